This is an optimization exercise on Yosys and OpenROAD, whose aim is small area, a short achievable clock period and few clock cycles per item, not a production implementation. Where RTL was checked, it was by simulation tests only, not by an equivalence proof against the original. Order is by start time. A run may have started before the one above it ended, and the first run may already hold edits. The series may have gaps, and a smaller design here may also do less where the tests do not look. Function not checked in runs 1, 3 to 5, 11, 18, 20 and 21: the RTL went through the layout flow alone. No activity file was given, so power comes from the tool's default toggle rates.

==> design/flow/config.mk <==
export PLATFORM = sky130hd
export DESIGN_NAME = llmp16_alu
export DESIGN_NICKNAME = llmp16_alu
export VERILOG_FILES = /design/flow/design.v
export SDC_FILE = /design/flow/constraint.sdc
export NUM_CORES = 4
export LEC_CHECK = 0
export CAP_MARGIN = 20
export CORE_MARGIN = 2
export CORE_UTILIZATION = 40
export SLEW_MARGIN = 20
==> design/flow/constraint.sdc <==
create_clock -name core_clock -period 10.0 [get_ports {clk}]
set_input_delay 2.0000 -clock core_clock [delete_from_list [all_inputs] [get_ports {clk}]]
set_output_delay 2.0000 -clock core_clock [all_outputs]
set_load 0.01 [all_outputs]
==> design/flow/design.v <==
module llmp16_alu_ops (
    input  wire [15:0] instr,       
    input  wire [15:0] a,           
    input  wire [15:0] b,           
    output reg  [15:0] result,
    output reg  [3:0]  dest,
    output reg         reg_we,
    output reg  [3:0]  flags,       
    output reg         flags_we
);
    wire [3:0] cls = instr[15:12];
    wire [3:0] t   = instr[11:8];
    wire [3:0] fx  = instr[7:4];
    wire [3:0] fy  = instr[3:0];
    function [19:0] add_op(input [15:0] x, input [15:0] y);
        reg [16:0] s;
        begin
            s = {1'b0, x} + {1'b0, y};
            add_op = {s[15:0], s[15], s[15:0] == 16'd0, s[16],
                      (x[15] == y[15]) && (s[15] != x[15])};
        end
    endfunction
    function [19:0] sub_op(input [15:0] x, input [15:0] y);
        reg [16:0] d;
        begin
            d = {1'b0, x} - {1'b0, y};
            sub_op = {d[15:0], d[15], d[15:0] == 16'd0, x < y,
                      (x[15] != y[15]) && (d[15] != x[15])};
        end
    endfunction
    function [19:0] logic_op(input [15:0] r);
        logic_op = {r, r[15], r == 16'd0, 1'b0, 1'b0};
    endfunction
    function [19:0] shl_op(input [15:0] v, input [15:0] n);
        reg [31:0] s;
        reg        big;
        begin
            big = (|n[15:5]) || (n[4] && (|n[3:0]));
            s   = {16'd0, v} << n[4:0];
            if (big) shl_op = {16'd0, 1'b0, 1'b1, 1'b0, 1'b0};
            else     shl_op = {s[15:0], s[15], s[15:0] == 16'd0, s[16], 1'b0};
        end
    endfunction
    function [19:0] shr_op(input [15:0] v, input [15:0] n);
        reg [31:0] s;
        reg        big;
        begin
            big = (|n[15:5]) || (n[4] && (|n[3:0]));
            s   = {v, 16'd0} >> n[4:0];
            if (big) shr_op = {16'd0, 1'b0, 1'b1, 1'b0, 1'b0};
            else     shr_op = {s[31:16], s[31], s[31:16] == 16'd0, s[15], 1'b0};
        end
    endfunction
    function [19:0] sar_op(input [15:0] v, input [15:0] n);
        reg [31:0] s;
        reg [15:0] r;
        begin
            if (|n[15:4]) begin
                r = {16{v[15]}};
                sar_op = {r, r[15], r == 16'd0, v[15], 1'b0};
            end else begin
                s = $signed({v, 16'd0}) >>> n[3:0];
                sar_op = {s[31:16], s[31], s[31:16] == 16'd0, s[15], 1'b0};
            end
        end
    endfunction
    reg [31:0] prod;
    reg [19:0] rf;    
    always @* begin
        result   = 16'd0;
        dest     = 4'd0;
        reg_we   = 1'b0;
        flags    = 4'd0;
        flags_we = 1'b0;
        rf       = 20'd0;
        prod     = a * b;
        if ((cls == 4'h2 || cls == 4'h3) && t <= 4'd9) begin
            dest     = 4'd0;
            reg_we   = (t != 4'd8) && (t != 4'd9);
            flags_we = 1'b1;
            case (t)
                4'd0: rf = add_op(a, b);
                4'd1: rf = sub_op(a, b);
                4'd2: rf = {prod[15:0], prod[15], prod[15:0] == 16'd0, |prod[31:16], 1'b0};
                4'd5: rf = logic_op(a & b);
                4'd6: rf = logic_op(a | b);
                4'd7: rf = logic_op(a ^ b);
                4'd8: rf = sub_op(a, b);
                4'd9: rf = logic_op(a & b);
                default: rf = 20'd0;    
            endcase
            if ((t == 4'd3 || t == 4'd4) && b == 16'd0) begin
                reg_we   = 1'b0;
                flags_we = 1'b0;
            end
        end else if (cls == 4'h4 && t <= 4'd9) begin
            dest     = fx;
            reg_we   = 1'b1;
            flags_we = 1'b1;
            case (t)
                4'd0: rf = add_op(a, 16'd1);
                4'd1: rf = sub_op(a, 16'd1);
                4'd2: rf = logic_op(~a);
                4'd3: rf = sub_op(16'd0, a);
                4'd4: rf = shl_op(a, b);
                4'd5: rf = shr_op(a, b);
                4'd6: rf = sar_op(a, b);
                4'd7: rf = shl_op(a, {12'd0, fy});
                4'd8: rf = shr_op(a, {12'd0, fy});
                default: rf = sar_op(a, {12'd0, fy});
            endcase
        end
        result = rf[19:4];
        flags  = rf[3:0];
    end
endmodule
module llmp16_divider (
    input  wire        clk,
    input  wire        rst,
    input  wire        start,       
    input  wire [15:0] dividend,
    input  wire [15:0] divisor,
    output wire        busy,
    output wire        last,        
    output wire [15:0] quotient,    
    output wire [15:0] remainder    
);
    reg        running;
    reg [3:0]  count;
    reg [15:0] rem_q;
    reg [15:0] quo_q;
    reg [15:0] div_q;
    wire [16:0] shifted = {rem_q, quo_q[15]};
    wire [16:0] trial   = shifted - {1'b0, div_q};
    wire        fits    = !trial[16];
    wire [15:0] rem_d   = fits ? trial[15:0] : shifted[15:0];
    wire [15:0] quo_d   = {quo_q[14:0], fits};
    assign busy      = running;
    assign last      = running && (count == 4'd15);
    assign quotient  = quo_d;
    assign remainder = rem_d;
    always @(posedge clk) begin
        if (rst) begin
            running <= 1'b0;
            count   <= 4'd0;
        end else if (start) begin
            running <= 1'b1;
            count   <= 4'd0;
            rem_q   <= 16'd0;
            quo_q   <= dividend;
            div_q   <= divisor;
        end else if (running) begin
            rem_q <= rem_d;
            quo_q <= quo_d;
            count <= count + 4'd1;
            if (count == 4'd15)
                running <= 1'b0;
        end
    end
endmodule
module llmp16_alu (
    input  wire        clk,
    input  wire        rst,           
    input  wire        in_valid,
    output wire        in_ready,
    input  wire [15:0] in_instr,      
    input  wire [15:0] in_a,          
    input  wire [15:0] in_b,          
    output reg         out_valid,
    output reg  [15:0] out_result,
    output reg  [3:0]  out_dest,
    output reg         out_reg_we,
    output reg  [3:0]  out_flags,     
    output reg         out_flags_we
);
    wire [15:0] ops_result;
    wire [3:0]  ops_dest;
    wire        ops_reg_we;
    wire [3:0]  ops_flags;
    wire        ops_flags_we;
    llmp16_alu_ops u_ops (
        .instr    (in_instr),
        .a        (in_a),
        .b        (in_b),
        .result   (ops_result),
        .dest     (ops_dest),
        .reg_we   (ops_reg_we),
        .flags    (ops_flags),
        .flags_we (ops_flags_we)
    );
    wire        accept = in_valid && in_ready;
    wire [3:0]  cls    = in_instr[15:12];
    wire [3:0]  t      = in_instr[11:8];
    wire        is_div = (cls == 4'h2 || cls == 4'h3) && (t == 4'd3 || t == 4'd4)
                         && (in_b != 16'd0);
    wire        div_busy, div_last;
    wire [15:0] div_quo, div_rem;
    reg         div_mod;    
    llmp16_divider u_div (
        .clk       (clk),
        .rst       (rst),
        .start     (accept && is_div),
        .dividend  (in_a),
        .divisor   (in_b),
        .busy      (div_busy),
        .last      (div_last),
        .quotient  (div_quo),
        .remainder (div_rem)
    );
    assign in_ready = !div_busy;
    wire [15:0] div_res = div_mod ? div_rem : div_quo;
    always @(posedge clk) begin
        if (rst) begin
            out_valid    <= 1'b0;
            out_result   <= 16'd0;
            out_dest     <= 4'd0;
            out_reg_we   <= 1'b0;
            out_flags    <= 4'd0;
            out_flags_we <= 1'b0;
            div_mod      <= 1'b0;
        end else begin
            out_valid <= 1'b0;
            if (accept && is_div) begin
                div_mod <= (t == 4'd4);
            end else if (accept) begin
                out_valid    <= 1'b1;
                out_result   <= ops_result;
                out_dest     <= ops_dest;
                out_reg_we   <= ops_reg_we;
                out_flags    <= ops_flags;
                out_flags_we <= ops_flags_we;
            end else if (div_last) begin
                out_valid    <= 1'b1;
                out_result   <= div_res;
                out_dest     <= 4'd0;
                out_reg_we   <= 1'b1;
                out_flags    <= {div_res[15], div_res == 16'd0, 2'b00};
                out_flags_we <= 1'b1;
            end
        end
    end
endmodule
==> design/flow/run.sh <==
#!/bin/bash
# synth_recipe.tcl (not shown) runs the flow's synth.tcl, then flattens the netlist and writes it again
# the make line also repeats each setting of config.mk as NAME=value (left out here)
make -C /OpenROAD-flow-scripts/flow DESIGN_CONFIG=/design/flow/config.mk WORK_HOME=/design/flow/orfs CLKGATE_MAP_FILE= SYNTH_SCRIPT=/design/flow/synth_recipe.tcl finish
==> out/results.ini, run 1 <==
[outcome]
status = timing/DRC/antenna clean

[detailed_routing]
ant_nets = 0
firstDrtPassIters = 6
wl_met1_mm = 43.30
drt-initial-drc-count = 2817
routed_wl_mm = 103.3
routed.top_layer = met5
met3_length_mm = 10.74
via_count = 22820
met2RoutedLength_mm = 44.10
post-route-drc-count = 0
vias_per_cell = 6.607
wl_per_cell_um = 29.89

[clock_tree]
clk_pin_slew_ps = 70
clock_latency_ps = 360
cts.sinks = 80
tritoncts = built
postCtsSetupBuffers = 0
cts_buffers = 9
cts_hold_buf = 0
clockBufferDepth = 2
cts-htree-levels = 3
cts_resized = 0
root_buffer = clkbuf_16

[global_routing]
grt-ovfl-total = 0
antenna_found_initial = 4
grt_usage = 0.3654
grt_pass1_wl_mm = 153.0
grt_max_degree = 49
grt_pass1_vias = 22430

[sta]
tightest_slew_ps = 1133
max_freq_mhz = 109.6
finalHoldViolCount = 0
setup_viol = 0
finClkSkew_ps = 17.11
slew_violations = 0
tns_ps = 0
period_needed_ps = 9125
rsz0062_at_grt = false
fin_crit_sh = 0.9125
relSlewSlack = 0.2428

[logic_synthesis]
synth.area.top_cells = fa_1 (18%), ha_1 (10%), edfxtp_1 (6.6%)
postSynth.asyncResetShare = 0
ys.flop_type = edfxtp_1
syn_avg_cell_area_um2 = 7.926
synth.top_cell.area_share = 0.1805
yosysTopAreaCell = fa_1
synth_warnings = 3
synth_edf_count = 48
synth_cells = 2757
ys_ff_latch = 80
synth_nets = 3181
syn_area_mm2 = 0.02185
synth_cell_types = 98
yosysSeqAreaShare = 0.09528

[floorplanning]
coreArea_mm2 = 0.05392
start_util = 0.4053
num_rows = 85
die_w_um = 237.7
dieArea_mm2 = 0.05652
die_y_um = 237.7
ioPinCount = 79

[placed_design]
routabilityCongestion = 1.041
hpwl_mm = 80.00
port-buffer-count = 78
place_area_mm2 = 0.02348

[layout]
regArea_mm2 = 0.002082
mostFrequentLayoutCells = nand2_1 (313), inv_1 (268), nor2_1 (256)
stdcell_area_mm2 = 0.02383
multi_input_area_mm2 = 0.01784
drive_gt1_frac = 0.09513
area_growth_pct = 9.030
final_common_cell = nand2_1
nNetsFinal = 3173
nFillCells = 5469

[worst_setup_path]
worstReg2RegStart = u_div.quo_q[15]
crit_type = primary input to flop
cp.required_ps = 10240
crit_path_start_kind = primary input
startpoint = in_b[5]
ff2ff_path_depth = 13
r2r_end = out_flags[2]
cp_max_fo = 11
worstSetupEndpointType = flop
r2r_slack_ps = 5630
arrival_ps = 9370

[power_and_ir_drop]
p_comb_frac = 0.874
p_clk_frac = 0.064
peakVddDrop_uv = 862.3
internal_power_w = 0.002407
power.density_mw_per_mm2 = 241.9
p_switching_w = 0.003357
p_leak_nw = 9.761
switching_share = 0.5824
pwr-share-seq = 0.061

[hold_path]
hold_start = out_result[6]
hold_depth = 2
hp-class = flop to flop
min_to = out_result[6]

[run]
cap_violations = 0

[metal layers]
metal | vias up | global-route usage
li1 | 9790 | -
met3 | 269 | 0.07676
met5 | - | 0
met4 | 2 | 0.1607
met2 | 1452 | 0.5462
met1 | 11310 | 0.5079
[stage by stage]
stage | total power [W] | std cells | hold slack, ps | worst slack (ps) | util
final | 0.005764 | 3454 | 461.5 | 875.0 | 0.4419
after detailed placement | 0.005291 | 3434 | 457.2 | 685.3 | 0.4355
after floorplan | 0.003705 | 2757 | 476.1 | 1170 | -
after global routing | 0.006275 | 3451 | 496.7 | 574.6 | 0.4417
after CTS | 0.005702 | 3450 | 465.7 | 1060 | 0.4416
after global placement | 0.005272 | 3433 | 447.3 | 641.5 | 0.4350
[how the worst max path moves through the flow]
stage              endpoint  slack (ps)  cells past startpoint
3_5_place_dp   out_flags[1]         690                     21
3_3_place_gp   out_flags[1]         640                     22
6_report       out_flags[2]         880                     23
5_1_grt        out_flags[1]         570                     21
2_1_floorplan  out_flags[1]        1170                     25
4_1_cts        out_flags[1]        1060                     21
[worst max-delay path, stage by stage]
cell and delay, ps:
clkdlybuf4s50_1 920, inv_2 260, nor2_1 210, fa_1 430, inv_1 70, fa_1 450
fa_1 530, fa_1 550, inv_1 50, fa_1 510, fa_1 430, ha_1 390
a21oi_1 340, o21ai_0 210, a221oi_1 380, a21boi_0 220, o2111ai_1 540, o41ai_1 120
buf_4 180, a22oi_1 150, a31oi_1 110, a41oi_1 220, nand2_1 70
[synthesized netlist by cell type, drive strengths merged, types with 30 or more instances]
cell and number:
a211oi 38, a21oi 162, buf 72, clkbuf 137, dfxtp 32, edfxtp 48
fa 197, ha 176, inv 272, mux2i 45, mux4 54, nand2 313
nand2b 30, nand3 59, nand4 36, nor2 257, nor3 67, nor4 34
o21ai 106, xnor2 58
[power groups by stage]
stage	registers (W)	logic [W]	clock network [W]
final	0.000354	0.00504	0.000372
after global routing	0.000354	0.00553	0.000389
after CTS	0.000354	0.00497	0.000375
after detailed placement	0.000361	0.00493	0
after global placement	0.000361	0.00491	0
after floorplan	0.000361	0.00334	0
[cell families after synthesis]
family | after synthesis | synth area share
AOI/OAI and AO/OA | 645 | 0.2021
DFF | 80 | 0.09528
xor gates and xnor gates | 81 | 0.03332
and+or+nand+nor | 963 | 0.2089
buffers and inverters | 490 | 0.08949
adders and majority gates | 373 | 0.2812
muxes | 125 | 0.08967
[sequential cells by signal (all words and copies together) (netlist names)]
signal / flops
div_mod: 1
out_dest: 4
out_flags: 3
out_flags_we: 1
out_reg_we: 1
out_result: 16
out_valid: 1
u_div.count: 4
u_div.div_q: 16
u_div.quo_q: 16
u_div.rem_q: 16
u_div.running: 1
[final cells by class]
cell class,count,share of cell area
multi-input cells,2187,0.7489
flip-flops and latches,80,0.08739
repair buffers,192,0.06911
inverters,279,0.04396
well taps,696,0.03655
clock buffers,11,0.01155
clock inverters,5,0.002153
diodes,4,0.0004201
==> inputs of run 2 (changes only) <==
==> design/flow/design.v (replaced) <==
module llmp16_mul_csa (
    input  wire [15:0] a,
    input  wire [15:0] b,
    output wire [15:0] s,
    output wire [15:0] c,
    output wire        x
);
    wire [15:0] pp [0:15];
    genvar gi;
    generate for (gi = 0; gi < 16; gi = gi + 1) begin : g_pp
        assign pp[gi] = b & {16{a[gi]}};
    end endgenerate
    wire s1 = pp[0][13] ^ pp[1][12];
    wire c2 = pp[0][13] & pp[1][12];
    wire s3 = pp[0][14] ^ pp[1][13] ^ pp[2][12];
    wire c4 = (pp[0][14] & pp[1][13]) | (pp[0][14] & pp[2][12]) | (pp[1][13] & pp[2][12]);
    wire s5 = pp[3][11] ^ pp[4][10];
    wire c6 = pp[3][11] & pp[4][10];
    wire s7 = pp[0][15] ^ pp[1][14] ^ pp[2][13];
    wire c8 = (pp[0][15] & pp[1][14]) | (pp[0][15] & pp[2][13]) | (pp[1][14] & pp[2][13]);
    wire s9 = pp[3][12] ^ pp[4][11] ^ pp[5][10];
    wire c10 = (pp[3][12] & pp[4][11]) | (pp[3][12] & pp[5][10]) | (pp[4][11] & pp[5][10]);
    wire s11 = pp[6][9] ^ pp[7][8];
    wire c12 = pp[6][9] & pp[7][8];
    wire s13 = pp[1][15] ^ pp[2][14] ^ pp[3][13];
    wire c14 = (pp[1][15] & pp[2][14]) | (pp[1][15] & pp[3][13]) | (pp[2][14] & pp[3][13]);
    wire s15 = pp[4][12] ^ pp[5][11] ^ pp[6][10];
    wire c16 = (pp[4][12] & pp[5][11]) | (pp[4][12] & pp[6][10]) | (pp[5][11] & pp[6][10]);
    wire s17 = pp[7][9] ^ pp[8][8];
    wire c18 = pp[7][9] & pp[8][8];
    wire s19 = pp[0][9] ^ pp[1][8];
    wire c20 = pp[0][9] & pp[1][8];
    wire s21 = pp[0][10] ^ pp[1][9] ^ pp[2][8];
    wire c22 = (pp[0][10] & pp[1][9]) | (pp[0][10] & pp[2][8]) | (pp[1][9] & pp[2][8]);
    wire s23 = pp[3][7] ^ pp[4][6];
    wire c24 = pp[3][7] & pp[4][6];
    wire s25 = pp[0][11] ^ pp[1][10] ^ pp[2][9];
    wire c26 = (pp[0][11] & pp[1][10]) | (pp[0][11] & pp[2][9]) | (pp[1][10] & pp[2][9]);
    wire s27 = pp[3][8] ^ pp[4][7] ^ pp[5][6];
    wire c28 = (pp[3][8] & pp[4][7]) | (pp[3][8] & pp[5][6]) | (pp[4][7] & pp[5][6]);
    wire s29 = pp[6][5] ^ pp[7][4];
    wire c30 = pp[6][5] & pp[7][4];
    wire s31 = pp[0][12] ^ pp[1][11] ^ pp[2][10];
    wire c32 = (pp[0][12] & pp[1][11]) | (pp[0][12] & pp[2][10]) | (pp[1][11] & pp[2][10]);
    wire s33 = pp[3][9] ^ pp[4][8] ^ pp[5][7];
    wire c34 = (pp[3][9] & pp[4][8]) | (pp[3][9] & pp[5][7]) | (pp[4][8] & pp[5][7]);
    wire s35 = pp[6][6] ^ pp[7][5] ^ pp[8][4];
    wire c36 = (pp[6][6] & pp[7][5]) | (pp[6][6] & pp[8][4]) | (pp[7][5] & pp[8][4]);
    wire s37 = pp[9][3] ^ pp[10][2];
    wire c38 = pp[9][3] & pp[10][2];
    wire s39 = s1 ^ pp[2][11] ^ pp[3][10];
    wire c40 = (s1 & pp[2][11]) | (s1 & pp[3][10]) | (pp[2][11] & pp[3][10]);
    wire s41 = pp[4][9] ^ pp[5][8] ^ pp[6][7];
    wire c42 = (pp[4][9] & pp[5][8]) | (pp[4][9] & pp[6][7]) | (pp[5][8] & pp[6][7]);
    wire s43 = pp[7][6] ^ pp[8][5] ^ pp[9][4];
    wire c44 = (pp[7][6] & pp[8][5]) | (pp[7][6] & pp[9][4]) | (pp[8][5] & pp[9][4]);
    wire s45 = pp[10][3] ^ pp[11][2] ^ pp[12][1];
    wire c46 = (pp[10][3] & pp[11][2]) | (pp[10][3] & pp[12][1]) | (pp[11][2] & pp[12][1]);
    wire s47 = c2 ^ s3 ^ s5;
    wire c48 = (c2 & s3) | (c2 & s5) | (s3 & s5);
    wire s49 = pp[5][9] ^ pp[6][8] ^ pp[7][7];
    wire c50 = (pp[5][9] & pp[6][8]) | (pp[5][9] & pp[7][7]) | (pp[6][8] & pp[7][7]);
    wire s51 = pp[8][6] ^ pp[9][5] ^ pp[10][4];
    wire c52 = (pp[8][6] & pp[9][5]) | (pp[8][6] & pp[10][4]) | (pp[9][5] & pp[10][4]);
    wire s53 = pp[11][3] ^ pp[12][2] ^ pp[13][1];
    wire c54 = (pp[11][3] & pp[12][2]) | (pp[11][3] & pp[13][1]) | (pp[12][2] & pp[13][1]);
    wire s55 = c4 ^ c6 ^ s7;
    wire c56 = (c4 & c6) | (c4 & s7) | (c6 & s7);
    wire s57 = s9 ^ s11 ^ pp[8][7];
    wire c58 = (s9 & s11) | (s9 & pp[8][7]) | (s11 & pp[8][7]);
    wire s59 = pp[9][6] ^ pp[10][5] ^ pp[11][4];
    wire c60 = (pp[9][6] & pp[10][5]) | (pp[9][6] & pp[11][4]) | (pp[10][5] & pp[11][4]);
    wire s61 = pp[12][3] ^ pp[13][2] ^ pp[14][1];
    wire c62 = (pp[12][3] & pp[13][2]) | (pp[12][3] & pp[14][1]) | (pp[13][2] & pp[14][1]);
    wire s63 = c8 ^ c10 ^ c12;
    wire c64 = (c8 & c10) | (c8 & c12) | (c10 & c12);
    wire s65 = s13 ^ s15 ^ s17;
    wire c66 = (s13 & s15) | (s13 & s17) | (s15 & s17);
    wire s67 = pp[9][7] ^ pp[10][6] ^ pp[11][5];
    wire c68 = (pp[9][7] & pp[10][6]) | (pp[9][7] & pp[11][5]) | (pp[10][6] & pp[11][5]);
    wire s69 = pp[12][4] ^ pp[13][3] ^ pp[14][2];
    wire c70 = (pp[12][4] & pp[13][3]) | (pp[12][4] & pp[14][2]) | (pp[13][3] & pp[14][2]);
    wire s71 = pp[0][6] ^ pp[1][5];
    wire c72 = pp[0][6] & pp[1][5];
    wire s73 = pp[0][7] ^ pp[1][6] ^ pp[2][5];
    wire c74 = (pp[0][7] & pp[1][6]) | (pp[0][7] & pp[2][5]) | (pp[1][6] & pp[2][5]);
    wire s75 = pp[3][4] ^ pp[4][3];
    wire c76 = pp[3][4] & pp[4][3];
    wire s77 = pp[0][8] ^ pp[1][7] ^ pp[2][6];
    wire c78 = (pp[0][8] & pp[1][7]) | (pp[0][8] & pp[2][6]) | (pp[1][7] & pp[2][6]);
    wire s79 = pp[3][5] ^ pp[4][4] ^ pp[5][3];
    wire c80 = (pp[3][5] & pp[4][4]) | (pp[3][5] & pp[5][3]) | (pp[4][4] & pp[5][3]);
    wire s81 = pp[6][2] ^ pp[7][1];
    wire c82 = pp[6][2] & pp[7][1];
    wire s83 = s19 ^ pp[2][7] ^ pp[3][6];
    wire c84 = (s19 & pp[2][7]) | (s19 & pp[3][6]) | (pp[2][7] & pp[3][6]);
    wire s85 = pp[4][5] ^ pp[5][4] ^ pp[6][3];
    wire c86 = (pp[4][5] & pp[5][4]) | (pp[4][5] & pp[6][3]) | (pp[5][4] & pp[6][3]);
    wire s87 = pp[7][2] ^ pp[8][1] ^ pp[9][0];
    wire c88 = (pp[7][2] & pp[8][1]) | (pp[7][2] & pp[9][0]) | (pp[8][1] & pp[9][0]);
    wire s89 = c20 ^ s21 ^ s23;
    wire c90 = (c20 & s21) | (c20 & s23) | (s21 & s23);
    wire s91 = pp[5][5] ^ pp[6][4] ^ pp[7][3];
    wire c92 = (pp[5][5] & pp[6][4]) | (pp[5][5] & pp[7][3]) | (pp[6][4] & pp[7][3]);
    wire s93 = pp[8][2] ^ pp[9][1] ^ pp[10][0];
    wire c94 = (pp[8][2] & pp[9][1]) | (pp[8][2] & pp[10][0]) | (pp[9][1] & pp[10][0]);
    wire s95 = c22 ^ c24 ^ s25;
    wire c96 = (c22 & c24) | (c22 & s25) | (c24 & s25);
    wire s97 = s27 ^ s29 ^ pp[8][3];
    wire c98 = (s27 & s29) | (s27 & pp[8][3]) | (s29 & pp[8][3]);
    wire s99 = pp[9][2] ^ pp[10][1] ^ pp[11][0];
    wire c100 = (pp[9][2] & pp[10][1]) | (pp[9][2] & pp[11][0]) | (pp[10][1] & pp[11][0]);
    wire s101 = c26 ^ c28 ^ c30;
    wire c102 = (c26 & c28) | (c26 & c30) | (c28 & c30);
    wire s103 = s31 ^ s33 ^ s35;
    wire c104 = (s31 & s33) | (s31 & s35) | (s33 & s35);
    wire s105 = s37 ^ pp[11][1] ^ pp[12][0];
    wire c106 = (s37 & pp[11][1]) | (s37 & pp[12][0]) | (pp[11][1] & pp[12][0]);
    wire s107 = c32 ^ c34 ^ c36;
    wire c108 = (c32 & c34) | (c32 & c36) | (c34 & c36);
    wire s109 = c38 ^ s39 ^ s41;
    wire c110 = (c38 & s39) | (c38 & s41) | (s39 & s41);
    wire s111 = s43 ^ s45 ^ pp[13][0];
    wire c112 = (s43 & s45) | (s43 & pp[13][0]) | (s45 & pp[13][0]);
    wire s113 = c40 ^ c42 ^ c44;
    wire c114 = (c40 & c42) | (c40 & c44) | (c42 & c44);
    wire s115 = c46 ^ s47 ^ s49;
    wire c116 = (c46 & s47) | (c46 & s49) | (s47 & s49);
    wire s117 = s51 ^ s53 ^ pp[14][0];
    wire c118 = (s51 & s53) | (s51 & pp[14][0]) | (s53 & pp[14][0]);
    wire s119 = c48 ^ c50 ^ c52;
    wire c120 = (c48 & c50) | (c48 & c52) | (c50 & c52);
    wire s121 = c54 ^ s55 ^ s57;
    wire c122 = (c54 & s55) | (c54 & s57) | (s55 & s57);
    wire s123 = s59 ^ s61 ^ pp[15][0];
    wire c124 = (s59 & s61) | (s59 & pp[15][0]) | (s61 & pp[15][0]);
    wire s125 = c56 ^ c58 ^ c60;
    wire c126 = (c56 & c58) | (c56 & c60) | (c58 & c60);
    wire s127 = c62 ^ s63 ^ s65;
    wire c128 = (c62 & s63) | (c62 & s65) | (s63 & s65);
    wire s129 = s67 ^ s69 ^ pp[15][1];
    wire c130 = (s67 & s69) | (s67 & pp[15][1]) | (s69 & pp[15][1]);
    wire s131 = pp[0][4] ^ pp[1][3];
    wire c132 = pp[0][4] & pp[1][3];
    wire s133 = pp[0][5] ^ pp[1][4] ^ pp[2][3];
    wire c134 = (pp[0][5] & pp[1][4]) | (pp[0][5] & pp[2][3]) | (pp[1][4] & pp[2][3]);
    wire s135 = pp[3][2] ^ pp[4][1];
    wire c136 = pp[3][2] & pp[4][1];
    wire s137 = s71 ^ pp[2][4] ^ pp[3][3];
    wire c138 = (s71 & pp[2][4]) | (s71 & pp[3][3]) | (pp[2][4] & pp[3][3]);
    wire s139 = pp[4][2] ^ pp[5][1] ^ pp[6][0];
    wire c140 = (pp[4][2] & pp[5][1]) | (pp[4][2] & pp[6][0]) | (pp[5][1] & pp[6][0]);
    wire s141 = c72 ^ s73 ^ s75;
    wire c142 = (c72 & s73) | (c72 & s75) | (s73 & s75);
    wire s143 = pp[5][2] ^ pp[6][1] ^ pp[7][0];
    wire c144 = (pp[5][2] & pp[6][1]) | (pp[5][2] & pp[7][0]) | (pp[6][1] & pp[7][0]);
    wire s145 = c74 ^ c76 ^ s77;
    wire c146 = (c74 & c76) | (c74 & s77) | (c76 & s77);
    wire s147 = s79 ^ s81 ^ pp[8][0];
    wire c148 = (s79 & s81) | (s79 & pp[8][0]) | (s81 & pp[8][0]);
    wire s149 = c78 ^ c80 ^ c82;
    wire c150 = (c78 & c80) | (c78 & c82) | (c80 & c82);
    wire s151 = s83 ^ s85 ^ s87;
    wire c152 = (s83 & s85) | (s83 & s87) | (s85 & s87);
    wire s153 = c84 ^ c86 ^ c88;
    wire c154 = (c84 & c86) | (c84 & c88) | (c86 & c88);
    wire s155 = s89 ^ s91 ^ s93;
    wire c156 = (s89 & s91) | (s89 & s93) | (s91 & s93);
    wire s157 = c90 ^ c92 ^ c94;
    wire c158 = (c90 & c92) | (c90 & c94) | (c92 & c94);
    wire s159 = s95 ^ s97 ^ s99;
    wire c160 = (s95 & s97) | (s95 & s99) | (s97 & s99);
    wire s161 = c96 ^ c98 ^ c100;
    wire c162 = (c96 & c98) | (c96 & c100) | (c98 & c100);
    wire s163 = s101 ^ s103 ^ s105;
    wire c164 = (s101 & s103) | (s101 & s105) | (s103 & s105);
    wire s165 = c102 ^ c104 ^ c106;
    wire c166 = (c102 & c104) | (c102 & c106) | (c104 & c106);
    wire s167 = s107 ^ s109 ^ s111;
    wire c168 = (s107 & s109) | (s107 & s111) | (s109 & s111);
    wire s169 = c108 ^ c110 ^ c112;
    wire c170 = (c108 & c110) | (c108 & c112) | (c110 & c112);
    wire s171 = s113 ^ s115 ^ s117;
    wire c172 = (s113 & s115) | (s113 & s117) | (s115 & s117);
    wire s173 = c114 ^ c116 ^ c118;
    wire c174 = (c114 & c116) | (c114 & c118) | (c116 & c118);
    wire s175 = s119 ^ s121 ^ s123;
    wire c176 = (s119 & s121) | (s119 & s123) | (s121 & s123);
    wire s177 = c120 ^ c122 ^ c124;
    wire c178 = (c120 & c122) | (c120 & c124) | (c122 & c124);
    wire s179 = s125 ^ s127 ^ s129;
    wire c180 = (s125 & s127) | (s125 & s129) | (s127 & s129);
    wire s181 = pp[0][3] ^ pp[1][2];
    wire c182 = pp[0][3] & pp[1][2];
    wire s183 = s131 ^ pp[2][2] ^ pp[3][1];
    wire c184 = (s131 & pp[2][2]) | (s131 & pp[3][1]) | (pp[2][2] & pp[3][1]);
    wire s185 = c132 ^ s133 ^ s135;
    wire c186 = (c132 & s133) | (c132 & s135) | (s133 & s135);
    wire s187 = c134 ^ c136 ^ s137;
    wire c188 = (c134 & c136) | (c134 & s137) | (c136 & s137);
    wire s189 = c138 ^ c140 ^ s141;
    wire c190 = (c138 & c140) | (c138 & s141) | (c140 & s141);
    wire s191 = c142 ^ c144 ^ s145;
    wire c192 = (c142 & c144) | (c142 & s145) | (c144 & s145);
    wire s193 = c146 ^ c148 ^ s149;
    wire c194 = (c146 & c148) | (c146 & s149) | (c148 & s149);
    wire s195 = c150 ^ c152 ^ s153;
    wire c196 = (c150 & c152) | (c150 & s153) | (c152 & s153);
    wire s197 = c154 ^ c156 ^ s157;
    wire c198 = (c154 & c156) | (c154 & s157) | (c156 & s157);
    wire s199 = c158 ^ c160 ^ s161;
    wire c200 = (c158 & c160) | (c158 & s161) | (c160 & s161);
    wire s201 = c162 ^ c164 ^ s165;
    wire c202 = (c162 & c164) | (c162 & s165) | (c164 & s165);
    wire s203 = c166 ^ c168 ^ s169;
    wire c204 = (c166 & c168) | (c166 & s169) | (c168 & s169);
    wire s205 = c170 ^ c172 ^ s173;
    wire c206 = (c170 & c172) | (c170 & s173) | (c172 & s173);
    wire s207 = c174 ^ c176 ^ s177;
    wire c208 = (c174 & c176) | (c174 & s177) | (c176 & s177);
    wire s209 = pp[0][2] ^ pp[1][1];
    wire c210 = pp[0][2] & pp[1][1];
    wire s211 = s181 ^ pp[2][1] ^ pp[3][0];
    wire c212 = (s181 & pp[2][1]) | (s181 & pp[3][0]) | (pp[2][1] & pp[3][0]);
    wire s213 = c182 ^ s183 ^ pp[4][0];
    wire c214 = (c182 & s183) | (c182 & pp[4][0]) | (s183 & pp[4][0]);
    wire s215 = c184 ^ s185 ^ pp[5][0];
    wire c216 = (c184 & s185) | (c184 & pp[5][0]) | (s185 & pp[5][0]);
    wire s217 = c186 ^ s187 ^ s139;
    wire c218 = (c186 & s187) | (c186 & s139) | (s187 & s139);
    wire s219 = c188 ^ s189 ^ s143;
    wire c220 = (c188 & s189) | (c188 & s143) | (s189 & s143);
    wire s221 = c190 ^ s191 ^ s147;
    wire c222 = (c190 & s191) | (c190 & s147) | (s191 & s147);
    wire s223 = c192 ^ s193 ^ s151;
    wire c224 = (c192 & s193) | (c192 & s151) | (s193 & s151);
    wire s225 = c194 ^ s195 ^ s155;
    wire c226 = (c194 & s195) | (c194 & s155) | (s195 & s155);
    wire s227 = c196 ^ s197 ^ s159;
    wire c228 = (c196 & s197) | (c196 & s159) | (s197 & s159);
    wire s229 = c198 ^ s199 ^ s163;
    wire c230 = (c198 & s199) | (c198 & s163) | (s199 & s163);
    wire s231 = c200 ^ s201 ^ s167;
    wire c232 = (c200 & s201) | (c200 & s167) | (s201 & s167);
    wire s233 = c202 ^ s203 ^ s171;
    wire c234 = (c202 & s203) | (c202 & s171) | (s203 & s171);
    wire s235 = c204 ^ s205 ^ s175;
    wire c236 = (c204 & s205) | (c204 & s175) | (s205 & s175);
    wire s237 = c206 ^ s207 ^ s179;
    wire c238 = (c206 & s207) | (c206 & s179) | (s207 & s179);
    assign s[0] = pp[0][0];
    assign c[0] = 1'b0;
    assign s[1] = pp[0][1];
    assign c[1] = pp[1][0];
    assign s[2] = s209;
    assign c[2] = pp[2][0];
    assign s[3] = c210;
    assign c[3] = s211;
    assign s[4] = c212;
    assign c[4] = s213;
    assign s[5] = c214;
    assign c[5] = s215;
    assign s[6] = c216;
    assign c[6] = s217;
    assign s[7] = c218;
    assign c[7] = s219;
    assign s[8] = c220;
    assign c[8] = s221;
    assign s[9] = c222;
    assign c[9] = s223;
    assign s[10] = c224;
    assign c[10] = s225;
    assign s[11] = c226;
    assign c[11] = s227;
    assign s[12] = c228;
    assign c[12] = s229;
    assign s[13] = c230;
    assign c[13] = s231;
    assign s[14] = c232;
    assign c[14] = s233;
    assign s[15] = c234;
    assign c[15] = s235;
    assign x = c236 ^ s237;
endmodule
module llmp16_msb (
    input  wire [15:0] v,
    output wire [3:0]  p
);
    wire h3 = |v[15:8];
    wire [7:0] v8 = h3 ? v[15:8] : v[7:0];
    wire h2 = |v8[7:4];
    wire [3:0] v4 = h2 ? v8[7:4] : v8[3:0];
    wire h1 = |v4[3:2];
    wire [1:0] v2 = h1 ? v4[3:2] : v4[1:0];
    assign p = {h3, h2, h1, v2[1]};
endmodule
module llmp16_alu (
    input  wire        clk,
    input  wire        rst,           
    input  wire        in_valid,
    output wire        in_ready,
    input  wire [15:0] in_instr,      
    input  wire [15:0] in_a,          
    input  wire [15:0] in_b,          
    output reg         out_valid,
    output reg  [15:0] out_result,
    output reg  [3:0]  out_dest,
    output reg         out_reg_we,
    output wire [3:0]  out_flags,     
    output reg         out_flags_we
);
    localparam [3:0] OP_NOP = 4'd0,  OP_ADD = 4'd1,  OP_SUB = 4'd2,  OP_CMP = 4'd3,
                     OP_AND = 4'd4,  OP_TST = 4'd5,  OP_OR  = 4'd6,  OP_XOR = 4'd7,
                     OP_SHL = 4'd8,  OP_SHR = 4'd9,  OP_SAR = 4'd10, OP_MUL = 4'd11,
                     OP_DIV = 4'd12, OP_MOD = 4'd13;
    wire [3:0] cls = in_instr[15:12];
    wire [3:0] t   = in_instr[11:8];
    wire [3:0] fx  = in_instr[7:4];
    wire [3:0] fy  = in_instr[3:0];
    wire       c23 = (cls == 4'h2) || (cls == 4'h3);
    wire       c4  = (cls == 4'h4);
    reg  [3:0]  d_op;
    reg  [15:0] d_a, d_b;
    always @* begin
        d_op = OP_NOP;
        d_a  = in_a;
        d_b  = in_b;
        if (c23) begin
            case (t)
                4'd0: d_op = OP_ADD;
                4'd1: d_op = OP_SUB;
                4'd2: d_op = OP_MUL;
                4'd3: d_op = OP_DIV;
                4'd4: d_op = OP_MOD;
                4'd5: d_op = OP_AND;
                4'd6: d_op = OP_OR;
                4'd7: d_op = OP_XOR;
                4'd8: d_op = OP_CMP;
                4'd9: d_op = OP_TST;
                default: d_op = OP_NOP;
            endcase
        end else if (c4) begin
            case (t)
                4'd0: begin d_op = OP_ADD; d_b = 16'd1; end             
                4'd1: begin d_op = OP_SUB; d_b = 16'd1; end             
                4'd2: begin d_op = OP_XOR; d_b = 16'hFFFF; end          
                4'd3: begin d_op = OP_SUB; d_a = 16'd0; d_b = in_a; end  
                4'd4: d_op = OP_SHL;
                4'd5: d_op = OP_SHR;
                4'd6: d_op = OP_SAR;
                4'd7: begin d_op = OP_SHL; d_b = {12'd0, fy}; end
                4'd8: begin d_op = OP_SHR; d_b = {12'd0, fy}; end
                4'd9: begin d_op = OP_SAR; d_b = {12'd0, fy}; end
                default: d_op = OP_NOP;
            endcase
        end
    end
    wire d_shl = (d_op == OP_SHL);
    wire d_big = |d_b[15:5];
    wire [15:0] d_a_rev;
    genvar gi;
    generate for (gi = 0; gi < 16; gi = gi + 1) begin : g_arev
        assign d_a_rev[gi] = in_a[15 - gi];
    end endgenerate
    wire d_multi = in_valid && (d_op == OP_MUL || d_op == OP_DIV || d_op == OP_MOD);
    reg        ready_r;       
    reg        v_r;           
    reg [3:0]  op_r;
    reg [3:0]  dest_r;
    reg [15:0] a_r, b_r;      
    reg        mul_p2;        
    reg        h_r, x_r;      
    reg        big_r;         
    reg        fc_r, fv_r;    
    reg        div_run;       
    reg [3:0]  cnt;           
    assign in_ready = ready_r;
    assign out_flags = {out_result[15], out_result == 16'd0, fc_r, fv_r};
    wire e_add = (op_r == OP_ADD);
    wire e_sub = (op_r == OP_SUB) || (op_r == OP_CMP);
    wire e_and = (op_r == OP_AND) || (op_r == OP_TST);
    wire e_or  = (op_r == OP_OR);
    wire e_xor = (op_r == OP_XOR);
    wire e_shl = (op_r == OP_SHL);
    wire e_shr = (op_r == OP_SHR);
    wire e_sar = (op_r == OP_SAR);
    wire e_mul = (op_r == OP_MUL);
    wire e_mod = (op_r == OP_MOD);
    wire e_dm  = (op_r == OP_DIV) || e_mod;
    wire e_nop = (op_r == OP_NOP);
    wire        sub_mode = e_sub || e_dm;
    wire [15:0] bx  = b_r ^ {16{sub_mode}};
    wire [16:0] sum = {1'b0, a_r} + {1'b0, bx} + {16'd0, sub_mode};
    wire        cout = sum[16];
    wire        add_c = sub_mode ? !cout : cout;
    wire        add_v = (a_r[15] == bx[15]) && (sum[15] != a_r[15]);
    wire        div_first = e_dm && !div_run;
    wire        b_zero = (b_r == 16'd0);
    wire        fits   = cout;                  
    wire [3:0]  msb_a, msb_b;
    llmp16_msb u_msb_a (.v(a_r), .p(msb_a));
    llmp16_msb u_msb_b (.v(b_r), .p(msb_b));
    wire [3:0]  k = msb_a - msb_b;              
    wire        div_done_first = b_zero || !fits;
    wire [15:0] quo = div_run ? {out_result[14:0], fits} : 16'd0;
    wire [15:0] rem = fits ? sum[15:0] : a_r;
    wire        sh_left = e_shl || div_first;
    wire [15:0] sh_x;
    wire [15:0] sh_r;
    generate for (gi = 0; gi < 16; gi = gi + 1) begin : g_rev
        assign sh_x[gi] = div_first ? b_r[15 - gi] : a_r[gi];
    end endgenerate
    wire        sh_f   = e_sar && a_r[15];
    wire [4:0]  sh_n   = div_first ? {1'b0, k} : b_r[4:0];
    wire        sh_big = !div_first && big_r;
    wire [16:0] s0 = {sh_x, 1'b0};
    wire [16:0] s1 = sh_n[0] ? {sh_f, s0[16:1]} : s0;
    wire [16:0] s2 = sh_n[1] ? {{2{sh_f}}, s1[16:2]} : s1;
    wire [16:0] s3 = sh_n[2] ? {{4{sh_f}}, s2[16:4]} : s2;
    wire [16:0] s4 = sh_n[3] ? {{8{sh_f}}, s3[16:8]} : s3;
    wire [16:0] s5 = sh_big ? {17{sh_f}} : sh_n[4] ? {{16{sh_f}}, s4[16]} : s4;
    generate for (gi = 0; gi < 16; gi = gi + 1) begin : g_rev2
        assign sh_r[gi] = sh_left ? s5[16 - gi] : s5[gi + 1];
    end endgenerate
    wire        sh_c = s5[0];
    wire [15:0] csa_s, csa_c;
    wire        csa_x;
    llmp16_mul_csa u_csa (.a(a_r), .b(b_r), .s(csa_s), .c(csa_c), .x(csa_x));
    wire [15:0] pb;    
    assign pb[15] = b_r[15];
    generate for (gi = 0; gi < 15; gi = gi + 1) begin : g_pb
        assign pb[gi] = pb[gi + 1] | b_r[gi];
    end endgenerate
    wire [15:1] hterm;
    generate for (gi = 1; gi < 16; gi = gi + 1) begin : g_h
        assign hterm[gi] = a_r[gi] & pb[16 - gi];
    end endgenerate
    wire        mul_h = |hterm;
    reg  [15:0] r;
    reg         fc, fv;
    always @* begin
        r  = sum[15:0];
        fc = 1'b0;
        fv = 1'b0;
        if (e_add || e_sub) begin
            fc = add_c; fv = add_v;
        end else if (e_mul) begin
            fc = h_r || (x_r ^ cout);
        end else if (e_and) r = a_r & b_r;
        else if (e_or)  r = a_r | b_r;
        else if (e_xor) r = a_r ^ b_r;
        else if (e_shl || e_shr || e_sar) begin
            r = sh_r; fc = sh_c;
        end else if (e_dm) begin
            r = (e_mod && !(div_first && !div_done_first) && !(div_run && cnt != 4'd0)) ? rem : quo;
        end
    end
    wire mul_p1 = e_mul && !mul_p2;
    wire fin    = v_r && (e_mul ? mul_p2 :
                          e_dm  ? (div_run ? (cnt == 4'd0) : div_done_first) : 1'b1);
    always @(posedge clk) begin
        out_result   <= r;
        fc_r         <= fc;
        fv_r         <= fv;
        out_dest     <= dest_r;
        out_reg_we   <= !(e_nop || op_r == OP_CMP || op_r == OP_TST || (e_dm && b_zero));
        out_flags_we <= !(e_nop || (e_dm && b_zero));
        if (ready_r) begin
            a_r    <= d_shl ? d_a_rev : d_a;
            big_r  <= d_big;
            b_r    <= d_b;
            op_r   <= d_op;
            dest_r <= c4 ? fx : 4'd0;
        end else if (mul_p1) begin
            a_r <= csa_s;
            b_r <= csa_c;
        end else if (div_first) begin
            b_r <= sh_r;
        end else begin
            if (fits) a_r <= sum[15:0];
            b_r <= {1'b0, b_r[15:1]};
        end
        h_r <= mul_h;
        x_r <= csa_x;
        cnt <= div_run ? cnt - 4'd1 : k;
        if (rst) begin
            ready_r   <= 1'b1;
            v_r       <= 1'b0;
            out_valid <= 1'b0;
            mul_p2    <= 1'b0;
            div_run   <= 1'b0;
        end else begin
            out_valid <= fin;
            v_r       <= ready_r ? in_valid : !fin;
            mul_p2    <= v_r && mul_p1;
            div_run   <= v_r && e_dm && (div_run ? (cnt != 4'd0) : !div_done_first);
            ready_r   <= ready_r ? !d_multi :
                         mul_p1  ? 1'b1 :
                         div_run ? (cnt == 4'd1) :
                         (div_done_first || k == 4'd0);
        end
    end
endmodule
==> run 2 against run 1 <==
Net effect: first-iteration DRC count is 25% lower; wire length is 44% lower; cell area is 44% lower; hold slack worse by 130 ps; largest cell class unchanged; synthesized cell count is 40% lower.
==> out/results.ini, run 2 <==
[sta]
finalHoldViolCount = 0  ; unchanged
setup_viol = 0  ; unchanged
rsz0062_at_grt = false
relSlewSlack = 0.2437  ; +0.0008720
tns_ps = 0  ; unchanged
fin_crit_sh = 0.5884  ; -0.3241
finClkSkew_ps = 17.98  ; +0.8687 ps
max_freq_mhz = 170.0  ; +55%
tightest_slew_ps = 1123  ; -10.43 ps
period_needed_ps = 5884  ; -3241 ps
slew_violations = 0  ; unchanged

[detailed_routing]
drt-initial-drc-count = 2106  ; -25%
vias_per_cell = 6.450  ; -2.4%
via_count = 13200  ; -42%
ant_nets = 0  ; unchanged
wl_per_cell_um = 28.33  ; -5.2%
post-route-drc-count = 0  ; unchanged
routed_wl_mm = 57.99  ; -44%
firstDrtPassIters = 9  ; +3

[logic_synthesis]
synth_cell_types = 83  ; -15%
ys_ff_latch = 76  ; -5.0%
synth_warnings = 2  ; -1
synth_nets = 1863  ; -41%
synth.area.top_cells = fa_1 (15%), dfxtp_1 (8.5%), ha_1 (7.4%)
syn_avg_cell_area_um2 = 7.328  ; -7.5%
yosysTopAreaCell = fa_1
yosys-top-cells-count = nor2_1 (222), nand2_1 (193), a21oi_1 (149)
ys.flop_type = dfxtp_1
yosysSeqAreaShare = 0.1467  ; +0.05143
syn_area_mm2 = 0.01208  ; -45%
synth.top_cell.area_share = 0.1542  ; -0.02631
synth_edf_count = 25  ; -48%
postSynth.asyncResetShare = 0  ; unchanged
yosysMostFrequentCell = nor2_1
synth_cells = 1648  ; -40%

[placed_design]
hpwl_mm = 43.87  ; -45%
place_inst = 2030  ; -41%
place_area_mm2 = 0.01314  ; -44%
port-buffer-count = 78  ; unchanged
routabilityCongestion = 1.033  ; -0.78%

[floorplanning]
dieArea_mm2 = 0.03160  ; -44%
start_util = 0.4064  ; +0.001115
die_w_um = 177.8  ; -25%
ioPinCount = 79  ; unchanged
coreArea_mm2 = 0.02972  ; -45%
num_rows = 63  ; -26%
die_y_um = 177.8  ; -25%

[clock_tree]
clockBufferDepth = 2  ; unchanged
root_buffer = clkbuf_16
cts-htree-levels = 3  ; unchanged
clk_pin_slew_ps = 70  ; about the same
cts_hold_buf = 0  ; unchanged
cts_buffers = 9  ; unchanged
postCtsSetupBuffers = 0  ; unchanged
clock_latency_ps = 360  ; about the same
cts.sinks = 76  ; -5.0%
cts_resized = 0  ; unchanged
tritoncts = built

[hold_path]
hold_start = dest_r[1]
min_to = out_dest[1]
hp-class = flop to flop
hold_depth = 0  ; -2

[layout]
nNetsFinal = 1866  ; -41%
largestRegisters = a_r (16), b_r (16), out_result (16)
drive_gt1_frac = 0.04771  ; -0.04743
area_growth_pct = 11.30
mostFrequentLayoutCells = nor2_1 (222), nand2_1 (193), a21oi_1 (149)
stdcell_area_mm2 = 0.01344  ; -44%
final_cell_count_no_fill = 2047  ; -41%
final_common_cell = nor2_1

[power_and_ir_drop]
internal_power_w = 0.001029  ; -57%
p_comb_frac = 0.599  ; -0.275
p_clk_frac = 0.180  ; +0.116
power.density_mw_per_mm2 = 145.8  ; -40%
switching_share = 0.4751  ; -0.1074
pwr-share-seq = 0.221  ; +0.160
p_switching_w = 0.0009310  ; -72%
total_power_w = 0.001960  ; -66%
peakVddDrop_uv = 86.38  ; -90%
p_leak_nw = 5.635  ; -42%

[worst_setup_path]
slowest_stage = mux2i_1
r2r_end = b_r[12]
critPathTopFamily = compound AO/OA/AOI/OAI gates
crit_chain = or4_1 > o21bai_1 > nor2_1 > a211oi_1 > a21oi_1 > ha_1 > inv_1 > fa_1 > buf_4 > mux2i_1 > nor2_1 > o31ai_1 > o32a_1 > o221ai_1 > o21ai_0 > o22ai_1
ff2ff_path_depth = 16  ; +3
cp.required_ps = 10210  ; -30 ps
crit_type = flop to flop
r2r_slack_ps = 4120  ; -1510 ps
arrival_ps = 6090  ; -3280 ps
cp.buffers_inverters = 2  ; -3
cpMostUsedCell = nor2_1
worstReg2RegStart = a_r[11]
worstSetupEndpointType = flop
crit_path_start_kind = flop
slowest_delay_ps = 750  ; -170 ps
cp_max_fo = 26  ; +15

[outcome]
status = timing/DRC/antenna clean

[global_routing]
grt_pass1_wl_mm = 85.33  ; -44%
grt-ovfl-total = 0  ; unchanged
antenna_found_initial = 2  ; -2
grt_max_degree = 57  ; +16%
grt_usage = 0.3702  ; +0.004806
grt_pass1_vias = 12620  ; -44%

[run]
cap_violations = 0  ; unchanged

run 2: cell count changes after synthesis, sizes merged, moves of 47 or more:
cell    before  now
clkbuf     137   90
ha         176   71
inv        272  145
nand2      313  193
fa         197   93
mux4        54    4
run 2: cells by family after synthesis:
group | synth area share
adder cells (fa/ha/maj) | 0.2277
flip-flops | 0.1467
buffers and inverters | 0.08796
AO/OA/AOI/OAI | 0.2510
XOR/XNOR | 0.04559
multiplexers | 0.04175
AND/OR/NAND/NOR | 0.1992
run 2: worst reg2reg max path: cells and delay by family, from the launching register on:
family	cells	cell delay [ps]
adders and majority gates	2	590
buffers and inverters	2	340
AOI/OAI and AO/OA	8	2460
muxes	1	770
DFF	1	660
and+or+nand+nor	3	930
run 2: how the worst max path moves through the flow:
stage	depth (start not counted)	to	from	slack (ps)
after global placement	16	out_result[15]	a_r[11]	4240
final	16	b_r[12]	a_r[11]	4120
after CTS	16	out_result[15]	a_r[11]	4350
after global routing	17	b_r[15]	b_r[4]	3980
after floorplan	17	x_r	a_r[1]	5180
after detailed placement	16	out_result[15]	a_r[11]	4360
run 2: power groups by stage:
| stage | registers, W | logic, W | clock network (W) |
|---|---|---|---|
| 6_report | 0.000433 | 0.00117 | 0.000353 |
| 5_1_grt | 0.000434 | 0.00126 | 0.000360 |
| 4_1_cts | 0.000429 | 0.00116 | 0.000349 |
| 3_5_place_dp | 0.000436 | 0.00116 | 0 |
| 3_3_place_gp | 0.000435 | 0.00116 | 0 |
| 2_1_floorplan | 0.000407 | 0.000693 | 0 |
run 2: final cells by class:
type,count,area (um^2)
clock buffer,10,229.0
antenna,1,2.502
multi-input combinational,1299,9273
tap,390,488.0
timing repair buffer,112,1036
inverter,153,574.3
fill,3119,16280
sequential,76,1773
clock inverter,6,66.31
run 2: layer usage:
metal | vias up | part of all wire | track usage
met3 | 180 | 0.11 | 0.08440
met4 | 2 | 0.055 | 0.1762
met2 | 981 | 0.42 | 0.5501
met5 | - | 0.00022 | 0
met1 | 6306 | 0.41 | 0.5058
li1 | 5734 | - | -
run 2: metrics by stage:
stage,utilization,setup slack (ps),hold WS [ps]
final,0.4523,4116,336.4
after CTS,0.4522,4349,344.1
after global routing,0.4522,3979,355.6
after global placement,0.4423,4244,325.7
after floorplan,-,5182,323.3
after detailed placement,0.4423,4360,329.4
Testbench counts for the RTL of run 2, summed over its fixed seeds: cycles 16,848, ops 12,000.
==> inputs of run 3 (changes only) <==
==> design/flow/design.v (replaced) <==
module llmp16_mul_csa (
    input  wire [15:0] a,
    input  wire [15:0] b,
    output wire [15:0] r0,
    output wire [15:0] r1,
    output wire [15:0] r2,
    output wire        x,
    output wire [2:0]  xl
);
    wire [15:0] pp [0:15];
    genvar gi;
    generate for (gi = 0; gi < 16; gi = gi + 1) begin : g_pp
        assign pp[gi] = b & {16{a[gi]}};
    end endgenerate
    wire s1 = pp[0][13] ^ pp[1][12];
    wire c2 = pp[0][13] & pp[1][12];
    wire s3 = pp[0][14] ^ pp[1][13] ^ pp[2][12];
    wire c4 = (pp[0][14] & pp[1][13]) | (pp[0][14] & pp[2][12]) | (pp[1][13] & pp[2][12]);
    wire s5 = pp[3][11] ^ pp[4][10];
    wire c6 = pp[3][11] & pp[4][10];
    wire s7 = pp[0][15] ^ pp[1][14] ^ pp[2][13];
    wire c8 = (pp[0][15] & pp[1][14]) | (pp[0][15] & pp[2][13]) | (pp[1][14] & pp[2][13]);
    wire s9 = pp[3][12] ^ pp[4][11] ^ pp[5][10];
    wire c10 = (pp[3][12] & pp[4][11]) | (pp[3][12] & pp[5][10]) | (pp[4][11] & pp[5][10]);
    wire s11 = pp[6][9] ^ pp[7][8];
    wire c12 = pp[6][9] & pp[7][8];
    wire s13 = pp[0][9] ^ pp[1][8];
    wire c14 = pp[0][9] & pp[1][8];
    wire s15 = pp[0][10] ^ pp[1][9] ^ pp[2][8];
    wire c16 = (pp[0][10] & pp[1][9]) | (pp[0][10] & pp[2][8]) | (pp[1][9] & pp[2][8]);
    wire s17 = pp[3][7] ^ pp[4][6];
    wire c18 = pp[3][7] & pp[4][6];
    wire s19 = pp[0][11] ^ pp[1][10] ^ pp[2][9];
    wire c20 = (pp[0][11] & pp[1][10]) | (pp[0][11] & pp[2][9]) | (pp[1][10] & pp[2][9]);
    wire s21 = pp[3][8] ^ pp[4][7] ^ pp[5][6];
    wire c22 = (pp[3][8] & pp[4][7]) | (pp[3][8] & pp[5][6]) | (pp[4][7] & pp[5][6]);
    wire s23 = pp[6][5] ^ pp[7][4];
    wire c24 = pp[6][5] & pp[7][4];
    wire s25 = pp[0][12] ^ pp[1][11] ^ pp[2][10];
    wire c26 = (pp[0][12] & pp[1][11]) | (pp[0][12] & pp[2][10]) | (pp[1][11] & pp[2][10]);
    wire s27 = pp[3][9] ^ pp[4][8] ^ pp[5][7];
    wire c28 = (pp[3][9] & pp[4][8]) | (pp[3][9] & pp[5][7]) | (pp[4][8] & pp[5][7]);
    wire s29 = pp[6][6] ^ pp[7][5] ^ pp[8][4];
    wire c30 = (pp[6][6] & pp[7][5]) | (pp[6][6] & pp[8][4]) | (pp[7][5] & pp[8][4]);
    wire s31 = pp[9][3] ^ pp[10][2];
    wire c32 = pp[9][3] & pp[10][2];
    wire s33 = s1 ^ pp[2][11] ^ pp[3][10];
    wire c34 = (s1 & pp[2][11]) | (s1 & pp[3][10]) | (pp[2][11] & pp[3][10]);
    wire s35 = pp[4][9] ^ pp[5][8] ^ pp[6][7];
    wire c36 = (pp[4][9] & pp[5][8]) | (pp[4][9] & pp[6][7]) | (pp[5][8] & pp[6][7]);
    wire s37 = pp[7][6] ^ pp[8][5] ^ pp[9][4];
    wire c38 = (pp[7][6] & pp[8][5]) | (pp[7][6] & pp[9][4]) | (pp[8][5] & pp[9][4]);
    wire s39 = pp[10][3] ^ pp[11][2] ^ pp[12][1];
    wire c40 = (pp[10][3] & pp[11][2]) | (pp[10][3] & pp[12][1]) | (pp[11][2] & pp[12][1]);
    wire s41 = c2 ^ s3 ^ s5;
    wire c42 = (c2 & s3) | (c2 & s5) | (s3 & s5);
    wire s43 = pp[5][9] ^ pp[6][8] ^ pp[7][7];
    wire c44 = (pp[5][9] & pp[6][8]) | (pp[5][9] & pp[7][7]) | (pp[6][8] & pp[7][7]);
    wire s45 = pp[8][6] ^ pp[9][5] ^ pp[10][4];
    wire c46 = (pp[8][6] & pp[9][5]) | (pp[8][6] & pp[10][4]) | (pp[9][5] & pp[10][4]);
    wire s47 = pp[11][3] ^ pp[12][2] ^ pp[13][1];
    wire c48 = (pp[11][3] & pp[12][2]) | (pp[11][3] & pp[13][1]) | (pp[12][2] & pp[13][1]);
    wire s49 = c4 ^ c6 ^ s7;
    wire c50 = (c4 & c6) | (c4 & s7) | (c6 & s7);
    wire s51 = s9 ^ s11 ^ pp[8][7];
    wire c52 = (s9 & s11) | (s9 & pp[8][7]) | (s11 & pp[8][7]);
    wire s53 = pp[9][6] ^ pp[10][5] ^ pp[11][4];
    wire c54 = (pp[9][6] & pp[10][5]) | (pp[9][6] & pp[11][4]) | (pp[10][5] & pp[11][4]);
    wire s55 = pp[12][3] ^ pp[13][2] ^ pp[14][1];
    wire c56 = (pp[12][3] & pp[13][2]) | (pp[12][3] & pp[14][1]) | (pp[13][2] & pp[14][1]);
    wire s57 = pp[0][6] ^ pp[1][5];
    wire c58 = pp[0][6] & pp[1][5];
    wire s59 = pp[0][7] ^ pp[1][6] ^ pp[2][5];
    wire c60 = (pp[0][7] & pp[1][6]) | (pp[0][7] & pp[2][5]) | (pp[1][6] & pp[2][5]);
    wire s61 = pp[3][4] ^ pp[4][3];
    wire c62 = pp[3][4] & pp[4][3];
    wire s63 = pp[0][8] ^ pp[1][7] ^ pp[2][6];
    wire c64 = (pp[0][8] & pp[1][7]) | (pp[0][8] & pp[2][6]) | (pp[1][7] & pp[2][6]);
    wire s65 = pp[3][5] ^ pp[4][4] ^ pp[5][3];
    wire c66 = (pp[3][5] & pp[4][4]) | (pp[3][5] & pp[5][3]) | (pp[4][4] & pp[5][3]);
    wire s67 = pp[6][2] ^ pp[7][1];
    wire c68 = pp[6][2] & pp[7][1];
    wire s69 = s13 ^ pp[2][7] ^ pp[3][6];
    wire c70 = (s13 & pp[2][7]) | (s13 & pp[3][6]) | (pp[2][7] & pp[3][6]);
    wire s71 = pp[4][5] ^ pp[5][4] ^ pp[6][3];
    wire c72 = (pp[4][5] & pp[5][4]) | (pp[4][5] & pp[6][3]) | (pp[5][4] & pp[6][3]);
    wire s73 = pp[7][2] ^ pp[8][1] ^ pp[9][0];
    wire c74 = (pp[7][2] & pp[8][1]) | (pp[7][2] & pp[9][0]) | (pp[8][1] & pp[9][0]);
    wire s75 = c14 ^ s15 ^ s17;
    wire c76 = (c14 & s15) | (c14 & s17) | (s15 & s17);
    wire s77 = pp[5][5] ^ pp[6][4] ^ pp[7][3];
    wire c78 = (pp[5][5] & pp[6][4]) | (pp[5][5] & pp[7][3]) | (pp[6][4] & pp[7][3]);
    wire s79 = pp[8][2] ^ pp[9][1] ^ pp[10][0];
    wire c80 = (pp[8][2] & pp[9][1]) | (pp[8][2] & pp[10][0]) | (pp[9][1] & pp[10][0]);
    wire s81 = c16 ^ c18 ^ s19;
    wire c82 = (c16 & c18) | (c16 & s19) | (c18 & s19);
    wire s83 = s21 ^ s23 ^ pp[8][3];
    wire c84 = (s21 & s23) | (s21 & pp[8][3]) | (s23 & pp[8][3]);
    wire s85 = pp[9][2] ^ pp[10][1] ^ pp[11][0];
    wire c86 = (pp[9][2] & pp[10][1]) | (pp[9][2] & pp[11][0]) | (pp[10][1] & pp[11][0]);
    wire s87 = c20 ^ c22 ^ c24;
    wire c88 = (c20 & c22) | (c20 & c24) | (c22 & c24);
    wire s89 = s25 ^ s27 ^ s29;
    wire c90 = (s25 & s27) | (s25 & s29) | (s27 & s29);
    wire s91 = s31 ^ pp[11][1] ^ pp[12][0];
    wire c92 = (s31 & pp[11][1]) | (s31 & pp[12][0]) | (pp[11][1] & pp[12][0]);
    wire s93 = c26 ^ c28 ^ c30;
    wire c94 = (c26 & c28) | (c26 & c30) | (c28 & c30);
    wire s95 = c32 ^ s33 ^ s35;
    wire c96 = (c32 & s33) | (c32 & s35) | (s33 & s35);
    wire s97 = s37 ^ s39 ^ pp[13][0];
    wire c98 = (s37 & s39) | (s37 & pp[13][0]) | (s39 & pp[13][0]);
    wire s99 = c34 ^ c36 ^ c38;
    wire c100 = (c34 & c36) | (c34 & c38) | (c36 & c38);
    wire s101 = c40 ^ s41 ^ s43;
    wire c102 = (c40 & s41) | (c40 & s43) | (s41 & s43);
    wire s103 = s45 ^ s47 ^ pp[14][0];
    wire c104 = (s45 & s47) | (s45 & pp[14][0]) | (s47 & pp[14][0]);
    wire s105 = c42 ^ c44 ^ c46;
    wire c106 = (c42 & c44) | (c42 & c46) | (c44 & c46);
    wire s107 = c48 ^ s49 ^ s51;
    wire c108 = (c48 & s49) | (c48 & s51) | (s49 & s51);
    wire s109 = s53 ^ s55 ^ pp[15][0];
    wire c110 = (s53 & s55) | (s53 & pp[15][0]) | (s55 & pp[15][0]);
    wire s111 = pp[0][4] ^ pp[1][3];
    wire c112 = pp[0][4] & pp[1][3];
    wire s113 = pp[0][5] ^ pp[1][4] ^ pp[2][3];
    wire c114 = (pp[0][5] & pp[1][4]) | (pp[0][5] & pp[2][3]) | (pp[1][4] & pp[2][3]);
    wire s115 = pp[3][2] ^ pp[4][1];
    wire c116 = pp[3][2] & pp[4][1];
    wire s117 = s57 ^ pp[2][4] ^ pp[3][3];
    wire c118 = (s57 & pp[2][4]) | (s57 & pp[3][3]) | (pp[2][4] & pp[3][3]);
    wire s119 = pp[4][2] ^ pp[5][1] ^ pp[6][0];
    wire c120 = (pp[4][2] & pp[5][1]) | (pp[4][2] & pp[6][0]) | (pp[5][1] & pp[6][0]);
    wire s121 = c58 ^ s59 ^ s61;
    wire c122 = (c58 & s59) | (c58 & s61) | (s59 & s61);
    wire s123 = pp[5][2] ^ pp[6][1] ^ pp[7][0];
    wire c124 = (pp[5][2] & pp[6][1]) | (pp[5][2] & pp[7][0]) | (pp[6][1] & pp[7][0]);
    wire s125 = c60 ^ c62 ^ s63;
    wire c126 = (c60 & c62) | (c60 & s63) | (c62 & s63);
    wire s127 = s65 ^ s67 ^ pp[8][0];
    wire c128 = (s65 & s67) | (s65 & pp[8][0]) | (s67 & pp[8][0]);
    wire s129 = c64 ^ c66 ^ c68;
    wire c130 = (c64 & c66) | (c64 & c68) | (c66 & c68);
    wire s131 = s69 ^ s71 ^ s73;
    wire c132 = (s69 & s71) | (s69 & s73) | (s71 & s73);
    wire s133 = c70 ^ c72 ^ c74;
    wire c134 = (c70 & c72) | (c70 & c74) | (c72 & c74);
    wire s135 = s75 ^ s77 ^ s79;
    wire c136 = (s75 & s77) | (s75 & s79) | (s77 & s79);
    wire s137 = c76 ^ c78 ^ c80;
    wire c138 = (c76 & c78) | (c76 & c80) | (c78 & c80);
    wire s139 = s81 ^ s83 ^ s85;
    wire c140 = (s81 & s83) | (s81 & s85) | (s83 & s85);
    wire s141 = c82 ^ c84 ^ c86;
    wire c142 = (c82 & c84) | (c82 & c86) | (c84 & c86);
    wire s143 = s87 ^ s89 ^ s91;
    wire c144 = (s87 & s89) | (s87 & s91) | (s89 & s91);
    wire s145 = c88 ^ c90 ^ c92;
    wire c146 = (c88 & c90) | (c88 & c92) | (c90 & c92);
    wire s147 = s93 ^ s95 ^ s97;
    wire c148 = (s93 & s95) | (s93 & s97) | (s95 & s97);
    wire s149 = c94 ^ c96 ^ c98;
    wire c150 = (c94 & c96) | (c94 & c98) | (c96 & c98);
    wire s151 = s99 ^ s101 ^ s103;
    wire c152 = (s99 & s101) | (s99 & s103) | (s101 & s103);
    wire s153 = c100 ^ c102 ^ c104;
    wire c154 = (c100 & c102) | (c100 & c104) | (c102 & c104);
    wire s155 = s105 ^ s107 ^ s109;
    wire c156 = (s105 & s107) | (s105 & s109) | (s107 & s109);
    wire s157 = pp[0][3] ^ pp[1][2];
    wire c158 = pp[0][3] & pp[1][2];
    wire s159 = s111 ^ pp[2][2] ^ pp[3][1];
    wire c160 = (s111 & pp[2][2]) | (s111 & pp[3][1]) | (pp[2][2] & pp[3][1]);
    wire s161 = c112 ^ s113 ^ s115;
    wire c162 = (c112 & s113) | (c112 & s115) | (s113 & s115);
    wire s163 = c114 ^ c116 ^ s117;
    wire c164 = (c114 & c116) | (c114 & s117) | (c116 & s117);
    wire s165 = c118 ^ c120 ^ s121;
    wire c166 = (c118 & c120) | (c118 & s121) | (c120 & s121);
    wire s167 = c122 ^ c124 ^ s125;
    wire c168 = (c122 & c124) | (c122 & s125) | (c124 & s125);
    wire s169 = c126 ^ c128 ^ s129;
    wire c170 = (c126 & c128) | (c126 & s129) | (c128 & s129);
    wire s171 = c130 ^ c132 ^ s133;
    wire c172 = (c130 & c132) | (c130 & s133) | (c132 & s133);
    wire s173 = c134 ^ c136 ^ s137;
    wire c174 = (c134 & c136) | (c134 & s137) | (c136 & s137);
    wire s175 = c138 ^ c140 ^ s141;
    wire c176 = (c138 & c140) | (c138 & s141) | (c140 & s141);
    wire s177 = c142 ^ c144 ^ s145;
    wire c178 = (c142 & c144) | (c142 & s145) | (c144 & s145);
    wire s179 = c146 ^ c148 ^ s149;
    wire c180 = (c146 & c148) | (c146 & s149) | (c148 & s149);
    wire s181 = c150 ^ c152 ^ s153;
    wire c182 = (c150 & c152) | (c150 & s153) | (c152 & s153);
    assign r0[0] = pp[0][0];
    assign r1[0] = 1'b0;
    assign r2[0] = 1'b0;
    assign r0[1] = pp[0][1];
    assign r1[1] = pp[1][0];
    assign r2[1] = 1'b0;
    assign r0[2] = pp[0][2];
    assign r1[2] = pp[1][1];
    assign r2[2] = pp[2][0];
    assign r0[3] = s157;
    assign r1[3] = pp[2][1];
    assign r2[3] = pp[3][0];
    assign r0[4] = c158;
    assign r1[4] = s159;
    assign r2[4] = pp[4][0];
    assign r0[5] = c160;
    assign r1[5] = s161;
    assign r2[5] = pp[5][0];
    assign r0[6] = c162;
    assign r1[6] = s163;
    assign r2[6] = s119;
    assign r0[7] = c164;
    assign r1[7] = s165;
    assign r2[7] = s123;
    assign r0[8] = c166;
    assign r1[8] = s167;
    assign r2[8] = s127;
    assign r0[9] = c168;
    assign r1[9] = s169;
    assign r2[9] = s131;
    assign r0[10] = c170;
    assign r1[10] = s171;
    assign r2[10] = s135;
    assign r0[11] = c172;
    assign r1[11] = s173;
    assign r2[11] = s139;
    assign r0[12] = c174;
    assign r1[12] = s175;
    assign r2[12] = s143;
    assign r0[13] = c176;
    assign r1[13] = s177;
    assign r2[13] = s147;
    assign r0[14] = c178;
    assign r1[14] = s179;
    assign r2[14] = s151;
    assign r0[15] = c180;
    assign r1[15] = s181;
    assign r2[15] = s155;
    wire x183 = pp[1][15] ^ pp[2][14];
    wire x184 = pp[3][13] ^ pp[4][12];
    wire x185 = pp[5][11] ^ pp[6][10];
    wire x186 = pp[7][9] ^ pp[8][8];
    wire x187 = pp[9][7] ^ pp[10][6];
    wire x188 = pp[11][5] ^ pp[12][4];
    wire x189 = pp[13][3] ^ pp[14][2];
    wire x190 = pp[15][1] ^ x183;
    wire x191 = x184 ^ x185;
    wire x192 = x186 ^ x187;
    wire x193 = x188 ^ x189;
    wire x194 = x190 ^ x191;
    wire x195 = x192 ^ x193;
    wire x196 = c54 ^ c56;
    wire x197 = c8 ^ c10;
    wire x198 = c12 ^ x194;
    wire x199 = x195 ^ x196;
    wire x200 = x197 ^ x198;
    wire x201 = x199 ^ c110;
    wire x202 = c50 ^ c52;
    wire x203 = x200 ^ x201;
    wire x204 = x202 ^ x203;
    wire x205 = c106 ^ c108;
    wire x206 = x204 ^ x205;
    assign x = x206;
    assign xl = {c182, c154, c156};
endmodule
module llmp16_msb (
    input  wire [15:0] v,
    output wire [3:0]  p
);
    wire h3 = |v[15:8];
    wire [7:0] v8 = h3 ? v[15:8] : v[7:0];
    wire h2 = |v8[7:4];
    wire [3:0] v4 = h2 ? v8[7:4] : v8[3:0];
    wire h1 = |v4[3:2];
    wire [1:0] v2 = h1 ? v4[3:2] : v4[1:0];
    assign p = {h3, h2, h1, v2[1]};
endmodule
module llmp16_alu (
    input  wire        clk,
    input  wire        rst,           
    input  wire        in_valid,
    output wire        in_ready,
    input  wire [15:0] in_instr,      
    input  wire [15:0] in_a,          
    input  wire [15:0] in_b,          
    output reg         out_valid,
    output reg  [15:0] out_result,
    output reg  [3:0]  out_dest,
    output reg         out_reg_we,
    output wire [3:0]  out_flags,     
    output reg         out_flags_we
);
    localparam [3:0] OP_NOP = 4'd0,  OP_ADD = 4'd1,  OP_SUB = 4'd2,  OP_CMP = 4'd3,
                     OP_AND = 4'd4,  OP_TST = 4'd5,  OP_OR  = 4'd6,  OP_XOR = 4'd7,
                     OP_SHL = 4'd8,  OP_SHR = 4'd9,  OP_SAR = 4'd10, OP_MUL = 4'd11,
                     OP_DIV = 4'd12, OP_MOD = 4'd13;
    genvar gi;
    wire [3:0] cls = in_instr[15:12];
    wire [3:0] t   = in_instr[11:8];
    wire [3:0] fx  = in_instr[7:4];
    wire [3:0] fy  = in_instr[3:0];
    wire       c23 = (cls[3:1] == 3'b001);
    wire       c4  = (cls == 4'b0100);
    wire [9:0] tt;
    generate for (gi = 0; gi < 10; gi = gi + 1) begin : g_t
        assign tt[gi] = (t == gi);
    end endgenerate
    wire i_add = (c23 || c4) && tt[0];                        
    wire i_sub = c23 && tt[1] || c4 && (tt[1] || tt[3]);      
    wire i_cmp = c23 && tt[8];
    wire i_and = c23 && tt[5];
    wire i_tst = c23 && tt[9];
    wire i_or  = c23 && tt[6];
    wire i_xor = c23 && tt[7] || c4 && tt[2];                 
    wire i_shl = c4 && (tt[4] || tt[7]);
    wire i_shr = c4 && (tt[5] || tt[8]);
    wire i_sar = c4 && (tt[6] || tt[9]);
    wire i_mul = c23 && tt[2];
    wire i_div = c23 && tt[3];
    wire i_mod = c23 && tt[4];
    wire i_one = c4 && (tt[0] || tt[1]);                      
    wire i_not = c4 && tt[2];                                 
    wire i_neg = c4 && tt[3];                                 
    wire i_imm = c4 && (tt[7] || tt[8] || tt[9]);             
    reg [3:0] d_op;
    always @* begin
        d_op = OP_NOP;
        if (i_add) d_op = OP_ADD;
        if (i_sub) d_op = OP_SUB;
        if (i_cmp) d_op = OP_CMP;
        if (i_and) d_op = OP_AND;
        if (i_tst) d_op = OP_TST;
        if (i_or)  d_op = OP_OR;
        if (i_xor) d_op = OP_XOR;
        if (i_shl) d_op = OP_SHL;
        if (i_shr) d_op = OP_SHR;
        if (i_sar) d_op = OP_SAR;
        if (i_mul) d_op = OP_MUL;
        if (i_div) d_op = OP_DIV;
        if (i_mod) d_op = OP_MOD;
    end
    wire [15:0] in_a_rev;
    generate for (gi = 0; gi < 16; gi = gi + 1) begin : g_arev
        assign in_a_rev[gi] = in_a[15 - gi];
    end endgenerate
    wire [15:0] d_a = i_neg ? 16'd0 : i_shl ? in_a_rev : in_a;
    wire [15:0] d_b = i_one ? 16'd1 : i_not ? 16'hFFFF : i_neg ? in_a :
                      i_imm ? {12'd0, fy} : in_b;
    wire        d_big = !i_imm && (|in_b[15:5]);
    wire [3:0]  d_msb_a, d_msb_b;
    llmp16_msb u_msb_a (.v(in_a), .p(d_msb_a));
    llmp16_msb u_msb_b (.v(in_b), .p(d_msb_b));
    wire        d_multi = in_valid && (i_mul || i_div || i_mod);
    reg        ready_r;       
    reg        v_r;           
    reg [3:0]  op_r;
    reg [3:0]  dest_r;
    reg        sub_r;         
    reg        big_r;         
    reg [3:0]  msb_a, msb_b;  
    reg [15:0] a_r, b_r;      
    reg        mul_p2;        
    reg        h_r, x_r;      
    reg [2:0]  xl_r;          
    reg        fc_r, fv_r;    
    reg        div_run;       
    reg [3:0]  cnt;           
    assign in_ready  = ready_r;
    assign out_flags = {out_result[15], out_result == 16'd0, fc_r, fv_r};
    wire e_add = (op_r == OP_ADD);
    wire e_sub = (op_r == OP_SUB) || (op_r == OP_CMP);
    wire e_and = (op_r == OP_AND) || (op_r == OP_TST);
    wire e_or  = (op_r == OP_OR);
    wire e_xor = (op_r == OP_XOR);
    wire e_shl = (op_r == OP_SHL);
    wire e_shr = (op_r == OP_SHR);
    wire e_sar = (op_r == OP_SAR);
    wire e_mul = (op_r == OP_MUL);
    wire e_mod = (op_r == OP_MOD);
    wire e_dm  = (op_r == OP_DIV) || e_mod;
    wire e_nop = (op_r == OP_NOP);
    wire [15:0] f1_s = a_r ^ b_r ^ out_result;
    wire [15:0] f1_c = (a_r & b_r) | (a_r & out_result) | (b_r & out_result);
    wire [15:0] bx   = b_r ^ {16{sub_r}};
    wire [15:0] ad_x = mul_p2 ? f1_s : a_r;
    wire [15:0] ad_y = mul_p2 ? {f1_c[14:0], 1'b0} : bx;
    wire [16:0] sum  = {1'b0, ad_x} + {1'b0, ad_y} + {16'd0, sub_r};
    wire        cout = sum[16];
    wire        add_c = sub_r ? !cout : cout;
    wire        add_v = (a_r[15] == bx[15]) && (sum[15] != a_r[15]);
    wire        mul_c = h_r || (x_r ^ (^xl_r) ^ f1_c[15] ^ cout);
    wire        div_first = e_dm && !div_run;
    wire        b_zero = (b_r == 16'd0);
    wire        fits   = cout;                  
    wire [3:0]  k = msb_a - msb_b;              
    wire        div_done_first = b_zero || !fits;
    wire        div_fin = div_run ? (cnt == 4'd0) : div_done_first;
    wire [15:0] quo = div_run ? {out_result[14:0], fits} : 16'd0;
    wire [15:0] rem = fits ? sum[15:0] : a_r;
    wire        sh_left = e_shl || div_first;
    wire [15:0] sh_x;
    wire [15:0] sh_r;
    generate for (gi = 0; gi < 16; gi = gi + 1) begin : g_rev
        assign sh_x[gi] = div_first ? b_r[15 - gi] : a_r[gi];
    end endgenerate
    wire        sh_f   = e_sar && a_r[15];
    wire [4:0]  sh_n   = div_first ? {1'b0, k} : b_r[4:0];
    wire        sh_big = !div_first && big_r;
    wire [16:0] s0 = {sh_x, 1'b0};
    wire [16:0] s1 = sh_n[0] ? {sh_f, s0[16:1]} : s0;
    wire [16:0] s2 = sh_n[1] ? {{2{sh_f}}, s1[16:2]} : s1;
    wire [16:0] s3 = sh_n[2] ? {{4{sh_f}}, s2[16:4]} : s2;
    wire [16:0] s4 = sh_n[3] ? {{8{sh_f}}, s3[16:8]} : s3;
    wire [16:0] s5 = sh_big ? {17{sh_f}} : sh_n[4] ? {{16{sh_f}}, s4[16]} : s4;
    generate for (gi = 0; gi < 16; gi = gi + 1) begin : g_rev2
        assign sh_r[gi] = sh_left ? s5[16 - gi] : s5[gi + 1];
    end endgenerate
    wire        sh_c = s5[0];
    wire [15:0] csa_r0, csa_r1, csa_r2;
    wire        csa_x;
    wire [2:0]  csa_xl;
    llmp16_mul_csa u_csa (.a(a_r), .b(b_r), .r0(csa_r0), .r1(csa_r1), .r2(csa_r2),
                          .x(csa_x), .xl(csa_xl));
    wire [15:0] pb;    
    assign pb[15] = b_r[15];
    generate for (gi = 0; gi < 15; gi = gi + 1) begin : g_pb
        assign pb[gi] = pb[gi + 1] | b_r[gi];
    end endgenerate
    wire [15:1] hterm;
    generate for (gi = 1; gi < 16; gi = gi + 1) begin : g_h
        assign hterm[gi] = a_r[gi] & pb[16 - gi];
    end endgenerate
    wire        mul_h = |hterm;
    reg  [15:0] r;
    reg         fc, fv;
    always @* begin
        r  = sum[15:0];
        fc = 1'b0;
        fv = 1'b0;
        if (e_add || e_sub) begin
            fc = add_c; fv = add_v;
        end else if (e_mul) begin
            fc = mul_c;
        end else if (e_and) r = a_r & b_r;
        else if (e_or)  r = a_r | b_r;
        else if (e_xor) r = a_r ^ b_r;
        else if (e_shl || e_shr || e_sar) begin
            r = sh_r; fc = sh_c;
        end else if (e_dm) begin
            r = (e_mod && div_fin) ? rem : quo;
        end
    end
    wire mul_p1 = e_mul && !mul_p2;
    wire fin    = v_r && (e_mul ? mul_p2 : e_dm ? div_fin : 1'b1);
    always @(posedge clk) begin
        out_result   <= mul_p1 ? csa_r2 : r;
        fc_r         <= fc;
        fv_r         <= fv;
        out_dest     <= dest_r;
        out_reg_we   <= !(e_nop || op_r == OP_CMP || op_r == OP_TST || (e_dm && b_zero));
        out_flags_we <= !(e_nop || (e_dm && b_zero));
        if (ready_r) begin
            a_r    <= d_a;
            b_r    <= d_b;
            op_r   <= d_op;
            sub_r  <= i_sub || i_cmp || i_div || i_mod;
            big_r  <= d_big;
            msb_a  <= d_msb_a;
            msb_b  <= d_msb_b;
            dest_r <= c4 ? fx : 4'd0;
        end else if (mul_p1) begin
            a_r <= csa_r0;
            b_r <= csa_r1;
        end else if (div_first) begin
            b_r <= sh_r;
        end else begin
            if (fits) a_r <= sum[15:0];
            b_r <= {1'b0, b_r[15:1]};
        end
        h_r <= mul_h;
        x_r <= csa_x;
        xl_r <= csa_xl;
        cnt <= div_run ? cnt - 4'd1 : k;
        if (rst) begin
            ready_r   <= 1'b1;
            v_r       <= 1'b0;
            out_valid <= 1'b0;
            mul_p2    <= 1'b0;
            div_run   <= 1'b0;
        end else begin
            out_valid <= fin;
            v_r       <= ready_r ? in_valid : !fin;
            mul_p2    <= v_r && mul_p1;
            div_run   <= v_r && e_dm && !div_fin;
            ready_r   <= ready_r ? !d_multi :
                         mul_p1  ? 1'b1 :
                         div_run ? (cnt == 4'd1) :
                         (div_done_first || k == 4'd0);
        end
    end
endmodule
--- a/design/flow/config.mk
+++ b/design/flow/config.mk
@@ -7,5 +7,6 @@
 export LEC_CHECK = 0
 export CAP_MARGIN = 20
 export CORE_MARGIN = 2
-export CORE_UTILIZATION = 40
+export CORE_UTILIZATION = 45
+export SETUP_SLACK_MARGIN = 5
 export SLEW_MARGIN = 20
==> run 3 against run 2 <==
Net effect: sequential share of layout area is 1.8 points higher; synthesized cell count grew 1.8%; area after synthesis increased by 5.0%; combinational power fell by 15%; first-iteration DRC count increased by 4.9%; hold slack better by 8.7 ps; clock power is 12% higher.
==> out/results.ini, run 3 <==
[outcome]
status = timing/DRC/antenna clean

[sta]
relSlewSlack = 0.2803  ; +0.03661
setup_viol = 0  ; unchanged
finalHoldViolCount = 0  ; unchanged
max_freq_mhz = 207.9  ; +22%
tightest_slew_ps = 1077  ; -46.06 ps
setup_slack_ps = 5191  ; +1075 ps
slew_violations = 0  ; unchanged
tns_ps = 0  ; unchanged
period_needed_ps = 4809  ; -1075 ps
fin_crit_sh = 0.4809  ; -0.1075
finClkSkew_ps = 15.56  ; -2.416 ps
rsz0062_at_grt = false

[placed_design]
place_ws_ps = 4870  ; +510.2 ps
port-buffer-count = 78  ; unchanged
routabilityCongestion = 0.9818  ; -4.9%
hpwl_mm = 41.86  ; -4.6%

[detailed_routing]
firstDrtPassIters = 8  ; -1
post-route-drc-count = 0  ; unchanged
drt-initial-drc-count = 2210  ; +4.9%
wl_per_cell_um = 27.18  ; -4.1%
ant_nets = 0  ; unchanged
vias_per_cell = 6.515  ; +1.0%
via_count = 13480  ; +2.1%
routed_wl_mm = 56.23  ; -3.0%

[worst_setup_path]
crit_type = primary input to flop
arrival_ps = 4890  ; -1200 ps
worstSetupEndpointType = flop
cp_max_fo = 18  ; -31%
crit_path_start_kind = primary input
cp.required_ps = 10080  ; -130 ps

[global_routing]
grt_usage = 0.3850  ; +0.01483
grt_max_degree = 67  ; +18%
antenna_found_initial = 0  ; -2
grt_pass1_vias = 12610  ; -0.095%
grt-ovfl-total = 0  ; unchanged
grt_pass1_wl_mm = 82.49  ; -3.3%

[logic_synthesis]
postSynth.asyncResetShare = 0  ; unchanged
yosysSeqAreaShare = 0.1657  ; +0.01901
synth_cells = 1678  ; +1.8%
ys_ff_latch = 88  ; +16%
synth.top_cell.area_share = 0.1531  ; -0.001078
synth_nets = 1891  ; +1.5%
synth_warnings = 2  ; unchanged
synth_cell_types = 89  ; +7.2%
syn_area_mm2 = 0.01268  ; +5.0%
yosysMostFrequentCell = nor2_1
ys.flop_type = dfxtp_1
synth_edf_count = 34  ; +36%
synth.area.top_cells = fa_1 (15%), dfxtp_1 (8.5%), edfxtp_1 (8.0%)
yosysTopAreaCell = fa_1
yosys-top-cells-count = nor2_1 (212), nand2_1 (182), a21oi_1 (129)
syn_avg_cell_area_um2 = 7.559  ; +3.2%

[layout]
antennaDiodeCount = 0  ; -1
nNetsFinal = 1899  ; +1.8%
area_growth_pct = 10.96
mostFrequentLayoutCells = nor2_1 (212), nand2_1 (182), a21oi_1 (129)
drive_gt1_frac = 0.06091  ; +0.01321
final_common_cell = nor2_1
largestRegisters = a_r (16), b_r (16), out_result (16)

[clock_tree]
cts_resized = 0  ; unchanged
cts.sinks = 88  ; +16%
postCtsSetupBuffers = 0  ; unchanged
tritoncts = built
clockBufferDepth = 2  ; unchanged
cts_buffers = 9  ; unchanged
clock_latency_ps = 380  ; +20 ps
clk_pin_slew_ps = 80  ; about the same
cts_hold_buf = 0  ; unchanged
cts-htree-levels = 3  ; unchanged
root_buffer = clkbuf_16

[floorplanning]
coreArea_mm2 = 0.02778  ; -6.5%
die_y_um = 171.9  ; -3.3%
die_w_um = 171.9  ; -3.3%
num_rows = 61  ; -3.2%
start_util = 0.4566  ; +0.05020
dieArea_mm2 = 0.02955  ; -6.5%
ioPinCount = 79  ; unchanged

[power_and_ir_drop]
power.density_mw_per_mm2 = 135.2  ; -7.3%
p_leak_nw = 5.715  ; +1.4%
peakVddDrop_uv = 74.21  ; -14%

[hold_path]
hp-class = flop to flop

[run]
cap_violations = 0  ; unchanged

[run 3: cell count changes after synthesis, moves of 10 or more]
cell	previous run	this run
a21oi_1	149	129
buf_2	9	20
inv_1	143	128
mux2i_1	31	46
nand2_1	193	182
nor2_1	222	212
nor3_1	25	41
nor3b_1	3	17
o211ai_1	28	16
o21ai_0	110	97
o21ai_1	3	32
[run 3: final cells by class]
class / instances / area (um^2)
fill: 2778 / 13710
multi-input combinational: 1324 / 9547
sequential: 88 / 2105
timing repair buffer: 122 / 1111
inverter: 141 / 529.3
tap: 378 / 473.0
clock buffer: 9 / 225.2
clock inverter: 7 / 85.08
[run 3: per-layer routing]
| metal | global-route usage | vias up | share of wire |
|---|---|---|---|
| met4 | 0.2006 | 0 | 0.067 |
| met5 | 0 | - | 0 |
| met1 | 0.5416 | 6351 | 0.40 |
| met3 | 0.08377 | 237 | 0.13 |
| met2 | 0.5521 | 1027 | 0.40 |
| li1 | - | 5864 | - |
[run 3: power breakdown]
part	switching (W)	internal (W)	leakage (nW)
combinational	0.000610	0.000392	4.75
sequential	0.0000871	0.000419	0.810
clock	0.000194	0.000201	0.152
[run 3: per-stage QoR]
stage / total power (W) / std cells / area [um^2] / hold WS [ps] / util
after global placement: 0.001467 / 2053 / 13760 / 325.3 / 0.4955
after CTS: 0.001863 / 2069 / 14070 / 345.9 / 0.5066
after detailed placement: 0.001476 / 2053 / 13760 / 328.5 / 0.4955
after floorplan: 0.001050 / 1678 / 12680 / 323.3 / -
after global routing: 0.001976 / 2069 / 14070 / 351.5 / 0.5066
final: 0.001903 / 2069 / 14070 / 345.2 / 0.5066
[run 3: worst max-delay path, stage by stage]
cell,delay (ps)
clkdlybuf4s50_1,440
nor4b_2,730
nand3_1,970
mux2i_1,410
nor2_1,70
a21oi_1,150
o21ai_0,110
[run 3: cells by family (layout without fill, tap and decap cells)]
logic type	Yosys count	count (layout)	synth area share
AOI/OAI and AO/OA	463	463	0.2310
DFF	88	88	0.1657
xor gates and xnor gates	64	64	0.04419
buffers and inverters	266	279	0.08365
and+or+nand+nor	572	572	0.2040
muxes	63	63	0.05425
adders and majority gates	162	162	0.2172
[run 3: worst paths after layout]
path / start / end / slack [ps] / depth (start not counted)
worst min-delay path: dest_r[3] / out_dest[3] / 350 / 0
worst max register to register: a_r[2] / b_r[15] / 5340 / 12
worst min register to register: dest_r[3] / out_dest[3] / 350 / 0
worst max-delay path: in_instr[15] / a_r[13] / 5190 / 7
==> inputs of run 4 (changes only) <==
==> design/flow/flow/run.sh (new file) <==
#!/bin/bash
set -euo pipefail
bash standard.sh SETUP_SLACK_MARGIN=5.7 finish > standard_flow.log 2>&1
==> design/flow/standard.sh (new file) <==
#!/bin/bash
# synth_recipe.tcl (not shown) runs the flow's synth.tcl, then flattens the netlist and writes it again
# the make line also repeats each setting of config.mk as NAME=value (left out here)
make -C /OpenROAD-flow-scripts/flow DESIGN_CONFIG=/design/flow/config.mk WORK_HOME=/design/flow/orfs CLKGATE_MAP_FILE= SYNTH_SCRIPT=/design/flow/synth_recipe.tcl "${@:-finish}"
--- a/design/flow/config.mk
+++ b/design/flow/config.mk
@@ -8,5 +8,4 @@
 export CAP_MARGIN = 20
 export CORE_MARGIN = 2
 export CORE_UTILIZATION = 45
-export SETUP_SLACK_MARGIN = 5
 export SLEW_MARGIN = 20
removed: design/flow/run.sh
==> run 4 against run 3 <==
Net effect: area after synthesis unchanged; global-route usage up 0.098 points; non-clock buffer count up 20; via count up 1.0%; register-to-register slack better by 470 ps; sequential power about the same; highest routed layer unchanged; power up 1.1%.
==> out/results.ini, run 4 <==
[outcome]
status = timing/DRC/antenna clean

[clock_tree]
clock_latency_ps = 380  ; about the same
tritoncts = built
cts_hold_buf = 0  ; unchanged
clk_pin_slew_ps = 80  ; about the same
cts-htree-levels = 3  ; unchanged
root_buffer = clkbuf_16
cts.sinks = 88  ; unchanged
cts_buffers = 9  ; unchanged
clockBufferDepth = 2  ; unchanged

[worst_setup_path]
crit_chain = clkdlybuf4s50_1 > or3_1 > nand2_1 > nand2_1 > mux2_2 > o21ai_0 > o221ai_1
crit_type = primary input to flop
arrival_ps = 4440  ; -450 ps
cpMostUsedCell = nand2_1
r2r_slack_ps = 5810  ; +470 ps
cp_max_fo = 16  ; -2
slowest_stage = clkdlybuf4s50_1
crit_path_start_kind = primary input
worstSetupEndpointType = flop
slowest_delay_ps = 670  ; -300 ps
cp.required_ps = 10210  ; +130 ps

[logic_synthesis]
ys_ff_latch = 88  ; unchanged
synth_cells = 1678  ; unchanged
synth_xor_area_frac = 0.04419  ; unchanged
synth.area.top_cells = fa_1 (15%), dfxtp_1 (8.5%), edfxtp_1 (8.0%)
yosys-top-cells-count = nor2_1 (212), nand2_1 (182), a21oi_1 (129)
ys.flop_type = dfxtp_1
synth_adder_area_share = 0.2172  ; unchanged
postSynth.asyncResetShare = 0  ; unchanged
synth_cell_types = 89  ; unchanged
syn_area_mm2 = 0.01268  ; unchanged
synth_warnings = 2  ; unchanged
synth_mux_area_frac = 0.05425  ; unchanged
synth_edf_count = 34  ; unchanged
synth_compound_area_frac = 0.2310  ; unchanged
yosysMostFrequentCell = nor2_1
synth-simple-area-share = 0.2040  ; unchanged
synth_nets = 1891  ; unchanged
yosysSeqAreaShare = 0.1657  ; unchanged
yosysTopAreaCell = fa_1
syn_avg_cell_area_um2 = 7.559  ; unchanged
synth_comb_area_leader = compound AO/OA/AOI/OAI gates
synth.top_cell.area_share = 0.1531  ; unchanged

[detailed_routing]
post-route-drc-count = 0  ; unchanged
via_count = 13610  ; +1.0%
ant_nets = 0  ; unchanged
vias_per_cell = 6.517  ; about the same
wl_per_cell_um = 27.05  ; -0.48%
drt-initial-drc-count = 2363  ; +6.9%
firstDrtPassIters = 8  ; unchanged
routed_wl_mm = 56.50  ; +0.48%

[floorplanning]
num_rows = 61  ; unchanged
die_y_um = 171.9  ; unchanged
die_w_um = 171.9  ; unchanged
coreArea_mm2 = 0.02778  ; unchanged
dieArea_mm2 = 0.02955  ; unchanged
ioPinCount = 79  ; unchanged
start_util = 0.4566  ; unchanged

[sta]
setup_viol = 0  ; unchanged
fin_crit_sh = 0.4222  ; -0.05870
slew_violations = 0  ; unchanged
finalHoldViolCount = 0  ; unchanged
setup_slack_ps = 5778  ; +587.0 ps
finClkSkew_ps = 15.98  ; +0.4190 ps
relSlewSlack = 0.3303  ; +0.05000
period_needed_ps = 4222  ; -587.0 ps
tightest_slew_ps = 976.6  ; -99.93 ps
tns_ps = 0  ; unchanged
rsz0062_at_grt = true
max_freq_mhz = 236.9  ; +14%

[layout]
area_growth_pct = 13.09
final_util = 0.5163  ; +0.009728
final_cell_count_no_fill = 2089  ; +0.97%
antennaDiodeCount = 0  ; unchanged
final_common_cell = nor2_1
mostFrequentLayoutCells = nor2_1 (212), nand2_1 (181), a21oi_1 (127)
regArea_mm2 = 0.002106  ; about the same
drive_gt1_frac = 0.08358  ; +0.02267
largestRegisters = a_r (16), b_r (16), out_result (16)
nNetsFinal = 1919  ; +1.1%
multi_input_area_mm2 = 0.009629  ; +0.87%
nFillCells = 2755  ; -0.83%

[run]
cap_violations = 0  ; unchanged

[power_and_ir_drop]
switching_share = 0.4683  ; about the same
pwr-share-seq = 0.262  ; -0.004
total_power_w = 0.001924  ; +1.1%
power.density_mw_per_mm2 = 134.1  ; -0.80%
peakVddDrop_uv = 73.51  ; -0.93%
internal_power_w = 0.001023  ; +1.1%
p_clk_frac = 0.206  ; about the same
p_switching_w = 0.0009011  ; +1.1%
p_leak_nw = 5.840  ; +2.2%
p_comb_frac = 0.532  ; +0.005

[global_routing]
busiest_layer = met2
grt-ovfl-total = 0  ; unchanged
grt_pass1_wl_mm = 82.83  ; +0.42%
use_met1 = 0.5412  ; about the same
use_met2 = 0.5546  ; +0.002445
grt_max_degree = 67  ; unchanged
grt_usage = 0.3860  ; +0.0009832
use_met3 = 0.08972  ; +0.005951
grt_pass1_vias = 12660  ; +0.38%
antenna_found_initial = 0  ; unchanged

[hold_path]
hp-class = flop to flop

[placed_design]
hpwl_mm = 41.86  ; unchanged
place_inst = 2053  ; unchanged
port-buffer-count = 78  ; unchanged
place_ws_ps = 4870  ; unchanged
routabilityCongestion = 0.9818  ; unchanged

run 4: metrics by stage:
stage / hold WS (ps) / area, um^2
2_1_floorplan: 323.3 / 12680
3_3_place_gp: 325.3 / 13760
3_5_place_dp: 328.5 / 13760
4_1_cts: 345.9 / 14160
5_1_grt: 351.5 / 14350
6_report: 345.3 / 14350
run 4: metal layers:
metal	part of all wire	routed length, um
met2	0.41	22940
met3	0.13	7510
met4	0.064	3593
met5	0	0
met1	0.40	22460
run 4: cells by family after synthesis:
logic type / after synthesis
DFF: 88
AOI/OAI and AO/OA: 463
adders and majority gates: 162
muxes: 63
and+or+nand+nor: 572
buffers and inverters: 266
xor gates and xnor gates: 64
run 4: worst paths after layout:
check / startpoint / to / cells past startpoint
min reg2reg: dest_r[3] / out_dest[3] / 0
min: dest_r[3] / out_dest[3] / 0
max reg2reg: a_r[7] / a_r[6] / 11
max: in_instr[9] / b_r[3] / 7
run 4: critical path, delay by kind of cell:
kind	cells	cell delay (ps)
and+or+nand+nor	3	900
buffers and inverters	1	670
AOI/OAI and AO/OA	2	450
muxes	1	400
run 4: repair_timing:
action                     CTS  global route
setup endpoints to repair   21            47
cloned                       0             0
gates resized for setup     12            17
pin swaps                    0             1
setup buffers                5            15
run 4: final cells by class:
cell class	instances	share of cell area
clock buffer	9	0.01570
clock inverter	7	0.005931
inverter	141	0.03803
multi-input combinational	1324	0.6713
sequential	88	0.1468
tap	378	0.03297
timing repair buffer	142	0.08932
run 4: power groups by stage:
stage               sequential [W]  combinational (W)  clock, W
detailed placement        0.000509           0.000967         0
CTS                       0.000500           0.000978  0.000391
floorplan                 0.000482           0.000569         0
global placement          0.000510           0.000957         0
global route              0.000505            0.00109  0.000407
finish                    0.000504            0.00102  0.000397
==> inputs of run 5 (changes only) <==
==> design/flow/flow/run.sh (replaced) <==
#!/bin/bash
set -euo pipefail
bash standard.sh SETUP_SLACK_MARGIN=6.3 finish > standard_flow.log 2>&1
==> run 5 against run 4 <==
Net effect: still clean; sequential power barely moved; register-to-register slack improved by 480 ps; utilization rose by 4.2 points; clock power fell by 5%; critical path type is now flop to flop; largest power group unchanged; highest routed layer is now met5.
==> out/results.ini, run 5 <==
[placed_design]
port-buffer-count = 78  ; unchanged
routabilityCongestion = 0.9912  ; +0.96%
hpwl_mm = 41.94  ; +0.17%

[sta]
tightest_slew_ps = 1135  ; +158.4 ps
setup_viol = 0  ; unchanged
relSlewSlack = 0.2434  ; -0.08695
fin_crit_sh = 0.3707  ; -0.05152
slew_violations = 0  ; unchanged
tns_ps = 0  ; unchanged
period_needed_ps = 3707  ; -515.2 ps
rsz0062_at_grt = true
finClkSkew_ps = 18.57  ; +2.589 ps
max_freq_mhz = 269.8  ; +14%
finalHoldViolCount = 0  ; unchanged

[logic_synthesis]
syn_avg_cell_area_um2 = 7.559  ; unchanged
yosysMostFrequentCell = nor2_1
ys.flop_type = dfxtp_1
synth.area.top_cells = fa_1 (15%), dfxtp_1 (8.5%), edfxtp_1 (8.0%)
synth_nets = 1891  ; unchanged
postSynth.asyncResetShare = 0  ; unchanged
yosysTopAreaCell = fa_1
synth.top_cell.area_share = 0.1531  ; unchanged
synth_warnings = 2  ; unchanged
synth_cell_types = 89  ; unchanged
yosys-top-cells-count = nor2_1 (212), nand2_1 (182), a21oi_1 (129)
ys_ff_latch = 88  ; unchanged
yosysSeqAreaShare = 0.1657  ; unchanged
syn_area_mm2 = 0.01268  ; unchanged
synth_cells = 1678  ; unchanged
synth_edf_count = 34  ; unchanged

[hold_path]
min_to = out_dest[2]
hold_start = dest_r[2]
hp-class = flop to flop
hold_depth = 0  ; unchanged

[layout]
nFillCells = 2684  ; -2.6%
largestRegisters = a_r (16), b_r (16), out_result (16)
final_common_cell = nor2_1
area_growth_pct = 22.18
nNetsFinal = 1987  ; +3.5%
regArea_mm2 = 0.002132  ; +1.2%
mostFrequentLayoutCells = nor2_1 (205), nand2_1 (175), inv_1 (117)
drive_gt1_frac = 0.1759  ; +0.09236
multi_input_area_mm2 = 0.01009  ; +4.8%

[detailed_routing]
via_count = 14220  ; +4.4%
vias_per_cell = 6.581  ; +0.98%
firstDrtPassIters = 8  ; unchanged
routed_wl_mm = 59.82  ; +5.9%
post-route-drc-count = 0  ; unchanged
ant_nets = 0  ; unchanged
drt-initial-drc-count = 2249  ; -4.8%
wl_per_cell_um = 27.69  ; +2.4%

[global_routing]
grt_pass1_vias = 13190  ; +4.2%
grt_pass1_wl_mm = 87.19  ; +5.3%
grt-ovfl-total = 0  ; unchanged
antenna_found_initial = 2  ; +2
grt_usage = 0.4086  ; +0.02256
grt_max_degree = 67  ; unchanged

[worst_setup_path]
slowest_stage = fa_1
r2r_slack_ps = 6290  ; +480 ps
cp_max_fo = 11  ; -5
worstSetupEndpointType = flop
cpMostUsedCell = fa_1
critPathTopFamily = adder cells
crit_type = flop to flop
cp.required_ps = 10250  ; +40 ps
arrival_ps = 3960  ; -480 ps
crit_chain = buf_12 > clkinvlp_4 > buf_4 > nor2_1 > ha_1 > fa_1 > fa_1 > fa_1 > a21oi_1 > o21ai_0 > a21oi_1 > o21ai_1
slowest_delay_ps = 640  ; -30 ps
worstReg2RegStart = b_r[13]
r2r_end = out_result[13]
crit_path_start_kind = flop
cp.buffers_inverters = 3  ; +2
ff2ff_path_depth = 12  ; +1

[floorplanning]
dieArea_mm2 = 0.02955  ; unchanged
ioPinCount = 79  ; unchanged
coreArea_mm2 = 0.02778  ; unchanged
start_util = 0.4566  ; unchanged
num_rows = 61  ; unchanged
die_y_um = 171.9  ; unchanged
die_w_um = 171.9  ; unchanged

[outcome]
status = timing/DRC/antenna clean

[clock_tree]
clock_latency_ps = 390  ; about the same
clockBufferDepth = 2  ; unchanged
tritoncts = built
cts_buffers = 9  ; unchanged
cts.sinks = 88  ; unchanged
cts_hold_buf = 0  ; unchanged
cts-htree-levels = 3  ; unchanged
clk_pin_slew_ps = 80  ; about the same
root_buffer = clkbuf_16

[run]
cap_violations = 0  ; unchanged

[power_and_ir_drop]
power.density_mw_per_mm2 = 131.4  ; -2.0%
total_power_w = 0.002037  ; +5.9%
peakVddDrop_uv = 83.76  ; +14%
p_leak_nw = 6.337  ; +8.5%

==> run 5: changes by cell type in the layout (fill, tap and decap cells not counted), sizes merged, moves of 4 or more <==
| cell | before | now |
|---|---|---|
| dlygate4sd2 | 2 | 14 |
| inv | 132 | 128 |
| clkbuf | 9 | 14 |
| buf | 64 | 130 |
| clkinvlp | 5 | 11 |
| clkdlybuf4s50 | 75 | 54 |
==> run 5: stage by stage <==
stage / instance area, um^2 / std cells / setup slack (ps) / util / hold slack (ps)
6_report: 15500 / 2160 / 6293 / 0.5579 / 343.8
3_5_place_dp: 13770 / 2048 / 4836 / 0.4956 / 326.9
5_1_grt: 15490 / 2157 / 6139 / 0.5576 / 349.3
4_1_cts: 14850 / 2126 / 6271 / 0.5346 / 345.4
2_1_floorplan: 12750 / 1678 / 6175 / - / 323.3
3_3_place_gp: 13770 / 2048 / 4918 / 0.4956 / 324.7
==> run 5: cell type report <==
cell class | count | share of cell area
clock inverters | 7 | 0.004279
inverters | 141 | 0.03786
clock buffers | 9 | 0.01453
flip-flops and latches | 88 | 0.1376
multi-input cells | 1326 | 0.6512
well taps | 378 | 0.03052
diodes | 3 | 0.0004844
repair buffers | 208 | 0.1235
==> run 5: repair_timing <==
action	in CTS	in global routing
pin swaps	23	32
setup endpoints to repair	61	52
cloned	2	4
resized for setup	127	106
endpoints found under the hold margin	0	0
setup buffers	60	27
==> run 5: report_power, final <==
group / switching (W) / internal [W] / leakage, nW
Combinational: 0.000690 / 0.000463 / 5.39
Sequential: 0.0000840 / 0.000423 / 0.812
Clock: 0.000201 / 0.000177 / 0.138
Total: 0.000974 / 0.00106 / 6.34
==> run 5: kinds of logic (layout without fill, tap and decap cells) <==
kind of cell | after synthesis | in the layout | share of synthesized area
AOI/OAI and AO/OA | 463 | 463 | 0.2310
DFF | 88 | 88 | 0.1657
xor gates and xnor gates | 64 | 64 | 0.04419
and+or+nand+nor | 572 | 574 | 0.2040
buffers and inverters | 266 | 365 | 0.08365
adders and majority gates | 162 | 162 | 0.2172
other | 0 | 3 | 0
muxes | 63 | 63 | 0.05425
==> run 5: worst max-delay path by stage <==
stage	start	end	slack, ps	depth (start not counted)
2_1_floorplan	in_instr[12]	a_r[10]	6180	7
3_3_place_gp	in_instr[15]	a_r[13]	4920	7
3_5_place_dp	in_instr[15]	a_r[13]	4840	7
4_1_cts	a_r[0]	a_r[2]	6270	16
5_1_grt	a_r[0]	a_r[6]	6140	14
6_report	b_r[13]	out_result[13]	6290	12
==> run 5: layer usage <==
layer	GRT usage	vias to the layer above	wire length [um]
met2	0.5736	1123	23930
met5	0.01565	-	63
li1	-	6064	-
met1	0.5590	6743	23550
met4	0.2404	2	4392
met3	0.1112	283	7884
==> inputs of run 6 (changes only) <==
--- a/design/flow/design.v
+++ b/design/flow/design.v
@@ -356,7 +356,13 @@
     wire [3:0]  d_msb_a, d_msb_b;
     llmp16_msb u_msb_a (.v(in_a), .p(d_msb_a));
     llmp16_msb u_msb_b (.v(in_b), .p(d_msb_b));
-    wire        d_multi = in_valid && (i_mul || i_div || i_mod);
+    wire [15:0] in_b_pre;    
+    assign in_b_pre[15] = in_b[15];
+    generate for (gi = 0; gi < 15; gi = gi + 1) begin : g_bpre
+        assign in_b_pre[gi] = in_b_pre[gi + 1] | in_b[gi];
+    end endgenerate
+    wire        d_div_one = ((in_a & ~in_b_pre) == 16'd0) || !in_b_pre[0];
+    wire        d_multi = in_valid && (i_mul || ((i_div || i_mod) && !d_div_one));
     reg        ready_r;       
     reg        v_r;           
     reg [3:0]  op_r;
@@ -399,9 +405,10 @@
     wire        b_zero = (b_r == 16'd0);
     wire        fits   = cout;                  
     wire [3:0]  k = msb_a - msb_b;              
-    wire        div_done_first = b_zero || !fits;
+    wire        k_zero = (k == 4'd0);           
+    wire        div_done_first = b_zero || !fits || k_zero;
     wire        div_fin = div_run ? (cnt == 4'd0) : div_done_first;
-    wire [15:0] quo = div_run ? {out_result[14:0], fits} : 16'd0;
+    wire [15:0] quo = div_run ? {out_result[14:0], fits} : {15'd0, fits && k_zero};
     wire [15:0] rem = fits ? sum[15:0] : a_r;
     wire        sh_left = e_shl || div_first;
     wire [15:0] sh_x;
@@ -501,7 +508,7 @@
             ready_r   <= ready_r ? !d_multi :
                          mul_p1  ? 1'b1 :
                          div_run ? (cnt == 4'd1) :
-                         (div_done_first || k == 4'd0);
+                         div_done_first;
         end
     end
 endmodule
==> design/flow/flow/run.sh (replaced) <==
#!/bin/bash
set -euo pipefail
bash standard.sh SETUP_SLACK_MARGIN=5.7 finish > standard_flow.log 2>&1
==> run 6 against run 5 <==
Net effect: largest cell class unchanged; sequential power about the same; critical endpoint is now b_r[14]; worst setup slack worse by 550 ps; first-iteration DRC count is 16% lower.
==> out/results.ini, run 6 <==
[sta]
max_freq_mhz = 234.7  ; -13%
tns_ps = 0  ; unchanged
tightest_slew_ps = 1049  ; -85.71 ps
rsz0062_at_grt = false
finalHoldViolCount = 0  ; unchanged
finClkSkew_ps = 15.53  ; -3.039 ps
relSlewSlack = 0.3005  ; +0.05714
setup_viol = 0  ; unchanged
period_needed_ps = 4260  ; +553.7 ps
slew_violations = 0  ; unchanged
whs_ps = 344.6  ; +0.7170 ps
fin_crit_sh = 0.4260  ; +0.05537

[logic_synthesis]
synth_nets = 1920  ; +1.5%
synth.area.top_cells = fa_1 (15%), dfxtp_1 (8.3%), edfxtp_1 (7.9%)
ys.flop_type = dfxtp_1
syn_area_mm2 = 0.01295  ; +2.1%
synth.top_cell.area_share = 0.1500  ; -0.003107
synth_edf_count = 34  ; unchanged
ys_ff_latch = 88  ; unchanged
synth_warnings = 2  ; unchanged
synth_cell_types = 99  ; +11%
postSynth.asyncResetShare = 0  ; unchanged
yosysSeqAreaShare = 0.1624  ; -0.003363
yosys-top-cells-count = nor2_1 (207), nand2_1 (186), inv_1 (135)
syn_avg_cell_area_um2 = 7.589  ; +0.40%
synth_cells = 1706  ; +1.7%
yosysMostFrequentCell = nor2_1
yosysTopAreaCell = fa_1

[clock_tree]
cts-htree-levels = 3  ; unchanged
cts.sinks = 88  ; unchanged
cts_hold_buf = 0  ; unchanged
clockBufferDepth = 2  ; unchanged
cts_buffers = 9  ; unchanged
root_buffer = clkbuf_16
tritoncts = built
clk_pin_slew_ps = 70  ; about the same
clock_latency_ps = 370  ; -20 ps

[detailed_routing]
drt-initial-drc-count = 1898  ; -16%
routed_wl_mm = 60.81  ; +1.6%
post-route-drc-count = 0  ; unchanged
ant_nets = 0  ; unchanged
vias_per_cell = 6.598  ; +0.26%
wl_per_cell_um = 28.79  ; +4.0%
firstDrtPassIters = 8  ; unchanged
via_count = 13940  ; -2.0%

[worst_setup_path]
worstSetupEndpointType = flop
crit_path_start_kind = flop
cp.required_ps = 10220  ; -30 ps
crit_type = flop to flop
cp_max_fo = 10  ; -1
arrival_ps = 4480  ; +520 ps

[power_and_ir_drop]
peakVddDrop_uv = 93.23  ; +11%
power.density_mw_per_mm2 = 129.8  ; -1.2%
p_leak_nw = 5.947  ; -6.2%

[global_routing]
grt-ovfl-total = 0  ; unchanged
grt_pass1_vias = 13200  ; +0.13%
grt_usage = 0.3949  ; -0.01368
grt_pass1_wl_mm = 87.86  ; +0.78%
grt_max_degree = 66  ; -1.5%
antenna_found_initial = 1  ; -1

[floorplanning]
coreArea_mm2 = 0.02855  ; +2.8%
start_util = 0.4535  ; -0.003043
die_w_um = 173.6  ; +1.0%
dieArea_mm2 = 0.03015  ; +2.0%
ioPinCount = 79  ; unchanged
die_y_um = 173.6  ; +1.0%
num_rows = 62  ; +1.6%

[run]
cap_violations = 0  ; unchanged

[layout]
nFillCells = 2861  ; +6.6%
mostFrequentLayoutCells = nor2_1 (204), nand2_1 (184), inv_1 (134)
nNetsFinal = 1936  ; -2.6%
final_util = 0.5113  ; -0.04661
largestRegisters = a_r (16), b_r (16), out_result (16)
drive_gt1_frac = 0.08164  ; -0.09430
multi_input_area_mm2 = 0.009937  ; -1.5%
area_growth_pct = 12.73
regArea_mm2 = 0.002111  ; -1.0%
final_common_cell = nor2_1

[placed_design]
port-buffer-count = 78  ; unchanged
routabilityCongestion = 1.026  ; +3.5%
hpwl_mm = 45.10  ; +7.5%

[outcome]
status = timing/DRC/antenna clean

[hold_path]
hp-class = flop to flop

[run 6: layout make-up]
class | count | area share
Multi-Input combinational cell | 1346 | 0.6808
Sequential cell | 88 | 0.1446
Timing Repair Buffer | 131 | 0.08298
Inverter | 146 | 0.03832
Tap cell | 384 | 0.03292
Clock buffer | 9 | 0.01543
Clock inverter | 7 | 0.004715
Antenna cell | 1 | 0.0001715
[run 6: routing by layer]
layer  up-vias  global-route usage  part of all wire
met2      1054              0.5738              0.42
li1       6037                   -                 -
met4         0              0.2339             0.067
met3       211             0.09474              0.12
met1      6633              0.5336              0.39
met5         -                   0                 0
[run 6: power by group]
| part | leakage (nW) | switching (W) | internal (W) | total [W] |
|---|---|---|---|---|
| Sequential | 0.811 | 0.0000884 | 0.000418 | 0.000507 |
| Clock | 0.138 | 0.000178 | 0.000175 | 0.000354 |
| Combinational | 5.00 | 0.000625 | 0.000409 | 0.00103 |
| Total | 5.95 | 0.000891 | 0.00100 | 0.00189 |
[run 6: what timing repair did]
item / in CTS / in global routing
endpoints found under the setup margin: 50 / 39
gates resized for setup: 16 / 31
pin swaps: 0 / 5
gates cloned: 0 / 2
setup buffers: 5 / 8
[run 6: kinds of logic (layout without fill, tap and decap cells)]
family	count (synthesis)	in the layout	synth area share
mux	55	55	0.04619
compound gates	494	494	0.2520
buf+inv	274	293	0.08301
fa+ha+maj	163	163	0.2138
simple gates	567	569	0.1987
other cells	0	1	0
flops	88	88	0.1624
xor+xnor	65	65	0.04397
[run 6: metrics by stage]
step | instances | setup WS [ps] | instance area (um^2) | power [W]
final | 2112 | 5740 | 14600 | 0.001894
after global routing | 2111 | 5649 | 14590 | 0.001981
after CTS | 2101 | 5570 | 14410 | 0.001848
after detailed placement | 2080 | 4720 | 14010 | 0.001496
after global placement | 2080 | 4717 | 14010 | 0.001492
after floorplan | 1706 | 5791 | 12950 | 0.001061
[run 6: worst max-delay path, cell delays in order, from the launching register on]
cell	delay, ps
edfxtp_1	330
buf_4	260
clkinv_1	530
nor2_1	330
fa_1	460
fa_1	520
fa_1	420
fa_1	520
a221oi_1	540
o22ai_1	170
[run 6: path summary, 6_finish.rpt]
kind	startpoint	end	slack [ps]	depth (start not counted)
hold reg to reg	dest_r[1]	out_dest[1]	340	0
setup / recovery	a_r[6]	b_r[14]	5740	9
setup reg to reg	a_r[6]	b_r[14]	5740	9
hold / removal	dest_r[1]	out_dest[1]	340	0
Testbench counts for the RTL of run 6, summed over its fixed seeds: cycles 16,318, ops 12,000.
==> inputs of run 7 (changes only) <==
==> design/flow/flow/run.sh (replaced) <==
#!/bin/bash
set -euo pipefail
bash standard.sh SETUP_SLACK_MARGIN=6.8 finish > standard_flow.log 2>&1
==> run 7 against run 6 <==
Net effect: power increased by 17%; hold slack about the same; first-iteration DRC count increased by 1.9%; critical path depth is 8 higher; highest routed layer is now met5.
==> out/results.ini, run 7 <==
[outcome]
status = timing/DRC/antenna clean

[sta]
fin_crit_sh = 0.3862  ; -0.03982
setup_slack_ps = 6138  ; +398.2 ps
finalHoldViolCount = 0  ; unchanged
tns_ps = 0  ; unchanged
max_freq_mhz = 258.9  ; +10%
slew_violations = 0  ; unchanged
finClkSkew_ps = 17.80  ; +2.271 ps
whs_ps = 344.9  ; +0.3150 ps
period_needed_ps = 3862  ; -398.2 ps
rsz0062_at_grt = true
setup_viol = 0  ; unchanged
tightest_slew_ps = 1051  ; +1.733 ps
relSlewSlack = 0.2963  ; -0.004239

[layout]
nFillCells = 2649  ; -7.4%
final_common_cell = nor2_1
drive_gt1_frac = 0.2752  ; +0.1936
area_growth_pct = 33.75
mostFrequentLayoutCells = nor2_1 (185), nand2_1 (174), buf_4 (121)
nNetsFinal = 2073  ; +7.1%
largestRegisters = a_r (16), b_r (16), out_result (16)
final_util = 0.6066  ; +0.09533
stdcell_area_mm2 = 0.01732  ; +19%

[worst_setup_path]
crit_path_start_kind = flop
r2r_slack_ps = 6140  ; +400 ps
worstSetupEndpoint = a_r[11]
crit_type = flop to flop
arrival_ps = 4070  ; -410 ps
r2r_end = a_r[11]
ff2ff_path_depth = 17  ; +8
startpoint = a_r[0]
cp_max_fo = 6  ; -4
worstReg2RegStart = a_r[0]
worstSetupEndpointType = flop
cp.required_ps = 10210  ; about the same

[logic_synthesis]
yosysSeqAreaShare = 0.1624  ; unchanged
yosys-top-cells-count = nor2_1 (207), nand2_1 (186), inv_1 (135)
synth_edf_count = 34  ; unchanged
synth_warnings = 2  ; unchanged
yosysMostFrequentCell = nor2_1
ys_ff_latch = 88  ; unchanged
synth_nets = 1920  ; unchanged
ys.flop_type = dfxtp_1
synth.top_cell.area_share = 0.1500  ; unchanged
synth_cell_types = 99  ; unchanged
yosysTopAreaCell = fa_1
synth.area.top_cells = fa_1 (15%), dfxtp_1 (8.3%), edfxtp_1 (7.9%)
syn_area_mm2 = 0.01295  ; unchanged
synth_cells = 1706  ; unchanged
postSynth.asyncResetShare = 0  ; unchanged
syn_avg_cell_area_um2 = 7.589  ; unchanged

[floorplanning]
dieArea_mm2 = 0.03015  ; unchanged
num_rows = 62  ; unchanged
die_w_um = 173.6  ; unchanged
die_y_um = 173.6  ; unchanged
ioPinCount = 79  ; unchanged
start_util = 0.4535  ; unchanged
coreArea_mm2 = 0.02855  ; unchanged

[detailed_routing]
drt-initial-drc-count = 1935  ; +1.9%
routed_wl_mm = 66.25  ; +8.9%
post-route-drc-count = 0  ; unchanged
vias_per_cell = 6.644  ; +0.69%
wl_per_cell_um = 29.46  ; +2.3%
via_count = 14940  ; +7.2%
ant_nets = 0  ; unchanged
firstDrtPassIters = 8  ; unchanged

[clock_tree]
cts_buffers = 9  ; unchanged
clock_latency_ps = 380  ; about the same
clk_pin_slew_ps = 70  ; about the same
cts.sinks = 88  ; unchanged
cts-htree-levels = 3  ; unchanged
tritoncts = built
clockBufferDepth = 2  ; unchanged
root_buffer = clkbuf_16

[placed_design]
place_ws_ps = 5142  ; +422.1 ps
hpwl_mm = 45.35  ; +0.55%
place_area_mm2 = 0.01421  ; +1.4%
port-buffer-count = 78  ; unchanged
routabilityCongestion = 1.035  ; +0.82%

[power_and_ir_drop]
peakVddDrop_uv = 69.91  ; -25%
p_leak_nw = 7.140  ; +20%
power.density_mw_per_mm2 = 127.4  ; -1.8%

[global_routing]
grt_pass1_wl_mm = 95.82  ; +9.1%
grt_pass1_vias = 14270  ; +8.1%
grt_max_degree = 66  ; unchanged
grt_usage = 0.4315  ; +0.03661
antenna_found_initial = 2  ; +1
grt-ovfl-total = 0  ; unchanged

[run]
cap_violations = 0  ; unchanged

[hold_path]
hp-class = flop to flop

## run 7: cell counts after synthesis
No cell type changed its count.
## run 7: kinds of logic after synthesis
| family | synth area share |
|---|---|
| xor+xnor | 0.04397 |
| mux | 0.04619 |
| buf+inv | 0.08301 |
| fa+ha+maj | 0.2138 |
| flops | 0.1624 |
| simple gates | 0.1987 |
| compound gates | 0.2520 |
## run 7: cell type report
type | instances | area [um^2] | area share
inverter | 146 | 678.2 | 0.03916
timing repair inverter | 1 | 5.005 | 0.0002890
tap | 384 | 480.5 | 0.02775
clock inverter | 5 | 47.55 | 0.002746
multi-input combinational | 1349 | 11070 | 0.6395
antenna | 1 | 2.502 | 0.0001445
sequential | 88 | 2163 | 0.1249
timing repair buffer | 264 | 2601 | 0.1502
clock buffer | 11 | 264.0 | 0.01525
## run 7: worst max-delay path, stage by stage (launching register included)
cell and delay (ps):
edfxtp_1 400, buf_8 140, fa_1 470, nand2_1 60, o21ai_2 110, fa_2 280
inv_2 50, fa_2 360, nor2b_4 150, o31ai_4 90, a211oi_4 340, o22ai_4 120
buf_12 160, buf_6 120, buf_12 120, o211ai_1 370, o21ai_1 210, o22ai_1 150
## run 7: worst min-delay path by stage
| stage | startpoint | to | slack, ps | cells after the start |
|---|---|---|---|---|
| 2_1_floorplan | dest_r[0] | out_dest[0] | 320 | 0 |
| 3_3_place_gp | dest_r[3] | out_dest[3] | 330 | 0 |
| 3_5_place_dp | dest_r[0] | out_dest[0] | 330 | 0 |
| 4_1_cts | dest_r[0] | out_dest[0] | 340 | 0 |
| 5_1_grt | dest_r[2] | out_dest[2] | 350 | 0 |
| 6_report | dest_r[1] | out_dest[1] | 340 | 0 |
## run 7: what timing repair did
action / CTS / global route
cloned: 7 / 1
gates resized for setup: 420 / 158
setup endpoints to repair: 99 / 82
setup buffers: 114 / 30
hold buffers: 0 / 0
pin swaps: 91 / 84
## run 7: per-layer routing
metal	routed length, um	track usage	vias up
li1	-	-	6337
met1	25130	0.5573	7189
met2	27150	0.6277	1085
met3	8080	0.1257	329
met4	5876	0.2843	2
met5	13	0	-
## run 7: power breakdown
part           internal (W)  total [W]  switching, W
sequential         0.000430   0.000514     0.0000843
clock              0.000195   0.000374      0.000179
combinational      0.000557    0.00132      0.000761
## run 7: metrics by stage
| step | std cells | total power (W) |
|---|---|---|
| floorplan | 1706 | 0.001080 |
| global placement | 2080 | 0.001503 |
| detailed placement | 2080 | 0.001512 |
| CTS | 2217 | 0.002062 |
| global route | 2249 | 0.002279 |
| finish | 2249 | 0.002207 |
==> inputs of run 8 (changes only) <==
==> design/flow/flow/run.sh (replaced) <==
#!/bin/bash
set -euo pipefail
bash standard.sh SETUP_SLACK_MARGIN=6.3 finish > standard_flow.log 2>&1
--- a/design/flow/config.mk
+++ b/design/flow/config.mk
@@ -5,6 +5,7 @@
 export SDC_FILE = /design/flow/constraint.sdc
 export NUM_CORES = 4
 export LEC_CHECK = 0
+export ABC_AREA = 1
 export CAP_MARGIN = 20
 export CORE_MARGIN = 2
 export CORE_UTILIZATION = 45
==> run 8 against run 7 <==
Net effect: non-clock buffer count shrank 64; largest power group unchanged; clock skew shrank 1.6 ps; wire length shrank 13%; global-route usage shrank 5.4 points; hold slack lost 0.65 ps; cell count grew 11%; sequential power shrank 3.9%; clock power shrank 5.9%; synthesized cell count grew 16%; worst setup slack gained 87 ps; count of clock-buffer cells in the layout shrank 2.
==> out/results.ini, run 8 <==
[outcome]
status = timing/DRC/antenna clean

[placed_design]
routabilityCongestion = 1.040  ; +0.51%
port-buffer-count = 78  ; unchanged
hpwl_mm = 41.46  ; -8.6%

[global_routing]
grt_max_degree = 40  ; -39%
grt_pass1_wl_mm = 84.72  ; -12%
antenna_found_initial = 1  ; -1
grt-ovfl-total = 0  ; unchanged
grt_pass1_vias = 13530  ; -5.2%
grt_usage = 0.3774  ; -0.05409

[logic_synthesis]
synth_cell_types = 55  ; -44%
yosysSeqAreaShare = 0.1643  ; +0.001985
synth_nets = 2196  ; +14%
ys_ff_latch = 88  ; unchanged
yosys-top-cells-count = nand2_1 (573), inv_1 (341), nand3_1 (186)
yosysTopAreaCell = nand2_1
syn_area_mm2 = 0.01279  ; -1.2%
postSynth.asyncResetShare = 0  ; unchanged
syn_avg_cell_area_um2 = 6.454  ; -15%
synth.top_cell.area_share = 0.1682  ; +0.01817
synth_warnings = 2  ; unchanged
ys.flop_type = dfxtp_1
synth_cells = 1982  ; +16%
synth.area.top_cells = nand2_1 (17%), fa_1 (15%), inv_1 (10%)
synth_edf_count = 34  ; unchanged
yosysMostFrequentCell = nand2_1

[detailed_routing]
ant_nets = 0  ; unchanged
drt-initial-drc-count = 1799  ; -7.0%
via_count = 14590  ; -2.3%
vias_per_cell = 5.868  ; -12%
routed_wl_mm = 57.52  ; -13%
firstDrtPassIters = 6  ; -2
wl_per_cell_um = 23.13  ; -21%
post-route-drc-count = 0  ; unchanged

[power_and_ir_drop]
internal_power_w = 0.0009995  ; -15%
peakVddDrop_uv = 86.95  ; +24%
p_clk_frac = 0.189  ; +0.019
total_power_w = 0.001867  ; -15%
switching_share = 0.4645  ; about the same
power.density_mw_per_mm2 = 119.4  ; -6.3%
pwr-share-seq = 0.265  ; +0.032
p_leak_nw = 7.972  ; +12%
p_switching_w = 0.0008671  ; -15%
p_comb_frac = 0.547  ; -0.050

[layout]
largestRegisters = a_r (16), b_r (16), out_result (16)
area_growth_pct = 22.20
mostFrequentLayoutCells = nand2_1 (559), inv_1 (328), nand3_1 (176)
final_util = 0.5611  ; -0.04549
nFillCells = 2830  ; +6.8%
final_common_cell = nand2_1
antennaDiodeCount = 0  ; -1
drive_gt1_frac = 0.1361  ; -0.1391
nNetsFinal = 2318  ; +12%

[hold_path]
hold_depth = 0  ; unchanged
min_to = out_dest[0]
hold_start = dest_r[0]
hp-class = flop to flop

[floorplanning]
start_util = 0.4592  ; +0.005610
die_w_um = 172.6  ; -0.59%
coreArea_mm2 = 0.02786  ; -2.4%
num_rows = 61  ; -1.6%
ioPinCount = 79  ; unchanged
dieArea_mm2 = 0.02979  ; -1.2%
die_y_um = 172.6  ; -0.59%

[worst_setup_path]
crit_type = flop to flop
r2r_slack_ps = 6230  ; +90 ps
crit_path_start_kind = flop
arrival_ps = 4100  ; +30 ps
r2r_end = out_result[4]
cp.required_ps = 10320  ; +110 ps
worstSetupEndpointType = flop
ff2ff_path_depth = 24  ; +7
worstReg2RegStart = a_r[0]
cp_max_fo = 7  ; +1

[run]
cap_violations = 0  ; unchanged

[clock_tree]
cts.sinks = 88  ; unchanged
root_buffer = clkbuf_16
clockBufferDepth = 2  ; unchanged
clock_latency_ps = 380  ; about the same
clk_pin_slew_ps = 80  ; about the same
cts-htree-levels = 3  ; unchanged
cts_buffers = 9  ; unchanged
tritoncts = built

[sta]
relSlewSlack = 0.3505  ; +0.05429
period_needed_ps = 3775  ; -87.28 ps
tns_ps = 0  ; unchanged
finalHoldViolCount = 0  ; unchanged
slew_violations = 0  ; unchanged
max_freq_mhz = 264.9  ; +2.3%
finClkSkew_ps = 16.18  ; -1.622 ps
whs_ps = 344.2  ; -0.6510 ps
rsz0062_at_grt = true
setup_viol = 0  ; unchanged
tightest_slew_ps = 970.6  ; -80.40 ps
fin_crit_sh = 0.3775  ; -0.008728

==> run 8: cell types whose count changed after synthesis, moves of 17 or more <==
cell      delta
nor3_1      -24
o22ai_1     -25
a21o_1      -17
nand2_1    +387
clkbuf_1    -25
inv_1      +206
a21oi_1     -30
nor2_1     -128
mux2i_1     -39
a31oi_1     -21
a211oi_1    -20
nand3_1    +155
==> run 8: critical path, cell delays in order, from the launching register on <==
cell	delay [ps]
edfxtp_1	420
buf_12	150
fa_1	490
nand2_1	60
o21ai_2	80
fa_2	230
inv_2	40
fa_2	410
o21ai_4	200
nand3_2	120
nand2_4	110
nand2_8	70
nand2_8	130
nand3_4	140
buf_12	170
nand3b_4	120
buf_6	160
nand3_1	70
o21ai_1	90
nand2_1	60
o211ai_1	100
nand2_1	90
nand2_1	70
nand3_1	60
nand2_1	70
==> run 8: repair_timing <==
action,in CTS,in global routing
setup buffers,42,48
gates resized for setup,116,118
hold buffers,0,0
pin swaps,25,62
hold endpoints to repair,0,0
gates cloned,5,3
endpoints found under the setup margin,63,50
==> run 8: layer usage <==
layer / wire, um / track usage / up-vias / part of all wire
li1: - / - / 6588 / -
met1: 23230 / 0.5195 / 6875 / 0.40
met2: 24300 / 0.5674 / 935 / 0.42
met3: 6526 / 0.07542 / 193 / 0.11
met4: 3441 / 0.1816 / 2 / 0.060
met5: 19 / 0 / - / 0.00033
==> run 8: worst max path at each step <==
stage	from	to	cells after the start
3_5_place_dp	in_instr[11]	a_r[2]	11
6_report	a_r[0]	out_result[4]	24
2_1_floorplan	in_instr[15]	op_r[0]	7
3_3_place_gp	in_instr[11]	a_r[2]	11
5_1_grt	a_r[0]	out_result[12]	23
4_1_cts	a_r[0]	out_result[13]	22
==> run 8: logic make-up (layout without fill, tap and decap cells) <==
kind of cell / count (synthesis) / count (layout) / synth area share
XOR/XNOR: 57 / 57 / 0.03903
flip-flops: 88 / 88 / 0.1643
adder cells (fa/ha/maj): 163 / 163 / 0.2164
buffers and inverters: 449 / 569 / 0.1371
AND/OR/NAND/NOR: 900 / 907 / 0.2959
AO/OA/AOI/OAI: 324 / 324 / 0.1464
multiplexers: 1 / 1 / 0.0007826
==> run 8: through the flow <==
stage | setup slack, ps | std cells | cell area (um^2)
5_1_grt | 6092 | 2487 | 15630
2_1_floorplan | 6461 | 1982 | 12800
3_3_place_gp | 5061 | 2373 | 13860
6_report | 6225 | 2487 | 15630
3_5_place_dp | 4944 | 2373 | 13860
4_1_cts | 6284 | 2436 | 14850
==> run 8: area by class of cell <==
cell class	instances	area (um^2)	share of cell area
clock buffer	9	225.2	0.01441
inverter	352	1338	0.08557
tap	378	473.0	0.03026
sequential	88	2120	0.1356
timing repair inverter	1	6.256	0.0004002
timing repair buffer	200	1877	0.1201
multi-input combinational	1452	9539	0.6103
clock inverter	7	53.80	0.003442
==> run 8: power groups by stage <==
stage	Clock [W]	Sequential (W)	Combinational (W)
2_1_floorplan	0	0.000478	0.000524
3_3_place_gp	0	0.000502	0.000864
3_5_place_dp	0	0.000501	0.000872
4_1_cts	0.000351	0.000492	0.000941
5_1_grt	0.000365	0.000496	0.00111
6_report	0.000352	0.000494	0.00102
==> inputs of run 9 (changes only) <==
==> design/flow/flow/run.sh (replaced) <==
#!/bin/bash
set -euo pipefail
bash standard.sh SETUP_SLACK_MARGIN=5.9 finish > standard_flow.log 2>&1
==> run 9 against run 8 <==
Net effect: die area stayed put; global-route usage is 0.99 points lower; power is 3.2% lower; wire length is 2.9% lower; clock skew is 3.4 ps lower; via count is 3.3% lower; worst setup slack worse by 270 ps; flip-flop and latch count stayed put; combinational power is 7% lower; critical path type is now primary input to flop; largest power group unchanged.
==> out/results.ini, run 9 <==
[outcome]
status = timing/DRC/antenna clean

[global_routing]
antenna_found_initial = 0  ; -1
grt_max_degree = 41  ; +2.5%
grt_pass1_vias = 13070  ; -3.4%
grt-ovfl-total = 0  ; unchanged
grt_usage = 0.3675  ; -0.009901
grt_pass1_wl_mm = 82.52  ; -2.6%

[worst_setup_path]
cp_max_fo = 6  ; -1
r2r_end = out_result[2]
critPathTopFamily = compound AO/OA/AOI/OAI gates
worstSetupEndpointType = flop
worstReg2RegStart = a_r[15]
ff2ff_path_depth = 17  ; -29%
slowest_delay_ps = 570  ; +80 ps
cp.buffers_inverters = 3  ; -1
slowest_stage = clkdlybuf4s50_1
arrival_ps = 4150  ; +50 ps
crit_path_start_kind = primary input
cp.required_ps = 10110  ; -210 ps
crit_chain = clkdlybuf4s50_1 > nor2_2 > nand2_1 > nor2_1 > nand2_1 > nor2_4 > a21oi_1 > nand3_1 > a2111oi_1 > inv_1 > o21bai_1 > inv_1 > o211ai_1 > o21ai_1
crit_type = primary input to flop
r2r_slack_ps = 6070  ; -160 ps

[logic_synthesis]
synth_cells = 1982  ; unchanged
syn_area_mm2 = 0.01279  ; unchanged
synth_warnings = 2  ; unchanged
synth_cell_types = 55  ; unchanged
synth_nets = 2196  ; unchanged
yosysTopAreaCell = nand2_1
ys.flop_type = dfxtp_1
synth_comb_area_leader = simple AND/OR/NAND/NOR gates
synth_edf_count = 34  ; unchanged
syn_avg_cell_area_um2 = 6.454  ; unchanged
synth_adder_area_share = 0.2164  ; unchanged
yosysMostFrequentCell = nand2_1
yosysSeqAreaShare = 0.1643  ; unchanged
synth_xor_area_frac = 0.03903  ; unchanged
postSynth.asyncResetShare = 0  ; unchanged
synth_mux_area_frac = 0.0007825  ; unchanged
synth-simple-area-share = 0.2959  ; unchanged
synth.top_cell.area_share = 0.1682  ; unchanged
ys_ff_latch = 88  ; unchanged
yosys-top-cells-count = nand2_1 (573), inv_1 (341), nand3_1 (186)
synth_compound_area_frac = 0.1464  ; unchanged
synth.area.top_cells = nand2_1 (17%), fa_1 (15%), inv_1 (10%)

[detailed_routing]
via_count = 14120  ; -3.3%
ant_nets = 0  ; unchanged
post-route-drc-count = 0  ; unchanged
wl_per_cell_um = 22.93  ; -0.85%
firstDrtPassIters = 5  ; -1
routed_wl_mm = 55.86  ; -2.9%
drt-initial-drc-count = 1666  ; -7.4%
vias_per_cell = 5.795  ; -1.2%

[sta]
finClkSkew_ps = 12.77  ; -3.411 ps
period_needed_ps = 4042  ; +267.0 ps
setup_slack_ps = 5958  ; -267.0 ps
tightest_slew_ps = 958.0  ; -12.59 ps
finalHoldViolCount = 0  ; unchanged
slew_violations = 0  ; unchanged
tns_ps = 0  ; unchanged
max_freq_mhz = 247.4  ; -6.6%
fin_crit_sh = 0.4042  ; +0.02670
relSlewSlack = 0.3590  ; +0.008422
setup_viol = 0  ; unchanged
rsz0062_at_grt = true

[floorplanning]
num_rows = 61  ; unchanged
start_util = 0.4592  ; unchanged
coreArea_mm2 = 0.02786  ; unchanged
dieArea_mm2 = 0.02979  ; unchanged
die_y_um = 172.6  ; unchanged
ioPinCount = 79  ; unchanged
die_w_um = 172.6  ; unchanged

[clock_tree]
clock_latency_ps = 370  ; about the same
cts_hold_buf = 0  ; unchanged
clockBufferDepth = 2  ; unchanged
cts.sinks = 88  ; unchanged
clk_pin_slew_ps = 80  ; about the same
root_buffer = clkbuf_16
cts_buffers = 9  ; unchanged
cts-htree-levels = 3  ; unchanged
tritoncts = built

[layout]
drive_gt1_frac = 0.08163  ; -0.05445
largestRegisters = a_r (16), b_r (16), out_result (16)
multi_input_area_mm2 = 0.009224  ; -3.3%
nNetsFinal = 2267  ; -2.2%
nFillCells = 2857  ; +0.95%
regArea_mm2 = 0.002105  ; -0.71%
mostFrequentLayoutCells = nand2_1 (564), inv_1 (336), nand3_1 (183)
final_common_cell = nand2_1
antennaDiodeCount = 0  ; unchanged
area_growth_pct = 15.94

[placed_design]
hpwl_mm = 41.93  ; +1.1%
port-buffer-count = 78  ; unchanged
routabilityCongestion = 1.020  ; -1.9%
place_ws_ps = 4702  ; -241.8 ps

[hold_path]
hold_depth = 0  ; unchanged
min_to = out_dest[1]
hp-class = flop to flop
hold_start = dest_r[1]

[run]
cap_violations = 0  ; unchanged

[power_and_ir_drop]
p_comb_frac = 0.523  ; -0.024
p_leak_nw = 7.557  ; -5.2%
p_switching_w = 0.0008491  ; -2.1%
internal_power_w = 0.0009586  ; -4.1%
switching_share = 0.4697  ; +0.005179
p_clk_frac = 0.208  ; +0.019
peakVddDrop_uv = 82.36  ; -5.3%
pwr-share-seq = 0.269  ; +0.004
power.density_mw_per_mm2 = 121.9  ; +2.1%

run 9: cell families (layout without fill, tap and decap cells):
family / Yosys count / after routing
xor+xnor: 57 / 57
fa+ha+maj: 163 / 163
compound gates: 324 / 324
buf+inv: 449 / 522
flops: 88 / 88
simple gates: 900 / 903
mux: 1 / 1
run 9: layout make-up:
cell class | instances | share of cell area
inverters | 352 | 0.09053
repair buffers | 152 | 0.09171
flip-flops and latches | 88 | 0.1419
multi-input cells | 1448 | 0.6220
clock buffers | 9 | 0.01519
repair inverters | 2 | 0.0008437
clock inverters | 7 | 0.005990
well taps | 378 | 0.03189
run 9: power by group through the flow:
stage	Clock, W	Sequential, W	Combinational, W
after floorplan	0	0.000478	0.000524
after global placement	0	0.000499	0.000864
after detailed placement	0	0.000499	0.000869
after CTS	0.000375	0.000487	0.000893
after global routing	0.000387	0.000487	0.00103
final	0.000376	0.000486	0.000946
run 9: repair_timing:
item,in CTS,in global routing
pin swaps,2,15
setup endpoints to repair,55,49
cloned,3,2
gates resized for setup,35,44
hold endpoints to repair,0,0
setup buffers,10,30
run 9: how the worst max path moves through the flow:
stage	from	to	cells past startpoint
final	in_b[14]	msb_b[0]	14
after global routing	in_b[14]	ready_r	14
after CTS	a_r[0]	out_result[0]	21
after detailed placement	in_instr[14]	a_r[2]	10
after global placement	in_instr[14]	a_r[2]	10
after floorplan	in_instr[15]	op_r[0]	7
run 9: per-layer routing:
| metal | up-vias | part of all wire | global-route usage |
|---|---|---|---|
| li1 | 6468 | - | - |
| met1 | 6664 | 0.42 | 0.5117 |
| met2 | 834 | 0.43 | 0.5594 |
| met3 | 151 | 0.11 | 0.07168 |
| met4 | 0 | 0.045 | 0.1499 |
| met5 | - | 0 | 0 |
run 9: stage by stage:
| step | utilization | cell area (um^2) | instances | power (W) | hold slack (ps) |
|---|---|---|---|---|---|
| final | 0.5324 | 14830 | 2436 | 0.001808 | 350.7 |
| after detailed placement | 0.4978 | 13870 | 2375 | 0.001368 | 331.3 |
| after floorplan | - | 12790 | 1982 | 0.001002 | 323.3 |
| after global placement | 0.4978 | 13870 | 2375 | 0.001363 | 328.7 |
| after global routing | 0.5324 | 14830 | 2436 | 0.001901 | 367.0 |
| after CTS | 0.5171 | 14410 | 2404 | 0.001755 | 352.6 |
==> inputs of run 10 (changes only) <==
==> design/flow/flow/run.sh (replaced) <==
#!/bin/bash
set -euo pipefail
bash standard.sh SETUP_SLACK_MARGIN=6.3 finish > standard_flow.log 2>&1
--- a/design/flow/config.mk
+++ b/design/flow/config.mk
@@ -5,7 +5,6 @@
 export SDC_FILE = /design/flow/constraint.sdc
 export NUM_CORES = 4
 export LEC_CHECK = 0
-export ABC_AREA = 1
 export CAP_MARGIN = 20
 export CORE_MARGIN = 2
 export CORE_UTILIZATION = 45
==> run 10 against run 9 <==
Net effect: sequential share of layout area down 0.91 points; via count up 3.4%; highest routed layer is now met5; clock power is 4% lower; hold slack worse by 6.4 ps; still clean on timing, DRC and antenna; die area grew 1.2%.
==> out/results.ini, run 10 <==
[run]
cap_violations = 0  ; unchanged

[global_routing]
antenna_found_initial = 1  ; +1
grt_usage = 0.4163  ; +0.04881
grt_pass1_wl_mm = 92.12  ; +12%
grt-ovfl-total = 0  ; unchanged
grt_pass1_vias = 13700  ; +4.8%
grt_max_degree = 66  ; +61%

[worst_setup_path]
critPathTopFamily = compound AO/OA/AOI/OAI gates
cp.buffers_inverters = 2  ; -1
slowest_stage = xnor2_1
cp.required_ps = 10210  ; +100 ps
cp_max_fo = 4  ; -2
slowest_delay_ps = 580  ; about the same
crit_chain = buf_4 > fa_1 > nand2_1 > o21ai_2 > inv_1 > fa_2 > nor2b_4 > o31ai_4 > a211o_1 > and2_4 > xnor2_1 > a21oi_2 > o221ai_1
crit_path_start_kind = flop
arrival_ps = 4090  ; -60 ps
worstSetupEndpointType = flop
crit_type = flop to flop

[detailed_routing]
post-route-drc-count = 0  ; unchanged
drt-initial-drc-count = 1876  ; +13%
via_count = 14600  ; +3.4%
ant_nets = 0  ; unchanged
wl_per_cell_um = 29.24  ; +28%
vias_per_cell = 6.684  ; +15%
firstDrtPassIters = 6  ; +1
routed_wl_mm = 63.87  ; +14%

[power_and_ir_drop]
peakVddDrop_uv = 94.15  ; +14%
p_clk_frac = 0.170  ; -0.038
internal_power_w = 0.001113  ; +16%
p_switching_w = 0.001013  ; +19%
switching_share = 0.4765  ; +0.006756
power.density_mw_per_mm2 = 132.1  ; +8.4%
pwr-share-seq = 0.245  ; -0.024
p_comb_frac = 0.586  ; +0.063
p_leak_nw = 6.537  ; -13%

[logic_synthesis]
synth.top_cell.area_share = 0.1500  ; -0.01817
syn_area_mm2 = 0.01295  ; +1.2%
ys.flop_type = dfxtp_1
synth_cell_types = 99  ; +80%
synth_nets = 1920  ; -13%
postSynth.asyncResetShare = 0  ; unchanged
synth_cells = 1706  ; -14%
yosysSeqAreaShare = 0.1624  ; -0.001985
synth_warnings = 2  ; unchanged
yosysMostFrequentCell = nor2_1
ys_ff_latch = 88  ; unchanged
syn_avg_cell_area_um2 = 7.589  ; +18%
yosys-top-cells-count = nor2_1 (207), nand2_1 (186), inv_1 (135)
synth.area.top_cells = fa_1 (15%), dfxtp_1 (8.3%), edfxtp_1 (7.9%)
yosysTopAreaCell = fa_1
synth_edf_count = 34  ; unchanged

[floorplanning]
coreArea_mm2 = 0.02855  ; +2.5%
ioPinCount = 79  ; unchanged
num_rows = 62  ; +1.6%
dieArea_mm2 = 0.03015  ; +1.2%
die_w_um = 173.6  ; +0.60%
die_y_um = 173.6  ; +0.60%
start_util = 0.4535  ; -0.005610

[clock_tree]
tritoncts = built
root_buffer = clkbuf_16
cts-htree-levels = 3  ; unchanged
clock_latency_ps = 390  ; +20 ps
cts.sinks = 88  ; unchanged
cts_hold_buf = 0  ; unchanged
cts_buffers = 9  ; unchanged
clockBufferDepth = 2  ; unchanged
clk_pin_slew_ps = 80  ; about the same

[sta]
tightest_slew_ps = 946.5  ; -11.50 ps
max_freq_mhz = 257.6  ; +4.1%
setup_viol = 0  ; unchanged
tns_ps = 0  ; unchanged
relSlewSlack = 0.3683  ; +0.009330
period_needed_ps = 3882  ; -160.1 ps
finalHoldViolCount = 0  ; unchanged
finClkSkew_ps = 14.49  ; +1.717 ps
slew_violations = 0  ; unchanged
rsz0062_at_grt = true
fin_crit_sh = 0.3882  ; -0.01602

[layout]
area_growth_pct = 24.32
largestRegisters = a_r (16), b_r (16), out_result (16)
final_cell_count_no_fill = 2184  ; -10%
nNetsFinal = 2008  ; -11%
mostFrequentLayoutCells = nor2_1 (200), nand2_1 (181), inv_1 (121)
final_common_cell = nor2_1
drive_gt1_frac = 0.1968  ; +0.1151

[hold_path]
hp-class = flop to flop

[outcome]
status = timing/DRC/antenna clean

[placed_design]
port-buffer-count = 78  ; unchanged
routabilityCongestion = 1.050  ; +3.0%
hpwl_mm = 45.08  ; +7.5%
place_inst = 2075  ; -13%

## run 10: logic make-up after synthesis
logic type               share of synthesized area
multiplexers                               0.04619
AO/OA/AOI/OAI                               0.2520
buffers and inverters                      0.08301
flip-flops                                  0.1624
adder cells (fa/ha/maj)                     0.2138
XOR/XNOR                                   0.04397
AND/OR/NAND/NOR                             0.1987
## run 10: worst register-to-register path: cells and delay by family, from the launching register on
kind,cells,cell delay (ps)
XOR/XNOR,1,580
adder cells (fa/ha/maj),2,930
AO/OA/AOI/OAI,5,1020
AND/OR/NAND/NOR,3,430
flip-flops,1,460
buffers and inverters,2,280
## run 10: metrics by stage
| step | setup WS [ps] | cell area, um^2 | hold WS [ps] | power, W | util |
|---|---|---|---|---|---|
| 2_1_floorplan | 6244 | 12990 | 323.3 | 0.001062 | - |
| 3_3_place_gp | 5049 | 13990 | 330.7 | 0.001523 | 0.4900 |
| 3_5_place_dp | 5146 | 14020 | 329.3 | 0.001523 | 0.4910 |
| 4_1_cts | 6132 | 15350 | 348.0 | 0.001980 | 0.5378 |
| 5_1_grt | 6040 | 16090 | 353.6 | 0.002200 | 0.5638 |
| 6_report | 6118 | 16100 | 344.3 | 0.002126 | 0.5639 |
## run 10: final timing paths
path         startpoint           to  slack, ps  cells after the start
max              a_r[1]      a_r[10]       6120                     13
min reg2reg   dest_r[3]  out_dest[3]        340                      0
min           dest_r[3]  out_dest[3]        340                      0
max reg2reg      a_r[1]      a_r[10]       6120                     13
## run 10: layout make-up
cell class / instances / area, um^2
fill: 2772 / 12450
multi-input combinational: 1346 / 10630
sequential: 88 / 2137
timing repair buffer: 203 / 1946
inverter: 146 / 603.1
tap: 384 / 480.5
clock buffer: 9 / 225.2
clock inverter: 7 / 68.82
antenna: 1 / 2.502
## run 10: what timing repair did
action / 4_1_cts / 5_1_grt
endpoints found under the setup margin: 66 / 55
pin swaps: 34 / 61
gates resized for setup: 177 / 122
setup buffers: 54 / 32
gates cloned: 3 / 3
## run 10: routing by layer
metal,global-route usage,vias up,part of all wire
li1,-,6187,-
met1,0.5342,6943,0.37
met2,0.6177,1159,0.42
met3,0.1105,306,0.12
met4,0.2745,2,0.085
met5,0,-,0.00019
## run 10: power by group through the flow
stage | clock [W] | combinational [W] | sequential [W]
after CTS | 0.000360 | 0.00110 | 0.000517
after global placement | 0 | 0.000996 | 0.000527
after floorplan | 0 | 0.000581 | 0.000481
final | 0.000361 | 0.00125 | 0.000520
after detailed placement | 0 | 0.000998 | 0.000525
after global routing | 0.000372 | 0.00131 | 0.000521
==> inputs of run 11 (changes only) <==
--- a/design/flow/design.v
+++ b/design/flow/design.v
@@ -393,14 +393,13 @@
     wire e_nop = (op_r == OP_NOP);
     wire [15:0] f1_s = a_r ^ b_r ^ out_result;
     wire [15:0] f1_c = (a_r & b_r) | (a_r & out_result) | (b_r & out_result);
+    wire [16:0] mul_sum = {1'b0, f1_s} + {1'b0, f1_c[14:0], 1'b0};
+    wire        mul_c = h_r || (x_r ^ (^xl_r) ^ f1_c[15] ^ mul_sum[16]);
     wire [15:0] bx   = b_r ^ {16{sub_r}};
-    wire [15:0] ad_x = mul_p2 ? f1_s : a_r;
-    wire [15:0] ad_y = mul_p2 ? {f1_c[14:0], 1'b0} : bx;
-    wire [16:0] sum  = {1'b0, ad_x} + {1'b0, ad_y} + {16'd0, sub_r};
+    wire [16:0] sum  = {1'b0, a_r} + {1'b0, bx} + {16'd0, sub_r};
     wire        cout = sum[16];
     wire        add_c = sub_r ? !cout : cout;
     wire        add_v = (a_r[15] == bx[15]) && (sum[15] != a_r[15]);
-    wire        mul_c = h_r || (x_r ^ (^xl_r) ^ f1_c[15] ^ cout);
     wire        div_first = e_dm && !div_run;
     wire        b_zero = (b_r == 16'd0);
     wire        fits   = cout;                  
@@ -453,7 +452,7 @@
         if (e_add || e_sub) begin
             fc = add_c; fv = add_v;
         end else if (e_mul) begin
-            fc = mul_c;
+            r = mul_sum[15:0]; fc = mul_c;
         end else if (e_and) r = a_r & b_r;
         else if (e_or)  r = a_r | b_r;
         else if (e_xor) r = a_r ^ b_r;
--- a/design/flow/config.mk
+++ b/design/flow/config.mk
@@ -5,6 +5,7 @@
 export SDC_FILE = /design/flow/constraint.sdc
 export NUM_CORES = 4
 export LEC_CHECK = 0
+export ABC_AREA = 1
 export CAP_MARGIN = 20
 export CORE_MARGIN = 2
 export CORE_UTILIZATION = 45
==> run 11 against run 10 <==
Net effect: combinational power shrank 6%; synthesized cell count rose by 22%; sequential share of layout area down 0.22 points; critical path depth increased by 1; highest routed layer unchanged; still clean on timing, DRC and antenna; critical endpoint is now msb_b[0]; worst setup slack improved by 160 ps; via count grew 3.3%.
==> out/results.ini, run 11 <==
[global_routing]
grt_usage = 0.3553  ; -0.06102
grt-ovfl-total = 0  ; unchanged
grt_pass1_vias = 13850  ; +1.1%
grt_max_degree = 40  ; -39%
antenna_found_initial = 2  ; +1
grt_pass1_wl_mm = 82.30  ; -11%

[logic_synthesis]
yosysSeqAreaShare = 0.1577  ; -0.004663
yosys-top-cells-count = nand2_1 (632), inv_1 (360), nand3_1 (164)
synth_cell_types = 54  ; -45%
ys.flop_type = dfxtp_1
synth.top_cell.area_share = 0.1780  ; +0.02798
synth_edf_count = 34  ; unchanged
ys_ff_latch = 88  ; unchanged
yosysMostFrequentCell = nand2_1
synth_warnings = 2  ; unchanged
synth.area.top_cells = nand2_1 (18%), fa_1 (15%), inv_1 (10%)
syn_avg_cell_area_um2 = 6.427  ; -15%
synth_nets = 2303  ; +20%
yosysTopAreaCell = nand2_1
syn_area_mm2 = 0.01333  ; +3.0%
postSynth.asyncResetShare = 0  ; unchanged
synth_cells = 2074  ; +22%

[worst_setup_path]
worstSetupEndpointType = flop
crit_type = primary input to flop
cp_max_fo = 5  ; +1
critPathTopFamily = buffers and inverters
cp.required_ps = 10230  ; +20 ps
crit_chain = clkdlybuf4s50_1 > inv_2 > nand3_2 > nor2_4 > buf_6 > o21ai_4 > inv_1 > nor3_1 > inv_1 > nor2_1 > inv_1 > o21ai_0 > nand2_1 > nand3_1
cpMostUsedCell = inv_1
arrival_ps = 3960  ; -130 ps
slowest_delay_ps = 530  ; -50 ps
crit_path_start_kind = primary input
slowest_stage = clkdlybuf4s50_1
cp.buffers_inverters = 6  ; +4

[detailed_routing]
ant_nets = 0  ; unchanged
drt-initial-drc-count = 1830  ; -2.5%
vias_per_cell = 5.768  ; -14%
wl_per_cell_um = 21.71  ; -26%
firstDrtPassIters = 6  ; unchanged
routed_wl_mm = 56.73  ; -11%
via_count = 15070  ; +3.3%
post-route-drc-count = 0  ; unchanged

[sta]
fin_crit_sh = 0.3725  ; -0.01569
finClkSkew_ps = 15.79  ; +1.301 ps
slew_violations = 0  ; unchanged
finalHoldViolCount = 0  ; unchanged
period_needed_ps = 3725  ; -156.9 ps
rsz0062_at_grt = true
relSlewSlack = 0.2905  ; -0.07777
tightest_slew_ps = 1060  ; +113.8 ps
setup_viol = 0  ; unchanged
max_freq_mhz = 268.5  ; +4.2%
tns_ps = 0  ; unchanged

[placed_design]
port-buffer-count = 78  ; unchanged
hpwl_mm = 41.05  ; -8.9%
place_inst = 2486  ; +20%
routabilityCongestion = 0.9957  ; -5.2%
place_area_mm2 = 0.01445  ; +3.1%

[floorplanning]
die_y_um = 176.1  ; +1.4%
die_w_um = 176.1  ; +1.4%
num_rows = 63  ; +1.6%
dieArea_mm2 = 0.03101  ; +2.9%
ioPinCount = 79  ; unchanged
coreArea_mm2 = 0.02940  ; +3.0%
start_util = 0.4534  ; about the same

[power_and_ir_drop]
internal_power_w = 0.001059  ; -4.9%
p_leak_nw = 8.658  ; +32%
pwr-share-seq = 0.235  ; -0.010
p_clk_frac = 0.182  ; +0.012
total_power_w = 0.002028  ; -4.6%
p_comb_frac = 0.583  ; -0.003
peakVddDrop_uv = 85.88  ; -8.8%
power.density_mw_per_mm2 = 125.6  ; -4.9%
switching_share = 0.4778  ; +0.001374
p_switching_w = 0.0009693  ; -4.3%

[clock_tree]
cts_buffers = 9  ; unchanged
root_buffer = clkbuf_16
cts-htree-levels = 3  ; unchanged
tritoncts = built
cts_hold_buf = 0  ; unchanged
cts.sinks = 88  ; unchanged
clock_latency_ps = 380  ; about the same
clk_pin_slew_ps = 80  ; about the same
clockBufferDepth = 2  ; unchanged

[layout]
area_growth_pct = 21.17
final_cell_count_no_fill = 2613  ; +20%
nNetsFinal = 2446  ; +22%
final_common_cell = nand2_1
final_util = 0.5493  ; -0.01452
stdcell_area_mm2 = 0.01615  ; +0.34%
drive_gt1_frac = 0.1341  ; -0.06266
mostFrequentLayoutCells = nand2_1 (616), inv_1 (335), nand3_1 (159)
largestRegisters = a_r (16), b_r (16), out_result (16)

[run]
cap_violations = 0  ; unchanged

[outcome]
status = timing/DRC/antenna clean

[hold_path]
hp-class = flop to flop

## run 11: cell types whose count changed in the layout (fill, tap and decap cells not counted), moves of 22 or more
cell,delta
o22ai_1,-26
inv_1,+214
ha_1,+22
nand2_1,+435
nor2_1,-99
xnor2_1,-22
mux2i_1,-38
a21oi_1,-24
xor2_1,+26
nand3_1,+130
buf_4,+34
## run 11: what timing repair did
item                                    CTS  global route
gates cloned                              2             7
gates resized for setup                  71           130
setup buffers                            32            69
pin swaps                                20            45
endpoints found under the setup margin   61            57
## run 11: cell type report
type	instances	area, um^2
timing repair buffer	222	2017
clock inverter	7	86.33
antenna	1	2.502
inverter	367	1419
sequential	88	2108
timing repair inverter	2	12.51
fill	2905	13250
clock buffer	9	225.2
tap	390	488.0
multi-input combinational	1527	9793
## run 11: metrics by stage
| stage | hold WS [ps] | setup WS [ps] |
|---|---|---|
| after detailed placement | 328.5 | 4951 |
| after global routing | 349.9 | 6182 |
| after CTS | 346.7 | 6183 |
| after global placement | 327.9 | 5071 |
| after floorplan | 323.3 | 6306 |
| final | 344.7 | 6275 |
## run 11: power groups by stage
stage               Combinational (W)  Clock (W)  Sequential, W
global route                  0.00131   0.000381       0.000480
floorplan                    0.000699          0       0.000475
finish                        0.00118   0.000370       0.000477
global placement              0.00105          0       0.000485
CTS                           0.00110   0.000369       0.000476
detailed placement            0.00107          0       0.000485
## run 11: path summary, 6_finish.rpt
check	from	end	depth (start not counted)	slack [ps]
setup / recovery	in_b[10]	msb_b[0]	14	6280
hold reg to reg	dest_r[1]	out_dest[1]	0	340
hold / removal	dest_r[1]	out_dest[1]	0	340
setup reg to reg	op_r[1]	a_r[15]	13	6350
## run 11: metal layers
layer / share of wire / routed length [um] / track usage / up-vias
met5: 0.00018 / 10 / 0 / -
met4: 0.056 / 3166 / 0.1663 / 2
met3: 0.12 / 6557 / 0.07795 / 235
met2: 0.44 / 24790 / 0.5515 / 949
met1: 0.39 / 22210 / 0.4716 / 7030
li1: - / - / - / 6856
## run 11: logic make-up (layout without fill, tap and decap cells)
| logic type | after synthesis | count (layout) | share of synthesized area |
|---|---|---|---|
| AOI/OAI and AO/OA | 309 | 309 | 0.1381 |
| buffers and inverters | 463 | 607 | 0.1378 |
| DFF | 88 | 88 | 0.1577 |
| other | 0 | 1 | 0 |
| xor gates and xnor gates | 60 | 60 | 0.03942 |
| adders and majority gates | 178 | 178 | 0.2217 |
| and+or+nand+nor | 976 | 980 | 0.3053 |
==> inputs of run 12 (changes only) <==
--- a/design/flow/design.v
+++ b/design/flow/design.v
@@ -368,6 +368,8 @@
     reg [3:0]  op_r;
     reg [3:0]  dest_r;
     reg        sub_r;         
+    reg        dfirst_r;      
+    reg        sleft_r;       
     reg        big_r;         
     reg [3:0]  msb_a, msb_b;  
     reg [15:0] a_r, b_r;      
@@ -393,14 +395,15 @@
     wire e_nop = (op_r == OP_NOP);
     wire [15:0] f1_s = a_r ^ b_r ^ out_result;
     wire [15:0] f1_c = (a_r & b_r) | (a_r & out_result) | (b_r & out_result);
-    wire [16:0] mul_sum = {1'b0, f1_s} + {1'b0, f1_c[14:0], 1'b0};
-    wire        mul_c = h_r || (x_r ^ (^xl_r) ^ f1_c[15] ^ mul_sum[16]);
     wire [15:0] bx   = b_r ^ {16{sub_r}};
-    wire [16:0] sum  = {1'b0, a_r} + {1'b0, bx} + {16'd0, sub_r};
+    wire [15:0] ad_x = mul_p2 ? f1_s : a_r;
+    wire [15:0] ad_y = mul_p2 ? {f1_c[14:0], 1'b0} : bx;
+    wire [16:0] sum  = {1'b0, ad_x} + {1'b0, ad_y} + {16'd0, sub_r};
     wire        cout = sum[16];
     wire        add_c = sub_r ? !cout : cout;
     wire        add_v = (a_r[15] == bx[15]) && (sum[15] != a_r[15]);
-    wire        div_first = e_dm && !div_run;
+    wire        mul_c = h_r || (x_r ^ (^xl_r) ^ f1_c[15] ^ cout);
+    wire        div_first = dfirst_r;
     wire        b_zero = (b_r == 16'd0);
     wire        fits   = cout;                  
     wire [3:0]  k = msb_a - msb_b;              
@@ -409,7 +412,7 @@
     wire        div_fin = div_run ? (cnt == 4'd0) : div_done_first;
     wire [15:0] quo = div_run ? {out_result[14:0], fits} : {15'd0, fits && k_zero};
     wire [15:0] rem = fits ? sum[15:0] : a_r;
-    wire        sh_left = e_shl || div_first;
+    wire        sh_left = sleft_r;
     wire [15:0] sh_x;
     wire [15:0] sh_r;
     generate for (gi = 0; gi < 16; gi = gi + 1) begin : g_rev
@@ -452,7 +455,7 @@
         if (e_add || e_sub) begin
             fc = add_c; fv = add_v;
         end else if (e_mul) begin
-            r = mul_sum[15:0]; fc = mul_c;
+            fc = mul_c;
         end else if (e_and) r = a_r & b_r;
         else if (e_or)  r = a_r | b_r;
         else if (e_xor) r = a_r ^ b_r;
@@ -476,18 +479,23 @@
             b_r    <= d_b;
             op_r   <= d_op;
             sub_r  <= i_sub || i_cmp || i_div || i_mod;
+            dfirst_r <= i_div || i_mod;
+            sleft_r  <= i_shl || i_div || i_mod;
             big_r  <= d_big;
             msb_a  <= d_msb_a;
             msb_b  <= d_msb_b;
             dest_r <= c4 ? fx : 4'd0;
-        end else if (mul_p1) begin
-            a_r <= csa_r0;
-            b_r <= csa_r1;
-        end else if (div_first) begin
-            b_r <= sh_r;
         end else begin
-            if (fits) a_r <= sum[15:0];
-            b_r <= {1'b0, b_r[15:1]};
+            dfirst_r <= 1'b0;
+            if (mul_p1) begin
+                a_r <= csa_r0;
+                b_r <= csa_r1;
+            end else if (div_first) begin
+                b_r <= sh_r;
+            end else begin
+                if (fits) a_r <= sum[15:0];
+                b_r <= {1'b0, b_r[15:1]};
+            end
         end
         h_r <= mul_h;
         x_r <= csa_x;
==> run 12 against run 11 <==
Net effect: still clean; power fell by 6.5%; global-route usage up 2.0 points; synthesized cell count down 0.43%; sequential share of layout area is 0.55 points higher; non-clock buffer count is 40 lower; flip-flop and latch count is 2 higher; first-iteration DRC count increased by 38%; sequential power grew 5.2%.
==> out/results.ini, run 12 <==
[floorplanning]
coreArea_mm2 = 0.02940  ; unchanged
dieArea_mm2 = 0.03102  ; about the same
start_util = 0.4535  ; about the same
die_y_um = 176.1  ; about the same
die_w_um = 176.1  ; about the same
ioPinCount = 79  ; unchanged
num_rows = 63  ; unchanged

[detailed_routing]
drt-initial-drc-count = 2519  ; +38%
post-route-drc-count = 0  ; unchanged
firstDrtPassIters = 6  ; unchanged
ant_nets = 0  ; unchanged
wl_per_cell_um = 23.05  ; +6.2%
vias_per_cell = 5.808  ; +0.70%
via_count = 14850  ; -1.5%
routed_wl_mm = 58.93  ; +3.9%

[clock_tree]
clockBufferDepth = 2  ; unchanged
cts-htree-levels = 3  ; unchanged
cts_hold_buf = 0  ; unchanged
cts.sinks = 90  ; +2.3%
clk_pin_slew_ps = 70  ; about the same
root_buffer = clkbuf_16
clock_latency_ps = 370  ; about the same
cts_buffers = 9  ; unchanged
tritoncts = built

[hold_path]
hp-class = flop to flop
hold_start = dest_r[1]
min_to = out_dest[1]
hold_depth = 0  ; unchanged

[global_routing]
grt_usage = 0.3749  ; +0.01959
grt_pass1_wl_mm = 86.13  ; +4.7%
grt_pass1_vias = 13560  ; -2.1%
antenna_found_initial = 1  ; -1
grt_max_degree = 54  ; +35%
grt-ovfl-total = 0  ; unchanged

[logic_synthesis]
ys_ff_latch = 90  ; +2.3%
synth_edf_count = 35  ; +2.9%
ys.flop_type = dfxtp_1
synth_nets = 2279  ; -1.0%
synth_cell_types = 55  ; +1.9%
synth.top_cell.area_share = 0.1782  ; +0.0002481
yosysMostFrequentCell = nand2_1
synth.area.top_cells = nand2_1 (18%), fa_1 (15%), inv_1 (9.8%)
syn_avg_cell_area_um2 = 6.457  ; +0.45%
yosysSeqAreaShare = 0.1614  ; +0.003724
synth_cells = 2065  ; -0.43%
yosys-top-cells-count = nand2_1 (633), inv_1 (347), nand3_1 (201)
postSynth.asyncResetShare = 0  ; unchanged
syn_area_mm2 = 0.01333  ; about the same
yosysTopAreaCell = nand2_1
synth_warnings = 2  ; unchanged

[placed_design]
place_inst = 2464  ; -0.88%
hpwl_mm = 42.93  ; +4.6%
place_area_mm2 = 0.01432  ; -0.90%
routabilityCongestion = 0.9966  ; about the same
port-buffer-count = 78  ; unchanged

[sta]
slew_violations = 0  ; unchanged
tns_ps = 0  ; unchanged
max_freq_mhz = 266.6  ; -0.69%
setup_viol = 0  ; unchanged
period_needed_ps = 3751  ; +26.04 ps
relSlewSlack = 0.1643  ; -0.1262
finClkSkew_ps = 16.95  ; +1.158 ps
fin_crit_sh = 0.3751  ; +0.002604
whs_ps = 341.2  ; -3.539 ps
tightest_slew_ps = 1244  ; +183.6 ps
rsz0062_at_grt = true
finalHoldViolCount = 0  ; unchanged

[layout]
area_growth_pct = 19.50
mostFrequentLayoutCells = nand2_1 (610), inv_1 (335), nand3_1 (183)
final_cell_count_no_fill = 2556  ; -2.2%
drive_gt1_frac = 0.1311  ; -0.002996
largestRegisters = a_r (16), b_r (16), out_result (16)
nNetsFinal = 2375  ; -2.9%
final_common_cell = nand2_1
antennaDiodeCount = 0  ; -1
stdcell_area_mm2 = 0.01593  ; -1.4%

[power_and_ir_drop]
power.density_mw_per_mm2 = 119.1  ; -5.2%
switching_share = 0.4562  ; -0.02159
total_power_w = 0.001897  ; -6.5%
internal_power_w = 0.001032  ; -2.6%
p_comb_frac = 0.533  ; -0.050
p_clk_frac = 0.203  ; +0.021
pwr-share-seq = 0.265  ; +0.030
p_leak_nw = 8.054  ; -7.0%
peakVddDrop_uv = 90.15  ; +5.0%
p_switching_w = 0.0008657  ; -11%

[worst_setup_path]
slowest_delay_ps = 810  ; +280 ps
arrival_ps = 4010  ; +50 ps
crit_path_start_kind = flop
worstSetupEndpointType = flop
r2r_end = out_result[10]
cp_max_fo = 17  ; +12
r2r_slack_ps = 6250  ; -100 ps
cp.required_ps = 10260  ; +30 ps
slowest_stage = clkinv_1
ff2ff_path_depth = 12  ; -1
cpMostUsedCell = nand2_1
worstReg2RegStart = op_r[3]
crit_type = flop to flop
crit_chain = nor2_1 > inv_1 > nor2_1 > clkinv_1 > nor2_1 > nor2_1 > nand2_1 > nand2_1 > nand2_1 > nand2_1 > nand2_1 > nand2_1

[run]
cap_violations = 0  ; unchanged

[outcome]
status = timing/DRC/antenna clean

[run 12: worst max-delay path by stage]
stage                 startpoint        endpoint  slack [ps]  cells past startpoint
CTS                       a_r[0]  out_result[15]        6250                     27
global route              a_r[0]  out_result[15]        6140                     27
global placement     in_instr[9]          a_r[1]        5430                      8
floorplan           in_instr[14]          a_r[1]        6440                      8
detailed placement   in_instr[9]          a_r[1]        5360                      8
finish                   op_r[3]  out_result[10]        6250                     12
[run 12: kinds of logic after synthesis]
logic type                 count (synthesis)  synth area share
AOI/OAI and AO/OA                        300            0.1334
xor gates and xnor gates                  53           0.03482
adders and majority gates                163            0.2076
buffers and inverters                    466            0.1432
DFF                                       90            0.1614
and+or+nand+nor                          993            0.3195
[run 12: power groups by stage]
stage               sequential, W  clock, W  combinational [W]
finish                   0.000502  0.000385            0.00101
global route             0.000504  0.000397            0.00110
CTS                      0.000497  0.000382           0.000928
detailed placement       0.000507         0           0.000886
global placement         0.000509         0           0.000875
floorplan                0.000485         0           0.000553
[run 12: layout make-up]
type	count	area, um^2
fill	2972	13470
timing repair inverter	1	5.005
clock inverter	6	77.57
tap	390	488.0
inverter	362	1378
clock buffer	10	239.0
sequential	90	2167
multi-input combinational	1515	9814
timing repair buffer	182	1764
[run 12: per-stage QoR]
| step | util | worst slack (ps) |
|---|---|---|
| after global placement | 0.4870 | 5432 |
| after floorplan | - | 6438 |
| after detailed placement | 0.4870 | 5365 |
| final | 0.5419 | 6249 |
| after global routing | 0.5419 | 6143 |
| after CTS | 0.5136 | 6255 |
[run 12: timing repair]
| action | CTS | global route |
|---|---|---|
| endpoints found under the hold margin | 0 | 0 |
| resized for setup | 67 | 138 |
| setup buffers | 30 | 39 |
| endpoints found under the setup margin | 79 | 74 |
| pin swaps | 25 | 73 |
| gates cloned | 5 | 2 |
[run 12: worst max-delay path: cells and delay by family (launching register included)]
kind / cells / cell delay, ps
flip-flops: 1 / 450
AND/OR/NAND/NOR: 10 / 2070
buffers and inverters: 2 / 1110
[run 12: metal layers]
| layer | global-route usage | wire (um) | vias to the layer above |
|---|---|---|---|
| met3 | 0.06955 | 6862 | 157 |
| met1 | 0.5398 | 24430 | 6975 |
| li1 | - | - | 6729 |
| met4 | 0.1543 | 2938 | 0 |
| met5 | 0 | 0 | - |
| met2 | 0.5508 | 24700 | 985 |
Testbench counts for the RTL of run 12, summed over its fixed seeds: cycles 16,318, ops 12,000.
==> inputs of run 13 (changes only) <==
==> design/flow/flow/run.sh (replaced) <==
#!/bin/bash
set -euo pipefail
bash standard.sh SETUP_SLACK_MARGIN=6.6 "BUFFER_PORTS_ARGS=-buffer_cell sky130_fd_sc_hd__buf_1" finish > standard_flow.log 2>&1
==> run 13 against run 12 <==
Net effect: critical path depth increased by 13; register-to-register slack better by 120 ps; power decreased by 1.4%; flip-flop and latch count unchanged; area after synthesis unchanged.
==> out/results.ini, run 13 <==
[global_routing]
grt_pass1_vias = 13630  ; +0.48%
grt-ovfl-total = 0  ; unchanged
grt_pass1_wl_mm = 86.86  ; +0.84%
antenna_found_initial = 1  ; unchanged
grt_max_degree = 54  ; unchanged
grt_usage = 0.3799  ; +0.005025

[worst_setup_path]
worstSetupEndpointType = flop
cp.required_ps = 10280  ; +20 ps
cp_max_fo = 6  ; -11
worstReg2RegStart = a_r[0]
arrival_ps = 3910  ; -100 ps
crit_type = flop to flop
startpoint = a_r[0]
crit_path_start_kind = flop

[floorplanning]
die_y_um = 176.1  ; unchanged
coreArea_mm2 = 0.02940  ; unchanged
num_rows = 63  ; unchanged
start_util = 0.4535  ; unchanged
ioPinCount = 79  ; unchanged
die_w_um = 176.1  ; unchanged
dieArea_mm2 = 0.03102  ; unchanged

[layout]
area_growth_pct = 18.73
largestRegisters = a_r (16), b_r (16), out_result (16)
drive_gt1_frac = 0.1628  ; +0.03167
mostFrequentLayoutCells = nand2_1 (600), inv_1 (329), nand3_1 (194)
antennaDiodeCount = 0  ; unchanged
nNetsFinal = 2402  ; +1.1%
final_common_cell = nand2_1

[sta]
setup_slack_ps = 6369  ; +119.8 ps
whs_ps = 350.9  ; +9.645 ps
tns_ps = 0  ; unchanged
period_needed_ps = 3631  ; -119.8 ps
finalHoldViolCount = 0  ; unchanged
max_freq_mhz = 275.4  ; +3.3%
fin_crit_sh = 0.3631  ; -0.01198
finClkSkew_ps = 21.19  ; +4.238 ps
slew_violations = 0  ; unchanged
tightest_slew_ps = 1002  ; -241.8 ps
rsz0062_at_grt = true
setup_viol = 0  ; unchanged
relSlewSlack = 0.3295  ; +0.1651

[clock_tree]
cts_buffers = 9  ; unchanged
clock_latency_ps = 390  ; +20 ps
clk_pin_slew_ps = 80  ; about the same
clockBufferDepth = 2  ; unchanged
cts-htree-levels = 3  ; unchanged
root_buffer = clkbuf_16
tritoncts = built
cts.sinks = 90  ; unchanged

[power_and_ir_drop]
switching_share = 0.4748  ; +0.01853
p_comb_frac = 0.531  ; -0.002
internal_power_w = 0.0009829  ; -4.7%
pwr-share-seq = 0.268  ; +0.003
p_leak_nw = 7.927  ; -1.6%
peakVddDrop_uv = 87.82  ; -2.6%
power.density_mw_per_mm2 = 118.2  ; -0.73%
p_switching_w = 0.0008885  ; +2.6%
p_clk_frac = 0.200  ; -0.003

[logic_synthesis]
yosysSeqAreaShare = 0.1614  ; unchanged
ys.flop_type = dfxtp_1
syn_area_mm2 = 0.01333  ; unchanged
synth.top_cell.area_share = 0.1782  ; unchanged
syn_avg_cell_area_um2 = 6.457  ; unchanged
synth_cells = 2065  ; unchanged
synth.area.top_cells = nand2_1 (18%), fa_1 (15%), inv_1 (9.8%)
synth_cell_types = 55  ; unchanged
synth_nets = 2279  ; unchanged
synth_edf_count = 35  ; unchanged
yosysTopAreaCell = nand2_1
postSynth.asyncResetShare = 0  ; unchanged
ys_ff_latch = 90  ; unchanged
yosysMostFrequentCell = nand2_1
yosys-top-cells-count = nand2_1 (633), inv_1 (347), nand3_1 (201)
synth_warnings = 2  ; unchanged

[detailed_routing]
post-route-drc-count = 0  ; unchanged
drt-initial-drc-count = 2127  ; -16%
via_count = 14950  ; +0.73%
wl_per_cell_um = 23.00  ; -0.24%
firstDrtPassIters = 7  ; +1
vias_per_cell = 5.789  ; -0.33%
ant_nets = 0  ; unchanged
routed_wl_mm = 59.40  ; +0.81%

[outcome]
status = timing/DRC/antenna clean

[hold_path]
hold_start = dest_r[0]
hp-class = flop to flop

[placed_design]
hpwl_mm = 42.26  ; -1.6%
port-buffer-count = 78  ; unchanged
routabilityCongestion = 1.056  ; +6.0%
place_ws_ps = 5045  ; -319.2 ps

[run]
cap_violations = 0  ; unchanged

run 13: changes by cell type in the layout (fill, tap and decap cells not counted), moves of 7 or more:
cell / change
buf_4: +24
nand2_1: -10
a21oi_1: -11
nand3_1: +11
nand3_2: -11
a21oi_2: +7
fa_2: +10
clkdlybuf4s50_1: -66
buf_1: +71
fa_1: -10
run 13: kinds of logic after synthesis:
kind of cell / synth area share
compound gates: 0.1334
fa+ha+maj: 0.2076
flops: 0.1614
simple gates: 0.3195
buf+inv: 0.1432
xor+xnor: 0.03482
run 13: path summary, 6_finish.rpt:
path | to | slack, ps | cells after the start
max reg2reg | out_result[8] | 6370 | 25
min reg2reg | out_dest[0] | 350 | 0
max | out_result[8] | 6370 | 25
min | out_dest[0] | 350 | 0
run 13: cell type report:
class,instances,area [um^2]
sequential,90,2176
clock inverter,7,81.33
multi-input combinational,1515,9941
tap,390,488.0
timing repair inverter,2,15.01
inverter,362,1390
fill,2960,13570
timing repair buffer,208,1514
clock buffer,9,225.2
run 13: per-stage QoR:
stage	cell area, um^2	utilization	total power [W]	std cells
finish	15830	0.5384	0.001871	2583
CTS	15070	0.5124	0.001786	2543
global route	15830	0.5384	0.001972	2583
global placement	13840	0.4709	0.001333	2463
detailed placement	13840	0.4709	0.001344	2463
floorplan	13380	-	0.001040	2065
run 13: timing repair:
action                                  4_1_cts  5_1_grt
pin swaps                                    35       52
setup buffers                                55       40
resized for setup                           120      129
endpoints found under the setup margin       77       77
hold buffers                                  0        0
gates cloned                                  9        0
run 13: worst max-delay path: stages, from the launching register on:
cell and delay (ps):
edfxtp_1 450, buf_6 160, fa_1 470, nand2_1 60, o21ai_2 70, fa_2 230
inv_2 50, fa_2 410, inv_2 80, nand3_2 60, nand2_2 100, nand2_2 70
nand2_4 70, nand2_4 80, nand2_8 120, nand3_4 150, nand2_8 140, nor2_8 80
buf_12 150, a21oi_2 100, a21o_1 120, nand3_1 60, nand2_1 80, nand2_1 50
nand2_1 60, nand2_1 40
run 13: power by group through the flow:
| stage | Sequential, W | Clock (W) | Combinational, W |
|---|---|---|---|
| 4_1_cts | 0.000494 | 0.000370 | 0.000923 |
| 3_3_place_gp | 0.000509 | 0 | 0.000823 |
| 6_report | 0.000502 | 0.000375 | 0.000995 |
| 5_1_grt | 0.000502 | 0.000384 | 0.00109 |
| 2_1_floorplan | 0.000485 | 0 | 0.000555 |
| 3_5_place_dp | 0.000508 | 0 | 0.000835 |
run 13: layer usage:
layer,up-vias,share of wire,track usage,wire length (um)
li1,6772,-,-,-
met1,7075,0.41,0.5293,24350
met2,933,0.42,0.5596,24680
met3,172,0.12,0.08355,7005
met4,2,0.056,0.1773,3353
met5,-,0.00019,0,11
==> inputs of run 14 (changes only) <==
==> design/flow/flow/run.sh (replaced) <==
#!/bin/bash
set -euo pipefail
bash standard.sh SETUP_SLACK_MARGIN=6.3 "BUFFER_PORTS_ARGS=-buffer_cell sky130_fd_sc_hd__buf_1" finish > standard_flow.log 2>&1
==> run 14 against run 13 <==
Net effect: non-clock buffer count decreased by 42; wire length decreased by 3.2%; clock skew decreased by 4.1 ps; largest power group unchanged; cell count decreased by 1.6%; sequential share of layout area increased by 0.58 points; cell area decreased by 4.4%; count of clock-buffer cells in the layout unchanged; highest routed layer is now met4; combinational power decreased by 6.3%; flip-flop and latch count unchanged; worst setup slack got worse by 140 ps.
==> out/results.ini, run 14 <==
[worst_setup_path]
cp.buffers_inverters = 5  ; +1
r2r_end = out_result[15]
crit_path_start_kind = flop
startpoint = a_r[0]
cp.required_ps = 10320  ; +40 ps
worstReg2RegStart = a_r[0]
cp_max_fo = 5  ; -1
arrival_ps = 4090  ; +180 ps
crit_type = flop to flop
r2r_slack_ps = 6230  ; -140 ps
worstSetupEndpoint = out_result[15]
cp_num_cells = 28  ; +12%
slowest_delay_ps = 470  ; about the same
cpMostUsedCell = nand2_1
slowest_stage = fa_1
worstSetupEndpointType = flop
critPathTopFamily = simple AND/OR/NAND/NOR gates
ff2ff_path_depth = 28  ; +12%

[logic_synthesis]
syn_area_mm2 = 0.01333  ; unchanged
synth_warnings = 2  ; unchanged
syn_avg_cell_area_um2 = 6.457  ; unchanged
synth_compound_area_frac = 0.1334  ; unchanged
synth_edf_count = 35  ; unchanged
yosysMostFrequentCell = nand2_1
synth_xor_area_frac = 0.03482  ; unchanged
postSynth.asyncResetShare = 0  ; unchanged
yosysTopAreaCell = nand2_1
ys_ff_latch = 90  ; unchanged
synth_cell_types = 55  ; unchanged
yosysSeqAreaShare = 0.1614  ; unchanged
synth.area.top_cells = nand2_1 (18%), fa_1 (15%), inv_1 (9.8%)
ys.flop_type = dfxtp_1
synth-simple-area-share = 0.3195  ; unchanged
synth_comb_area_leader = simple AND/OR/NAND/NOR gates
synth_cells = 2065  ; unchanged
synth_nets = 2279  ; unchanged
synth_adder_area_share = 0.2076  ; unchanged
synth.top_cell.area_share = 0.1782  ; unchanged
synth_mux_area_frac = 0  ; unchanged
yosys-top-cells-count = nand2_1 (633), inv_1 (347), nand3_1 (201)

[detailed_routing]
vias_per_cell = 5.792  ; about the same
wl_per_cell_um = 22.63  ; -1.6%
ant_nets = 0  ; unchanged
firstDrtPassIters = 8  ; +1
via_count = 14720  ; -1.6%
post-route-drc-count = 0  ; unchanged
routed_wl_mm = 57.52  ; -3.2%
drt-initial-drc-count = 1953  ; -8.2%

[outcome]
status = timing/DRC/antenna clean

[clock_tree]
clock_latency_ps = 370  ; -20 ps
cts_buffers = 9  ; unchanged
tritoncts = built
cts.sinks = 90  ; unchanged
cts-htree-levels = 3  ; unchanged
clockBufferDepth = 2  ; unchanged
root_buffer = clkbuf_16
clk_pin_slew_ps = 90  ; about the same

[power_and_ir_drop]
p_leak_nw = 7.646  ; -3.5%
power.density_mw_per_mm2 = 119.9  ; +1.4%
peakVddDrop_uv = 90.18  ; +2.7%

[sta]
rsz0062_at_grt = true
whs_ps = 347.4  ; -3.504 ps
slew_violations = 0  ; unchanged
tightest_slew_ps = 1139  ; +137.3 ps
fin_crit_sh = 0.3767  ; +0.01360
relSlewSlack = 0.2345  ; -0.09492
tns_ps = 0  ; unchanged
max_freq_mhz = 265.5  ; -3.6%
finClkSkew_ps = 17.06  ; -4.124 ps
finalHoldViolCount = 0  ; unchanged
setup_viol = 0  ; unchanged
period_needed_ps = 3767  ; +136.0 ps

[floorplanning]
dieArea_mm2 = 0.03102  ; unchanged
ioPinCount = 79  ; unchanged
die_y_um = 176.1  ; unchanged
coreArea_mm2 = 0.02940  ; unchanged
start_util = 0.4535  ; unchanged
die_w_um = 176.1  ; unchanged
num_rows = 63  ; unchanged

[run]
cap_violations = 0  ; unchanged

[global_routing]
grt-ovfl-total = 0  ; unchanged
grt_pass1_wl_mm = 83.37  ; -4.0%
grt_pass1_vias = 13370  ; -1.9%
grt_usage = 0.3631  ; -0.01679
antenna_found_initial = 0  ; -1
grt_max_degree = 54  ; unchanged

[layout]
largestRegisters = a_r (16), b_r (16), out_result (16)
drive_gt1_frac = 0.1106  ; -0.05214
area_growth_pct = 13.54
nNetsFinal = 2360  ; -1.7%
regArea_mm2 = 0.002168  ; -0.35%
mostFrequentLayoutCells = nand2_1 (623), inv_1 (336), nand3_1 (193)
final_common_cell = nand2_1
nFillCells = 3038  ; +2.6%
multi_input_area_mm2 = 0.009659  ; -2.8%

[placed_design]
port-buffer-count = 78  ; unchanged
routabilityCongestion = 1.055  ; -0.14%
hpwl_mm = 41.26  ; -2.4%

[hold_path]
hp-class = flop to flop

## run 14: cell counts after synthesis
Identical to the previous run, type by type.
## run 14: power by group
group,internal (W),switching (W)
combinational,0.000345,0.000587
sequential,0.000426,0.0000836
clock,0.000179,0.000193
## run 14: worst min-delay path by stage
stage | start | endpoint | slack [ps] | cells past startpoint
after floorplan | dest_r[0] | out_dest[0] | 320 | 0
after global placement | dest_r[3] | out_dest[3] | 330 | 0
after detailed placement | dest_r[1] | out_dest[1] | 330 | 0
after CTS | dest_r[1] | out_dest[1] | 350 | 0
after global routing | dest_r[3] | out_dest[3] | 370 | 0
final | dest_r[1] | out_dest[1] | 350 | 0
## run 14: layer usage
metal | up-vias | GRT usage | wire length, um
met2 | 981 | 0.5141 | 23390
met5 | - | 0 | 0
met3 | 185 | 0.08096 | 6940
li1 | 6689 | - | -
met1 | 6867 | 0.5208 | 23900
met4 | 0 | 0.1739 | 3290
## run 14: kinds of logic (layout without fill, tap and decap cells)
family | Yosys count | after routing
buffers and inverters | 466 | 546
adder cells (fa/ha/maj) | 163 | 163
AND/OR/NAND/NOR | 993 | 999
AO/OA/AOI/OAI | 300 | 300
other | 0 | 1
flip-flops | 90 | 90
XOR/XNOR | 53 | 53
## run 14: area by class of cell
type,count,area share
Clock inverter,7,0.005042
Timing Repair Buffer,166,0.07472
Inverter,362,0.09067
Antenna cell,1,0.0001653
Clock buffer,9,0.01488
Timing Repair inverter,2,0.0009918
Multi-Input combinational cell,1515,0.6381
Tap cell,390,0.03223
Sequential cell,90,0.1432
## run 14: metrics by stage
step | cells | power, W | worst slack, ps | utilization | area, um^2
5_1_grt | 2541 | 0.001914 | 6091 | 0.5148 | 15140
4_1_cts | 2496 | 0.001727 | 6207 | 0.4900 | 14410
6_report | 2542 | 0.001814 | 6233 | 0.5149 | 15140
3_3_place_gp | 2460 | 0.001326 | 5341 | 0.4693 | 13800
2_1_floorplan | 2065 | 0.001038 | 6438 | - | 13330
3_5_place_dp | 2460 | 0.001333 | 5157 | 0.4693 | 13800
## run 14: timing repair
action,CTS,global route
gates resized for setup,38,90
cloned,6,4
setup buffers,14,41
endpoints found under the setup margin,57,68
hold buffers,0,0
pin swaps,7,35
## run 14: worst reg2reg max path: cells and delay by family (launching register included)
kind | cells | cell delay, ps
fa+ha+maj | 3 | 1080
simple gates | 19 | 1520
flops | 1 | 460
compound gates | 1 | 100
buf+inv | 5 | 550
==> inputs of run 15 (changes only) <==
--- a/design/flow/design.v
+++ b/design/flow/design.v
@@ -296,10 +296,6 @@
     output wire [3:0]  out_flags,     
     output reg         out_flags_we
 );
-    localparam [3:0] OP_NOP = 4'd0,  OP_ADD = 4'd1,  OP_SUB = 4'd2,  OP_CMP = 4'd3,
-                     OP_AND = 4'd4,  OP_TST = 4'd5,  OP_OR  = 4'd6,  OP_XOR = 4'd7,
-                     OP_SHL = 4'd8,  OP_SHR = 4'd9,  OP_SAR = 4'd10, OP_MUL = 4'd11,
-                     OP_DIV = 4'd12, OP_MOD = 4'd13;
     genvar gi;
     wire [3:0] cls = in_instr[15:12];
     wire [3:0] t   = in_instr[11:8];
@@ -328,23 +324,6 @@
     wire i_not = c4 && tt[2];                                 
     wire i_neg = c4 && tt[3];                                 
     wire i_imm = c4 && (tt[7] || tt[8] || tt[9]);             
-    reg [3:0] d_op;
-    always @* begin
-        d_op = OP_NOP;
-        if (i_add) d_op = OP_ADD;
-        if (i_sub) d_op = OP_SUB;
-        if (i_cmp) d_op = OP_CMP;
-        if (i_and) d_op = OP_AND;
-        if (i_tst) d_op = OP_TST;
-        if (i_or)  d_op = OP_OR;
-        if (i_xor) d_op = OP_XOR;
-        if (i_shl) d_op = OP_SHL;
-        if (i_shr) d_op = OP_SHR;
-        if (i_sar) d_op = OP_SAR;
-        if (i_mul) d_op = OP_MUL;
-        if (i_div) d_op = OP_DIV;
-        if (i_mod) d_op = OP_MOD;
-    end
     wire [15:0] in_a_rev;
     generate for (gi = 0; gi < 16; gi = gi + 1) begin : g_arev
         assign in_a_rev[gi] = in_a[15 - gi];
@@ -365,7 +344,17 @@
     wire        d_multi = in_valid && (i_mul || ((i_div || i_mod) && !d_div_one));
     reg        ready_r;       
     reg        v_r;           
-    reg [3:0]  op_r;
+    reg        f_add;         
+    reg        f_mul;
+    reg        f_and;         
+    reg        f_or;
+    reg        f_xor;         
+    reg        f_sh;          
+    reg        f_sar;
+    reg        f_dm;          
+    reg        f_mod;
+    reg        f_we;          
+    reg        f_fwe;         
     reg [3:0]  dest_r;
     reg        sub_r;         
     reg        dfirst_r;      
@@ -381,18 +370,6 @@
     reg [3:0]  cnt;           
     assign in_ready  = ready_r;
     assign out_flags = {out_result[15], out_result == 16'd0, fc_r, fv_r};
-    wire e_add = (op_r == OP_ADD);
-    wire e_sub = (op_r == OP_SUB) || (op_r == OP_CMP);
-    wire e_and = (op_r == OP_AND) || (op_r == OP_TST);
-    wire e_or  = (op_r == OP_OR);
-    wire e_xor = (op_r == OP_XOR);
-    wire e_shl = (op_r == OP_SHL);
-    wire e_shr = (op_r == OP_SHR);
-    wire e_sar = (op_r == OP_SAR);
-    wire e_mul = (op_r == OP_MUL);
-    wire e_mod = (op_r == OP_MOD);
-    wire e_dm  = (op_r == OP_DIV) || e_mod;
-    wire e_nop = (op_r == OP_NOP);
     wire [15:0] f1_s = a_r ^ b_r ^ out_result;
     wire [15:0] f1_c = (a_r & b_r) | (a_r & out_result) | (b_r & out_result);
     wire [15:0] bx   = b_r ^ {16{sub_r}};
@@ -418,7 +395,7 @@
     generate for (gi = 0; gi < 16; gi = gi + 1) begin : g_rev
         assign sh_x[gi] = div_first ? b_r[15 - gi] : a_r[gi];
     end endgenerate
-    wire        sh_f   = e_sar && a_r[15];
+    wire        sh_f   = f_sar && a_r[15];
     wire [4:0]  sh_n   = div_first ? {1'b0, k} : b_r[4:0];
     wire        sh_big = !div_first && big_r;
     wire [16:0] s0 = {sh_x, 1'b0};
@@ -446,38 +423,39 @@
         assign hterm[gi] = a_r[gi] & pb[16 - gi];
     end endgenerate
     wire        mul_h = |hterm;
-    reg  [15:0] r;
-    reg         fc, fv;
-    always @* begin
-        r  = sum[15:0];
-        fc = 1'b0;
-        fv = 1'b0;
-        if (e_add || e_sub) begin
-            fc = add_c; fv = add_v;
-        end else if (e_mul) begin
-            fc = mul_c;
-        end else if (e_and) r = a_r & b_r;
-        else if (e_or)  r = a_r | b_r;
-        else if (e_xor) r = a_r ^ b_r;
-        else if (e_shl || e_shr || e_sar) begin
-            r = sh_r; fc = sh_c;
-        end else if (e_dm) begin
-            r = (e_mod && div_fin) ? rem : quo;
-        end
-    end
-    wire mul_p1 = e_mul && !mul_p2;
-    wire fin    = v_r && (e_mul ? mul_p2 : e_dm ? div_fin : 1'b1);
+    wire [15:0] r = ({16{f_add || f_mul}} & sum[15:0]) |
+                    ({16{f_and}} & (a_r & b_r)) |
+                    ({16{f_or}}  & (a_r | b_r)) |
+                    ({16{f_xor}} & (a_r ^ b_r)) |
+                    ({16{f_sh}}  & sh_r) |
+                    ({16{f_dm}}  & ((f_mod && div_fin) ? rem : quo));
+    wire        fc = (f_add && add_c) || (f_mul && mul_c) || (f_sh && sh_c);
+    wire        fv = f_add && add_v;
+    wire mul_p1 = f_mul && !mul_p2;
+    wire fin    = v_r && (f_mul ? mul_p2 : f_dm ? div_fin : 1'b1);
     always @(posedge clk) begin
         out_result   <= mul_p1 ? csa_r2 : r;
         fc_r         <= fc;
         fv_r         <= fv;
         out_dest     <= dest_r;
-        out_reg_we   <= !(e_nop || op_r == OP_CMP || op_r == OP_TST || (e_dm && b_zero));
-        out_flags_we <= !(e_nop || (e_dm && b_zero));
+        out_reg_we   <= f_we && !(f_dm && b_zero);
+        out_flags_we <= f_fwe && !(f_dm && b_zero);
         if (ready_r) begin
             a_r    <= d_a;
             b_r    <= d_b;
-            op_r   <= d_op;
+            f_add  <= i_add || i_sub || i_cmp;
+            f_mul  <= i_mul;
+            f_and  <= i_and || i_tst;
+            f_or   <= i_or;
+            f_xor  <= i_xor;
+            f_sh   <= i_shl || i_shr || i_sar;
+            f_sar  <= i_sar;
+            f_dm   <= i_div || i_mod;
+            f_mod  <= i_mod;
+            f_we   <= i_add || i_sub || i_mul || i_div || i_mod || i_and || i_or || i_xor ||
+                      i_shl || i_shr || i_sar;
+            f_fwe  <= i_add || i_sub || i_cmp || i_mul || i_div || i_mod || i_and || i_tst ||
+                      i_or || i_xor || i_shl || i_shr || i_sar;
             sub_r  <= i_sub || i_cmp || i_div || i_mod;
             dfirst_r <= i_div || i_mod;
             sleft_r  <= i_shl || i_div || i_mod;
@@ -511,7 +489,7 @@
             out_valid <= fin;
             v_r       <= ready_r ? in_valid : !fin;
             mul_p2    <= v_r && mul_p1;
-            div_run   <= v_r && e_dm && !div_fin;
+            div_run   <= v_r && f_dm && !div_fin;
             ready_r   <= ready_r ? !d_multi :
                          mul_p1  ? 1'b1 :
                          div_run ? (cnt == 4'd1) :
==> run 15 against run 14 <==
Net effect: still clean; area after synthesis is 2.5% lower; global-route usage is 2.5 points lower; register-to-register slack better by 120 ps; critical path depth decreased by 17; die area fell by 2.5%; combinational power decreased by 15%; power is 9.7% lower; first-iteration DRC count fell by 3.3%; fmax is 3.4% higher; synthesized cell count decreased by 4.6%; sequential power decreased by 5.5%; cell area down 5.5%.
==> out/results.ini, run 15 <==
[logic_synthesis]
synth_cell_types = 63  ; +15%
synth_nets = 2185  ; -4.1%
synth_warnings = 2  ; unchanged
yosysTopAreaCell = nand2_1
postSynth.asyncResetShare = 0  ; unchanged
synth_cells = 1971  ; -4.6%
yosysMostFrequentCell = nand2_1
synth.top_cell.area_share = 0.1649  ; -0.01328
synth.area.top_cells = nand2_1 (16%), fa_1 (15%), edfxtp_1 (9.7%)
ys.flop_type = dfxtp_1
yosysSeqAreaShare = 0.1818  ; +0.02037
yosys-top-cells-count = nand2_1 (571), inv_1 (330), nand3_1 (164)
ys_ff_latch = 97  ; +7.8%
syn_avg_cell_area_um2 = 6.593  ; +2.1%
synth_edf_count = 42  ; +20%
syn_area_mm2 = 0.01299  ; -2.5%

[detailed_routing]
vias_per_cell = 5.687  ; -1.8%
wl_per_cell_um = 21.29  ; -5.9%
drt-initial-drc-count = 1888  ; -3.3%
firstDrtPassIters = 8  ; unchanged
ant_nets = 0  ; unchanged
routed_wl_mm = 51.42  ; -11%
via_count = 13730  ; -6.7%
post-route-drc-count = 0  ; unchanged

[clock_tree]
cts.sinks = 97  ; +7.8%
cts_hold_buf = 0  ; unchanged
clockBufferDepth = 2  ; unchanged
clock_latency_ps = 380  ; about the same
cts-htree-levels = 3  ; unchanged
root_buffer = clkbuf_16
cts_buffers = 9  ; unchanged
clk_pin_slew_ps = 80  ; about the same
tritoncts = built

[global_routing]
antenna_found_initial = 1  ; +1
grt_max_degree = 52  ; -3.7%
grt_pass1_vias = 12690  ; -5.1%
grt_usage = 0.3381  ; -0.02505
grt-ovfl-total = 0  ; unchanged
grt_pass1_wl_mm = 77.04  ; -7.6%

[worst_setup_path]
r2r_slack_ps = 6360  ; +120 ps
crit_type = flop to flop
crit_path_start_kind = flop
worstSetupEndpointType = flop
cp_max_fo = 8  ; +3
arrival_ps = 3730  ; -360 ps
cp.required_ps = 10090  ; -230 ps

[layout]
area_growth_pct = 10.12
stdcell_area_mm2 = 0.01431  ; -5.5%
regArea_mm2 = 0.002385  ; +10%
antennaDiodeCount = 0  ; -1
largestRegisters = a_r (16), b_r (16), out_result (16)
mostFrequentLayoutCells = nand2_1 (568), inv_1 (323), nand3_1 (163)
nNetsFinal = 2240  ; -5.1%
multi_input_area_mm2 = 0.008996  ; -6.9%
drive_gt1_frac = 0.08666  ; -0.02399
nFillCells = 3045  ; +0.23%
final_common_cell = nand2_1

[sta]
tns_ps = 0  ; unchanged
period_needed_ps = 3643  ; -124.7 ps
max_freq_mhz = 274.5  ; +3.4%
whs_ps = 343.0  ; -4.335 ps
fin_crit_sh = 0.3643  ; -0.01247
tightest_slew_ps = 873.8  ; -265.6 ps
slew_violations = 0  ; unchanged
setup_viol = 0  ; unchanged
finalHoldViolCount = 0  ; unchanged
rsz0062_at_grt = true
relSlewSlack = 0.4168  ; +0.1823
setup_slack_ps = 6357  ; +124.7 ps
finClkSkew_ps = 14.15  ; -2.909 ps

[floorplanning]
die_y_um = 173.9  ; -1.2%
die_w_um = 173.9  ; -1.2%
dieArea_mm2 = 0.03025  ; -2.5%
start_util = 0.4552  ; +0.001741
coreArea_mm2 = 0.02855  ; -2.9%
ioPinCount = 79  ; unchanged
num_rows = 62  ; -1.6%

[run]
cap_violations = 0  ; unchanged

[placed_design]
port-buffer-count = 78  ; unchanged
place_area_mm2 = 0.01346  ; -2.4%
place_ws_ps = 5530  ; +373.5 ps
routabilityCongestion = 1.008  ; -4.4%
hpwl_mm = 37.83  ; -8.3%

[hold_path]
hp-class = flop to flop

[power_and_ir_drop]
power.density_mw_per_mm2 = 114.4  ; -4.5%
peakVddDrop_uv = 85.69  ; -5.0%
p_leak_nw = 7.397  ; -3.3%

[outcome]
status = timing/DRC/antenna clean

## run 15: metrics by stage
stage	instances	util	power (W)
after floorplan	1971	-	0.0009541
after global placement	2358	0.4716	0.001207
after detailed placement	2358	0.4716	0.001215
after CTS	2395	0.4912	0.001603
after global routing	2415	0.5013	0.001735
final	2415	0.5013	0.001638
## run 15: cells by family (layout without fill, tap and decap cells)
| kind of cell | count (synthesis) | in the layout | share of synthesized area |
|---|---|---|---|
| buffers and inverters | 444 | 501 | 0.1382 |
| AO/OA/AOI/OAI | 311 | 311 | 0.1362 |
| adder cells (fa/ha/maj) | 163 | 163 | 0.2130 |
| XOR/XNOR | 55 | 55 | 0.03765 |
| flip-flops | 97 | 97 | 0.1818 |
| AND/OR/NAND/NOR | 901 | 904 | 0.2932 |
## run 15: what timing repair did
| item | CTS | global route |
|---|---|---|
| gates cloned | 4 | 1 |
| setup buffers | 17 | 19 |
| endpoints found under the setup margin | 42 | 48 |
| resized for setup | 35 | 36 |
| pin swaps | 6 | 11 |
## run 15: critical path, cell delays in order (launching register included)
cell and delay [ps]:
edfxtp_1 450, buf_8 170, buf_4 150, buf_4 180, nand2_1 70, inv_1 50, fa_1 540, fa_1 450
fa_1 430, fa_1 460, a21oi_1 250, o21ai_0 140
## run 15: area by class of cell
type | instances | share of cell area
Clock buffer | 11 | 0.01766
Timing Repair inverter | 2 | 0.0008744
Tap cell | 384 | 0.03358
Sequential cell | 97 | 0.1667
Inverter | 343 | 0.09163
Clock inverter | 5 | 0.003410
Timing Repair Buffer | 140 | 0.05753
Multi-Input combinational cell | 1433 | 0.6287
## run 15: worst paths after layout
check | start | end | cells past startpoint
setup / recovery | a_r[2] | a_r[15] | 11
hold / removal | dest_r[1] | out_dest[1] | 0
setup reg to reg | a_r[2] | a_r[15] | 11
hold reg to reg | dest_r[1] | out_dest[1] | 0
## run 15: power breakdown
| group | total [W] | switching [W] | leakage, nW | internal [W] |
|---|---|---|---|---|
| Combinational | 0.000793 | 0.000507 | 6.33 | 0.000286 |
| Clock | 0.000363 | 0.000176 | 0.149 | 0.000187 |
| Sequential | 0.000481 | 0.0000417 | 0.914 | 0.000440 |
## run 15: per-layer routing
metal,vias to the layer above,GRT usage,wire (um)
li1,6325,-,-
met1,6450,0.4850,21620
met2,830,0.5020,21890
met3,127,0.06080,5539
met4,2,0.1383,2361
met5,-,0,15
Testbench counts for the RTL of run 15, summed over its fixed seeds: cycles 16,318, ops 12,000.
==> inputs of run 16 (changes only) <==
--- a/design/flow/config.mk
+++ b/design/flow/config.mk
@@ -8,5 +8,5 @@
 export ABC_AREA = 1
 export CAP_MARGIN = 20
 export CORE_MARGIN = 2
-export CORE_UTILIZATION = 45
+export CORE_UTILIZATION = 40
 export SLEW_MARGIN = 20
==> run 16 against run 15 <==
Net effect: register-to-register slack worse by 30 ps; still clean on timing, DRC and antenna; critical path depth decreased by 8; highest routed layer is now met4; die area rose by 12%; count of clock-buffer cells in the layout decreased by 2; combinational power rose by 2.8%; largest power group unchanged; utilization fell by 5.6 points; cell area is 0.51% higher; wire length decreased by 0.17%; clock power increased by 1%.
==> out/results.ini, run 16 <==
[outcome]
status = timing/DRC/antenna clean

[layout]
stdcell_area_mm2 = 0.01438  ; +0.51%
drive_gt1_frac = 0.08276  ; -0.003898
largestRegisters = a_r (16), b_r (16), out_result (16)
final_cell_count_no_fill = 2472  ; +2.4%
nNetsFinal = 2239  ; -0.045%
final_common_cell = nand2_1
area_growth_pct = 10.68
mostFrequentLayoutCells = nand2_1 (568), inv_1 (325), nand3_1 (164)
antennaDiodeCount = 0  ; unchanged

[global_routing]
grt_usage = 0.2997  ; -0.03835
antenna_found_initial = 0  ; -1
grt-ovfl-total = 0  ; unchanged
grt_pass1_vias = 12690  ; +0.055%
grt_max_degree = 52  ; unchanged
grt_pass1_wl_mm = 75.79  ; -1.6%

[power_and_ir_drop]
power.density_mw_per_mm2 = 115.5  ; +0.88%
p_leak_nw = 7.421  ; +0.32%
peakVddDrop_uv = 79.37  ; -7.4%

[clock_tree]
clock_latency_ps = 370  ; about the same
clk_pin_slew_ps = 90  ; about the same
tritoncts = built
clockBufferDepth = 2  ; unchanged
cts.sinks = 97  ; unchanged
root_buffer = clkbuf_16
cts_buffers = 9  ; unchanged
cts-htree-levels = 3  ; unchanged

[placed_design]
place_inst = 2417  ; +2.5%
routabilityCongestion = 0.9935  ; -1.5%
port-buffer-count = 78  ; unchanged
place_area_mm2 = 0.01354  ; +0.59%
place_ws_ps = 5808  ; +277.8 ps
hpwl_mm = 37.94  ; +0.28%

[logic_synthesis]
synth_nets = 2185  ; unchanged
yosysSeqAreaShare = 0.1818  ; unchanged
ys.flop_type = dfxtp_1
synth.top_cell.area_share = 0.1649  ; unchanged
synth_warnings = 2  ; unchanged
ys_ff_latch = 97  ; unchanged
synth_cells = 1971  ; unchanged
syn_area_mm2 = 0.01299  ; unchanged
synth.area.top_cells = nand2_1 (16%), fa_1 (15%), edfxtp_1 (9.7%)
postSynth.asyncResetShare = 0  ; unchanged
yosys-top-cells-count = nand2_1 (571), inv_1 (330), nand3_1 (164)
syn_avg_cell_area_um2 = 6.593  ; unchanged
synth_cell_types = 63  ; unchanged
synth_edf_count = 42  ; unchanged
yosysMostFrequentCell = nand2_1
yosysTopAreaCell = nand2_1

[sta]
relSlewSlack = 0.3973  ; -0.01948
tightest_slew_ps = 898.0  ; +24.15 ps
slew_violations = 0  ; unchanged
finalHoldViolCount = 0  ; unchanged
rsz0062_at_grt = true
finClkSkew_ps = 17.75  ; +3.596 ps
max_freq_mhz = 271.0  ; -1.3%
tns_ps = 0  ; unchanged
setup_viol = 0  ; unchanged
fin_crit_sh = 0.3691  ; +0.004815
period_needed_ps = 3691  ; +48.15 ps
setup_slack_ps = 6309  ; -48.15 ps

[detailed_routing]
ant_nets = 0  ; unchanged
wl_per_cell_um = 20.77  ; -2.5%
vias_per_cell = 5.515  ; -3.0%
routed_wl_mm = 51.34  ; -0.17%
post-route-drc-count = 0  ; unchanged
drt-initial-drc-count = 1752  ; -7.2%
firstDrtPassIters = 8  ; unchanged
via_count = 13630  ; -0.73%

[worst_setup_path]
cp_max_fo = 4  ; -4
crit_type = flop to output pin
arrival_ps = 1690  ; -2040 ps
crit_path_start_kind = flop
cp.required_ps = 8000  ; -2090 ps
ff2ff_path_depth = 14  ; +3
worstSetupEndpointType = output pin

[run]
cap_violations = 0  ; unchanged

[floorplanning]
die_w_um = 184.2  ; +5.9%
start_util = 0.4025  ; -0.05274
num_rows = 66  ; +6.5%
ioPinCount = 79  ; unchanged
coreArea_mm2 = 0.03229  ; +13%
die_y_um = 184.2  ; +5.9%
dieArea_mm2 = 0.03394  ; +12%

[hold_path]
hold_depth = 0  ; unchanged
hp-class = flop to flop

-- run 16: critical path: stages (launching register included) --
cell and delay (ps):
dfxtp_2 380, or4_4 540, nor3_4 220, buf_2 170
-- run 16: what timing repair did --
| action | CTS | global route |
|---|---|---|
| endpoints found under the setup margin | 40 | 46 |
| pin swaps | 2 | 10 |
| gates resized for setup | 18 | 42 |
| setup buffers | 4 | 29 |
| gates cloned | 2 | 4 |
| hold buffers | 0 | 0 |
-- run 16: cell type report --
| cell class | count | area [um^2] |
|---|---|---|
| Tap cell | 442 | 553.0 |
| Clock buffer | 9 | 225.2 |
| Timing Repair inverter | 1 | 7.507 |
| Clock inverter | 7 | 78.83 |
| Multi-Input combinational cell | 1434 | 9002 |
| Timing Repair Buffer | 139 | 833.3 |
| Inverter | 343 | 1303 |
| Fill cell | 3430 | 17910 |
| Sequential cell | 97 | 2380 |
-- run 16: cell families (layout without fill, tap and decap cells) --
| kind of cell | count (synthesis) | after routing | synth area share |
|---|---|---|---|
| compound gates | 311 | 311 | 0.1362 |
| xor+xnor | 55 | 55 | 0.03765 |
| fa+ha+maj | 163 | 163 | 0.2130 |
| buf+inv | 444 | 499 | 0.1382 |
| flops | 97 | 97 | 0.1818 |
| simple gates | 901 | 905 | 0.2932 |
-- run 16: stage by stage --
stage / hold WS [ps] / power [W] / utilization
3_3_place_gp: 325.1 / 0.001218 / 0.4194
3_5_place_dp: 328.5 / 0.001231 / 0.4194
2_1_floorplan: 323.3 / 0.0009541 / -
6_report: 344.4 / 0.001660 / 0.4454
5_1_grt: 357.5 / 0.001754 / 0.4454
4_1_cts: 347.5 / 0.001605 / 0.4318
-- run 16: routing by layer --
layer,vias to the layer above,part of all wire,track usage
li1,6322,-,-
met1,6429,0.42,0.4152
met2,747,0.43,0.4648
met3,136,0.10,0.04367
met4,0,0.049,0.1302
met5,-,0,0
-- run 16: report_power, final --
part	leakage [nW]	switching, W	internal (W)	total [W]
Clock	0.148	0.000189	0.000179	0.000367
Sequential	0.913	0.0000384	0.000440	0.000478
Combinational	6.36	0.000526	0.000290	0.000815
Total	7.42	0.000753	0.000908	0.00166
-- run 16: path summary, 6_finish.rpt --
check / slack [ps] / end / startpoint
worst max-delay path: 6310 / out_flags[2] / out_result[2]
worst min-delay path: 340 / out_dest[0] / dest_r[0]
worst max register to register: 6330 / out_result[7] / a_r[15]
worst min register to register: 340 / out_dest[0] / dest_r[0]
==> inputs of run 17 (changes only) <==
==> design/flow/flow/run.sh (replaced) <==
#!/bin/bash
set -euo pipefail
bash standard.sh SETUP_SLACK_MARGIN=6.6 "BUFFER_PORTS_ARGS=-buffer_cell sky130_fd_sc_hd__buf_1" finish > standard_flow.log 2>&1
--- a/design/flow/config.mk
+++ b/design/flow/config.mk
@@ -8,5 +8,5 @@
 export ABC_AREA = 1
 export CAP_MARGIN = 20
 export CORE_MARGIN = 2
-export CORE_UTILIZATION = 40
+export CORE_UTILIZATION = 45
 export SLEW_MARGIN = 20
==> run 17 against run 16 <==
Net effect: still clean on timing, DRC and antenna; fmax is 2.1% higher; clock skew down 4.6 ps; cell count grew 0.32%; sequential share of layout area down 1.0 points; area after synthesis stayed put; combinational power grew 6.9%; worst setup slack better by 75 ps; register-to-register slack better by 100 ps; clock power up 2%; via count increased by 2.6%; largest cell class unchanged.
==> out/results.ini, run 17 <==
[worst_setup_path]
crit_path_start_kind = flop
arrival_ps = 1620  ; -70 ps
worstSetupEndpointType = output pin
cp_max_fo = 2  ; -2
cp.required_ps = 8000  ; about the same
crit_type = flop to output pin

[logic_synthesis]
yosysSeqAreaShare = 0.1818  ; unchanged
ys.flop_type = dfxtp_1
ys_ff_latch = 97  ; unchanged
yosys-top-cells-count = nand2_1 (571), inv_1 (330), nand3_1 (164)
syn_area_mm2 = 0.01299  ; unchanged
synth.area.top_cells = nand2_1 (16%), fa_1 (15%), edfxtp_1 (9.7%)
synth_cell_types = 63  ; unchanged
yosysMostFrequentCell = nand2_1
synth.top_cell.area_share = 0.1649  ; unchanged
synth_edf_count = 42  ; unchanged
postSynth.asyncResetShare = 0  ; unchanged
synth_cells = 1971  ; unchanged
synth_warnings = 2  ; unchanged
yosysTopAreaCell = nand2_1
syn_avg_cell_area_um2 = 6.593  ; unchanged
synth_nets = 2185  ; unchanged

[floorplanning]
die_y_um = 173.9  ; -5.6%
dieArea_mm2 = 0.03025  ; -11%
start_util = 0.4552  ; +0.05274
num_rows = 62  ; -6.1%
die_w_um = 173.9  ; -5.6%
ioPinCount = 79  ; unchanged
coreArea_mm2 = 0.02855  ; -12%

[layout]
final_common_cell = nand2_1
nFillCells = 2904  ; -15%
antennaDiodeCount = 0  ; unchanged
mostFrequentLayoutCells = nand2_1 (543), inv_1 (303), nand3_1 (151)
largestRegisters = a_r (16), b_r (16), out_result (16)
area_growth_pct = 19.08
final_util = 0.5421  ; +0.09664
final_cell_count_no_fill = 2480  ; +0.32%
regArea_mm2 = 0.002399  ; +0.79%
multi_input_area_mm2 = 0.009439  ; +4.9%
drive_gt1_frac = 0.1737  ; +0.09091
nNetsFinal = 2305  ; +2.9%

[power_and_ir_drop]
power.density_mw_per_mm2 = 111.6  ; -3.4%
peakVddDrop_uv = 86.37  ; +8.8%
p_leak_nw = 7.884  ; +6.2%

[detailed_routing]
drt-initial-drc-count = 1852  ; +5.7%
post-route-drc-count = 0  ; unchanged
wl_per_cell_um = 21.33  ; +2.7%
ant_nets = 0  ; unchanged
routed_wl_mm = 52.90  ; +3.0%
firstDrtPassIters = 6  ; -2
vias_per_cell = 5.642  ; +2.3%
via_count = 13990  ; +2.6%

[clock_tree]
cts_buffers = 9  ; unchanged
cts-htree-levels = 3  ; unchanged
clockBufferDepth = 2  ; unchanged
cts.sinks = 97  ; unchanged
clk_pin_slew_ps = 80  ; about the same
cts_hold_buf = 0  ; unchanged
root_buffer = clkbuf_16
tritoncts = built
clock_latency_ps = 380  ; about the same

[sta]
finalHoldViolCount = 0  ; unchanged
slew_violations = 0  ; unchanged
rsz0062_at_grt = true
tns_ps = 0  ; unchanged
setup_viol = 0  ; unchanged
finClkSkew_ps = 13.19  ; -4.556 ps
tightest_slew_ps = 846.0  ; -51.96 ps
fin_crit_sh = 0.3615  ; -0.007542
max_freq_mhz = 276.6  ; +2.1%
period_needed_ps = 3615  ; -75.42 ps
relSlewSlack = 0.4354  ; +0.03804

[global_routing]
grt-ovfl-total = 0  ; unchanged
grt_max_degree = 52  ; unchanged
antenna_found_initial = 0  ; unchanged
grt_pass1_vias = 13050  ; +2.8%
grt_pass1_wl_mm = 78.00  ; +2.9%
grt_usage = 0.3414  ; +0.04165

[outcome]
status = timing/DRC/antenna clean

[hold_path]
hp-class = flop to flop

[placed_design]
port-buffer-count = 78  ; unchanged
place_inst = 2356  ; -2.5%
hpwl_mm = 38.09  ; +0.38%
routabilityCongestion = 0.9809  ; -1.3%

[run]
cap_violations = 0  ; unchanged

## run 17: cell counts after synthesis
No cell type changed its count.
## run 17: per-stage QoR
stage                     area [um^2]  hold WS (ps)  setup WS [ps]   power, W
after global routing            15470         368.8           6294   0.001818
final                           15470         348.1           6385   0.001726
after CTS                       14620         350.6           6366   0.001642
after floorplan                 13040         323.3           6524  0.0009572
after detailed placement        13460         330.7           5568   0.001215
after global placement          13460         326.6           5657   0.001203
## run 17: timing repair
action	CTS	global route
pin swaps	33	90
resized for setup	93	200
setup endpoints to repair	76	75
gates cloned	4	2
setup buffers	71	31
hold endpoints to repair	0	0
## run 17: path summary, 6_finish.rpt
path,startpoint,slack [ps],endpoint,depth (start not counted)
min reg2reg,dest_r[2],350,out_dest[2],0
min,dest_r[2],350,out_dest[2],0
max,out_result[3],6380,out_flags[2],3
max reg2reg,a_r[11],6430,out_result[8],20
## run 17: cells by family (layout without fill, tap and decap cells)
| logic type | Yosys count | after routing | synth area share |
|---|---|---|---|
| compound gates | 311 | 311 | 0.1362 |
| xor+xnor | 55 | 55 | 0.03765 |
| fa+ha+maj | 163 | 163 | 0.2130 |
| buf+inv | 444 | 566 | 0.1382 |
| flops | 97 | 97 | 0.1818 |
| simple gates | 901 | 904 | 0.2932 |
## run 17: final cells by class
type	instances	share of cell area
clock buffers	9	0.01455
clock inverters	7	0.005175
inverters	343	0.08595
multi-input cells	1433	0.6100
flip-flops and latches	97	0.1550
well taps	384	0.03105
repair buffers	205	0.09727
repair inverters	2	0.001051
## run 17: critical path: stages (launching register included)
cell and delay [ps]:
dfxtp_4 370, or4_4 560, nor3_4 160, buf_2 160
## run 17: power breakdown
part	leakage [nW]	switching [W]	internal, W
Sequential	0.917	0.0000404	0.000439
Combinational	6.82	0.000540	0.000332
Clock	0.146	0.000195	0.000180
Total	7.88	0.000776	0.000951
## run 17: metal layers
metal	routed length (um)	track usage	vias to the layer above
li1	-	-	6464
met1	21580	0.4749	6570
met2	22790	0.5191	821
met3	6029	0.07787	137
met4	2500	0.1257	0
met5	0	0	-
==> inputs of run 18 (changes only) <==
--- a/design/flow/design.v
+++ b/design/flow/design.v
@@ -362,6 +362,7 @@
     reg        big_r;         
     reg [3:0]  msb_a, msb_b;  
     reg [15:0] a_r, b_r;      
+    reg        mul_p1;        
     reg        mul_p2;        
     reg        h_r, x_r;      
     reg [2:0]  xl_r;          
@@ -431,7 +432,6 @@
                     ({16{f_dm}}  & ((f_mod && div_fin) ? rem : quo));
     wire        fc = (f_add && add_c) || (f_mul && mul_c) || (f_sh && sh_c);
     wire        fv = f_add && add_v;
-    wire mul_p1 = f_mul && !mul_p2;
     wire fin    = v_r && (f_mul ? mul_p2 : f_dm ? div_fin : 1'b1);
     always @(posedge clk) begin
         out_result   <= mul_p1 ? csa_r2 : r;
@@ -465,16 +465,17 @@
             dest_r <= c4 ? fx : 4'd0;
         end else begin
             dfirst_r <= 1'b0;
-            if (mul_p1) begin
-                a_r <= csa_r0;
-                b_r <= csa_r1;
-            end else if (div_first) begin
+            if (div_first) begin
                 b_r <= sh_r;
             end else begin
                 if (fits) a_r <= sum[15:0];
                 b_r <= {1'b0, b_r[15:1]};
             end
         end
+        if (mul_p1) begin
+            a_r <= csa_r0;
+            b_r <= csa_r1;
+        end
         h_r <= mul_h;
         x_r <= csa_x;
         xl_r <= csa_xl;
@@ -483,12 +484,14 @@
             ready_r   <= 1'b1;
             v_r       <= 1'b0;
             out_valid <= 1'b0;
+            mul_p1    <= 1'b0;
             mul_p2    <= 1'b0;
             div_run   <= 1'b0;
         end else begin
             out_valid <= fin;
             v_r       <= ready_r ? in_valid : !fin;
-            mul_p2    <= v_r && mul_p1;
+            mul_p1    <= ready_r && in_valid && i_mul;
+            mul_p2    <= mul_p1;
             div_run   <= v_r && f_dm && !div_fin;
             ready_r   <= ready_r ? !d_multi :
                          mul_p1  ? 1'b1 :
==> design/flow/flow/run.sh (replaced) <==
#!/bin/bash
set -euo pipefail
bash standard.sh SETUP_SLACK_MARGIN=6.3 "BUFFER_PORTS_ARGS=-buffer_cell sky130_fd_sc_hd__buf_1" finish > standard_flow.log 2>&1
==> run 18 against run 17 <==
Net effect: still clean on timing, DRC and antenna; utilization down 4.0 points; critical path depth rose by 1; combinational power is about 10% lower; clock power up 3%; critical endpoint unchanged.
==> out/results.ini, run 18 <==
[floorplanning]
num_rows = 62  ; unchanged
coreArea_mm2 = 0.02878  ; +0.82%
die_w_um = 175.1  ; +0.66%
start_util = 0.4576  ; +0.002406
die_y_um = 175.1  ; +0.66%
ioPinCount = 79  ; unchanged
dieArea_mm2 = 0.03065  ; +1.3%

[detailed_routing]
drt-initial-drc-count = 1778  ; -4.0%
ant_nets = 0  ; unchanged
post-route-drc-count = 0  ; unchanged
wl_per_cell_um = 21.72  ; +1.8%
routed_wl_mm = 53.51  ; +1.2%
vias_per_cell = 5.668  ; +0.47%
firstDrtPassIters = 8  ; +2
via_count = 13960  ; -0.22%

[power_and_ir_drop]
p_leak_nw = 7.541  ; -4.4%
peakVddDrop_uv = 82.56  ; -4.4%
power.density_mw_per_mm2 = 114.1  ; +2.3%
total_power_w = 0.001648  ; -4.5%

[clock_tree]
cts.sinks = 98  ; +1.0%
clock_latency_ps = 380  ; about the same
clockBufferDepth = 2  ; unchanged
tritoncts = built
clk_pin_slew_ps = 100  ; +20 ps
root_buffer = clkbuf_16
cts_hold_buf = 0  ; unchanged
cts_buffers = 9  ; unchanged
cts-htree-levels = 3  ; unchanged

[sta]
max_freq_mhz = 273.5  ; -1.1%
period_needed_ps = 3656  ; +41.09 ps
slew_violations = 0  ; unchanged
finClkSkew_ps = 23.18  ; +9.992 ps
relSlewSlack = 0.4040  ; -0.03138
rsz0062_at_grt = true
finalHoldViolCount = 0  ; unchanged
tns_ps = 0  ; unchanged
fin_crit_sh = 0.3656  ; +0.004109
setup_viol = 0  ; unchanged
tightest_slew_ps = 893.1  ; +47.02 ps
whs_ps = 351.2  ; +3.021 ps

[layout]
nNetsFinal = 2288  ; -0.74%
area_growth_pct = 9.710
nFillCells = 3064  ; +5.5%
final_common_cell = nand2_1
mostFrequentLayoutCells = nand2_1 (625), inv_1 (338), nand3_1 (151)
antennaDiodeCount = 0  ; unchanged
drive_gt1_frac = 0.07840  ; -0.09526
largestRegisters = a_r (16), b_r (16), out_result (16)

[logic_synthesis]
syn_avg_cell_area_um2 = 6.530  ; -0.96%
postSynth.asyncResetShare = 0  ; unchanged
ys_ff_latch = 98  ; +1.0%
synth_cells = 2017  ; +2.3%
yosysSeqAreaShare = 0.1809  ; -0.0008977
yosys-top-cells-count = nand2_1 (633), inv_1 (343), nand3_1 (152)
synth_warnings = 2  ; unchanged
ys.flop_type = dfxtp_1
synth_nets = 2231  ; +2.1%
yosysTopAreaCell = nand2_1
synth.area.top_cells = nand2_1 (18%), fa_1 (15%), inv_1 (9.8%)
synth_cell_types = 58  ; -7.9%
synth.top_cell.area_share = 0.1804  ; +0.01548
yosysMostFrequentCell = nand2_1
syn_area_mm2 = 0.01317  ; +1.3%
synth_edf_count = 42  ; unchanged

[hold_path]
hp-class = flop to flop

[worst_setup_path]
cp_max_fo = 4  ; +2
cp.required_ps = 8000  ; about the same
arrival_ps = 1660  ; +40 ps
worstSetupEndpointType = output pin
r2r_slack_ps = 6370  ; -60 ps
crit_type = flop to output pin
crit_path_start_kind = flop

[global_routing]
grt_usage = 0.3447  ; +0.003334
grt-ovfl-total = 0  ; unchanged
grt_pass1_wl_mm = 78.99  ; +1.3%
antenna_found_initial = 0  ; unchanged
grt_pass1_vias = 13090  ; +0.30%
grt_max_degree = 43  ; -17%

[placed_design]
hpwl_mm = 39.56  ; +3.9%
routabilityCongestion = 0.9960  ; +1.5%
port-buffer-count = 78  ; unchanged

[run]
cap_violations = 0  ; unchanged

[outcome]
status = timing/DRC/antenna clean

## run 18: final timing paths
kind,start,end,cells after the start
hold reg to reg,dest_r[2],out_dest[2],0
setup reg to reg,a_r[0],b_r[14],10
hold / removal,dest_r[2],out_dest[2],0
setup / recovery,out_result[13],out_flags[2],4
## run 18: layer usage
metal	GRT usage	vias to the layer above	wire length (um)
li1	-	6453	-
met1	0.4866	6515	22380
met2	0.5194	854	22670
met3	0.06636	139	5964
met4	0.1358	0	2501
met5	0	-	0
## run 18: cell type report
| type | count | area, um^2 | area share |
|---|---|---|---|
| clock buffers | 9 | 225.2 | 0.01559 |
| clock inverters | 7 | 81.33 | 0.005629 |
| inverters | 351 | 1334 | 0.09231 |
| multi-input cells | 1469 | 9116 | 0.6309 |
| flip-flops and latches | 98 | 2389 | 0.1653 |
| well taps | 384 | 480.5 | 0.03325 |
| repair buffers | 143 | 808.3 | 0.05594 |
| repair inverters | 2 | 15.01 | 0.001039 |
## run 18: cells by family (layout without fill, tap and decap cells)
group	after synthesis	in the layout	synth area share
AOI/OAI and AO/OA	289	289	0.1276
xor gates and xnor gates	49	49	0.03259
adders and majority gates	163	163	0.2101
buffers and inverters	453	512	0.1397
DFF	98	98	0.1809
and+or+nand+nor	965	968	0.3090
## run 18: power by group
group,internal [W],total (W),switching (W)
registers,0.000443,0.000478,0.0000350
clock network,0.000180,0.000388,0.000208
logic,0.000277,0.000782,0.000505
## run 18: per-stage QoR
stage / util / setup slack, ps / std cells / instance area, um^2
after global placement: 0.4735 / 5408 / 2404 / 13630
after floorplan: - / 6578 / 2017 / 13170
after global routing: 0.5020 / 6252 / 2463 / 14450
after detailed placement: 0.4735 / 5268 / 2404 / 13630
after CTS: 0.4924 / 6293 / 2443 / 14170
final: 0.5020 / 6344 / 2463 / 14450
## run 18: repair_timing
action | in CTS | in global routing
pin swaps | 3 | 7
setup buffers | 21 | 17
resized for setup | 29 | 36
endpoints found under the hold margin | 0 | 0
endpoints found under the setup margin | 49 | 45
gates cloned | 2 | 3
## run 18: critical path, cell delays in order, from the launching register on
cell and delay, ps:
dfxtp_1 420, nor4_2 320, nand2_1 170, nor3_4 200, buf_1 170
==> inputs of run 19 (changes only) <==
--- a/design/flow/design.v
+++ b/design/flow/design.v
@@ -362,7 +362,6 @@
     reg        big_r;         
     reg [3:0]  msb_a, msb_b;  
     reg [15:0] a_r, b_r;      
-    reg        mul_p1;        
     reg        mul_p2;        
     reg        h_r, x_r;      
     reg [2:0]  xl_r;          
@@ -432,6 +431,7 @@
                     ({16{f_dm}}  & ((f_mod && div_fin) ? rem : quo));
     wire        fc = (f_add && add_c) || (f_mul && mul_c) || (f_sh && sh_c);
     wire        fv = f_add && add_v;
+    wire mul_p1 = f_mul && !mul_p2;
     wire fin    = v_r && (f_mul ? mul_p2 : f_dm ? div_fin : 1'b1);
     always @(posedge clk) begin
         out_result   <= mul_p1 ? csa_r2 : r;
@@ -465,17 +465,16 @@
             dest_r <= c4 ? fx : 4'd0;
         end else begin
             dfirst_r <= 1'b0;
-            if (div_first) begin
+            if (mul_p1) begin
+                a_r <= csa_r0;
+                b_r <= csa_r1;
+            end else if (div_first) begin
                 b_r <= sh_r;
             end else begin
                 if (fits) a_r <= sum[15:0];
                 b_r <= {1'b0, b_r[15:1]};
             end
         end
-        if (mul_p1) begin
-            a_r <= csa_r0;
-            b_r <= csa_r1;
-        end
         h_r <= mul_h;
         x_r <= csa_x;
         xl_r <= csa_xl;
@@ -484,14 +483,12 @@
             ready_r   <= 1'b1;
             v_r       <= 1'b0;
             out_valid <= 1'b0;
-            mul_p1    <= 1'b0;
             mul_p2    <= 1'b0;
             div_run   <= 1'b0;
         end else begin
             out_valid <= fin;
             v_r       <= ready_r ? in_valid : !fin;
-            mul_p1    <= ready_r && in_valid && i_mul;
-            mul_p2    <= mul_p1;
+            mul_p2    <= v_r && mul_p1;
             div_run   <= v_r && f_dm && !div_fin;
             ready_r   <= ready_r ? !d_multi :
                          mul_p1  ? 1'b1 :
--- a/design/flow/config.mk
+++ b/design/flow/config.mk
@@ -9,4 +9,5 @@
 export CAP_MARGIN = 20
 export CORE_MARGIN = 2
 export CORE_UTILIZATION = 45
+export PLACE_DENSITY = 0.7
 export SLEW_MARGIN = 20
==> run 19 against run 18 <==
Net effect: still clean; sequential share of layout area grew 0.077 points; cell count down 1.8%; via count shrank 1.1%; count of clock-buffer cells in the layout stayed put; die area decreased by 1.3%; fmax down 0.58%; wire length is 6.2% lower; non-clock buffer count is 3 higher; combinational power rose by 1%; power is 0.54% lower; flip-flop and latch count decreased by 1; largest cell class unchanged.
==> out/results.ini, run 19 <==
[logic_synthesis]
synth.area.top_cells = nand2_1 (16%), fa_1 (15%), edfxtp_1 (9.7%)
synth.top_cell.area_share = 0.1649  ; -0.01548
yosysTopAreaCell = nand2_1
syn_avg_cell_area_um2 = 6.593  ; +0.97%
syn_area_mm2 = 0.01299  ; -1.3%
synth_nets = 2185  ; -2.1%
yosys-top-cells-count = nand2_1 (571), inv_1 (330), nand3_1 (164)
synth_edf_count = 42  ; unchanged
yosysSeqAreaShare = 0.1818  ; +0.0008977
synth_cells = 1971  ; -2.3%
ys_ff_latch = 97  ; -1.0%
ys.flop_type = dfxtp_1
synth_cell_types = 63  ; +8.6%
yosysMostFrequentCell = nand2_1
synth_warnings = 2  ; unchanged
postSynth.asyncResetShare = 0  ; unchanged

[worst_setup_path]
worstReg2RegStart = b_r[0]
slowest_stage = or4_4
startpoint = out_result[2]
slowest_delay_ps = 550  ; +130 ps
r2r_slack_ps = 6360  ; about the same
crit_path_start_kind = flop
cp.required_ps = 8000  ; about the same
crit_chain = or4_4 > nor3_4 > buf_2
arrival_ps = 1680  ; +20 ps
worstSetupEndpointType = output pin
ff2ff_path_depth = 19  ; +9
cp_max_fo = 3  ; -1
crit_type = flop to output pin

[floorplanning]
ioPinCount = 79  ; unchanged
coreArea_mm2 = 0.02855  ; -0.81%
die_y_um = 173.9  ; -0.65%
num_rows = 62  ; unchanged
dieArea_mm2 = 0.03025  ; -1.3%
die_w_um = 173.9  ; -0.65%
start_util = 0.4552  ; -0.002406

[clock_tree]
cts_hold_buf = 0  ; unchanged
tritoncts = built
clock_latency_ps = 370  ; about the same
clockBufferDepth = 2  ; unchanged
cts.sinks = 97  ; -1.0%
cts_buffers = 9  ; unchanged
clk_pin_slew_ps = 90  ; about the same
root_buffer = clkbuf_16
cts-htree-levels = 3  ; unchanged

[global_routing]
grt_pass1_wl_mm = 75.30  ; -4.7%
grt-ovfl-total = 0  ; unchanged
grt_pass1_vias = 12780  ; -2.4%
antenna_found_initial = 0  ; unchanged
grt_max_degree = 51  ; +19%
grt_usage = 0.3286  ; -0.01615

[layout]
mostFrequentLayoutCells = nand2_1 (567), inv_1 (326), nand3_1 (164)
drive_gt1_frac = 0.08305  ; +0.004644
nNetsFinal = 2244  ; -1.9%
area_growth_pct = 10.15
final_common_cell = nand2_1
largestRegisters = a_r (16), b_r (16), out_result (16)
final_cell_count_no_fill = 2419  ; -1.8%
nFillCells = 2982  ; -2.7%
antennaDiodeCount = 0  ; unchanged

[sta]
setup_viol = 0  ; unchanged
relSlewSlack = 0.3667  ; -0.03730
slew_violations = 0  ; unchanged
fin_crit_sh = 0.3678  ; +0.002122
tightest_slew_ps = 948.9  ; +55.88 ps
period_needed_ps = 3678  ; +21.22 ps
finalHoldViolCount = 0  ; unchanged
rsz0062_at_grt = true
tns_ps = 0  ; unchanged
whs_ps = 341.3  ; -9.895 ps
finClkSkew_ps = 15.51  ; -7.679 ps
max_freq_mhz = 271.9  ; -0.58%

[placed_design]
hpwl_mm = 37.15  ; -6.1%
place_inst = 2361  ; -1.8%
routabilityCongestion = 1.016  ; +2.0%
port-buffer-count = 78  ; unchanged

[detailed_routing]
post-route-drc-count = 0  ; unchanged
via_count = 13810  ; -1.1%
vias_per_cell = 5.708  ; +0.70%
ant_nets = 0  ; unchanged
firstDrtPassIters = 6  ; -2
wl_per_cell_um = 20.76  ; -4.4%
routed_wl_mm = 50.22  ; -6.2%
drt-initial-drc-count = 1589  ; -11%

[hold_path]
hold_depth = 0  ; unchanged
hold_start = dest_r[3]
hp-class = flop to flop

[outcome]
status = timing/DRC/antenna clean

[power_and_ir_drop]
power.density_mw_per_mm2 = 114.5  ; +0.39%
p_leak_nw = 7.454  ; -1.2%
peakVddDrop_uv = 98.29  ; +19%

[run]
cap_violations = 0  ; unchanged

[run 19: changes by cell type in the layout (fill, tap and decap cells not counted), sizes merged, moves of 5 or more]
cell,change
nand2,-61
o21ai,+28
a21oi,+14
o211ai,-14
xor2,+9
nand3,+8
inv,-5
[run 19: final timing paths]
check,end
max,out_flags[2]
min,out_dest[3]
max reg2reg,out_result[6]
min reg2reg,out_dest[3]
[run 19: area by class of cell]
type / count / area, um^2 / share of cell area
sequential: 97 / 2377 / 0.1661
timing repair buffer: 146 / 873.3 / 0.06101
clock inverter: 7 / 83.83 / 0.005857
clock buffer: 9 / 225.2 / 0.01573
tap: 384 / 480.5 / 0.03357
inverter: 343 / 1296 / 0.09056
multi-input combinational: 1433 / 8977 / 0.6272
[run 19: routing by layer]
metal | part of all wire | track usage | routed length, um
met1 | 0.41 | 0.4605 | 20720
met2 | 0.42 | 0.4836 | 21070
met4 | 0.054 | 0.1677 | 2724
met5 | 0 | 0 | 0
met3 | 0.11 | 0.06124 | 5701
[run 19: logic make-up after synthesis]
group	synth area share
and+or+nand+nor	0.2932
buffers and inverters	0.1382
AOI/OAI and AO/OA	0.1362
adders and majority gates	0.2130
DFF	0.1818
xor gates and xnor gates	0.03765
[run 19: repair_timing]
item / 4_1_cts / 5_1_grt
setup buffers: 14 / 24
endpoints found under the setup margin: 38 / 44
gates resized for setup: 24 / 36
hold endpoints to repair: 0 / 0
pin swaps: 5 / 10
cloned: 2 / 2
[run 19: power by group]
group,total (W),leakage (nW),internal [W],switching (W)
Sequential,0.000474,0.914,0.000440,0.0000338
Clock,0.000373,0.150,0.000179,0.000193
Combinational,0.000793,6.39,0.000282,0.000511
[run 19: per-stage QoR]
step,power [W],cell area (um^2),setup slack (ps),utilization
floorplan,0.0009541,13000,6332,-
global placement,0.001201,13480,5876,0.4723
detailed placement,0.001212,13480,5862,0.4723
CTS,0.001599,14000,6303,0.4905
global route,0.001726,14310,6270,0.5014
finish,0.001639,14310,6322,0.5014
[run 19: critical path: cells and delay by family (launching register included)]
kind | cells | cell delay, ps
buffers and inverters | 1 | 170
flip-flops | 1 | 360
AND/OR/NAND/NOR | 2 | 780
Testbench counts for the RTL of run 19, summed over its fixed seeds: cycles 16,318, ops 12,000.
==> inputs of run 20 (changes only) <==
--- a/design/flow/design.v
+++ b/design/flow/design.v
@@ -370,16 +370,15 @@
     reg [3:0]  cnt;           
     assign in_ready  = ready_r;
     assign out_flags = {out_result[15], out_result == 16'd0, fc_r, fv_r};
-    wire [15:0] f1_s = a_r ^ b_r ^ out_result;
-    wire [15:0] f1_c = (a_r & b_r) | (a_r & out_result) | (b_r & out_result);
     wire [15:0] bx   = b_r ^ {16{sub_r}};
-    wire [15:0] ad_x = mul_p2 ? f1_s : a_r;
-    wire [15:0] ad_y = mul_p2 ? {f1_c[14:0], 1'b0} : bx;
-    wire [16:0] sum  = {1'b0, ad_x} + {1'b0, ad_y} + {16'd0, sub_r};
-    wire        cout = sum[16];
+    wire [15:0] g3   = out_result & {16{mul_p2}};
+    wire [15:0] f1_s = a_r ^ bx ^ g3;
+    wire [15:0] f1_c = (a_r & bx) | (a_r & g3) | (bx & g3);
+    wire [16:0] sum  = {1'b0, f1_s} + {1'b0, f1_c[14:0], sub_r};
+    wire        cout = f1_c[15] | sum[16];      
     wire        add_c = sub_r ? !cout : cout;
     wire        add_v = (a_r[15] == bx[15]) && (sum[15] != a_r[15]);
-    wire        mul_c = h_r || (x_r ^ (^xl_r) ^ f1_c[15] ^ cout);
+    wire        mul_c = h_r || (x_r ^ (^xl_r) ^ f1_c[15] ^ sum[16]);
     wire        div_first = dfirst_r;
     wire        b_zero = (b_r == 16'd0);
     wire        fits   = cout;                  
--- a/design/flow/config.mk
+++ b/design/flow/config.mk
@@ -9,5 +9,4 @@
 export CAP_MARGIN = 20
 export CORE_MARGIN = 2
 export CORE_UTILIZATION = 45
-export PLACE_DENSITY = 0.7
 export SLEW_MARGIN = 20
==> run 20 against run 19 <==
Net effect: synthesized cell count fell by 2.4%; cell count fell by 1.6%; via count fell by 3.5%; largest cell class unchanged; worst setup slack improved by 19 ps; clock skew fell by 4.8 ps; flip-flop and latch count did not move.
==> out/results.ini, run 20 <==
[outcome]
status = timing/DRC/antenna clean

[power_and_ir_drop]
peakVddDrop_uv = 90.32  ; -8.1%
power.density_mw_per_mm2 = 117.8  ; +2.9%
p_leak_nw = 7.565  ; +1.5%
total_power_w = 0.001668  ; +1.8%

[clock_tree]
root_buffer = clkbuf_16
tritoncts = built
clockBufferDepth = 2  ; unchanged
clk_pin_slew_ps = 80  ; about the same
cts-htree-levels = 3  ; unchanged
clock_latency_ps = 370  ; about the same
cts.sinks = 97  ; unchanged
cts_buffers = 9  ; unchanged

[sta]
fin_crit_sh = 0.3658  ; -0.001940
tns_ps = 0  ; unchanged
tightest_slew_ps = 1033  ; +84.45 ps
max_freq_mhz = 273.4  ; +0.53%
finClkSkew_ps = 10.76  ; -4.751 ps
finalHoldViolCount = 0  ; unchanged
slew_violations = 0  ; unchanged
period_needed_ps = 3658  ; -19.40 ps
rsz0062_at_grt = false
setup_viol = 0  ; unchanged
relSlewSlack = 0.3103  ; -0.05636

[logic_synthesis]
syn_area_mm2 = 0.01268  ; -2.4%
synth_edf_count = 42  ; unchanged
yosysTopAreaCell = nand2_1
syn_avg_cell_area_um2 = 6.592  ; about the same
synth_cells = 1924  ; -2.4%
synth_warnings = 2  ; unchanged
synth.top_cell.area_share = 0.1785  ; +0.01352
yosysMostFrequentCell = nand2_1
ys_ff_latch = 97  ; unchanged
yosysSeqAreaShare = 0.1862  ; +0.004465
synth.area.top_cells = nand2_1 (18%), fa_1 (15%), inv_1 (10%)
postSynth.asyncResetShare = 0  ; unchanged
synth_nets = 2139  ; -2.1%
synth_cell_types = 49  ; -22%
yosys-top-cells-count = nand2_1 (603), inv_1 (347), nand3_1 (158)
ys.flop_type = dfxtp_1

[global_routing]
use_met2 = 0.5315  ; +0.04795
use_met1 = 0.5008  ; +0.04032
grt_pass1_wl_mm = 76.22  ; +1.2%
grt_max_degree = 43  ; -16%
use_met3 = 0.07645  ; +0.01521
grt-ovfl-total = 0  ; unchanged
grt_usage = 0.3533  ; +0.02475
grt_pass1_vias = 12380  ; -3.1%
antenna_found_initial = 0  ; unchanged
busiest_layer = met2

[detailed_routing]
drt-initial-drc-count = 1681  ; +5.8%
vias_per_cell = 5.596  ; -2.0%
wl_per_cell_um = 21.83  ; +5.2%
routed_wl_mm = 51.96  ; +3.5%
via_count = 13320  ; -3.5%
firstDrtPassIters = 8  ; +2
ant_nets = 0  ; unchanged
post-route-drc-count = 0  ; unchanged

[run]
cap_violations = 0  ; unchanged

[layout]
final_common_cell = nand2_1
drive_gt1_frac = 0.08242  ; -0.0006291
antennaDiodeCount = 0  ; unchanged
mostFrequentLayoutCells = nand2_1 (598), inv_1 (340), nand3_1 (156)
nFillCells = 2969  ; -0.44%
area_growth_pct = 11.65
final_util = 0.5097  ; +0.008325
largestRegisters = a_r (16), b_r (16), out_result (16)
nNetsFinal = 2212  ; -1.4%

[floorplanning]
coreArea_mm2 = 0.02778  ; -2.7%
die_w_um = 171.9  ; -1.2%
start_util = 0.4565  ; +0.001332
dieArea_mm2 = 0.02954  ; -2.3%
ioPinCount = 79  ; unchanged
die_y_um = 171.9  ; -1.2%
num_rows = 61  ; -1.6%

[hold_path]
hold_start = dest_r[2]
hp-class = flop to flop
hold_depth = 0  ; unchanged

[worst_setup_path]
cp_max_fo = 4  ; +1
r2r_end = a_r[12]
crit_path_start_kind = flop
worstReg2RegStart = sub_r
worstSetupEndpointType = output pin
startpoint = out_result[9]
worstSetupEndpoint = out_flags[2]
arrival_ps = 1660  ; -20 ps
cp.required_ps = 8000  ; about the same
crit_type = flop to output pin
r2r_slack_ps = 6350  ; about the same
ff2ff_path_depth = 12  ; -7

[placed_design]
routabilityCongestion = 1.019  ; +0.31%
port-buffer-count = 78  ; unchanged
hpwl_mm = 38.80  ; +4.4%

==> run 20: cell types whose count changed in the layout (fill, tap and decap cells not counted), sizes merged, moves of 4 or more <==
cell | before | now
nand3b | 6 | 10
o21ai | 145 | 109
xnor2 | 34 | 24
o211ai | 6 | 20
clkinvlp | 1 | 5
nor2 | 105 | 87
clkbuf | 9 | 14
nor3 | 14 | 9
nand3 | 168 | 162
nand2 | 582 | 613
a21oi | 113 | 74
inv | 345 | 352
xor2 | 21 | 30
==> run 20: layer usage <==
layer / vias up / routed length [um]
met5: - / 0
met4: 0 / 2115
met3: 126 / 5494
met2: 725 / 22140
met1: 6293 / 22210
li1: 6174 / -
==> run 20: how the worst min path moves through the flow <==
| stage | endpoint | slack, ps |
|---|---|---|
| finish | out_dest[2] | 340 |
| global route | out_dest[0] | 360 |
| CTS | out_dest[2] | 340 |
| detailed placement | out_dest[2] | 330 |
| global placement | out_dest[2] | 320 |
| floorplan | out_dest[0] | 320 |
==> run 20: cells by family (layout without fill, tap and decap cells) <==
group / after synthesis / in the layout / synth area share
buf+inv: 445 / 522 / 0.1400
xor+xnor: 54 / 54 / 0.03729
simple gates: 905 / 906 / 0.2986
flops: 97 / 97 / 0.1862
compound gates: 259 / 259 / 0.1193
fa+ha+maj: 164 / 164 / 0.2186
==> run 20: stage by stage <==
stage	instances	area, um^2	setup slack, ps	hold slack [ps]
after floorplan	1924	12690	6376	323.3
after global placement	2316	13210	5644	324.1
after detailed placement	2316	13210	5568	326.9
after CTS	2344	13660	6268	344.6
after global routing	2380	14160	6281	357.6
final	2380	14160	6342	342.9
==> run 20: where the power goes <==
group	switching [W]	internal, W	leakage [nW]
clock	0.000175	0.000197	0.141
sequential	0.0000313	0.000440	0.912
combinational	0.000529	0.000296	6.51
==> run 20: worst max-delay path: stages, from the launching register on <==
cell,delay (ps)
dfxtp_1,400
or4_1,560
nor3_1,160
buf_1,170
==> run 20: final cells by class <==
class	instances	area, um^2	share of cell area
multi-input combinational	1383	8693	0.6139
sequential	97	2369	0.1673
inverter	353	1345	0.09498
timing repair buffer	151	972.2	0.06865
tap	378	473.0	0.03340
clock buffer	11	232.7	0.01643
clock inverter	5	63.81	0.004506
timing repair inverter	2	12.51	0.0008835
==> run 20: what timing repair did <==
action	in CTS	in global routing
resized for setup	23	57
hold buffers	0	0
setup buffers	11	32
endpoints found under the setup margin	54	60
cloned	1	4
hold endpoints to repair	0	0
pin swaps	0	13
==> inputs of run 21 (changes only) <==
==> design/flow/flow/run.sh (replaced) <==
#!/bin/bash
set -euo pipefail
bash standard.sh SETUP_SLACK_MARGIN=6.45 "BUFFER_PORTS_ARGS=-buffer_cell sky130_fd_sc_hd__buf_1" finish > standard_flow.log 2>&1
==> run 21 against run 20 <==
Net effect: still clean on timing, DRC and antenna; wire length rose by 1.8%; first-iteration DRC count fell by 2.1%; combinational power rose by 7.5%; synthesized cell count did not move; sequential power barely moved; count of clock-buffer cells in the layout did not move; hold slack improved by 0.85 ps; via count rose by 0.59%; cell count rose by 0.34%; cell area rose by 4.1%; clock skew fell by 0.91 ps; worst setup slack improved by 69 ps; critical endpoint is now a_r[5].
==> out/results.ini, run 21 <==
[detailed_routing]
drt-initial-drc-count = 1645  ; -2.1%
ant_nets = 0  ; unchanged
routed_wl_mm = 52.90  ; +1.8%
post-route-drc-count = 0  ; unchanged
vias_per_cell = 5.610  ; +0.26%
firstDrtPassIters = 6  ; -2
wl_per_cell_um = 22.15  ; +1.5%
via_count = 13400  ; +0.59%

[global_routing]
grt-ovfl-total = 0  ; unchanged
grt_pass1_vias = 12450  ; +0.55%
grt_usage = 0.3609  ; +0.007574
antenna_found_initial = 2  ; +2
grt_pass1_wl_mm = 77.60  ; +1.8%
grt_max_degree = 43  ; unchanged

[logic_synthesis]
syn_area_mm2 = 0.01268  ; unchanged
synth_warnings = 2  ; unchanged
postSynth.asyncResetShare = 0  ; unchanged
syn_avg_cell_area_um2 = 6.592  ; unchanged
synth.area.top_cells = nand2_1 (18%), fa_1 (15%), inv_1 (10%)
ys.flop_type = dfxtp_1
yosysMostFrequentCell = nand2_1
ys_ff_latch = 97  ; unchanged
synth_edf_count = 42  ; unchanged
synth_cell_types = 49  ; unchanged
yosysTopAreaCell = nand2_1
synth.top_cell.area_share = 0.1785  ; unchanged
synth_nets = 2139  ; unchanged
yosysSeqAreaShare = 0.1862  ; unchanged
synth_cells = 1924  ; unchanged
yosys-top-cells-count = nand2_1 (603), inv_1 (347), nand3_1 (158)

[worst_setup_path]
arrival_ps = 3640  ; +1980 ps
crit_chain = buf_6 > buf_12 > xor2_1 > fa_1 > ha_2 > nand2_1 > inv_1 > a21oi_2 > nand2_2 > nand2_2 > nand3_4 > buf_12 > buf_16 > o21ai_1 > o221ai_1
crit_type = flop to flop
cp.required_ps = 10050  ; +2050 ps
slowest_delay_ps = 510  ; -50 ps
critPathTopFamily = adder cells
worstSetupEndpointType = flop
crit_path_start_kind = flop
cp.buffers_inverters = 5  ; +4
slowest_stage = fa_1
cp_max_fo = 14  ; +10

[power_and_ir_drop]
p_switching_w = 0.0007643  ; +3.8%
power.density_mw_per_mm2 = 117.7  ; about the same
switching_share = 0.4403  ; -0.0008610
p_comb_frac = 0.511  ; +0.017
peakVddDrop_uv = 85.79  ; -5.0%
internal_power_w = 0.0009715  ; +4.2%
p_clk_frac = 0.218  ; -0.005
pwr-share-seq = 0.272  ; -0.010
p_leak_nw = 7.743  ; +2.4%

[clock_tree]
root_buffer = clkbuf_16
clk_pin_slew_ps = 80  ; about the same
cts_hold_buf = 0  ; unchanged
tritoncts = built
clockBufferDepth = 2  ; unchanged
clock_latency_ps = 370  ; about the same
cts_buffers = 9  ; unchanged
cts-htree-levels = 3  ; unchanged
cts.sinks = 97  ; unchanged

[hold_path]
hp-class = flop to flop

[sta]
finalHoldViolCount = 0  ; unchanged
tns_ps = 0  ; unchanged
finClkSkew_ps = 9.847  ; -0.9080 ps
slew_violations = 0  ; unchanged
rsz0062_at_grt = true
tightest_slew_ps = 1039  ; +5.459 ps
max_freq_mhz = 278.6  ; +1.9%
setup_viol = 0  ; unchanged
period_needed_ps = 3589  ; -69.10 ps
relSlewSlack = 0.3067  ; -0.003644
fin_crit_sh = 0.3589  ; -0.006910

[floorplanning]
dieArea_mm2 = 0.02954  ; unchanged
start_util = 0.4565  ; unchanged
coreArea_mm2 = 0.02778  ; unchanged
die_y_um = 171.9  ; unchanged
num_rows = 61  ; unchanged
ioPinCount = 79  ; unchanged
die_w_um = 171.9  ; unchanged

[layout]
final_common_cell = nand2_1
area_growth_pct = 16.28
nNetsFinal = 2220  ; +0.36%
drive_gt1_frac = 0.1318  ; +0.04942
stdcell_area_mm2 = 0.01475  ; +4.1%
antennaDiodeCount = 0  ; unchanged
largestRegisters = a_r (16), b_r (16), out_result (16)
mostFrequentLayoutCells = nand2_1 (578), inv_1 (337), nand3_1 (139)
final_util = 0.5309  ; +0.02112

[placed_design]
place_area_mm2 = 0.01321  ; about the same
hpwl_mm = 38.79  ; about the same
port-buffer-count = 78  ; unchanged
routabilityCongestion = 1.046  ; +2.6%

[run]
cap_violations = 0  ; unchanged

[outcome]
status = timing/DRC/antenna clean

-- run 21: metal layers --
metal	up-vias	routed length, um	global-route usage
met4	2	2258	0.1491
met2	761	22600	0.5361
met5	-	11	0
met3	120	5622	0.06386
met1	6328	22420	0.5174
li1	6186	-	-
-- run 21: worst register-to-register path, cell delays in order, from the launching register on --
cell and delay (ps):
edfxtp_1 380, buf_6 160, buf_12 140, xor2_1 170
fa_1 510, ha_2 310, nand2_1 100, inv_1 80
a21oi_2 150, nand2_2 100, nand2_2 120, nand3_4 130
buf_12 170, buf_16 150, o21ai_1 430, o221ai_1 200
-- run 21: final timing paths --
| kind | from | end | slack [ps] | depth (start not counted) |
|---|---|---|---|---|
| max | sub_r | a_r[5] | 6410 | 15 |
| min | dest_r[1] | out_dest[1] | 340 | 0 |
| max reg2reg | sub_r | a_r[5] | 6410 | 15 |
| min reg2reg | dest_r[1] | out_dest[1] | 340 | 0 |
-- run 21: stage by stage --
step                      power (W)  setup WS [ps]  hold slack [ps]  instances
final                      0.001736           6411            343.7       2388
after global routing       0.001832           6304            360.5       2388
after CTS                  0.001646           6296            346.3       2358
after detailed placement   0.001234           5564            331.0       2315
after global placement     0.001227           5725            325.5       2315
after floorplan           0.0009534           6463            323.3       1924
-- run 21: power groups by stage --
| stage | logic (W) | clock network, W | registers [W] |
|---|---|---|---|
| after detailed placement | 0.000745 | 0 | 0.000489 |
| final | 0.000887 | 0.000378 | 0.000471 |
| after global placement | 0.000738 | 0 | 0.000489 |
| after CTS | 0.000790 | 0.000382 | 0.000474 |
| after global routing | 0.000964 | 0.000395 | 0.000473 |
| after floorplan | 0.000485 | 0 | 0.000468 |
-- run 21: timing repair --
action | 4_1_cts | 5_1_grt
pin swaps | 9 | 40
setup endpoints to repair | 57 | 61
setup buffers | 25 | 25
gates cloned | 2 | 5
resized for setup | 53 | 147
-- run 21: logic make-up (layout without fill, tap and decap cells) --
| logic type | Yosys count | after routing | share of synthesized area |
|---|---|---|---|
| AO/OA/AOI/OAI | 259 | 259 | 0.1193 |
| XOR/XNOR | 54 | 54 | 0.03729 |
| adder cells (fa/ha/maj) | 164 | 164 | 0.2186 |
| buffers and inverters | 445 | 530 | 0.1400 |
| flip-flops | 97 | 97 | 0.1862 |
| AND/OR/NAND/NOR | 905 | 906 | 0.2986 |
-- run 21: final cells by class --
| class | instances | area, um^2 |
|---|---|---|
| multi-input combinational | 1383 | 9126 |
| sequential | 97 | 2379 |
| fill | 2922 | 13030 |
| timing repair buffer | 158 | 1089 |
| clock buffer | 11 | 242.7 |
| clock inverter | 5 | 61.31 |
| inverter | 353 | 1354 |
| tap | 378 | 473.0 |
| timing repair inverter | 3 | 23.77 |
==> inputs of run 22 (changes only) <==
--- a/design/flow/design.v
+++ b/design/flow/design.v
@@ -370,15 +370,16 @@
     reg [3:0]  cnt;           
     assign in_ready  = ready_r;
     assign out_flags = {out_result[15], out_result == 16'd0, fc_r, fv_r};
+    wire [15:0] f1_s = a_r ^ b_r ^ out_result;
+    wire [15:0] f1_c = (a_r & b_r) | (a_r & out_result) | (b_r & out_result);
     wire [15:0] bx   = b_r ^ {16{sub_r}};
-    wire [15:0] g3   = out_result & {16{mul_p2}};
-    wire [15:0] f1_s = a_r ^ bx ^ g3;
-    wire [15:0] f1_c = (a_r & bx) | (a_r & g3) | (bx & g3);
-    wire [16:0] sum  = {1'b0, f1_s} + {1'b0, f1_c[14:0], sub_r};
-    wire        cout = f1_c[15] | sum[16];      
+    wire [15:0] ad_x = mul_p2 ? f1_s : a_r;
+    wire [15:0] ad_y = mul_p2 ? {f1_c[14:0], 1'b0} : bx;
+    wire [16:0] sum  = {1'b0, ad_x} + {1'b0, ad_y} + {16'd0, sub_r};
+    wire        cout = sum[16];
     wire        add_c = sub_r ? !cout : cout;
     wire        add_v = (a_r[15] == bx[15]) && (sum[15] != a_r[15]);
-    wire        mul_c = h_r || (x_r ^ (^xl_r) ^ f1_c[15] ^ sum[16]);
+    wire        mul_c = h_r || (x_r ^ (^xl_r) ^ f1_c[15] ^ cout);
     wire        div_first = dfirst_r;
     wire        b_zero = (b_r == 16'd0);
     wire        fits   = cout;                  
==> design/flow/flow/run.sh (replaced) <==
#!/bin/bash
set -euo pipefail
bash standard.sh SETUP_SLACK_MARGIN=6.3 "BUFFER_PORTS_ARGS=-buffer_cell sky130_fd_sc_hd__buf_1" finish > standard_flow.log 2>&1
--- a/design/flow/config.mk
+++ b/design/flow/config.mk
@@ -5,7 +5,6 @@
 export SDC_FILE = /design/flow/constraint.sdc
 export NUM_CORES = 4
 export LEC_CHECK = 0
-export ABC_AREA = 1
 export CAP_MARGIN = 20
 export CORE_MARGIN = 2
 export CORE_UTILIZATION = 45
==> run 22 against run 21 <==
Net effect: still clean; clock skew increased by 13 ps; flip-flop and latch count unchanged; sequential share of layout area decreased by 0.19 points; count of clock-buffer cells in the layout decreased by 2; wire length increased by 7.6%; power increased by 2.9%; critical path type unchanged; largest power group unchanged.
==> out/results.ini, run 22 <==
[layout]
drive_gt1_frac = 0.1843  ; +0.05248
area_growth_pct = 19.09
largestRegisters = a_r (16), b_r (16), out_result (16)
mostFrequentLayoutCells = nor2_1 (197), nand2_1 (148), inv_1 (118)
multi_input_area_mm2 = 0.009826  ; +7.7%
nNetsFinal = 1918  ; -14%
final_common_cell = nor2_1
final_util = 0.5401  ; +0.009228
antennaDiodeCount = 0  ; unchanged
nFillCells = 2662  ; -8.9%
regArea_mm2 = 0.002379  ; unchanged

[sta]
tns_ps = 0  ; unchanged
relSlewSlack = 0.3680  ; +0.06128
max_freq_mhz = 256.8  ; -7.8%
finalHoldViolCount = 0  ; unchanged
rsz0062_at_grt = true
period_needed_ps = 3894  ; +304.8 ps
slew_violations = 0  ; unchanged
finClkSkew_ps = 22.71  ; +12.87 ps
fin_crit_sh = 0.3894  ; +0.03048
setup_viol = 0  ; unchanged
setup_slack_ps = 6106  ; -304.8 ps
whs_ps = 347.1  ; +3.423 ps
tightest_slew_ps = 939.6  ; -99.20 ps

[hold_path]
min_to = out_dest[3]
hp-class = flop to flop
hold_start = dest_r[3]
hold_depth = 0  ; unchanged

[worst_setup_path]
ff2ff_path_depth = 15  ; unchanged
r2r_end = b_r[15]
worstSetupEndpointType = flop
arrival_ps = 4160  ; +520 ps
worstReg2RegStart = a_r[0]
r2r_slack_ps = 6110  ; -300 ps
cp_max_fo = 3  ; -11
cp.required_ps = 10260  ; +210 ps
crit_path_start_kind = flop
crit_type = flop to flop

[run]
cap_violations = 0  ; unchanged

[floorplanning]
start_util = 0.4535  ; -0.003048
die_w_um = 170.9  ; -0.59%
die_y_um = 170.9  ; -0.59%
num_rows = 61  ; unchanged
dieArea_mm2 = 0.02919  ; -1.2%
coreArea_mm2 = 0.02763  ; -0.55%
ioPinCount = 79  ; unchanged

[detailed_routing]
drt-initial-drc-count = 2193  ; +33%
firstDrtPassIters = 8  ; +2
routed_wl_mm = 56.94  ; +7.6%
vias_per_cell = 6.506  ; +16%
met2RoutedLength_mm = 23.05  ; +2.0%
post-route-drc-count = 0  ; unchanged
met3_length_mm = 7.612  ; +35%
ant_nets = 0  ; unchanged
wl_per_cell_um = 27.28  ; +23%
routed.top_layer = met5
via_count = 13580  ; +1.4%
wl_met1_mm = 22.53  ; +0.52%

[logic_synthesis]
synth_cells = 1609  ; -16%
synth_compound_area_frac = 0.2162  ; +0.09693
synth_nets = 1823  ; -15%
yosys-top-cells-count = nor2_1 (213), nand2_1 (154), inv_1 (133)
postSynth.asyncResetShare = 0  ; unchanged
synth.top_cell.area_share = 0.1550  ; -0.02347
synth_edf_count = 42  ; unchanged
synth.area.top_cells = fa_1 (15%), edfxtp_1 (10%), dfxtp_1 (8.8%)
synth_mux_area_frac = 0.05922  ; +0.05922
yosysSeqAreaShare = 0.1885  ; +0.002288
syn_avg_cell_area_um2 = 7.787  ; +18%
synth_adder_area_share = 0.2209  ; +0.002286
ys.flop_type = dfxtp_1
synth_xor_area_frac = 0.04404  ; +0.006749
yosysTopAreaCell = fa_1
yosysMostFrequentCell = nor2_1
ys_ff_latch = 97  ; unchanged
synth_comb_area_leader = adder cells
synth-simple-area-share = 0.1923  ; -0.1063
synth_cell_types = 83  ; +69%
syn_area_mm2 = 0.01253  ; -1.2%
synth_warnings = 2  ; unchanged

[global_routing]
grt_usage = 0.3894  ; +0.02848
grt_max_degree = 65  ; +51%
grt-ovfl-total = 0  ; unchanged
antenna_found_initial = 1  ; -1
grt_pass1_vias = 12400  ; -0.40%
grt_pass1_wl_mm = 82.44  ; +6.2%

[placed_design]
port-buffer-count = 78  ; unchanged
place_ws_ps = 5355  ; -208.5 ps
hpwl_mm = 40.56  ; +4.6%
routabilityCongestion = 1.023  ; -2.1%

[power_and_ir_drop]
p_leak_nw = 6.064  ; -22%
total_power_w = 0.001786  ; +2.9%
peakVddDrop_uv = 72.54  ; -15%
power.density_mw_per_mm2 = 119.7  ; +1.7%

[clock_tree]
cts-htree-levels = 3  ; unchanged
clk_pin_slew_ps = 90  ; about the same
cts.sinks = 97  ; unchanged
cts_buffers = 9  ; unchanged
root_buffer = clkbuf_16
clockBufferDepth = 2  ; unchanged
tritoncts = built
clock_latency_ps = 370  ; about the same

[outcome]
status = timing/DRC/antenna clean

run 22: cell types whose count changed after synthesis, sizes merged, moves of 40 or more:
cell,previous run,this run
mux2i,0,52
inv,353,135
nand2,613,154
nand3,161,34
nor2,87,213
clkbuf,53,93
run 22: final cells by class:
| cell class | instances | share of cell area |
|---|---|---|
| Clock buffer | 9 | 0.01509 |
| Clock inverter | 7 | 0.006121 |
| Inverter | 142 | 0.03899 |
| Multi-Input combinational cell | 1259 | 0.6585 |
| Sequential cell | 97 | 0.1594 |
| Tap cell | 378 | 0.03170 |
| Timing Repair Buffer | 195 | 0.09022 |
run 22: worst max path at each step:
stage / startpoint / to / slack (ps) / depth (start not counted)
2_1_floorplan: in_instr[13] / b_r[15] / 5920 / 9
3_3_place_gp: in_instr[13] / a_r[15] / 5400 / 6
3_5_place_dp: in_instr[13] / a_r[7] / 5360 / 6
4_1_cts: a_r[0] / b_r[15] / 6170 / 15
5_1_grt: a_r[0] / out_result[5] / 6010 / 16
6_report: a_r[0] / b_r[15] / 6110 / 15
run 22: cells by family (layout without fill, tap and decap cells):
logic type	Yosys count	after routing
xor gates and xnor gates	63	63
adders and majority gates	163	163
DFF	97	97
muxes	68	68
buffers and inverters	255	353
AOI/OAI and AO/OA	425	426
and+or+nand+nor	538	539
run 22: what timing repair did:
item	CTS	global route
pin swaps	29	42
hold buffers	0	0
setup endpoints to repair	57	52
resized for setup	113	101
cloned	3	1
setup buffers	56	32
run 22: worst max-delay path, stage by stage (launching register included):
cell	delay, ps
edfxtp_1	500
buf_6	170
buf_8	120
inv_4	50
buf_8	120
nor2_2	50
fa_1	470
inv_1	50
fa_1	480
inv_1	50
fa_2	330
inv_2	60
fa_1	420
inv_2	70
fa_2	520
a221o_1	340
run 22: metrics by stage:
stage / instances / instance area (um^2)
after global placement: 1979 / 13070
after floorplan: 1609 / 12570
after detailed placement: 1979 / 13070
after CTS: 2054 / 14260
final: 2087 / 14920
after global routing: 2087 / 14920
run 22: layer usage:
| layer | vias to the layer above | track usage |
|---|---|---|
| li1 | 5794 | - |
| met1 | 6467 | 0.5366 |
| met2 | 1056 | 0.5522 |
| met3 | 259 | 0.1046 |
| met4 | 2 | 0.2130 |
| met5 | - | 0 |
run 22: report_power, final:
part | internal (W) | switching, W | total, W
clock network | 0.000180 | 0.000196 | 0.000377
logic | 0.000373 | 0.000558 | 0.000931
registers | 0.000439 | 0.0000386 | 0.000478
Testbench counts for the RTL of run 22, summed over its fixed seeds: cycles 16,318, ops 12,000.

## port drivers added, routing unchanged
No port has a modelled driver above. Below, the same layouts with a new extraction and two added sets of constraints. Step 1 sets driving cells, clkbuf_16 on the clock port and buf_2 on the other inputs (assumed; they add their load-dependent delay and slew). Step 2 moves the port delays by t, midway between the first and last clock arrival at a register: inputs arrive t later, outputs are due t later. That takes back most of the time a late clock gives input paths. a / b / c = ideal ports / drivers / drivers and shift; a / b = the first two.
run	shift t [ns]	slack for setup (ns)	latest minus earliest clock arrival (ns)	slew at the worst register clock pin (ns)	pins driven straight from the clock port
run 1	0.402	0.875 / 0.901 / 0.498	0.017 / 0.017	0.08 / 0.08	1
run 2	0.397	4.116 / 4.116 / 4.116	0.018 / 0.018	0.08 / 0.08	1
run 3	0.417	5.191 / 5.219 / 4.802	0.018 / 0.018	0.09 / 0.09	1
run 4	0.421	5.778 / 5.807 / 5.389	0.017 / 0.018	0.09 / 0.09	1
run 5	0.428	6.293 / 6.293 / 5.909	0.018 / 0.019	0.09 / 0.09	1
run 6	0.417	5.740 / 5.740 / 5.437	0.016 / 0.016	0.09 / 0.09	1
run 7	0.419	6.138 / 6.138 / 5.984	0.018 / 0.018	0.09 / 0.09	1
run 8	0.414	6.225 / 6.225 / 5.882	0.016 / 0.016	0.08 / 0.08	1
run 9	0.415	5.958 / 5.985 / 5.570	0.013 / 0.013	0.09 / 0.09	1
run 10	0.430	6.118 / 6.118 / 5.926	0.015 / 0.015	0.08 / 0.08	1
run 11	0.424	6.275 / 6.299 / 5.881	0.016 / 0.016	0.09 / 0.09	1
run 12	0.414	6.249 / 6.249 / 5.956	0.017 / 0.017	0.08 / 0.08	1
run 13	0.426	6.369 / 6.369 / 6.191	0.021 / 0.021	0.10 / 0.10	1
run 14	0.417	6.233 / 6.233 / 6.026	0.018 / 0.017	0.09 / 0.09	1
run 15	0.419	6.357 / 6.323 / 6.047	0.014 / 0.015	0.08 / 0.08	1
run 16	0.413	6.309 / 6.262 / 5.960	0.018 / 0.018	0.09 / 0.09	1
run 17	0.420	6.385 / 6.335 / 6.222	0.013 / 0.013	0.09 / 0.09	1
run 18	0.415	6.344 / 6.296 / 6.018	0.023 / 0.023	0.10 / 0.10	1
run 19	0.414	6.322 / 6.275 / 6.032	0.016 / 0.016	0.09 / 0.09	1
run 20	0.414	6.342 / 6.289 / 6.053	0.011 / 0.011	0.08 / 0.08	1
run 21	0.414	6.411 / 6.411 / 6.119	0.010 / 0.009	0.08 / 0.08	1
run 22	0.418	6.106 / 6.106 / 5.861	0.023 / 0.022	0.09 / 0.09	1
After both steps every run listed still meets setup and hold. For run 11, which loses most, drivers alone change the setup slack by +0.024 ns; drivers and shift together by -0.394 ns.
